Context: an optimization exercise on an open-source flow, tuned for small area and a short achievable clock period. The choices shown serve that exercise and are no tape-out recipe. The RTL was checked by simulation tests, not by an equivalence proof against the original design. The runs stand in the order in which they began. Some may have run side by side, so a run need not build on the results above it, and the first need not be the original design. Not every run is shown, and edits may drop behaviour that the tests do not exercise. No activity file was given, so power comes from the tool's default toggle rates.

===== flow/config.mk =====
export PLATFORM = sky130hd
export DESIGN_NAME = adc_scan_engine
export DESIGN_NICKNAME = adc_scan_engine
export VERILOG_FILES = /design/flow/design.v
export SDC_FILE = /design/flow/constraint.sdc
export NUM_CORES = 4
export LEC_CHECK = 0
export CAP_MARGIN = 20
export CORE_MARGIN = 2
export CORE_UTILIZATION = 40
export SLEW_MARGIN = 20

===== flow/constraint.sdc =====
create_clock -name core_clock -period 6.0 [get_ports {clk}]
set_input_delay 1.2000 -clock core_clock [delete_from_list [all_inputs] [get_ports {clk}]]
set_output_delay 1.2000 -clock core_clock [all_outputs]
set_load 0.01 [all_outputs]

===== flow/design.v =====
module adc_scan_engine #(
    parameter [3:0] READALL_SCAN_MODE = 4'd3
) (
    input  wire        clk,
    input  wire        rst,           
    input  wire        req_valid,
    input  wire [15:0] req_word,
    output wire        req_ready,
    output wire        bus_cfg,       
    output wire        xfer_req,
    output wire [15:0] xfer_tx,
    input  wire        xfer_ack,
    input  wire [15:0] xfer_rx,
    input  wire [4:0]  slot_addr,
    output wire [15:0] slot_data,
    output wire [15:0] status,
    output wire [15:0] lastcmd
);
    localparam [2:0] ST_UNINIT  = 3'd0,
                     ST_INIT    = 3'd1,
                     ST_IDLE    = 3'd2,
                     ST_PRIMING = 3'd3,
                     ST_STEADY  = 3'd4;
    localparam [1:0] OP_INIT = 2'd0,
                     OP_CHAN = 2'd1,
                     OP_RANGE = 2'd2,
                     OP_ALL  = 2'd3;
    localparam [15:0] RESET_WORD = 16'h8040;
    reg  [2:0]  state;
    reg  [4:0]  idx;
    reg         ok;
    reg  [4:0]  len;
    reg  [15:0] lastcmd_q;
    reg  [1:0]  op_q;
    reg  [7:0]  a_q;
    reg  [4:0]  n_q;
    reg  [11:0] slot [0:31];
    wire busy = (state == ST_INIT) || (state == ST_PRIMING) || (state == ST_STEADY);
    wire [1:0] req_op   = req_word[15:14];
    wire       req_rsvd = req_word[13];
    wire [4:0] req_n    = req_word[12:8];
    wire [7:0] req_a    = req_word[7:0];
    assign req_ready = !req_rsvd &&
                       ((state == ST_IDLE) ||
                        (state == ST_UNINIT && req_op == OP_INIT));
    wire accept = req_valid && req_ready;
    assign bus_cfg = accept && (req_op == OP_INIT);
    wire signed [7:0] a_s = a_q;
    wire [3:0] a_clamped = a_s[7]          ? 4'd0  :
                           (a_s > 8'sd15)  ? 4'd15 : a_q[3:0];
    wire [5:0] n_minus_1 = {1'b0, n_q} - 6'd1;
    wire [3:0] sweep_chan = (n_q == 5'd0)  ? 4'd0  :
                            (n_q > 5'd16)  ? 4'd15 : n_minus_1[3:0];
    wire [9:0] a_ext = {{2{a_q[7]}}, a_q};
    wire [9:0] range_next = a_ext + {5'd0, idx} + 10'd1;
    wire [15:0] manual_prime = {1'b0, 4'd1, a_clamped, 2'b00, 2'b00, 1'b1, 1'b1, 1'b0};
    wire [15:0] manual_range = {1'b0, 4'd1, range_next[3:0], 2'b00, 2'b00, 1'b1, 1'b1, 1'b0};
    wire [15:0] sweep_cmd    = {1'b0, READALL_SCAN_MODE, sweep_chan, 2'b00, 2'b00, 1'b1, 1'b1, 1'b0};
    reg [15:0] tx_word;
    always @(*) begin
        case (state)
            ST_INIT:    tx_word = RESET_WORD;
            ST_PRIMING: tx_word = (op_q == OP_ALL) ? sweep_cmd : manual_prime;
            ST_STEADY:  tx_word = (op_q == OP_ALL)   ? sweep_cmd    :
                                  (op_q == OP_RANGE) ? manual_range : manual_prime;
            default:    tx_word = 16'h0000;
        endcase
    end
    assign xfer_req = busy;
    assign xfer_tx  = tx_word;
    wire [3:0]  rx_tag     = xfer_rx[15:12];
    wire [11:0] rx_payload = xfer_rx[11:0];
    reg [9:0] expected;
    always @(*) begin
        case (op_q)
            OP_CHAN:  expected = a_ext;
            OP_RANGE: expected = a_ext + {5'd0, idx};
            default:  expected = {5'd0, idx};
        endcase
    end
    wire        match     = (expected == {6'd0, rx_tag});
    wire [11:0] validated = match ? rx_payload : 12'd0;
    wire [4:0] total = (op_q == OP_CHAN) ? 5'd1 : n_q;
    wire xfer_done = xfer_req && xfer_ack;
    always @(posedge clk) begin
        if (rst) begin
            state <= ST_UNINIT;
        end else begin
            case (state)
                ST_UNINIT, ST_IDLE: begin
                    if (accept) begin
                        op_q <= req_op;
                        a_q  <= req_a;
                        n_q  <= req_n;
                        idx  <= 5'd0;
                        state <= (req_op == OP_INIT) ? ST_INIT : ST_PRIMING;
                    end
                end
                ST_INIT: begin
                    if (xfer_done) begin
                        lastcmd_q <= tx_word;
                        state     <= ST_IDLE;
                    end
                end
                ST_PRIMING: begin
                    if (xfer_done) begin
                        lastcmd_q <= tx_word;
                        if (op_q == OP_ALL)
                            ok <= 1'b1;
                        if (total == 5'd0) begin
                            len   <= 5'd0;
                            state <= ST_IDLE;
                        end else begin
                            state <= ST_STEADY;
                        end
                    end
                end
                ST_STEADY: begin
                    if (xfer_done) begin
                        lastcmd_q <= tx_word;
                        slot[idx] <= validated;
                        if (op_q == OP_ALL)
                            ok <= ok & match;
                        idx <= idx + 5'd1;
                        if (idx + 5'd1 == total) begin
                            len   <= total;
                            state <= ST_IDLE;
                        end
                    end
                end
                default: state <= ST_UNINIT;
            endcase
        end
    end
    reg [11:0] slot_rd_q;
    always @(posedge clk)
        slot_rd_q <= slot[slot_addr];
    assign slot_data = {4'd0, slot_rd_q};
    assign status    = {6'd0, len, ok, busy, state};
    assign lastcmd   = lastcmd_q;
endmodule

===== flow/run.sh =====
#!/bin/bash
# synth_recipe.tcl (not shown) runs the flow's synth.tcl, then flattens the netlist and writes it again
# the make line also repeats each setting of config.mk as NAME=value (left out here)
make -C /OpenROAD-flow-scripts/flow DESIGN_CONFIG=/design/flow/config.mk WORK_HOME=/design/flow/orfs CLKGATE_MAP_FILE= SYNTH_SCRIPT=/design/flow/synth_recipe.tcl finish

==> results.py, run 1 <==
metrics = {
    "run_status": {
        "status": "timing/DRC/antenna clean",
    },
    "synthesis": {
        "netlist_instances": 903,
        "synthAdderAreaFrac_pct": 1.16,
        "synth_edf_count": 417,
        "synth-main-ff-cell": "edfxtp_1",
        "synth-seq-cells": 432,
        "synthMuxAreaShare_pct": 16.1,
        "synth_xor_area_share_pct": 0.873,
        "yosysTopAreaCellShare_pct": 71.1,
        "synth_cell_types": 53,
        "synth_compound_gate_area_share_pct": 2.36,
        "synth.avg_cell_area_um2": 19.5,
        "synth_area_mm2": 0.0176,
        "yosysWarnings": 1,
        "synth_seq_area_share_pct": 72.8,
        "synthArstFlopShare_pct": 0,
        "yosysTopAreaCell": "edfxtp_1",
        "synth_comb_area_leader": "multiplexers",
        "netlist_top_cells_area": "edfxtp_1, mux4_2, dfxtp_1, buf_4, nor2_1",
        "yosys.area_share.simple_pct": 3.92,
    },
    "global_route": {
        "antenna_found_initial": 0,
        "grt_use_total_pct": 16.9,
        "overflow": 0,
        "grt_pass1_vias": 8733,
        "grt_max_degree": 97,
        "grt_pass1_wl_mm": 55.8,
    },
    "timing": {
        "setup_violations": 0,
        "worstMarginPinSlew_ps": 1090,
        "finClkSkew_ps": 20.4,
        "max_slew_margin_pct": 27.5,
        "period_share_pct": 79.4,
        "worst_slack_ps": 1230,
        "slew_violations": 0,
        "hold_violations": 0,
        "fin_tns_setup_ps": 0,
        "period_needed_ps": 4770,
        "hold_ws_ps": 607,
        "rsz0062_at_grt": "false",
        "max_freq_mhz": 210,
    },
    "setup_path": {
        "crit_required_ps": 4800,
        "critPathKind": "register to output pin",
        "max_stage_delay_ps": 610,
        "worstPathArrival_ps": 3570,
        "timing.critical_path.max_delay_family": "simple AND/OR/NAND/NOR gates",
        "critPathMaxFanout": 13,
        "path_buf_inv": 1,
        "endpoint_kind": "output pin",
        "crit_slowest_cell": "clkdlybuf4s50_1",
        "crit_path_start_kind": "register",
        "worstPathCellList": "ha_1 -> and3_1 -> or3_1 -> and2_1 -> xnor2_1 -> o21a_1 -> o21ai_0 -> clkdlybuf4s50_1",
    },
    "run": {
        "cap_violations": 0,
    },
    "die": {
        "die_width_um": 214,
        "die_area_mm2": 0.0457,
        "dieHeight_um": 214,
        "ios": 108,
        "std_cell_rows": 76,
        "core_area_mm2": 0.0433,
        "initial_core_util_pct": 40.7,
    },
    "detailed_routing": {
        "drt_iter0_drc": 722,
        "vias": 8717,
        "ant_nets": 0,
        "drc_errors": 0,
        "routed_wl_mm": 37.9,
        "routed_via_density": 5.29,
        "drtPass1Iterations": 6,
        "routedWlPerCell_um": 23.0,
    },
    "finish": {
        "fin_nets": 1083,
        "diodes": 0,
        "drive_gt1_share_pct": 24.5,
        "final_core_util_pct": 47.8,
        "areaGrowthSynthToFinish_pct": 17.4,
    },
    "power": {
        "powerDensity_mw_per_mm2": 301,
        "sequentialPowerShare_pct": 52.9,
        "ir_worst_vdd_mv": 0.201,
        "switching_share_pct": 20.1,
        "switchingPower_mw": 1.25,
        "p_leak_nw": 6.98,
        "power_frac_comb_pct": 4.5,
        "internal_power_mw": 4.98,
        "clkPwrFrac_pct": 42.6,
    },
    "cts": {
        "cts_tree": "built",
        "cts_buffers": 45,
        "cts_sinks": 432,
        "clock_path_buffers": 3,
        "cts_root_buf": "clkbuf_16",
        "path_clk_slew_ps": 60,
        "cts_hold_buf": 0,
        "cts.repair.resized": 0,
        "h-tree-depth": 2,
        "cts_setup_buffers": 0,
        "clk_latency_ps": 550,
    },
    "place": {
        "globalplace.congestion": 0.873,
        "dpl.hpwl_mm": 23.5,
        "dpl_worst_slack_ps": 1710,
        "portBuffers": 85,
    },
    "hold_path": {
        "worstHoldPathType": "register to register",
    },
}
[sequential cells by signal (all words and copies together) (netlist names)]
name / count
a_q: 8
lastcmd_q: 7
slot: 384
slot_rd_q: 12
ok: 1
n_q: 5
len: 5
op_q: 2
state: 3
idx: 5
[Yosys cell counts (4+ instances only)]
master,instances
edfxtp_1,417
mux4_2,120
nor2_1,56
nand2_1,41
buf_4,30
clkbuf_1,27
nor3_1,17
a21oi_1,16
inv_1,16
dfxtp_1,15
o21ai_0,15
ha_1,14
mux2_2,12
xor2_1,8
nand2b_1,7
xnor2_1,7
a31oi_1,6
buf_2,6
buf_1,5
buf_6,5
or3_1,5
nand3_1,4
nor2b_1,4
[logic make-up after synthesis]
family          count (synthesis)
xor+xnor                       16
mux                           132
compound gates                 66
flops                         432
buf+inv                        89
simple gates                  151
fa+ha+maj                      16
other cells                     1
[final cells by class]
class | count | area (µm²)
inverter | 16 | 60.1
tap | 585 | 732
fill | 3598 | 22600
clock buffer | 60 | 1250
timing repair buffer | 129 | 1190
clock inverter | 22 | 161
sequential | 432 | 12800
multi-input combinational | 403 | 4460
[power groups by stage]
stage	logic, mW	registers [mW]	clock network (mW)
detailed placement	0.284	3.35	0
finish	0.281	3.29	2.65
floorplan	0.180	3.35	0
CTS	0.286	3.29	2.72
global route	0.302	3.29	2.83
global placement	0.282	3.36	0
[placed cells by master (no fill, tap or decap), drive strengths merged, types with 3 or more instances in the layout]
| master | n |
|---|---|
| xor2 | 8 |
| mux4 | 120 |
| buf | 47 |
| o21a | 3 |
| a31oi | 6 |
| clkdlybuf4s50 | 82 |
| nor3 | 17 |
| inv | 17 |
| nand3b | 3 |
| nor2 | 56 |
| mux2 | 12 |
| nand4 | 3 |
| clkbuf | 60 |
| ha | 14 |
| o21ai | 17 |
| o22ai | 3 |
| a21o | 3 |
| clkinv | 17 |
| nor3b | 3 |
| xnor2 | 7 |
| nand2b | 7 |
| nand2 | 41 |
| nand3 | 4 |
| edfxtp | 417 |
| a21oi | 16 |
| conb | 22 |
| nor2b | 4 |
| dfxtp | 15 |
| or3 | 5 |
[path summary, 6_finish.rpt]
kind | from | to | slack, ps | cells past startpoint
setup / recovery | idx[2] | xfer_tx[10] | 1230 | 8
hold / removal | state[1] | state[1] | 610 | 2
setup reg to reg | idx[2] | slot[26][3] | 2420 | 8
hold reg to reg | state[1] | state[1] | 610 | 2
[metal layers]
layer,up-vias,wire (µm),GRT usage (%)
met4,0,602,3.90
met5,-,0,0
met1,4528,17200,25.2
met3,42,2770,3.79
met2,293,17300,25.5
li1,3854,-,-
[worst register-to-register path: cells and delay by family, from the launching register on]
family | cells | cell delay (ps)
xor+xnor | 1 | 690
flops | 1 | 570
fa+ha+maj | 1 | 440
simple gates | 4 | 970
buf+inv | 1 | 360
compound gates | 1 | 310
[through the flow]
step / area [µm²] / total power, mW / cells
floorplan: 17700 / 3.53 / 924
global route: 20700 / 6.42 / 1647
CTS: 20700 / 6.29 / 1647
finish: 20700 / 6.23 / 1647
global placement: 19300 / 3.64 / 1565
detailed placement: 19300 / 3.64 / 1565
==> run 2, diff against run 1 <==
==> flow/design.v (replaced) <==
module adc_scan_engine #(
    parameter [3:0] READALL_SCAN_MODE = 4'd3
) (
    input  wire        clk,
    input  wire        rst,           
    input  wire        req_valid,
    input  wire [15:0] req_word,
    output wire        req_ready,
    output wire        bus_cfg,       
    output wire        xfer_req,
    output wire [15:0] xfer_tx,
    input  wire        xfer_ack,
    input  wire [15:0] xfer_rx,
    input  wire [4:0]  slot_addr,
    output wire [15:0] slot_data,
    output wire [15:0] status,
    output wire [15:0] lastcmd
);
    localparam [2:0] ST_UNINIT  = 3'd0,
                     ST_INIT    = 3'd1,
                     ST_IDLE    = 3'd2,
                     ST_PRIMING = 3'd3,
                     ST_STEADY  = 3'd4;
    localparam [1:0] OP_INIT  = 2'd0,
                     OP_CHAN  = 2'd1,
                     OP_RANGE = 2'd2,
                     OP_ALL   = 2'd3;
    localparam [1:0] W_IN    = 2'd0,    
                     W_B1    = 2'd1,    
                     W_B2    = 2'd2,    
                     W_DEAD  = 2'd3;    
    reg  [2:0]  state;
    reg         xreq;         
    reg         t_init;       
    reg         t_sweep;      
    reg  [3:0]  t_chan;       
    reg         adv;          
    reg  [3:0]  x;            
    reg  [1:0]  w;            
    reg  [4:0]  idx;          
    reg  [4:0]  len;
    reg         ok;
    reg         hv;           
    reg  [11:0] hold;         
    reg  [4:0]  rot;          
    reg  [4:0]  rd_pos;       
    reg  [383:0] ring;
    wire st_init   = (state == ST_INIT);
    wire st_prim   = (state == ST_PRIMING);
    wire st_steady = (state == ST_STEADY);
    wire busy      = state[0] | state[2];
    wire [1:0] req_op   = req_word[15:14];
    wire       req_rsvd = req_word[13];
    wire [4:0] req_n    = req_word[12:8];
    wire [7:0] req_a    = req_word[7:0];
    assign req_ready = !req_rsvd &&
                       ((state == ST_IDLE) ||
                        (state == ST_UNINIT && req_op == OP_INIT));
    wire accept = req_valid && req_ready;
    assign bus_cfg = st_init && !xreq;
    wire [3:0] a_clamped = req_a[7]           ? 4'd0  :
                           (req_a[6:4] != 0)  ? 4'd15 : req_a[3:0];
    wire [3:0] n_m1       = req_n[3:0] - 4'd1;
    wire [3:0] sweep_chan = (req_n == 5'd0) ? 4'd0  :
                            (req_n > 5'd16) ? 4'd15 : n_m1;
    wire [1:0] a_win = (req_a[7:4] == 4'b0000) ? W_IN :
                       (req_a[7:4] == 4'b1111) ? W_B1 :
                       (req_a[7:4] == 4'b1110) ? W_B2 : W_DEAD;
    wire [15:0] word = {t_init, 2'b00, t_sweep, !t_init, t_chan,
                        t_init, 3'b000, !t_init, !t_init, 1'b0};
    assign xfer_req = xreq;
    assign xfer_tx  = word;
    wire [3:0]  rx_tag     = xfer_rx[15:12];
    wire [11:0] rx_payload = xfer_rx[11:0];
    wire        match      = (w == W_IN) && (rx_tag == x);
    wire [11:0] validated  = match ? rx_payload : 12'd0;
    wire xfer_done = xreq && xfer_ack;
    wire [4:0] idx_p1    = idx + 5'd1;
    wire       last_slot = (idx_p1 == len);
    wire [3:0] x_p1 = x + 4'd1;
    wire [4:0] pdist   = idx - rot;
    wire       wr_now = hv && (pdist[2:0] == 3'd1);
    wire       wr_nxt = hv && (pdist[2:0] == 3'd2);
    wire       raise  = st_steady && !xreq && (wr_now || wr_nxt) && !last_slot;
    always @(posedge clk) begin
        if (rst) begin
            state <= ST_UNINIT;
            xreq  <= 1'b0;
            hv    <= 1'b0;
        end else begin
            case (state)
                ST_UNINIT, ST_IDLE: begin
                    if (accept) begin
                        state <= (req_op == OP_INIT) ? ST_INIT : ST_PRIMING;
                        xreq  <= (req_op != OP_INIT);
                    end
                end
                ST_INIT: begin
                    if (xfer_done) begin
                        state <= ST_IDLE;
                        xreq  <= 1'b0;
                    end else begin
                        xreq  <= 1'b1;
                    end
                end
                ST_PRIMING: begin
                    if (xfer_done) begin
                        if (len == 5'd0) begin
                            state <= ST_IDLE;
                            xreq  <= 1'b0;
                        end else begin
                            state <= ST_STEADY;
                        end
                    end
                end
                default: begin    
                    if (xfer_done) begin
                        hv   <= 1'b1;
                        xreq <= 1'b0;
                    end else if (raise) begin
                        xreq <= 1'b1;
                    end
                    if (wr_now) begin
                        if (!xfer_done)
                            hv <= 1'b0;
                        if (last_slot)
                            state <= ST_IDLE;
                    end
                end
            endcase
        end
    end
    always @(posedge clk) begin
        if (!busy) begin
            if (accept) begin
                t_init  <= (req_op == OP_INIT);
                t_sweep <= (req_op == OP_ALL);
                t_chan  <= (req_op == OP_INIT) ? 4'd0 :
                           (req_op == OP_ALL)  ? sweep_chan : a_clamped;
                adv     <= (req_op == OP_RANGE);
                x       <= (req_op == OP_ALL) ? 4'd15 : (req_a[3:0] - 4'd1);
                w       <= (req_op == OP_ALL) ? W_IN : a_win;
                idx     <= 5'd0;
                if (req_op != OP_INIT)
                    len <= (req_op == OP_CHAN) ? 5'd1 : req_n;
                if (req_op == OP_ALL)
                    ok  <= 1'b1;
            end
        end else begin
            if (xfer_done && !st_init) begin
                x <= x_p1;
                if (adv && st_prim && len != 5'd0)
                    t_chan <= x_p1 + 4'd1;
                if (st_steady) begin
                    hold <= validated;
                    if (t_sweep)
                        ok <= ok & match;
                    if (x == 4'd15)
                        w <= {w[1] == w[0], w[1] | !w[0]};
                end
            end
            if (adv && raise)
                t_chan <= x_p1;
            if (wr_now)
                idx <= idx_p1;
        end
    end
    always @(posedge clk) begin
        if (rst)
            rot <= 5'd0;
        else
            rot <= rot + 5'd1;
    end
    genvar p;
    generate
        for (p = 0; p < 32; p = p + 1) begin : g_ring
            if (p % 8 == 0) begin : g_entry
                wire wr_here = wr_now && (pdist[4:3] == p / 8);
                always @(posedge clk)
                    ring[12*p +: 12] <= wr_here ? hold : ring[12*((p+1)%32) +: 12];
            end else begin : g_plain
                always @(posedge clk)
                    ring[12*p +: 12] <= ring[12*((p+1)%32) +: 12];
            end
        end
    endgenerate
    always @(posedge clk)
        rd_pos <= slot_addr + ~rot;
    assign slot_data = {4'd0, ring[12*rd_pos +: 12]};
    assign status    = {6'd0, len, ok, busy, state};
    assign lastcmd   = word;
endmodule
==> results.py, run 2 <==
metrics = {
    "run_status": {
        "status": "timing/DRC/antenna clean",
    },
    "timing": {
        "period_share_pct": 80.2,
        "hold_violations": 0,
        "finClkSkew_ps": 23.7,
        "rsz0062_at_grt": "false",
        "fin_tns_setup_ps": 0,
        "max_slew_margin_pct": 29.5,
        "worstMarginPinSlew_ps": 1060,
        "setup_violations": 0,
        "max_freq_mhz": 208,
        "slew_violations": 0,
        "period_needed_ps": 4810,
    },
    "cts": {
        "path_clk_slew_ps": 60,
        "clk_latency_ps": 550,
        "cts_root_buf": "clkbuf_16",
        "cts_setup_buffers": 0,
        "h-tree-depth": 2,
        "cts_buffers": 45,
        "cts_hold_buf": 0,
        "cts.repair.resized": 0,
        "cts_sinks": 435,
        "cts_tree": "built",
        "clock_path_buffers": 3,
    },
    "detailed_routing": {
        "drt_iter0_drc": 353,
        "routed_via_density": 4.98,
        "routedWlPerCell_um": 18.3,
        "drtPass1Iterations": 4,
        "routed_wl_mm": 27.7,
        "vias": 7547,
        "ant_nets": 0,
        "drc_errors": 0,
    },
    "synthesis": {
        "synth-main-ff-cell": "dfxtp_1",
        "synth_cell_types": 50,
        "synth_area_mm2": 0.0145,
        "yosysTopAreaCellShare_pct": 55.0,
        "yosysWarnings": 1,
        "synth.avg_cell_area_um2": 15.6,
        "yosysTopAreaCell": "dfxtp_1",
        "synthArstFlopShare_pct": 0,
        "synth.most_common_cell": "dfxtp_1",
        "netlist_top_cells_area": "dfxtp_1, mux4_2, edfxtp_1, mux2_2, buf_4",
        "netlist_instances": 934,
        "synth_seq_area_share_pct": 62.4,
        "synthTopCellsByCount": "dfxtp_1, mux4_2, mux2_2",
        "synth-seq-cells": 435,
        "synth_edf_count": 36,
    },
    "die": {
        "die_area_mm2": 0.0379,
        "dieHeight_um": 195,
        "std_cell_rows": 69,
        "core_area_mm2": 0.0357,
        "initial_core_util_pct": 40.7,
        "ios": 108,
        "die_width_um": 195,
    },
    "setup_path": {
        "reg2reg_slack_ps": 3090,
        "rr_endpoint": "ring[197]",
        "crit_required_ps": 4800,
        "critPathKind": "register to output pin",
        "cp-endpoint": "slot_data[1]",
        "crit_path_start_kind": "register",
        "critPathMaxFanout": 39,
        "r2r_cells": 9,
        "crit_start": "rd_pos[1]",
        "worstPathArrival_ps": 3610,
        "reg2reg_from": "idx[0]",
        "endpoint_kind": "output pin",
    },
    "finish": {
        "fin_nets": 1081,
        "multi_input_area_mm2": 0.00495,
        "final_cell_mix": "dfxtp_1, mux4_2, clkdlybuf4s50_1, mux2_2, clkbuf_16",
        "drive_gt1_share_pct": 25.7,
        "final_core_util_pct": 48.0,
        "final.fill_count": 3073,
        "final_common_cell": "dfxtp_1",
        "regMostFlops": "ring",
        "diodes": 0,
        "largest_reg_flops": 384,
        "largestRegisters": "ring: 384 flops, hold: 12 flops",
        "seqCellArea_mm2": 0.00908,
        "areaGrowthSynthToFinish_pct": 17.9,
    },
    "power": {
        "ir_worst_vdd_mv": 0.191,
        "p_total_mw": 6.10,
        "powerDensity_mw_per_mm2": 356,
        "p_leak_nw": 6.49,
    },
    "global_route": {
        "overflow": 0,
        "grt_pass1_vias": 8085,
        "grt_max_degree": 40,
        "grt_pass1_wl_mm": 44.5,
        "antenna_found_initial": 1,
        "grt_use_total_pct": 15.0,
    },
    "run": {
        "cap_violations": 0,
    },
    "place": {
        "globalplace.congestion": 0.785,
        "portBuffers": 85,
        "dpl.hpwl_mm": 17.4,
    },
    "hold_path": {
        "worstHoldPathType": "register to register",
    },
}
-- run 2: power breakdown --
group          leakage (nW)  internal [mW]  switching (mW)
registers              3.53           2.95          0.0861
clock network         0.710           1.60            1.08
logic                  2.25          0.202           0.176
-- run 2: worst min-delay path by stage --
stage,start,end,slack [ps],depth (start not counted)
floorplan,ring[120],ring[108],330,0
global placement,ring[274],ring[262],330,0
detailed placement,ring[368],ring[356],330,0
CTS,ring[25],ring[13],330,0
global route,ring[25],ring[13],340,0
finish,ring[97],ring[85],330,0
-- run 2: area by class of cell --
type	instances	share of cell area (%)
clock buffers	71	8.17
clock inverters	7	0.278
well taps	461	3.37
multi-input cells	415	28.9
repair buffers	99	5.73
flip-flops and latches	435	53.0
inverters	26	0.570
-- run 2: critical path, cell delays in order (launching register included) --
cell	delay (ps)
dfxtp_4	740
buf_4	460
mux4_2	560
mux4_2	470
mux2_2	310
clkdlybuf4s50_1	490
-- run 2: cells by family (layout without fill, tap and decap cells) --
| group | after synthesis | in the layout | synth area share, % |
|---|---|---|---|
| DFF | 435 | 435 | 62.4 |
| muxes | 180 | 180 | 23.3 |
| buffers and inverters | 105 | 203 | 4.19 |
| and+or+nand+nor | 100 | 100 | 3.63 |
| AOI/OAI and AO/OA | 60 | 60 | 2.68 |
| xor gates and xnor gates | 32 | 32 | 1.93 |
| adders and majority gates | 21 | 21 | 1.86 |
| other | 1 | 22 | 0.0258 |
-- run 2: layer usage --
layer | up-vias | global-route usage [%] | wire length, µm
li1 | 3540 | - | -
met1 | 3767 | 20.5 | 12900
met2 | 198 | 24.2 | 12900
met3 | 42 | 3.42 | 1530
met4 | 0 | 3.62 | 426
met5 | - | 0 | 0
-- run 2: stage by stage --
| stage | area, µm² | std cells | setup WS, ps | hold WS, ps |
|---|---|---|---|---|
| 3_3_place_gp | 15700 | 1436 | 1690 | 329 |
| 4_1_cts | 17100 | 1514 | 1070 | 333 |
| 6_report | 17100 | 1514 | 1190 | 329 |
| 5_1_grt | 17100 | 1514 | 977 | 342 |
| 3_5_place_dp | 15700 | 1436 | 1660 | 332 |
| 2_1_floorplan | 14600 | 955 | 2680 | 326 |
==> run 3, diff against run 2 <==
--- a/flow/config.mk
+++ b/flow/config.mk
@@ -9,3 +9,3 @@
 export CORE_MARGIN = 2
-export CORE_UTILIZATION = 40
+export CORE_UTILIZATION = 65
 export SLEW_MARGIN = 20
==> results.py, run 3 <==
metrics = {
    "synthesis": {
        "synth_edf_count": 36,
        "synth-main-ff-cell": "dfxtp_1",
        "synthArstFlopShare_pct": 0,
        "synth_cell_types": 50,
        "yosysTopAreaCellShare_pct": 55.0,
        "synth.most_common_cell": "dfxtp_1",
        "netlist_top_cells_area": "dfxtp_1, mux4_2, edfxtp_1, mux2_2, buf_4",
        "yosysTopAreaCell": "dfxtp_1",
        "synthTopCellsByCount": "dfxtp_1, mux4_2, mux2_2",
        "synth-seq-cells": 435,
        "netlist_instances": 934,
        "yosysWarnings": 1,
        "synth.avg_cell_area_um2": 15.6,
        "synth_area_mm2": 0.0145,
        "synth_seq_area_share_pct": 62.4,
    },
    "hold_path": {
        "min_from": "ring[45]",
        "worstHoldPathType": "register to register",
        "hold_depth": 0,
        "holdPathEnd": "ring[33]",
    },
    "power": {
        "switching_share_pct": 22.1,
        "clkPwrFrac_pct": 42.1,
        "power_frac_comb_pct": 6.1,
        "powerDensity_mw_per_mm2": 351,
        "switchingPower_mw": 1.30,
        "sequentialPowerShare_pct": 51.8,
        "internal_power_mw": 4.59,
        "ir_worst_vdd_mv": 0.264,
        "p_leak_nw": 6.43,
    },
    "timing": {
        "hold_ws_ps": 333,
        "hold_violations": 0,
        "rsz0062_at_grt": "false",
        "worstMarginPinSlew_ps": 1100,
        "max_freq_mhz": 208,
        "worst_slack_ps": 1180,
        "period_needed_ps": 4820,
        "fin_tns_setup_ps": 0,
        "finClkSkew_ps": 14.8,
        "period_share_pct": 80.3,
        "slew_violations": 0,
        "setup_violations": 0,
        "max_slew_margin_pct": 26.5,
    },
    "finish": {
        "largest_reg_flops": 384,
        "largestRegisters": "ring: 384 flops, hold: 12 flops",
        "drive_gt1_share_pct": 25.7,
        "diodes": 0,
        "areaGrowthSynthToFinish_pct": 15.4,
        "final_core_util_pct": 76.6,
        "final_cell_mix": "dfxtp_1, mux4_2, clkdlybuf4s50_1, mux2_2, clkbuf_16",
        "final.fill_count": 1310,
        "final_common_cell": "dfxtp_1",
        "regMostFlops": "ring",
        "fin_nets": 1074,
    },
    "place": {
        "dpl_worst_slack_ps": 1690,
        "dpl.hpwl_mm": 17.2,
        "portBuffers": 85,
        "globalplace.congestion": 0.863,
    },
    "cts": {
        "path_clk_slew_ps": 60,
        "cts_sinks": 435,
        "cts_tree": "built",
        "clk_latency_ps": 530,
        "h-tree-depth": 2,
        "cts.repair.resized": 0,
        "cts_root_buf": "clkbuf_16",
        "clock_path_buffers": 3,
        "cts_hold_buf": 0,
        "cts_setup_buffers": 0,
        "cts_buffers": 40,
    },
    "detailed_routing": {
        "routed_via_density": 5.74,
        "ant_nets": 0,
        "vias": 7619,
        "drtPass1Iterations": 5,
        "routedWlPerCell_um": 20.3,
        "drt_iter0_drc": 356,
        "drc_errors": 0,
        "routed_wl_mm": 26.9,
    },
    "die": {
        "die_area_mm2": 0.0236,
        "core_area_mm2": 0.0219,
        "initial_core_util_pct": 66.4,
        "die_width_um": 153,
        "ios": 108,
        "dieHeight_um": 153,
        "std_cell_rows": 54,
    },
    "global_route": {
        "grt_use_total_pct": 23.6,
        "overflow": 0,
        "grt_pass1_vias": 8266,
        "antenna_found_initial": 0,
        "grt_pass1_wl_mm": 44.1,
        "grt_max_degree": 43,
    },
    "setup_path": {
        "reg2reg_slack_ps": 2580,
        "rr_endpoint": "ring[294]",
        "reg2reg_from": "idx[0]",
        "worstPathCellList": "buf_4 -> mux4_2 -> mux4_2 -> mux2_2 -> clkdlybuf4s50_1",
        "crit_slowest_cell": "dfxtp_4",
        "critPathKind": "register to output pin",
        "crit_path_start_kind": "register",
        "critPathMaxFanout": 41,
        "crit_top_cell": "mux4_2",
        "crit_required_ps": 4800,
        "worstPathArrival_ps": 3620,
        "max_stage_delay_ps": 830,
        "endpoint_kind": "output pin",
        "r2r_cells": 8,
    },
    "run": {
        "cap_violations": 0,
    },
    "run_status": {
        "status": "timing/DRC/antenna clean",
    },
}
==> run 3: cells by family after synthesis <==
kind of cell	Yosys count	synth area share, %
AO/OA/AOI/OAI	60	2.68
XOR/XNOR	32	1.93
adder cells (fa/ha/maj)	21	1.86
buffers and inverters	105	4.19
flip-flops	435	62.4
multiplexers	180	23.3
other	1	0.0258
AND/OR/NAND/NOR	100	3.63
==> run 3: critical path, delay by kind of cell, from the launching register on <==
kind | cells | cell delay [ps]
multiplexers | 3 | 1320
buffers and inverters | 2 | 910
flip-flops | 1 | 830
==> run 3: per-stage QoR <==
step | power, mW | instance area [µm²] | cells
2_1_floorplan | 3.37 | 14600 | 955
3_3_place_gp | 3.47 | 15400 | 1252
3_5_place_dp | 3.48 | 15400 | 1253
4_1_cts | 5.94 | 16800 | 1327
5_1_grt | 6.09 | 16800 | 1327
6_report | 5.89 | 16800 | 1327
==> run 3: how the worst max path moves through the flow <==
stage                    to       from
2_1_floorplan  slot_data[0]  rd_pos[1]
3_3_place_gp   slot_data[5]  rd_pos[0]
3_5_place_dp   slot_data[5]  rd_pos[0]
4_1_cts        slot_data[5]  rd_pos[0]
5_1_grt        slot_data[5]  rd_pos[0]
6_report       slot_data[5]  rd_pos[0]
==> run 3: cell type report <==
type | instances | area [µm²] | area share, %
clock buffers | 56 | 1190 | 7.12
flip-flops and latches | 435 | 9080 | 54.1
clock inverters | 18 | 126 | 0.754
inverters | 26 | 97.6 | 0.582
well taps | 280 | 350 | 2.09
multi-input cells | 415 | 4960 | 29.6
repair buffers | 97 | 966 | 5.76
==> run 3: power groups by stage <==
stage | registers (mW) | clock network (mW) | logic (mW)
after global routing | 3.06 | 2.64 | 0.390
final | 3.05 | 2.48 | 0.360
after CTS | 3.06 | 2.52 | 0.365
after global placement | 3.14 | 0 | 0.332
after detailed placement | 3.12 | 0 | 0.363
after floorplan | 3.03 | 0 | 0.340
==> run 3: per-layer routing <==
| metal | vias to the layer above | global-route usage, % | wire [µm] |
|---|---|---|---|
| met5 | - | 0 | 0 |
| met4 | 0 | 6.16 | 461 |
| met3 | 39 | 3.86 | 1230 |
| met2 | 198 | 39.2 | 13300 |
| met1 | 3861 | 32.9 | 11900 |
| li1 | 3521 | - | - |
==> run 4, diff against run 3 <==
--- a/flow/design.v
+++ b/flow/design.v
@@ -45,3 +45,3 @@
     reg  [4:0]  rot;          
-    reg  [4:0]  rd_pos;       
+    reg  [11:0] rd_q;         
     reg  [383:0] ring;
@@ -186,5 +186,6 @@
     endgenerate
+    wire [4:0] rd_pos = slot_addr - rot;
     always @(posedge clk)
-        rd_pos <= slot_addr + ~rot;
-    assign slot_data = {4'd0, ring[12*rd_pos +: 12]};
+        rd_q <= ring[12*rd_pos +: 12];
+    assign slot_data = {4'd0, rd_q};
     assign status    = {6'd0, len, ok, busy, state};
--- a/flow/config.mk
+++ b/flow/config.mk
@@ -10,2 +10,3 @@
 export CORE_UTILIZATION = 65
+export SETUP_SLACK_MARGIN = 2.5
 export SLEW_MARGIN = 20
==> results.py, run 4 <==
metrics = {
    "run_status": {
        "status": "timing/DRC/antenna clean",
    },
    "detailed_routing": {
        "routedWlPerCell_um": 21.3,
        "vias": 7909,
        "routed_wl_mm": 29.2,
        "drc_errors": 0,
        "ant_nets": 0,
        "drtPass1Iterations": 5,
        "routed_via_density": 5.77,
        "drt_iter0_drc": 378,
    },
    "synthesis": {
        "netlist_top_cells_area": "dfxtp_1, mux4_2, edfxtp_1, mux2_2, buf_4",
        "synth.avg_cell_area_um2": 15.5,
        "yosysWarnings": 1,
        "yosysTopAreaCellShare_pct": 55.4,
        "yosysTopAreaCell": "dfxtp_1",
        "synth-main-ff-cell": "dfxtp_1",
        "synth_area_mm2": 0.0147,
        "synth_edf_count": 36,
        "netlist_instances": 947,
        "synthArstFlopShare_pct": 0,
        "synth_cell_types": 56,
        "synthTopCellsByCount": "dfxtp_1, mux4_2, mux2_2",
        "synth.most_common_cell": "dfxtp_1",
        "synth_seq_area_share_pct": 62.8,
        "synth-seq-cells": 442,
    },
    "timing": {
        "slew_violations": 0,
        "setup_violations": 0,
        "max_slew_margin_pct": 25.9,
        "period_share_pct": 57.9,
        "worst_slack_ps": 2530,
        "rsz0062_at_grt": "true",
        "fin_tns_setup_ps": 0,
        "worstMarginPinSlew_ps": 1110,
        "finClkSkew_ps": 18.6,
        "max_freq_mhz": 288,
        "period_needed_ps": 3470,
        "hold_violations": 0,
    },
    "global_route": {
        "grt_pass1_vias": 8647,
        "overflow": 0,
        "antenna_found_initial": 1,
        "grt_use_total_pct": 25.3,
        "grt_pass1_wl_mm": 46.5,
        "grt_max_degree": 37,
    },
    "place": {
        "portBuffers": 85,
        "globalplace.congestion": 0.880,
        "dpl_worst_slack_ps": 1310,
        "dpl.hpwl_mm": 17.3,
    },
    "cts": {
        "cts_hold_buf": 0,
        "clk_latency_ps": 520,
        "cts_tree": "built",
        "clock_path_buffers": 3,
        "cts_sinks": 442,
        "path_clk_slew_ps": 60,
        "cts_root_buf": "clkbuf_16",
        "h-tree-depth": 2,
        "cts_buffers": 41,
    },
    "finish": {
        "final_common_cell": "dfxtp_1",
        "areaGrowthSynthToFinish_pct": 19.8,
        "drive_gt1_share_pct": 26.9,
        "largest_reg_flops": 384,
        "regMostFlops": "ring",
        "final.fill_count": 1191,
        "seqCellArea_mm2": 0.00921,
        "largestRegisters": "ring: 384 flops, hold: 12 flops, rd_q: 12 flops",
        "multi_input_area_mm2": 0.00504,
        "fin_nets": 1117,
        "final_cell_mix": "dfxtp_1, mux4_2, clkdlybuf4s50_1, mux2_2, clkbuf_16",
    },
    "setup_path": {
        "worstPathArrival_ps": 3880,
        "crit_slowest_cell": "fa_4",
        "timing.critical_path.max_delay_family": "multiplexers",
        "crit_path_start_kind": "primary input",
        "critPathKind": "primary input to register",
        "path_buf_inv": 8,
        "crit_required_ps": 6410,
        "max_stage_delay_ps": 770,
        "worstPathCellList": "buf_6 -> inv_4 -> ha_4 -> inv_2 -> fa_4 -> buf_6 -> buf_12 -> buf_12 -> buf_12 -> buf_16 -> mux4_2 -> mux4_2 -> mux2_4",
        "endpoint_kind": "register",
        "crit_top_cell": "buf_12",
        "critPathMaxFanout": 5,
    },
    "power": {
        "ir_worst_vdd_mv": 0.226,
        "powerDensity_mw_per_mm2": 348,
        "p_leak_nw": 6.86,
    },
    "run": {
        "cap_violations": 0,
    },
    "hold_path": {
        "worstHoldPathType": "register to register",
    },
    "die": {
        "die_area_mm2": 0.0238,
        "dieHeight_um": 154,
        "die_width_um": 154,
        "initial_core_util_pct": 66.8,
        "ios": 108,
        "core_area_mm2": 0.0220,
        "std_cell_rows": 54,
    },
}
-- run 4: cell types whose count changed in the layout (fill, tap and decap cells not counted), sizes merged, moves of 4 or more --
cell / delta
buf: +29
nand3: +8
o21ai: +8
dfxtp: +7
a21oi: -6
inv: +6
clkdlybuf4s50: -5
xnor2: -4
-- run 4: metal layers --
layer / global-route usage (%) / vias to the layer above / routed length [µm]
met3: 4.31 / 43 / 1350
met1: 33.2 / 4016 / 12400
met2: 44.2 / 211 / 14900
li1: - / 3639 / -
met4: 6.76 / 0 / 485
met5: 0 / - / 0
-- run 4: cells by family after synthesis --
family | count (synthesis) | synth area share (%)
AO/OA/AOI/OAI | 60 | 2.55
XOR/XNOR | 29 | 1.88
adder cells (fa/ha/maj) | 19 | 1.71
buffers and inverters | 106 | 4.04
flip-flops | 442 | 62.8
multiplexers | 180 | 23.0
other | 1 | 0.0256
AND/OR/NAND/NOR | 110 | 3.98
-- run 4: power by group --
group | switching (mW) | internal (mW) | leakage (nW)
clock | 1.07 | 1.42 | 0.660
combinational | 0.279 | 0.345 | 2.62
sequential | 0.0153 | 2.99 | 3.58
total | 1.36 | 4.76 | 6.86
-- run 4: worst register-to-register path: stages, from the launching register on --
cell,delay (ps)
edfxtp_1,470
inv_1,70
ha_1,230
fa_1,410
xor2_1,330
and3_1,250
nand3_1,800
mux2_2,610
-- run 4: path summary, 6_finish.rpt --
| check | endpoint | depth (start not counted) | slack (ps) | start |
|---|---|---|---|---|
| worst min-delay path | ring[339] | 0 | 340 | ring[351] |
| worst max-delay path | rd_q[0] | 13 | 2530 | slot_addr[0] |
| worst min register to register | ring[339] | 0 | 340 | ring[351] |
| worst max register to register | ring[293] | 7 | 2710 | idx[0] |
-- run 4: timing repair --
| action | in CTS | in global routing |
|---|---|---|
| setup buffers | 22 | 1 |
| resized for setup | 39 | 5 |
| setup endpoints to repair | 14 | 13 |
| pin swaps | 3 | 2 |
| cloned | 8 | 0 |
-- run 4: area by class of cell --
class	count	share of cell area (%)
diodes	1	0.0142
clock buffers	57	6.70
clock inverters	18	0.740
inverters	28	0.612
multi-input cells	420	28.7
flip-flops and latches	442	52.4
well taps	280	1.99
repair buffers	125	8.84
-- run 4: stage by stage --
| stage | hold WS, ps | cells | instance area [µm²] | total power, mW | utilization (%) |
|---|---|---|---|---|---|
| 3_3_place_gp | 328 | 1264 | 15600 | 3.48 | 71.1 |
| 5_1_grt | 345 | 1370 | 17600 | 6.30 | 80.0 |
| 4_1_cts | 339 | 1369 | 17500 | 6.14 | 79.9 |
| 3_5_place_dp | 332 | 1264 | 15600 | 3.49 | 71.1 |
| 6_report | 337 | 1371 | 17600 | 6.12 | 80.0 |
| 2_1_floorplan | 326 | 968 | 14800 | 3.38 | - |
==> run 5, diff against run 4 <==
--- a/flow/config.mk
+++ b/flow/config.mk
@@ -10,3 +10,3 @@
 export CORE_UTILIZATION = 65
-export SETUP_SLACK_MARGIN = 2.5
+export SETUP_SLACK_MARGIN = 3.2
 export SLEW_MARGIN = 20
==> results.py, run 5 <==
metrics = {
    "detailed_routing": {
        "drtPass1Iterations": 4,
        "ant_nets": 0,
        "routed_via_density": 5.84,
        "drc_errors": 0,
        "routedWlPerCell_um": 22.8,
        "routed_wl_mm": 31.3,
        "vias": 8031,
        "drt_iter0_drc": 493,
    },
    "die": {
        "dieHeight_um": 154,
        "core_area_mm2": 0.0220,
        "std_cell_rows": 54,
        "die_area_mm2": 0.0238,
        "die_width_um": 154,
        "ios": 108,
        "initial_core_util_pct": 66.8,
    },
    "hold_path": {
        "holdPathEnd": "ring[88]",
        "min_from": "ring[100]",
        "worstHoldPathType": "register to register",
        "hold_depth": 0,
    },
    "synthesis": {
        "yosysWarnings": 1,
        "synth.most_common_cell": "dfxtp_1",
        "synth.avg_cell_area_um2": 15.5,
        "synth_area_mm2": 0.0147,
        "synthTopCellsByCount": "dfxtp_1, mux4_2, mux2_2",
        "synth-main-ff-cell": "dfxtp_1",
        "synthArstFlopShare_pct": 0,
        "synth-seq-cells": 442,
        "yosysTopAreaCellShare_pct": 55.4,
        "synth_seq_area_share_pct": 62.8,
        "synth_cell_types": 56,
        "yosysTopAreaCell": "dfxtp_1",
        "netlist_instances": 947,
        "netlist_top_cells_area": "dfxtp_1, mux4_2, edfxtp_1, mux2_2, buf_4",
        "synth_edf_count": 36,
    },
    "power": {
        "power_frac_comb_pct": 10.0,
        "internal_power_mw": 4.87,
        "sequentialPowerShare_pct": 48.0,
        "clkPwrFrac_pct": 42.0,
        "switching_share_pct": 22.0,
        "powerDensity_mw_per_mm2": 351,
        "p_leak_nw": 6.99,
        "ir_worst_vdd_mv": 0.272,
        "switchingPower_mw": 1.38,
    },
    "cts": {
        "h-tree-depth": 2,
        "clock_path_buffers": 3,
        "clk_latency_ps": 540,
        "cts_root_buf": "clkbuf_16",
        "cts_buffers": 42,
        "cts_tree": "built",
        "path_clk_slew_ps": 60,
        "cts_sinks": 442,
        "cts_hold_buf": 0,
    },
    "timing": {
        "hold_violations": 0,
        "hold_ws_ps": 326,
        "fin_tns_setup_ps": 0,
        "period_needed_ps": 3390,
        "max_freq_mhz": 295,
        "period_share_pct": 56.4,
        "max_slew_margin_pct": 43.2,
        "finClkSkew_ps": 26.4,
        "worstMarginPinSlew_ps": 838,
        "rsz0062_at_grt": "true",
        "slew_violations": 0,
        "setup_violations": 0,
    },
    "setup_path": {
        "reg2reg_from": "rot[0]",
        "r2r_cells": 9,
        "crit_required_ps": 6420,
        "critPathMaxFanout": 6,
        "crit_path_start_kind": "primary input",
        "worstPathArrival_ps": 3800,
        "critPathKind": "primary input to register",
        "rr_endpoint": "rd_q[6]",
        "reg2reg_slack_ps": 2910,
        "endpoint_kind": "register",
    },
    "global_route": {
        "grt_pass1_wl_mm": 47.4,
        "overflow": 0,
        "antenna_found_initial": 0,
        "grt_max_degree": 35,
        "grt_pass1_vias": 8597,
        "grt_use_total_pct": 26.0,
    },
    "finish": {
        "largest_reg_flops": 384,
        "diodes": 0,
        "regMostFlops": "ring",
        "final_common_cell": "dfxtp_1",
        "final_cell_mix": "dfxtp_1, mux4_2, clkdlybuf4s50_1, clkbuf_16, mux2_2",
        "instances_no_fill": 1374,
        "areaGrowthSynthToFinish_pct": 21.5,
        "drive_gt1_share_pct": 28.9,
        "fin_nets": 1125,
        "largestRegisters": "ring: 384 flops, hold: 12 flops, rd_q: 12 flops",
    },
    "place": {
        "dpl.hpwl_mm": 17.8,
        "placed_cells": 1265,
        "portBuffers": 85,
        "globalplace.congestion": 0.853,
    },
    "run": {
        "cap_violations": 0,
    },
    "run_status": {
        "status": "timing/DRC/antenna clean",
    },
}
[run 5: cell counts after synthesis]
No cell type changed its count.
[run 5: logic make-up after synthesis]
logic type	share of synthesized area (%)
muxes	23.0
DFF	62.8
and+or+nand+nor	3.98
other	0.0256
adders and majority gates	1.71
xor gates and xnor gates	1.88
buffers and inverters	4.04
AOI/OAI and AO/OA	2.55
[run 5: timing repair]
action                     in CTS  in global routing
gates cloned                    6                  6
setup endpoints to repair      73                 62
setup buffers                  20                  5
pin swaps                       5                  4
resized for setup              77                 27
[run 5: routing by layer]
metal / GRT usage, % / vias to the layer above / wire, µm
met5: 0 / - / 0
met1: 33.9 / 4089 / 12900
met2: 44.9 / 237 / 15900
li1: - / 3644 / -
met4: 7.97 / 0 / 792
met3: 4.71 / 61 / 1680
[run 5: area by class of cell]
cell class              instances  area, µm²
flip-flops and latches        442       9220
multi-input cells             422       5150
fillers                      1114       4140
repair buffers                130       1590
clock buffers                  62       1270
well taps                     280        350
inverters                      28        124
clock inverters                10        110
[run 5: critical path, stage by stage]
cell	delay, ps
buf_8	110
inv_12	40
ha_4	120
inv_4	40
fa_4	790
buf_12	150
buf_12	130
clkbuf_16	150
mux4_2	320
mux4_2	490
mux2_4	280
[run 5: worst max-delay path by stage]
stage	slack, ps	cells past startpoint	to	from
after floorplan	2590	10	rd_q[8]	slot_addr[0]
after global placement	1420	9	rd_q[11]	slot_addr[0]
after detailed placement	1380	9	rd_q[10]	slot_addr[0]
after CTS	2600	11	rd_q[3]	slot_addr[0]
after global routing	2600	11	rd_q[6]	slot_addr[0]
final	2610	11	rd_q[6]	slot_addr[0]
[run 5: power groups by stage]
| stage | Combinational (mW) | Clock [mW] | Sequential, mW |
|---|---|---|---|
| floorplan | 0.322 | 0 | 3.06 |
| global placement | 0.416 | 0 | 3.07 |
| detailed placement | 0.425 | 0 | 3.07 |
| CTS | 0.571 | 2.64 | 3.00 |
| global route | 0.658 | 2.77 | 3.00 |
| finish | 0.625 | 2.63 | 3.00 |
[run 5: metrics by stage]
stage,setup slack (ps),utilization (%),area (µm²),power (mW)
5_1_grt,2600,81.2,17800,6.43
2_1_floorplan,2590,-,14800,3.39
4_1_cts,2600,79.9,17600,6.22
3_5_place_dp,1380,71.3,15700,3.49
6_report,2610,81.2,17800,6.25
3_3_place_gp,1420,71.3,15700,3.48
==> run 6, diff against run 5 <==
--- a/flow/design.v
+++ b/flow/design.v
@@ -44,3 +44,3 @@
     reg  [11:0] hold;         
-    reg  [4:0]  rot;          
+    reg  [4:0]  nrot;         
     reg  [11:0] rd_q;         
@@ -80,3 +80,3 @@
     wire [3:0] x_p1 = x + 4'd1;
-    wire [4:0] pdist   = idx - rot;
+    wire [4:0] pdist   = idx + nrot;
     wire       wr_now = hv && (pdist[2:0] == 3'd1);
@@ -169,5 +169,5 @@
         if (rst)
-            rot <= 5'd0;
+            nrot <= 5'd0;
         else
-            rot <= rot + 5'd1;
+            nrot <= nrot - 5'd1;
     end
@@ -186,5 +186,41 @@
     endgenerate
-    wire [4:0] rd_pos = slot_addr - rot;
+    wire [4:0] rd_p;
+    wire [4:0] rd_g = slot_addr & nrot;
+    generate
+        for (p = 0; p < 5; p = p + 1) begin : g_rdp
+            adc_scan_xor2 u_xor (.a(slot_addr[p]), .b(nrot[p]), .y(rd_p[p]));
+        end
+    endgenerate
+    wire [4:0] rd_c;
+    assign rd_c[0] = 1'b0;
+    assign rd_c[1] = rd_g[0];
+    assign rd_c[2] = rd_g[1] | (rd_p[1] & rd_g[0]);
+    assign rd_c[3] = rd_g[2] | (rd_p[2] & rd_g[1]) | (rd_p[2] & rd_p[1] & rd_g[0]);
+    assign rd_c[4] = rd_g[3] | (rd_p[3] & rd_g[2]) | (rd_p[3] & rd_p[2] & rd_g[1]) |
+                     (rd_p[3] & rd_p[2] & rd_p[1] & rd_g[0]);
+    wire [4:0] rd_pos = rd_p ^ rd_c;
+    wire [32:0] rd_sel;
+    wire [11:0] rd_word;
+    genvar b, k;
+    generate
+        for (p = 0; p < 32; p = p + 1) begin : g_sel
+            assign rd_sel[p] = (rd_pos == p);
+        end
+        assign rd_sel[32] = 1'b0;
+        for (b = 0; b < 12; b = b + 1) begin : g_rd
+            wire [10:0] part_n;
+            for (k = 0; k < 11; k = k + 1) begin : g_part
+                adc_scan_aoi222 u_aoi (
+                    .a (ring[12*(3*k) + b]),     .sa(rd_sel[3*k]),
+                    .b (ring[12*(3*k+1) + b]),   .sb(rd_sel[3*k+1]),
+                    .c ((3*k+2 < 32) ? ring[12*((3*k+2)%32) + b] : 1'b0),
+                    .sc(rd_sel[3*k+2]),
+                    .y (part_n[k])
+                );
+            end
+            assign rd_word[b] = ~&part_n;
+        end
+    endgenerate
     always @(posedge clk)
-        rd_q <= ring[12*rd_pos +: 12];
+        rd_q <= rd_word;
     assign slot_data = {4'd0, rd_q};
@@ -193 +229,19 @@
 endmodule
+module adc_scan_aoi222 (
+    input  wire a,
+    input  wire sa,
+    input  wire b,
+    input  wire sb,
+    input  wire c,
+    input  wire sc,
+    output wire y
+);
+    assign y = ~((a & sa) | (b & sb) | (c & sc));
+endmodule
+module adc_scan_xor2 (
+    input  wire a,
+    input  wire b,
+    output wire y
+);
+    assign y = a ^ b;
+endmodule
--- a/flow/config.mk
+++ b/flow/config.mk
@@ -12 +12,3 @@
 export SLEW_MARGIN = 20
+export SYNTH_HIERARCHICAL = 1
+export SYNTH_MINIMUM_KEEP_SIZE = 0
==> results.py, run 6 <==
metrics = {
    "timing": {
        "hold_ws_ps": 347,
        "worst_slack_ps": 2690,
        "worstMarginPinSlew_ps": 784,
        "max_slew_margin_pct": 47.2,
        "rsz0062_at_grt": "true",
        "period_needed_ps": 3310,
        "fin_tns_setup_ps": 0,
        "period_share_pct": 55.2,
        "slew_violations": 0,
        "hold_violations": 0,
        "setup_violations": 0,
        "finClkSkew_ps": 25.3,
        "max_freq_mhz": 302,
    },
    "power": {
        "sequentialPowerShare_pct": 48.4,
        "clkPwrFrac_pct": 40.5,
        "p_leak_nw": 6.62,
        "p_total_mw": 6.24,
        "powerDensity_mw_per_mm2": 366,
        "power_frac_comb_pct": 11.1,
        "ir_worst_vdd_mv": 0.272,
        "internal_power_mw": 4.68,
        "switching_share_pct": 25.0,
        "switchingPower_mw": 1.56,
    },
    "finish": {
        "drive_gt1_share_pct": 17.2,
        "largest_reg_flops": 384,
        "largestRegisters": "ring: 384 flops, hold: 12 flops, rd_q: 12 flops",
        "areaGrowthSynthToFinish_pct": 25.2,
        "fin_area_mm2": 0.0170,
        "regMostFlops": "ring",
        "fin_nets": 1254,
        "final_cell_mix": "dfxtp_1, a222oi_1, clkdlybuf4s50_1, conb_1",
        "final_core_util_pct": 83.7,
        "instances_no_fill": 1498,
        "final_common_cell": "dfxtp_1",
    },
    "die": {
        "std_cell_rows": 52,
        "core_area_mm2": 0.0204,
        "die_area_mm2": 0.0221,
        "die_width_um": 149,
        "initial_core_util_pct": 66.8,
        "dieHeight_um": 149,
        "ios": 108,
    },
    "global_route": {
        "grt_use_total_pct": 35.9,
        "overflow": 0,
        "grt_pass1_wl_mm": 59.0,
        "grt_max_degree": 17,
        "grt_pass1_vias": 10000,
        "antenna_found_initial": 0,
    },
    "place": {
        "dpl.hpwl_mm": 22.6,
        "portBuffers": 85,
        "dpl_worst_slack_ps": 1740,
        "placed_cells": 1377,
        "globalplace.congestion": 0.898,
        "place_area_mm2": 0.0148,
    },
    "detailed_routing": {
        "ant_nets": 0,
        "routed_via_density": 6.60,
        "routed_wl_mm": 41.4,
        "drc_errors": 0,
        "drtPass1Iterations": 9,
        "routedWlPerCell_um": 27.6,
        "drt_iter0_drc": 1635,
        "vias": 9894,
    },
    "cts": {
        "cts_sinks": 442,
        "clk_latency_ps": 550,
        "cts_hold_buf": 0,
        "path_clk_slew_ps": 60,
        "h-tree-depth": 2,
        "cts_buffers": 40,
        "cts_tree": "built",
        "cts_root_buf": "clkbuf_16",
        "clock_path_buffers": 3,
    },
    "synthesis": {
        "synthArstFlopShare_pct": 0,
        "netlist_instances": 1017,
        "yosysWarnings": 7,
        "synth-seq-cells": 442,
        "synth_edf_count": 36,
        "synthTopCellsByCount": "dfxtp_1, a222oi_1, nor2_1",
        "synth_area_mm2": 0.0136,
        "synth.most_common_cell": "dfxtp_1",
        "yosysTopAreaCellShare_pct": 59.7,
        "netlist_top_cells_area": "dfxtp_1, a222oi_1, edfxtp_1, mux2_1, buf_4",
        "synth_cell_types": 69,
        "synth.avg_cell_area_um2": 13.4,
        "synth-main-ff-cell": "dfxtp_1",
        "synth_seq_area_share_pct": 67.7,
        "yosysTopAreaCell": "dfxtp_1",
    },
    "setup_path": {
        "endpoint_kind": "register",
        "r2r_cells": 11,
        "critPathKind": "primary input to register",
        "critPathMaxFanout": 6,
        "crit_required_ps": 6360,
        "worstPathArrival_ps": 3670,
        "crit_path_start_kind": "primary input",
    },
    "hold_path": {
        "hold_depth": 0,
        "worstHoldPathType": "register to register",
    },
    "run_status": {
        "status": "timing/DRC/antenna clean",
    },
    "run": {
        "cap_violations": 0,
    },
}
## run 6: power groups by stage
stage                     logic, mW  clock network [mW]  registers (mW)
after global routing          0.707                2.65            3.02
after CTS                     0.599                2.51            3.02
after detailed placement      0.416                   0            3.08
after floorplan               0.248                   0            3.08
after global placement        0.408                   0            3.08
final                         0.692                2.53            3.02
## run 6: cell type report
| type | instances | area (µm²) |
|---|---|---|
| Timing Repair Buffer | 148 | 1530 |
| Fill cell | 1039 | 3320 |
| Clock buffer | 60 | 1200 |
| Multi-Input combinational cell | 543 | 4560 |
| Antenna cell | 1 | 2.50 |
| Tap cell | 270 | 338 |
| Sequential cell | 442 | 9220 |
| Inverter | 24 | 93.8 |
| Clock inverter | 10 | 98.8 |
## run 6: path summary, 6_finish.rpt
| path | slack [ps] | to | start |
|---|---|---|---|
| min reg2reg | 350 | ring[366] | ring[378] |
| max reg2reg | 2930 | rd_q[3] | nrot[1] |
| max | 2690 | rd_q[3] | slot_addr[1] |
| min | 350 | ring[366] | ring[378] |
## run 6: timing repair
| item | in CTS | in global routing |
|---|---|---|
| gates cloned | 3 | 1 |
| setup endpoints to repair | 48 | 76 |
| gates resized for setup | 109 | 23 |
| pin swaps | 45 | 28 |
| setup buffers | 35 | 11 |
## run 6: worst max-delay path: stages
cell and delay (ps):
buf_8 100, xor2_2 150, a32o_2 300, a22o_4 260, mux2_4 370, nand2_8 140, buf_12 120, nor2_4 90
a222oi_1 410, nand4_1 180, nor2_1 200, nand4_1 150
## run 6: kinds of logic (layout without fill, tap and decap cells)
| family | count (synthesis) | count (layout) | share of synthesized area [%] |
|---|---|---|---|
| flops | 442 | 442 | 67.7 |
| simple gates | 201 | 202 | 7.86 |
| compound gates | 198 | 198 | 13.1 |
| buf+inv | 78 | 242 | 3.55 |
| mux | 52 | 52 | 4.28 |
| xor+xnor | 31 | 31 | 2.21 |
| fa+ha+maj | 14 | 14 | 1.34 |
| other cells | 1 | 47 | 0.0275 |
## run 6: Yosys stat by module, one instance, submodules excluded
module	area, µm²	flops+latches	cells inside	copies in the design
adc_scan_aoi222	10.0	0	1	132
adc_scan_engine	12200	442	880	1
adc_scan_xor2	8.76	0	1	5
## run 6: layer usage
| layer | vias to the layer above | GRT usage, % | part of all wire [%] |
|---|---|---|---|
| li1 | 4245 | - | - |
| met1 | 4783 | 44.9 | 37 |
| met2 | 710 | 58.6 | 47 |
| met3 | 156 | 7.85 | 11 |
| met4 | 0 | 19.4 | 5.5 |
| met5 | - | 0 | 0 |
==> run 7, diff against run 6 <==
--- a/flow/config.mk
+++ b/flow/config.mk
@@ -10,2 +10,3 @@
 export CORE_UTILIZATION = 65
+export CTS_BUF_LIST = sky130_fd_sc_hd__clkbuf_8
 export SETUP_SLACK_MARGIN = 3.2
==> results.py, run 7 <==
metrics = {
    "detailed_routing": {
        "ant_nets": 0,
        "drt_iter0_drc": 1566,
        "drtPass1Iterations": 10,
        "vias": 10200,
        "drc_errors": 0,
        "routedWlPerCell_um": 27.3,
        "routed_via_density": 6.56,
        "routed_wl_mm": 42.3,
    },
    "synthesis": {
        "netlist_instances": 1017,
        "synth-seq-cells": 442,
        "yosysTopAreaCellShare_pct": 59.7,
        "synth.avg_cell_area_um2": 13.4,
        "synth.most_common_cell": "dfxtp_1",
        "synth_edf_count": 36,
        "synth_area_mm2": 0.0136,
        "synthTopCellsByCount": "dfxtp_1, a222oi_1, nor2_1",
        "yosysWarnings": 7,
        "synthArstFlopShare_pct": 0,
        "yosysTopAreaCell": "dfxtp_1",
        "netlist_top_cells_area": "dfxtp_1, a222oi_1, edfxtp_1, mux2_1, buf_4",
        "synth_seq_area_share_pct": 67.7,
        "synth-main-ff-cell": "dfxtp_1",
        "synth_cell_types": 69,
    },
    "power": {
        "p_leak_nw": 6.78,
        "ir_worst_vdd_mv": 0.243,
        "powerDensity_mw_per_mm2": 364,
    },
    "die": {
        "die_area_mm2": 0.0221,
        "initial_core_util_pct": 66.8,
        "core_area_mm2": 0.0204,
        "die_width_um": 149,
        "std_cell_rows": 52,
        "ios": 108,
        "dieHeight_um": 149,
    },
    "timing": {
        "max_freq_mhz": 310,
        "max_slew_margin_pct": 49.6,
        "period_needed_ps": 3220,
        "rsz0062_at_grt": "true",
        "slew_violations": 0,
        "setup_violations": 0,
        "period_share_pct": 53.7,
        "fin_tns_setup_ps": 0,
        "worstMarginPinSlew_ps": 748,
        "hold_violations": 0,
        "finClkSkew_ps": 24.7,
    },
    "global_route": {
        "overflow": 0,
        "antenna_found_initial": 0,
        "grt_max_degree": 17,
        "grt_pass1_wl_mm": 60.9,
        "grt_use_total_pct": 37.2,
        "grt_pass1_vias": 10200,
    },
    "cts": {
        "clock_path_buffers": 3,
        "clk_latency_ps": 610,
        "path_clk_slew_ps": 70,
        "cts_tree": "built",
        "cts_sinks": 442,
        "h-tree-depth": 2,
        "cts_buffers": 61,
        "cts_root_buf": "clkbuf_8",
    },
    "finish": {
        "fin_nets": 1287,
        "largestRegisters": "ring: 384 flops, hold: 12 flops, rd_q: 12 flops",
        "drive_gt1_share_pct": 20.1,
        "fin_area_mm2": 0.0172,
        "multi_input_area_mm2": 0.00453,
        "largest_reg_flops": 384,
        "seqCellArea_mm2": 0.00922,
        "diodes": 0,
        "final_cell_mix": "dfxtp_1, a222oi_1, clkbuf_8, clkdlybuf4s50_1, conb_1",
        "instances_no_fill": 1551,
        "areaGrowthSynthToFinish_pct": 26.3,
        "regMostFlops": "ring",
        "final_common_cell": "dfxtp_1",
        "final.fill_count": 1027,
    },
    "run": {
        "cap_violations": 0,
    },
    "setup_path": {
        "critPathMaxFanout": 12,
        "path_buf_inv": 3,
        "endpoint_kind": "register",
        "critPathKind": "primary input to register",
        "worstPathCellList": "buf_8 -> xor2_4 -> buf_4 -> ha_1 -> a21oi_4 -> xor2_2 -> nand3_1 -> nor2_1 -> buf_4 -> a222oi_1 -> nand4_1",
        "crit_top_cell": "buf_4",
        "crit_required_ps": 6420,
        "timing.critical_path.max_delay_family": "compound AO/OA/AOI/OAI gates",
        "max_stage_delay_ps": 500,
        "crit_path_start_kind": "primary input",
        "crit_slowest_cell": "a222oi_1",
        "worstPathArrival_ps": 3640,
    },
    "place": {
        "portBuffers": 85,
        "globalplace.congestion": 0.898,
        "place_area_mm2": 0.0148,
        "placed_cells": 1377,
        "dpl.hpwl_mm": 22.6,
    },
    "hold_path": {
        "worstHoldPathType": "register to register",
    },
    "run_status": {
        "status": "timing/DRC/antenna clean",
    },
}
run 7: cell counts after synthesis:
No cell type changed its count.
run 7: cell families after synthesis:
kind of cell | synth area share (%)
other cells | 0.0275
flops | 67.7
buf+inv | 3.55
xor+xnor | 2.21
mux | 4.28
fa+ha+maj | 1.34
simple gates | 7.86
compound gates | 13.1
run 7: final cells by class:
cell class / count / share of cell area (%)
Sequential cell: 442 / 53.7
Multi-Input combinational cell: 545 / 26.3
Timing Repair Buffer: 158 / 9.44
Clock buffer: 86 / 6.89
Tap cell: 270 / 1.97
Clock inverter: 26 / 1.15
Inverter: 24 / 0.546
run 7: Yosys stat by module, one instance, submodules excluded:
module	copies in the design	flip-flops and latches	cell area, µm²
adc_scan_aoi222	132	0	10.0
adc_scan_engine	1	442	12200
adc_scan_xor2	5	0	8.76
run 7: power by group:
group          switching (mW)  leakage (nW)  internal (mW)
Clock                    1.14         0.771           1.40
Combinational           0.431          2.38          0.256
Sequential             0.0290          3.62           2.99
run 7: stage by stage:
step / setup WS (ps) / hold WS (ps) / power [mW] / utilization (%)
floorplan: 2950 / 330 / 3.33 / -
global placement: 1720 / 333 / 3.49 / 72.4
detailed placement: 1740 / 336 / 3.50 / 72.4
CTS: 2750 / 335 / 6.15 / 83.5
global route: 2680 / 343 / 6.39 / 84.4
finish: 2780 / 339 / 6.25 / 84.4
run 7: path summary, 6_finish.rpt:
path	start	endpoint	slack [ps]	cells past startpoint
setup / recovery	slot_addr[1]	rd_q[5]	2780	11
hold reg to reg	ring[82]	ring[70]	340	0
setup reg to reg	nrot[1]	rd_q[5]	3040	10
hold / removal	ring[82]	ring[70]	340	0
run 7: what timing repair did:
item                                   in CTS  in global routing
endpoints found under the hold margin       0                  0
hold buffers                                0                  0
resized for setup                         109                 23
pin swaps                                  48                 22
cloned                                      5                  1
setup endpoints to repair                  55                 73
setup buffers                              46                 10
run 7: per-layer routing:
metal | vias up | wire, µm | global-route usage, %
met5 | - | 0 | 0
met4 | 0 | 2980 | 21.8
met3 | 217 | 4820 | 9.54
met2 | 726 | 19500 | 61.0
met1 | 4897 | 15000 | 44.4
li1 | 4332 | - | -
==> run 8, diff against run 7 <==
==> flow/flow/run.sh (new file) <==
#!/bin/bash
# Standard layout (standard.sh) with two changes:
#  - the port buffers are the smallest plain buffer; repair_design and
#    repair_timing resize them where needed;
#  - clock tree synthesis without dummy balancing loads, clkbuf_8 buffers.
set -e -o pipefail
export BUFFER_PORTS_ARGS="-buffer_cell sky130_fd_sc_hd__buf_1"
export CTS_ARGS="-sink_clustering_enable -repair_clock_nets -dont_use_dummy_load -buf_list sky130_fd_sc_hd__clkbuf_8"
bash standard.sh > standard.log 2>&1
==> flow/standard.sh (new file) <==
#!/bin/bash
# synth_recipe.tcl (not shown) runs the flow's synth.tcl, then flattens the netlist and writes it again
# the make line also repeats each setting of config.mk as NAME=value (left out here)
make -C /OpenROAD-flow-scripts/flow DESIGN_CONFIG=/design/flow/config.mk WORK_HOME=/design/flow/orfs CLKGATE_MAP_FILE= SYNTH_SCRIPT=/design/flow/synth_recipe.tcl "${@:-finish}"
--- a/flow/config.mk
+++ b/flow/config.mk
@@ -9,4 +9,3 @@
 export CORE_MARGIN = 2
-export CORE_UTILIZATION = 65
-export CTS_BUF_LIST = sky130_fd_sc_hd__clkbuf_8
+export CORE_UTILIZATION = 55
 export SETUP_SLACK_MARGIN = 3.2
removed: flow/run.sh
==> results.py, run 8 <==
metrics = {
    "run_status": {
        "status": "timing/DRC/antenna clean",
    },
    "cts": {
        "h-tree-depth": 3,
        "cts_sinks": 442,
        "clk_latency_ps": 590,
        "cts_root_buf": "clkbuf_8",
        "clock_path_buffers": 3,
        "cts_buffers": 69,
        "cts_tree": "built",
        "path_clk_slew_ps": 60,
    },
    "timing": {
        "rsz0062_at_grt": "true",
        "period_share_pct": 51.4,
        "hold_violations": 0,
        "worstMarginPinSlew_ps": 964,
        "max_slew_margin_pct": 35.4,
        "slew_violations": 0,
        "period_needed_ps": 3080,
        "fin_tns_setup_ps": 0,
        "max_freq_mhz": 324,
        "finClkSkew_ps": 80.0,
        "setup_violations": 0,
    },
    "detailed_routing": {
        "routed_wl_mm": 36.5,
        "routedWlPerCell_um": 23.8,
        "ant_nets": 0,
        "vias": 9201,
        "drt_iter0_drc": 1239,
        "drc_errors": 0,
        "drtPass1Iterations": 8,
        "routed_via_density": 6.00,
    },
    "die": {
        "initial_core_util_pct": 56.0,
        "std_cell_rows": 57,
        "die_width_um": 161,
        "core_area_mm2": 0.0243,
        "die_area_mm2": 0.0260,
        "dieHeight_um": 161,
        "ios": 108,
    },
    "synthesis": {
        "yosysTopAreaCellShare_pct": 59.7,
        "synth_seq_area_share_pct": 67.7,
        "synth.most_common_cell": "dfxtp_1",
        "synth-main-ff-cell": "dfxtp_1",
        "synth-seq-cells": 442,
        "synth.avg_cell_area_um2": 13.4,
        "synthTopCellsByCount": "dfxtp_1, a222oi_1, nor2_1",
        "netlist_instances": 1017,
        "yosysWarnings": 7,
        "synth_area_mm2": 0.0136,
        "synthArstFlopShare_pct": 0,
        "netlist_top_cells_area": "dfxtp_1, a222oi_1, edfxtp_1, mux2_1, buf_4",
        "synth_edf_count": 36,
        "yosysTopAreaCell": "dfxtp_1",
        "synth_cell_types": 69,
    },
    "setup_path": {
        "crit_required_ps": 6380,
        "max_stage_delay_ps": 560,
        "path_buf_inv": 2,
        "worstPathCellList": "buf_8 -> xor2_2 -> a32o_2 -> a22o_4 -> mux2_4 -> nand2_2 -> nor2_1 -> buf_4 -> a222oi_1 -> nand4_1",
        "crit_path_start_kind": "primary input",
        "endpoint_kind": "register",
        "critPathKind": "primary input to register",
        "timing.critical_path.max_delay_family": "compound AO/OA/AOI/OAI gates",
        "crit_slowest_cell": "a222oi_1",
        "critPathMaxFanout": 12,
        "worstPathArrival_ps": 3470,
        "reg2reg_slack_ps": 3260,
    },
    "global_route": {
        "grt_use_total_pct": 27.4,
        "grt_pass1_wl_mm": 52.8,
        "antenna_found_initial": 0,
        "grt_max_degree": 16,
        "grt_pass1_vias": 8743,
        "overflow": 0,
    },
    "place": {
        "portBuffers": 85,
        "placed_cells": 1434,
        "dpl.hpwl_mm": 22.6,
        "globalplace.congestion": 0.802,
    },
    "hold_path": {
        "worstHoldPathType": "register to register",
    },
    "finish": {
        "final_core_util_pct": 65.2,
        "final_cell_mix": "dfxtp_1, a222oi_1, buf_1, clkbuf_8, nor2_1",
        "diodes": 0,
        "regMostFlops": "ring",
        "largest_reg_flops": 384,
        "instances_no_fill": 1534,
        "final.fill_count": 1895,
        "areaGrowthSynthToFinish_pct": 16.5,
        "final_common_cell": "dfxtp_1",
        "seqCellArea_mm2": 0.00922,
        "multi_input_area_mm2": 0.00443,
        "drive_gt1_share_pct": 15.9,
        "fin_nets": 1267,
        "largestRegisters": "ring: 384 flops, hold: 12 flops, rd_q: 12 flops",
    },
    "power": {
        "ir_worst_vdd_mv": 0.189,
        "p_leak_nw": 6.04,
        "powerDensity_mw_per_mm2": 350,
    },
    "run": {
        "cap_violations": 0,
    },
}
run 8: path summary, 6_finish.rpt:
check,from,to,cells after the start
min,ring[264],ring[252],0
min reg2reg,ring[264],ring[252],0
max reg2reg,nrot[4],rd_q[7],9
max,slot_addr[1],rd_q[10],10
run 8: metal layers:
layer,GRT usage [%],routed length (µm),vias to the layer above
met5,0,0,-
met4,9.74,872,0
met3,6.60,3350,63
met2,41.0,16100,423
met1,38.9,16200,4489
li1,-,-,4226
run 8: cells by family after synthesis:
| family | after synthesis | share of synthesized area [%] |
|---|---|---|
| AOI/OAI and AO/OA | 198 | 13.1 |
| xor gates and xnor gates | 31 | 2.21 |
| adders and majority gates | 14 | 1.34 |
| buffers and inverters | 78 | 3.55 |
| DFF | 442 | 67.7 |
| muxes | 52 | 4.28 |
| other | 1 | 0.0275 |
| and+or+nand+nor | 201 | 7.86 |
run 8: through the flow:
| step | instance area (µm²) | hold slack [ps] | power [mW] | setup slack [ps] |
|---|---|---|---|---|
| finish | 15900 | 305 | 5.55 | 2920 |
| global route | 15900 | 307 | 5.76 | 2840 |
| CTS | 15700 | 303 | 5.54 | 2950 |
| detailed placement | 14300 | 336 | 3.47 | 2090 |
| global placement | 14300 | 332 | 3.47 | 1990 |
| floorplan | 13800 | 330 | 3.33 | 2950 |
run 8: timing repair:
item | 4_1_cts | 5_1_grt
gates resized for setup | 62 | 23
setup endpoints to repair | 39 | 46
setup buffers | 17 | 8
hold buffers | 0 | 0
cloned | 1 | 5
pin swaps | 25 | 35
hold endpoints to repair | 0 | 0
run 8: cell type report:
cell class	instances	area share (%)
repair buffers	130	4.82
inverters	24	0.592
well taps	324	2.56
multi-input cells	545	27.9
flip-flops and latches	442	58.1
clock buffers	69	5.99
run 8: report_power, final:
part	leakage, nW	switching (mW)	total (mW)	internal (mW)
Clock	0.496	0.978	1.99	1.02
Combinational	1.92	0.362	0.533	0.171
Sequential	3.62	0.0245	3.02	3.00
Total	6.04	1.36	5.55	4.18
run 8: per-module statistics from Yosys, one instance, submodules excluded:
module | cells inside | flops+latches
adc_scan_aoi222 | 1 | 0
adc_scan_engine | 880 | 442
adc_scan_xor2 | 1 | 0
==> run 9, diff against run 8 <==
--- a/flow/config.mk
+++ b/flow/config.mk
@@ -10,3 +10,3 @@
 export CORE_UTILIZATION = 55
-export SETUP_SLACK_MARGIN = 3.2
+export SETUP_SLACK_MARGIN = 3.5
 export SLEW_MARGIN = 20
==> results.py, run 9 <==
metrics = {
    "setup_path": {
        "crit_top_cell": "nand4_1",
        "crit_path_start_kind": "primary input",
        "reg2reg_slack_ps": 3300,
        "critPathMaxFanout": 12,
        "endpoint_kind": "register",
        "critPathKind": "primary input to register",
        "crit_slowest_cell": "nor2_4",
        "worstPathArrival_ps": 3540,
        "max_stage_delay_ps": 380,
        "crit_required_ps": 6510,
        "worstPathCellList": "buf_8 -> xor2_2 -> a32o_2 -> a22o_4 -> xnor2_4 -> nand3_4 -> buf_4 -> nor2_4 -> a222oi_1 -> nand4_1 -> nor2_1 -> nand4_1",
    },
    "synthesis": {
        "synth_area_mm2": 0.0136,
        "yosysTopAreaCellShare_pct": 59.7,
        "synth.avg_cell_area_um2": 13.4,
        "synthTopCellsByCount": "dfxtp_1, a222oi_1, nor2_1",
        "synth_xor_area_share_pct": 2.21,
        "yosys.area_share.simple_pct": 7.86,
        "synth_compound_gate_area_share_pct": 13.1,
        "netlist_instances": 1017,
        "synth.most_common_cell": "dfxtp_1",
        "synthAdderAreaFrac_pct": 1.34,
        "synth_comb_area_leader": "compound AO/OA/AOI/OAI gates",
        "synth-seq-cells": 442,
        "netlist_top_cells_area": "dfxtp_1, a222oi_1, edfxtp_1, mux2_1, buf_4",
        "synth_edf_count": 36,
        "synthArstFlopShare_pct": 0,
        "yosysWarnings": 7,
        "yosysTopAreaCell": "dfxtp_1",
        "synth-main-ff-cell": "dfxtp_1",
        "synth_cell_types": 69,
        "synthMuxAreaShare_pct": 4.28,
        "synth_seq_area_share_pct": 67.7,
    },
    "global_route": {
        "grt_pass1_vias": 9394,
        "grt_use_total_pct": 29.7,
        "grt_max_degree": 16,
        "antenna_found_initial": 0,
        "grt_pass1_wl_mm": 57.1,
        "overflow": 0,
    },
    "timing": {
        "period_share_pct": 50.6,
        "fin_tns_setup_ps": 0,
        "slew_violations": 0,
        "finClkSkew_ps": 55.9,
        "hold_ws_ps": 321,
        "worstMarginPinSlew_ps": 1040,
        "max_slew_margin_pct": 30.4,
        "rsz0062_at_grt": "true",
        "setup_violations": 0,
        "hold_violations": 0,
        "max_freq_mhz": 330,
        "period_needed_ps": 3030,
    },
    "detailed_routing": {
        "drtPass1Iterations": 9,
        "drc_errors": 0,
        "drt_iter0_drc": 1298,
        "vias": 9468,
        "routed_via_density": 6.07,
        "routed_wl_mm": 38.8,
        "routedWlPerCell_um": 24.8,
        "ant_nets": 0,
    },
    "finish": {
        "final_common_cell": "dfxtp_1",
        "diodes": 0,
        "seqCellArea_mm2": 0.00923,
        "drive_gt1_share_pct": 20.1,
        "fin_nets": 1294,
        "multi_input_area_mm2": 0.00462,
        "regMostFlops": "ring",
        "final.fill_count": 1773,
        "final_core_util_pct": 67.8,
        "areaGrowthSynthToFinish_pct": 21.2,
        "largestRegisters": "ring: 384 flops, hold: 12 flops, rd_q: 12 flops",
        "largest_reg_flops": 384,
        "instances_no_fill": 1561,
        "final_cell_mix": "dfxtp_1, a222oi_1, buf_1, clkbuf_8, conb_1",
    },
    "hold_path": {
        "worstHoldPathType": "register to register",
    },
    "cts": {
        "cts_buffers": 69,
        "cts_tree": "built",
        "clk_latency_ps": 580,
        "cts_sinks": 442,
        "h-tree-depth": 3,
        "path_clk_slew_ps": 60,
        "cts_root_buf": "clkbuf_8",
        "cts_hold_buf": 0,
        "clock_path_buffers": 3,
    },
    "power": {
        "p_total_mw": 5.69,
        "sequentialPowerShare_pct": 53.1,
        "power_frac_comb_pct": 11.2,
        "clkPwrFrac_pct": 35.6,
        "switchingPower_mw": 1.45,
        "switching_share_pct": 25.5,
        "p_leak_nw": 6.32,
        "powerDensity_mw_per_mm2": 345,
        "internal_power_mw": 4.24,
        "ir_worst_vdd_mv": 0.175,
    },
    "place": {
        "portBuffers": 85,
        "placed_cells": 1429,
        "dpl.hpwl_mm": 23.6,
        "globalplace.congestion": 0.861,
    },
    "run_status": {
        "status": "timing/DRC/antenna clean",
    },
    "die": {
        "dieHeight_um": 161,
        "die_width_um": 161,
        "die_area_mm2": 0.0260,
        "ios": 108,
        "initial_core_util_pct": 56.0,
        "core_area_mm2": 0.0243,
        "std_cell_rows": 57,
    },
    "run": {
        "cap_violations": 0,
    },
}
-- run 9: cell counts after synthesis --
Identical to the previous run, type by type.
-- run 9: path summary, 6_finish.rpt --
| kind | from | to | cells after the start |
|---|---|---|---|
| hold reg to reg | ring[106] | ring[94] | 0 |
| hold / removal | ring[106] | ring[94] | 0 |
| setup / recovery | slot_addr[1] | rd_q[6] | 12 |
| setup reg to reg | nrot[1] | rd_q[6] | 11 |
-- run 9: cell families (layout without fill, tap and decap cells) --
family                     after synthesis  count (layout)
other                                    1              46
AOI/OAI and AO/OA                      198             198
adders and majority gates               14              14
buffers and inverters                   78             253
xor gates and xnor gates                31              31
DFF                                    442             442
muxes                                   52              52
and+or+nand+nor                        201             201
-- run 9: modules after synthesis, one instance, submodules excluded --
module	cells	area, µm²	flip-flops and latches	copies in the design
adc_scan_aoi222	1	10.0	0	132
adc_scan_engine	880	12200	442	1
adc_scan_xor2	1	8.76	0	5
-- run 9: worst max-delay path, delay by kind of cell --
family	cells	cell delay, ps
buf+inv	2	290
xor+xnor	2	460
compound gates	3	750
simple gates	5	830
-- run 9: final cells by class --
| type | instances | area share [%] |
|---|---|---|
| well taps | 324 | 2.46 |
| flip-flops and latches | 442 | 56.0 |
| repair buffers | 160 | 7.21 |
| multi-input cells | 542 | 28.0 |
| inverters | 24 | 0.584 |
| clock buffers | 69 | 5.76 |
-- run 9: what timing repair did --
action | 4_1_cts | 5_1_grt
pin swaps | 48 | 35
hold endpoints to repair | 0 | 0
setup endpoints to repair | 81 | 70
gates cloned | 3 | 0
resized for setup | 103 | 34
setup buffers | 49 | 11
-- run 9: stage by stage --
stage	worst slack (ps)	instance area (µm²)
floorplan	2950	13800
global placement	2000	14300
detailed placement	2060	14300
CTS	3040	16200
global route	2900	16500
finish	2970	16500
-- run 9: power groups by stage --
stage               sequential, mW  clock [mW]  combinational, mW
global route                  3.02        2.18              0.667
CTS                           3.02        2.05              0.573
floorplan                     3.08           0              0.248
global placement              3.08           0              0.395
detailed placement            3.08           0              0.402
finish                        3.02        2.03              0.640
-- run 9: layer usage --
layer	global-route usage [%]	up-vias	share of wire, %
met1	38.7	4608	41
met5	0	-	0
met2	48.7	485	47
met3	6.86	87	8.8
li1	-	4288	-
met4	10.6	0	3.3
==> run 10, diff against run 9 <==
--- a/flow/design.v
+++ b/flow/design.v
@@ -44,3 +44,3 @@
     reg  [11:0] hold;         
-    reg  [4:0]  nrot;         
+    reg  [2:0]  nrot;         
     reg  [11:0] rd_q;         
@@ -80,5 +80,5 @@
     wire [3:0] x_p1 = x + 4'd1;
-    wire [4:0] pdist   = idx + nrot;
-    wire       wr_now = hv && (pdist[2:0] == 3'd1);
-    wire       wr_nxt = hv && (pdist[2:0] == 3'd2);
+    wire [2:0] pdist  = idx[2:0] + nrot;
+    wire       wr_now = hv && (pdist == 3'd1);
+    wire       wr_nxt = hv && (pdist == 3'd2);
     wire       raise  = st_steady && !xreq && (wr_now || wr_nxt) && !last_slot;
@@ -169,5 +169,5 @@
         if (rst)
-            nrot <= 5'd0;
+            nrot <= 3'd0;
         else
-            nrot <= nrot - 5'd1;
+            nrot <= nrot - 3'd1;
     end
@@ -177,8 +177,8 @@
             if (p % 8 == 0) begin : g_entry
-                wire wr_here = wr_now && (pdist[4:3] == p / 8);
+                wire wr_here = wr_now && (idx[4:3] == p / 8);
                 always @(posedge clk)
-                    ring[12*p +: 12] <= wr_here ? hold : ring[12*((p+1)%32) +: 12];
+                    ring[12*p +: 12] <= wr_here ? hold : ring[12*(p+1) +: 12];
             end else begin : g_plain
                 always @(posedge clk)
-                    ring[12*p +: 12] <= ring[12*((p+1)%32) +: 12];
+                    ring[12*p +: 12] <= ring[12*(p - p % 8 + (p % 8 + 1) % 8) +: 12];
             end
@@ -186,17 +186,3 @@
     endgenerate
-    wire [4:0] rd_p;
-    wire [4:0] rd_g = slot_addr & nrot;
-    generate
-        for (p = 0; p < 5; p = p + 1) begin : g_rdp
-            adc_scan_xor2 u_xor (.a(slot_addr[p]), .b(nrot[p]), .y(rd_p[p]));
-        end
-    endgenerate
-    wire [4:0] rd_c;
-    assign rd_c[0] = 1'b0;
-    assign rd_c[1] = rd_g[0];
-    assign rd_c[2] = rd_g[1] | (rd_p[1] & rd_g[0]);
-    assign rd_c[3] = rd_g[2] | (rd_p[2] & rd_g[1]) | (rd_p[2] & rd_p[1] & rd_g[0]);
-    assign rd_c[4] = rd_g[3] | (rd_p[3] & rd_g[2]) | (rd_p[3] & rd_p[2] & rd_g[1]) |
-                     (rd_p[3] & rd_p[2] & rd_p[1] & rd_g[0]);
-    wire [4:0] rd_pos = rd_p ^ rd_c;
+    wire [2:0]  rd_pos = slot_addr[2:0] + nrot;
     wire [32:0] rd_sel;
@@ -206,3 +192,3 @@
         for (p = 0; p < 32; p = p + 1) begin : g_sel
-            assign rd_sel[p] = (rd_pos == p);
+            assign rd_sel[p] = (slot_addr[4:3] == p / 8) && (rd_pos == p % 8);
         end
@@ -240,8 +226 @@
 endmodule
-module adc_scan_xor2 (
-    input  wire a,
-    input  wire b,
-    output wire y
-);
-    assign y = a ^ b;
-endmodule
==> flow/flow/run.sh (replaced) <==
#!/bin/bash
# Standard layout (standard.sh) with two changes:
#  - the port buffers are the smallest plain buffer; repair_design and
#    repair_timing resize them where needed;
#  - clock tree synthesis with larger sink clusters, clkbuf_8 buffers and no
#    dummy balancing loads.
set -e -o pipefail
export BUFFER_PORTS_ARGS="-buffer_cell sky130_fd_sc_hd__buf_1"
export CTS_ARGS="-sink_clustering_enable -repair_clock_nets -dont_use_dummy_load -buf_list sky130_fd_sc_hd__clkbuf_8 -sink_clustering_size 16 -sink_clustering_max_diameter 60"
bash standard.sh > standard.log 2>&1
--- a/flow/config.mk
+++ b/flow/config.mk
@@ -10,3 +10,3 @@
 export CORE_UTILIZATION = 55
-export SETUP_SLACK_MARGIN = 3.5
+export SETUP_SLACK_MARGIN = 3.2
 export SLEW_MARGIN = 20
==> results.py, run 10 <==
metrics = {
    "setup_path": {
        "r2r_cells": 9,
        "rr_endpoint": "t_chan[1]",
        "max_stage_delay_ps": 580,
        "worstPathArrival_ps": 3340,
        "reg2reg_from": "idx[0]",
        "worstPathCellList": "buf_6 -> ha_4 -> fa_2 -> nor2_2 -> nand2_4 -> nor2_4 -> a222oi_1 -> nand4_1 -> nor2_1 -> nand4_1",
        "crit_slowest_cell": "fa_2",
        "reg2reg_slack_ps": 3360,
        "endpoint_kind": "register",
        "critPathMaxFanout": 12,
        "crit_required_ps": 6400,
        "crit_path_start_kind": "primary input",
        "crit_top_cell": "nand4_1",
        "critPathKind": "primary input to register",
    },
    "global_route": {
        "grt_use_total_pct": 24.1,
        "antenna_found_initial": 0,
        "grt_max_degree": 17,
        "grt_pass1_wl_mm": 48.0,
        "overflow": 0,
        "grt_pass1_vias": 8556,
    },
    "cts": {
        "cts_tree": "built",
        "cts_sinks": 440,
        "h-tree-depth": 2,
        "cts_root_buf": "clkbuf_8",
        "cts_hold_buf": 0,
        "clk_latency_ps": 540,
        "cts_buffers": 34,
        "clock_path_buffers": 3,
        "path_clk_slew_ps": 100,
    },
    "timing": {
        "worstMarginPinSlew_ps": 782,
        "finClkSkew_ps": 28.1,
        "setup_violations": 0,
        "rsz0062_at_grt": "true",
        "max_slew_margin_pct": 47.9,
        "hold_violations": 0,
        "fin_tns_setup_ps": 0,
        "worst_slack_ps": 3060,
        "period_share_pct": 48.9,
        "max_freq_mhz": 341,
        "slew_violations": 0,
        "period_needed_ps": 2940,
    },
    "finish": {
        "final_cell_mix": "dfxtp_1, a222oi_1, buf_1, conb_1, nand4_1",
        "final.fill_count": 1980,
        "diodes": 0,
        "largestRegisters": "ring: 384 flops, hold: 12 flops, rd_q: 12 flops",
        "regMostFlops": "ring",
        "fin_nets": 1174,
        "drive_gt1_share_pct": 17.2,
        "final_core_util_pct": 62.5,
        "final_common_cell": "dfxtp_1",
        "largest_reg_flops": 384,
        "areaGrowthSynthToFinish_pct": 12.5,
    },
    "synthesis": {
        "synth.avg_cell_area_um2": 13.6,
        "synth_seq_area_share_pct": 68.4,
        "yosysWarnings": 7,
        "synth_edf_count": 36,
        "netlist_instances": 985,
        "synth-seq-cells": 440,
        "synth_area_mm2": 0.0134,
        "synth.most_common_cell": "dfxtp_1",
        "yosysTopAreaCell": "dfxtp_1",
        "yosysTopAreaCellShare_pct": 60.4,
        "synth-main-ff-cell": "dfxtp_1",
        "netlist_top_cells_area": "dfxtp_1, a222oi_1, edfxtp_1, mux2_4, buf_4",
        "synth_cell_types": 57,
        "synthArstFlopShare_pct": 0,
        "synthTopCellsByCount": "dfxtp_1, a222oi_1, nor2_1",
    },
    "power": {
        "ir_worst_vdd_mv": 0.216,
        "powerDensity_mw_per_mm2": 311,
        "p_leak_nw": 5.52,
    },
    "die": {
        "std_cell_rows": 57,
        "ios": 108,
        "dieHeight_um": 160,
        "initial_core_util_pct": 55.6,
        "die_area_mm2": 0.0256,
        "core_area_mm2": 0.0241,
        "die_width_um": 160,
    },
    "detailed_routing": {
        "routedWlPerCell_um": 21.3,
        "drt_iter0_drc": 1204,
        "drc_errors": 0,
        "routed_via_density": 5.90,
        "ant_nets": 0,
        "vias": 8510,
        "routed_wl_mm": 30.7,
        "drtPass1Iterations": 8,
    },
    "place": {
        "globalplace.congestion": 0.831,
        "dpl_worst_slack_ps": 2370,
        "dpl.hpwl_mm": 21.9,
        "portBuffers": 85,
    },
    "hold_path": {
        "holdPathEnd": "ring[47]",
        "hold_depth": 0,
        "worstHoldPathType": "register to register",
        "min_from": "ring[59]",
    },
    "run": {
        "cap_violations": 0,
    },
    "run_status": {
        "status": "timing/DRC/antenna clean",
    },
}
run 10: metal layers:
| layer | wire, µm | GRT usage [%] | vias up |
|---|---|---|---|
| met1 | 14100 | 33.9 | 4198 |
| li1 | - | - | 3984 |
| met2 | 14300 | 39.3 | 274 |
| met4 | 722 | 6.88 | 0 |
| met5 | 0 | 0 | - |
| met3 | 1480 | 3.09 | 54 |
run 10: how the worst max path moves through the flow:
stage,from,end,slack (ps),cells after the start
after floorplan,slot_addr[0],rd_q[10],2990,9
after global placement,slot_addr[0],rd_q[11],2360,10
after detailed placement,slot_addr[0],rd_q[2],2370,10
after CTS,slot_addr[0],rd_q[0],3030,10
after global routing,slot_addr[0],rd_q[0],3020,10
final,slot_addr[0],rd_q[0],3060,10
run 10: Yosys stat by module (local to each module, per instance):
module | flops+latches | cells | copies in the design
adc_scan_engine | 440 | 853 | 1
adc_scan_aoi222 | 0 | 1 | 132
run 10: cells by family after synthesis:
kind of cell	synth area share, %
adder cells (fa/ha/maj)	1.23
AND/OR/NAND/NOR	7.95
buffers and inverters	3.52
AO/OA/AOI/OAI	12.1
multiplexers	5.03
other	0.0280
flip-flops	68.4
XOR/XNOR	1.68
run 10: layout make-up:
| type | count | area [µm²] | area share, % |
|---|---|---|---|
| Multi-Input combinational cell | 517 | 4390 | 29.1 |
| Sequential cell | 440 | 9180 | 60.9 |
| Inverter | 19 | 72.6 | 0.481 |
| Timing Repair Buffer | 109 | 567 | 3.76 |
| Tap cell | 324 | 405 | 2.69 |
| Clock buffer | 34 | 468 | 3.10 |
run 10: power by group:
part | switching, mW | leakage (nW) | internal [mW]
combinational | 0.210 | 1.70 | 0.110
clock | 0.866 | 0.244 | 0.512
sequential | 0.0142 | 3.57 | 2.97
total | 1.09 | 5.52 | 3.59
run 10: what timing repair did:
item	CTS	global route
gates cloned	1	0
setup buffers	14	8
resized for setup	53	10
setup endpoints to repair	38	50
pin swaps	52	24
run 10: worst max-delay path: cells and delay by family:
kind | cells | cell delay (ps)
AOI/OAI and AO/OA | 1 | 490
adders and majority gates | 2 | 720
buffers and inverters | 1 | 100
and+or+nand+nor | 6 | 810
run 10: through the flow:
step	total power [mW]	hold WS (ps)	cells	instance area (µm²)
6_report	4.68	324	1443	15100
5_1_grt	4.86	332	1443	15100
4_1_cts	4.71	329	1435	15000
3_5_place_dp	3.30	336	1386	14100
3_3_place_gp	3.29	333	1386	14100
2_1_floorplan	3.23	330	1030	13800
==> run 11, diff against run 10 <==
--- a/flow/design.v
+++ b/flow/design.v
@@ -187,3 +187,3 @@
     wire [2:0]  rd_pos = slot_addr[2:0] + nrot;
-    wire [32:0] rd_sel;
+    wire [31:0] rd_sel;
     wire [11:0] rd_word;
@@ -194,6 +194,5 @@
         end
-        assign rd_sel[32] = 1'b0;
         for (b = 0; b < 12; b = b + 1) begin : g_rd
             wire [10:0] part_n;
-            for (k = 0; k < 11; k = k + 1) begin : g_part
+            for (k = 0; k < 10; k = k + 1) begin : g_part
                 adc_scan_aoi222 u_aoi (
@@ -201,4 +200,3 @@
                     .b (ring[12*(3*k+1) + b]),   .sb(rd_sel[3*k+1]),
-                    .c ((3*k+2 < 32) ? ring[12*((3*k+2)%32) + b] : 1'b0),
-                    .sc(rd_sel[3*k+2]),
+                    .c (ring[12*(3*k+2) + b]),   .sc(rd_sel[3*k+2]),
                     .y (part_n[k])
@@ -206,2 +204,7 @@
             end
+            adc_scan_aoi22 u_aoi_last (
+                .a (ring[12*30 + b]), .sa(rd_sel[30]),
+                .b (ring[12*31 + b]), .sb(rd_sel[31]),
+                .y (part_n[10])
+            );
             assign rd_word[b] = ~&part_n;
@@ -226 +229,10 @@
 endmodule
+module adc_scan_aoi22 (
+    input  wire a,
+    input  wire sa,
+    input  wire b,
+    input  wire sb,
+    output wire y
+);
+    assign y = ~((a & sa) | (b & sb));
+endmodule
==> results.py, run 11 <==
metrics = {
    "detailed_routing": {
        "routedWlPerCell_um": 24.5,
        "drt_iter0_drc": 1024,
        "routed_via_density": 5.98,
        "routed_wl_mm": 35.7,
        "vias": 8715,
        "drtPass1Iterations": 9,
        "ant_nets": 0,
        "drc_errors": 0,
    },
    "setup_path": {
        "crit_required_ps": 6390,
        "critPathMaxFanout": 6,
        "max_stage_delay_ps": 690,
        "worstPathArrival_ps": 3470,
        "timing.critical_path.max_delay_family": "compound AO/OA/AOI/OAI gates",
        "path_buf_inv": 3,
        "endpoint_kind": "register",
        "crit_start": "slot_addr[0]",
        "reg2reg_from": "idx[0]",
        "crit_slowest_cell": "a222oi_1",
        "crit_path_start_kind": "primary input",
        "worstPathCellList": "buf_8 -> ha_4 -> fa_2 -> xor2_4 -> nand3_4 -> buf_6 -> nor2_4 -> buf_12 -> a222oi_1 -> nand4_1",
        "critPathKind": "primary input to register",
    },
    "die": {
        "die_area_mm2": 0.0257,
        "dieHeight_um": 160,
        "initial_core_util_pct": 55.6,
        "std_cell_rows": 57,
        "core_area_mm2": 0.0242,
        "ios": 108,
        "die_width_um": 160,
    },
    "synthesis": {
        "netlist_instances": 985,
        "synth.avg_cell_area_um2": 13.6,
        "synth.most_common_cell": "dfxtp_1",
        "synth_seq_area_share_pct": 68.3,
        "synth_cell_types": 58,
        "synth-seq-cells": 440,
        "synthTopCellsByCount": "dfxtp_1, a222oi_1, nor2_1",
        "yosysWarnings": 7,
        "synth_area_mm2": 0.0134,
        "netlist_top_cells_area": "dfxtp_1, a222oi_1, edfxtp_1, mux2_4, buf_4",
        "synth_edf_count": 36,
        "yosysTopAreaCell": "dfxtp_1",
        "synthArstFlopShare_pct": 0,
        "synth-main-ff-cell": "dfxtp_1",
        "yosysTopAreaCellShare_pct": 60.2,
    },
    "place": {
        "globalplace.congestion": 0.817,
        "dpl.hpwl_mm": 22.8,
        "portBuffers": 85,
        "dpl_worst_slack_ps": 1920,
        "place_area_mm2": 0.0140,
    },
    "finish": {
        "fin_nets": 1188,
        "areaGrowthSynthToFinish_pct": 15.7,
        "largest_reg_flops": 384,
        "final.fill_count": 1830,
        "largestRegisters": "ring: 384 flops, hold: 12 flops, rd_q: 12 flops",
        "final_common_cell": "dfxtp_1",
        "final_cell_mix": "dfxtp_1, a222oi_1, buf_1, nand4_1, nor2_4",
        "diodes": 0,
        "fin_area_mm2": 0.0155,
        "drive_gt1_share_pct": 21.2,
        "regMostFlops": "ring",
    },
    "run_status": {
        "status": "timing/DRC/antenna clean",
    },
    "timing": {
        "fin_tns_setup_ps": 0,
        "worst_slack_ps": 2920,
        "rsz0062_at_grt": "true",
        "worstMarginPinSlew_ps": 1010,
        "slew_violations": 0,
        "max_slew_margin_pct": 31.9,
        "hold_violations": 0,
        "setup_violations": 0,
        "period_share_pct": 51.3,
        "max_freq_mhz": 325,
        "finClkSkew_ps": 54.4,
        "period_needed_ps": 3080,
    },
    "hold_path": {
        "min_from": "ring[335]",
        "worstHoldPathType": "register to register",
    },
    "global_route": {
        "grt_use_total_pct": 27.4,
        "antenna_found_initial": 0,
        "grt_pass1_vias": 8483,
        "grt_pass1_wl_mm": 52.2,
        "overflow": 0,
        "grt_max_degree": 17,
    },
    "cts": {
        "clock_path_buffers": 3,
        "cts_buffers": 35,
        "cts_hold_buf": 0,
        "cts_root_buf": "clkbuf_8",
        "cts_sinks": 440,
        "h-tree-depth": 2,
        "clk_latency_ps": 530,
        "cts_tree": "built",
        "path_clk_slew_ps": 100,
    },
    "power": {
        "clkPwrFrac_pct": 29.3,
        "sequentialPowerShare_pct": 63.1,
        "power_frac_comb_pct": 7.6,
        "powerDensity_mw_per_mm2": 304,
        "switchingPower_mw": 1.10,
        "p_leak_nw": 5.71,
        "ir_worst_vdd_mv": 0.204,
        "internal_power_mw": 3.62,
        "switching_share_pct": 23.3,
    },
    "run": {
        "cap_violations": 0,
    },
}
==> run 11: cell types whose count changed after synthesis, sizes merged <==
cell    change
a222oi     -12
a22oi      +12
==> run 11: power by group through the flow <==
stage / Clock, mW / Combinational (mW) / Sequential (mW)
floorplan: 0 / 0.170 / 3.04
global placement: 0 / 0.233 / 3.05
detailed placement: 0 / 0.233 / 3.05
CTS: 1.41 / 0.327 / 2.98
global route: 1.53 / 0.378 / 2.98
finish: 1.38 / 0.361 / 2.98
==> run 11: timing repair <==
item	in CTS	in global routing
setup buffers	48	10
resized for setup	65	18
gates cloned	1	1
setup endpoints to repair	39	39
pin swaps	57	30
==> run 11: per-module statistics from Yosys (local to each module, per instance) <==
module,cells,flip-flops and latches,times used
adc_scan_aoi22,1,0,12
adc_scan_engine,853,440,1
adc_scan_aoi222,1,0,120
==> run 11: per-stage QoR <==
stage	total power [mW]	cells	hold slack, ps	utilization [%]
after CTS	4.72	1446	292	63.6
final	4.72	1457	289	64.3
after global placement	3.28	1362	332	58.1
after global routing	4.89	1457	292	64.3
after floorplan	3.21	1006	330	-
after detailed placement	3.28	1362	336	58.1
==> run 11: metal layers <==
layer / track usage (%) / vias to the layer above / part of all wire, %
li1: - / 4004 / -
met1: 36.1 / 4297 / 41
met2: 44.3 / 326 / 47
met3: 4.68 / 88 / 7.1
met4: 13.1 / 0 / 4.9
met5: 0 / - / 0
==> run 11: kinds of logic after synthesis <==
group                      after synthesis  share of synthesized area (%)
AOI/OAI and AO/OA                      180                           12.3
xor gates and xnor gates                24                           1.68
adders and majority gates               12                           1.23
buffers and inverters                   74                           3.51
DFF                                    440                           68.3
muxes                                   50                           5.02
other                                    1                         0.0279
and+or+nand+nor                        204                           7.93
==> run 11: layout make-up <==
class                   count  area (µm²)  area share, %
inverters                  19        75.1          0.483
clock buffers              35         482           3.10
flip-flops and latches    440        9180           59.0
well taps                 324         405           2.61
multi-input cells         494        4350           28.0
repair buffers            145        1060           6.79
==> run 11: worst paths after layout <==
| check | endpoint | slack, ps | cells past startpoint |
|---|---|---|---|
| setup / recovery | rd_q[6] | 2920 | 10 |
| hold / removal | ring[323] | 290 | 0 |
| setup reg to reg | t_chan[3] | 3250 | 9 |
| hold reg to reg | ring[323] | 290 | 0 |
==> run 12, diff against run 11 <==
==> flow/flow/run.sh (replaced) <==
#!/bin/bash
# Standard layout (standard.sh) with two changes:
#  - the port buffers are the smallest plain buffer; repair_design and
#    repair_timing resize them where needed;
#  - clock tree synthesis with larger sink clusters, clkbuf_8 buffers and no
#    dummy balancing loads;
#  - one tie cell drives all constant outputs.
set -e -o pipefail
export BUFFER_PORTS_ARGS="-buffer_cell sky130_fd_sc_hd__buf_1"
export SKIP_REPAIR_TIE_FANOUT=1
export CTS_ARGS="-sink_clustering_enable -repair_clock_nets -dont_use_dummy_load -buf_list sky130_fd_sc_hd__clkbuf_8 -sink_clustering_size 20 -sink_clustering_max_diameter 70"
bash standard.sh > standard.log 2>&1
==> results.py, run 12 <==
metrics = {
    "die": {
        "core_area_mm2": 0.0242,
        "die_width_um": 160,
        "std_cell_rows": 57,
        "dieHeight_um": 160,
        "initial_core_util_pct": 55.6,
        "ios": 108,
        "die_area_mm2": 0.0257,
    },
    "hold_path": {
        "min_from": "ring[347]",
        "worstHoldPathType": "register to register",
    },
    "setup_path": {
        "timing.critical_path.max_delay_family": "simple AND/OR/NAND/NOR gates",
        "worstPathArrival_ps": 3430,
        "critPathKind": "primary input to register",
        "endpoint_kind": "register",
        "rr_endpoint": "t_chan[3]",
        "path_buf_inv": 3,
        "crit_path_start_kind": "primary input",
        "reg2reg_slack_ps": 3300,
        "r2r_cells": 10,
        "crit_start": "slot_addr[0]",
        "max_stage_delay_ps": 420,
        "cp.depth": 12,
        "crit_required_ps": 6470,
        "cp-endpoint": "rd_q[4]",
        "worstPathCellList": "buf_6 -> ha_4 -> fa_2 -> buf_12 -> xnor2_4 -> nand2_4 -> nor2_4 -> buf_6 -> a222oi_1 -> nand4_1 -> nor2_2 -> nand4_1",
        "critPathMaxFanout": 5,
        "crit_slowest_cell": "a222oi_1",
        "reg2reg_from": "idx[0]",
    },
    "finish": {
        "final_common_cell": "dfxtp_1",
        "areaGrowthSynthToFinish_pct": 16.7,
        "largest_reg_flops": 384,
        "largestRegisters": "ring: 384 flops, hold: 12 flops, rd_q: 12 flops",
        "instances_no_fill": 1445,
        "fin_nets": 1176,
        "final_core_util_pct": 64.8,
        "multi_input_area_mm2": 0.00429,
        "fin_area_mm2": 0.0157,
        "diodes": 0,
        "regMostFlops": "ring",
        "drive_gt1_share_pct": 22.3,
        "final_cell_mix": "dfxtp_1, a222oi_1, buf_1, nand4_1, buf_4",
        "final.fill_count": 1772,
        "seqCellArea_mm2": 0.00918,
    },
    "synthesis": {
        "yosys.area_share.simple_pct": 7.93,
        "synth_cell_types": 58,
        "synth_seq_area_share_pct": 68.3,
        "synth_edf_count": 36,
        "synth.most_common_cell": "dfxtp_1",
        "synthAdderAreaFrac_pct": 1.23,
        "synth-main-ff-cell": "dfxtp_1",
        "netlist_instances": 985,
        "synthTopCellsByCount": "dfxtp_1, a222oi_1, nor2_1",
        "yosysWarnings": 7,
        "synth_xor_area_share_pct": 1.68,
        "synthMuxAreaShare_pct": 5.02,
        "synth_area_mm2": 0.0134,
        "synthArstFlopShare_pct": 0,
        "synth.avg_cell_area_um2": 13.6,
        "yosysTopAreaCellShare_pct": 60.2,
        "synth_comb_area_leader": "compound AO/OA/AOI/OAI gates",
        "netlist_top_cells_area": "dfxtp_1, a222oi_1, edfxtp_1, mux2_4, buf_4",
        "synth-seq-cells": 440,
        "synth_compound_gate_area_share_pct": 12.3,
        "yosysTopAreaCell": "dfxtp_1",
    },
    "timing": {
        "period_needed_ps": 2960,
        "slew_violations": 0,
        "setup_violations": 0,
        "period_share_pct": 49.3,
        "max_freq_mhz": 338,
        "rsz0062_at_grt": "true",
        "worst_slack_ps": 3040,
        "hold_ws_ps": 318,
        "finClkSkew_ps": 57.5,
        "max_slew_margin_pct": 40.2,
        "fin_tns_setup_ps": 0,
        "hold_violations": 0,
        "worstMarginPinSlew_ps": 897,
    },
    "global_route": {
        "grt_pass1_vias": 8712,
        "overflow": 0,
        "grt_use_total_pct": 28.7,
        "antenna_found_initial": 0,
        "grt_pass1_wl_mm": 54.8,
        "grt_max_degree": 23,
    },
    "power": {
        "powerDensity_mw_per_mm2": 295,
        "power_frac_comb_pct": 8.9,
        "switching_share_pct": 23.9,
        "ir_worst_vdd_mv": 0.230,
        "switchingPower_mw": 1.11,
        "p_total_mw": 4.63,
        "internal_power_mw": 3.52,
        "clkPwrFrac_pct": 26.7,
        "sequentialPowerShare_pct": 64.4,
        "p_leak_nw": 5.73,
    },
    "cts": {
        "cts_root_buf": "clkbuf_8",
        "path_clk_slew_ps": 120,
        "cts_sinks": 440,
        "cts_tree": "built",
        "cts_hold_buf": 0,
        "clk_latency_ps": 600,
        "h-tree-depth": 1,
        "clock_path_buffers": 3,
        "cts_buffers": 26,
    },
    "place": {
        "globalplace.congestion": 0.806,
        "dpl_worst_slack_ps": 2100,
        "placed_cells": 1344,
        "dpl.hpwl_mm": 21.8,
        "place_area_mm2": 0.0140,
        "portBuffers": 85,
    },
    "detailed_routing": {
        "drt_iter0_drc": 1109,
        "drtPass1Iterations": 6,
        "routed_via_density": 6.10,
        "vias": 8816,
        "routedWlPerCell_um": 25.8,
        "ant_nets": 0,
        "drc_errors": 0,
        "routed_wl_mm": 37.2,
    },
    "run_status": {
        "status": "timing/DRC/antenna clean",
    },
    "run": {
        "cap_violations": 0,
    },
}
-- run 12: how the worst min path moves through the flow --
stage                end  depth (start not counted)
2_1_floorplan  ring[251]                          0
3_3_place_gp   ring[379]                          0
3_5_place_dp    ring[33]                          0
4_1_cts        ring[335]                          0
5_1_grt        ring[335]                          0
6_report       ring[335]                          0
-- run 12: what timing repair did --
item | in CTS | in global routing
setup buffers | 64 | 9
pin swaps | 60 | 34
cloned | 2 | 0
gates resized for setup | 63 | 21
setup endpoints to repair | 47 | 36
-- run 12: cell families after synthesis --
logic type / Yosys count
buffers and inverters: 74
flip-flops: 440
multiplexers: 50
adder cells (fa/ha/maj): 12
AND/OR/NAND/NOR: 204
AO/OA/AOI/OAI: 180
other: 1
XOR/XNOR: 24
-- run 12: power groups by stage --
stage / clock (mW) / sequential (mW) / combinational [mW]
finish: 1.23 / 2.98 / 0.412
global route: 1.35 / 2.98 / 0.429
CTS: 1.24 / 2.98 / 0.367
detailed placement: 0 / 3.05 / 0.245
global placement: 0 / 3.05 / 0.243
floorplan: 0 / 3.04 / 0.170
-- run 12: layout make-up --
class,instances,share of cell area (%)
Inverter,19,0.479
Timing Repair Buffer,164,8.76
Multi-Input combinational cell,472,27.3
Sequential cell,440,58.5
Tap cell,324,2.59
Clock buffer,26,2.28
-- run 12: metal layers --
layer / track usage [%] / part of all wire [%] / vias to the layer above
li1: - / - / 4007
met1: 39.3 / 42 / 4336
met2: 47.3 / 47 / 384
met3: 4.34 / 7.3 / 89
met4: 9.13 / 3.6 / 0
met5: 0 / 0 / -
-- run 12: modules after synthesis, one instance, submodules excluded --
module,flip-flops and latches,cells,cell area (µm²),copies in the design
adc_scan_engine,440,853,12100,1
adc_scan_aoi22,0,1,12.5,12
adc_scan_aoi222,0,1,10.0,120
==> run 13, diff against run 12 <==
==> flow/flow/run.sh (replaced) <==
#!/bin/bash
# Standard layout (standard.sh) with two changes:
#  - the port buffers are the smallest plain buffer; repair_design and
#    repair_timing resize them where needed;
#  - clock tree synthesis with larger sink clusters, clkbuf_8 buffers and no
#    dummy balancing loads.
set -e -o pipefail
export BUFFER_PORTS_ARGS="-buffer_cell sky130_fd_sc_hd__buf_1"
export CTS_ARGS="-sink_clustering_enable -repair_clock_nets -dont_use_dummy_load -buf_list sky130_fd_sc_hd__clkbuf_8 -sink_clustering_size 16 -sink_clustering_max_diameter 60"
bash standard.sh > standard.log 2>&1
--- a/flow/config.mk
+++ b/flow/config.mk
@@ -10,3 +10,3 @@
 export CORE_UTILIZATION = 55
-export SETUP_SLACK_MARGIN = 3.2
+export SETUP_SLACK_MARGIN = 3.05
 export SLEW_MARGIN = 20
==> results.py, run 13 <==
metrics = {
    "run_status": {
        "status": "timing/DRC/antenna clean",
    },
    "setup_path": {
        "crit_slowest_cell": "a222oi_1",
        "critPathMaxFanout": 9,
        "timing.critical_path.max_delay_family": "compound AO/OA/AOI/OAI gates",
        "reg2reg_slack_ps": 3160,
        "r2r_cells": 9,
        "critPathKind": "primary input to register",
        "max_stage_delay_ps": 760,
        "worstPathCellList": "buf_8 -> ha_4 -> fa_2 -> xor2_4 -> nand3_4 -> buf_4 -> nor2_4 -> a222oi_1 -> nand4_1",
        "cp.depth": 9,
        "worstPathArrival_ps": 3430,
        "endpoint_kind": "register",
        "crit_path_start_kind": "primary input",
        "crit_required_ps": 6390,
        "path_buf_inv": 2,
    },
    "cts": {
        "cts_root_buf": "clkbuf_8",
        "cts_buffers": 35,
        "clk_latency_ps": 520,
        "h-tree-depth": 2,
        "path_clk_slew_ps": 100,
        "cts_hold_buf": 0,
        "clock_path_buffers": 3,
        "cts_sinks": 440,
        "cts_tree": "built",
    },
    "power": {
        "powerDensity_mw_per_mm2": 306,
        "internal_power_mw": 3.61,
        "sequentialPowerShare_pct": 63.4,
        "switchingPower_mw": 1.09,
        "power_frac_comb_pct": 7.2,
        "p_leak_nw": 5.64,
        "ir_worst_vdd_mv": 0.203,
        "p_total_mw": 4.70,
        "clkPwrFrac_pct": 29.4,
        "switching_share_pct": 23.2,
    },
    "global_route": {
        "grt_pass1_vias": 8472,
        "antenna_found_initial": 0,
        "grt_pass1_wl_mm": 51.6,
        "grt_use_total_pct": 27.1,
        "overflow": 0,
        "grt_max_degree": 17,
    },
    "synthesis": {
        "yosysWarnings": 7,
        "yosysTopAreaCell": "dfxtp_1",
        "synth_cell_types": 58,
        "synth_seq_area_share_pct": 68.3,
        "synth_edf_count": 36,
        "synthArstFlopShare_pct": 0,
        "synthTopCellsByCount": "dfxtp_1, a222oi_1, nor2_1",
        "synth-seq-cells": 440,
        "synth.most_common_cell": "dfxtp_1",
        "yosysTopAreaCellShare_pct": 60.2,
        "netlist_instances": 985,
        "synth.avg_cell_area_um2": 13.6,
        "netlist_top_cells_area": "dfxtp_1, a222oi_1, edfxtp_1, mux2_4, buf_4",
        "synth-main-ff-cell": "dfxtp_1",
        "synth_area_mm2": 0.0134,
    },
    "finish": {
        "final_cell_mix": "dfxtp_1, a222oi_1, buf_1, nand4_1",
        "largestRegisters": "ring: 384 flops, hold: 12 flops, rd_q: 12 flops",
        "diodes": 0,
        "drive_gt1_share_pct": 19.9,
        "final.fill_count": 1848,
        "largest_reg_flops": 384,
        "regMostFlops": "ring",
        "fin_area_mm2": 0.0154,
        "fin_nets": 1176,
        "final_common_cell": "dfxtp_1",
        "areaGrowthSynthToFinish_pct": 14.5,
    },
    "die": {
        "die_area_mm2": 0.0257,
        "core_area_mm2": 0.0242,
        "dieHeight_um": 160,
        "die_width_um": 160,
        "ios": 108,
        "std_cell_rows": 57,
        "initial_core_util_pct": 55.6,
    },
    "timing": {
        "rsz0062_at_grt": "true",
        "worstMarginPinSlew_ps": 1010,
        "max_slew_margin_pct": 31.8,
        "finClkSkew_ps": 49.8,
        "worst_slack_ps": 2970,
        "hold_violations": 0,
        "max_freq_mhz": 330,
        "fin_tns_setup_ps": 0,
        "setup_violations": 0,
        "hold_ws_ps": 292,
        "period_needed_ps": 3030,
        "slew_violations": 0,
        "period_share_pct": 50.6,
    },
    "detailed_routing": {
        "drc_errors": 0,
        "drtPass1Iterations": 7,
        "routedWlPerCell_um": 24.3,
        "vias": 8670,
        "drt_iter0_drc": 1108,
        "routed_via_density": 6.00,
        "routed_wl_mm": 35.1,
        "ant_nets": 0,
    },
    "run": {
        "cap_violations": 0,
    },
    "place": {
        "place_area_mm2": 0.0140,
        "globalplace.congestion": 0.817,
        "dpl_worst_slack_ps": 1920,
        "portBuffers": 85,
        "dpl.hpwl_mm": 22.8,
    },
    "hold_path": {
        "hold_depth": 0,
        "worstHoldPathType": "register to register",
    },
}
## run 13: worst reg2reg max path, cell delays in order (launching register included)
cell      delay [ps]
edfxtp_1         460
ha_1             230
inv_1             60
fa_1             470
xor2_1           200
nor4b_2          270
nand4_1          260
nor2_4           240
a21oi_1           80
a21oi_2          240
## run 13: kinds of logic (layout without fill, tap and decap cells)
| logic type | after synthesis | after routing | synth area share, % |
|---|---|---|---|
| AND/OR/NAND/NOR | 204 | 205 | 7.93 |
| flip-flops | 440 | 440 | 68.3 |
| adder cells (fa/ha/maj) | 12 | 12 | 1.23 |
| XOR/XNOR | 24 | 24 | 1.68 |
| buffers and inverters | 74 | 188 | 3.51 |
| AO/OA/AOI/OAI | 180 | 180 | 12.3 |
| multiplexers | 50 | 50 | 5.02 |
| other | 1 | 22 | 0.0279 |
## run 13: final timing paths
kind	startpoint	endpoint
worst min-delay path	ring[335]	ring[323]
worst max-delay path	slot_addr[0]	rd_q[6]
worst min register to register	ring[335]	ring[323]
worst max register to register	idx[0]	t_chan[3]
## run 13: power by group through the flow
stage,clock network [mW],logic (mW),registers (mW)
finish,1.38,0.339,2.98
global route,1.53,0.356,2.98
CTS,1.41,0.311,2.98
detailed placement,0,0.233,3.05
global placement,0,0.233,3.05
floorplan,0,0.170,3.04
## run 13: layout make-up
type	count	area, µm²	share of cell area (%)
well taps	324	405	2.64
flip-flops and latches	440	9170	59.7
inverters	19	75.1	0.488
multi-input cells	493	4320	28.1
clock buffers	35	482	3.13
repair buffers	134	916	5.96
## run 13: per-layer routing
layer  GRT usage (%)  part of all wire (%)
met1            36.4                    43
met2            42.5                    46
met3            4.78                   6.9
met4            13.4                   4.9
met5               0                     0
## run 13: timing repair
item,4_1_cts,5_1_grt
hold endpoints to repair,0,0
setup buffers,38,9
gates cloned,1,0
setup endpoints to repair,21,33
pin swaps,39,25
gates resized for setup,51,13
## run 13: modules after synthesis (local to each module, per instance)
module           flip-flops and latches  cells  area [µm²]  times used
adc_scan_aoi22                        0      1        12.5          12
adc_scan_engine                     440    853       12100           1
adc_scan_aoi222                       0      1        10.0         120
## run 13: per-stage QoR
stage	cells	util (%)
global placement	1362	58.1
global route	1445	63.6
CTS	1436	63.1
finish	1445	63.6
detailed placement	1362	58.1
floorplan	1006	-
==> run 14, diff against run 13 <==
==> flow/design.v (replaced) <==
module adc_scan_engine #(
    parameter [3:0] READALL_SCAN_MODE = 4'd3
) (
    input  wire        clk,
    input  wire        rst,           
    input  wire        req_valid,
    input  wire [15:0] req_word,
    output wire        req_ready,
    output wire        bus_cfg,       
    output wire        xfer_req,
    output wire [15:0] xfer_tx,
    input  wire        xfer_ack,
    input  wire [15:0] xfer_rx,
    input  wire [4:0]  slot_addr,
    output wire [15:0] slot_data,
    output wire [15:0] status,
    output wire [15:0] lastcmd
);
    localparam [2:0] ST_UNINIT  = 3'd0,
                     ST_INIT    = 3'd1,
                     ST_IDLE    = 3'd2,
                     ST_PRIMING = 3'd3,
                     ST_STEADY  = 3'd4;
    localparam [1:0] OP_INIT  = 2'd0,
                     OP_CHAN  = 2'd1,
                     OP_RANGE = 2'd2,
                     OP_ALL   = 2'd3;
    localparam [1:0] W_IN    = 2'd0,    
                     W_B1    = 2'd1,    
                     W_B2    = 2'd2,    
                     W_DEAD  = 2'd3;    
    reg  [2:0]  state;
    reg         t_init;       
    reg         t_sweep;      
    reg  [3:0]  t_chan;       
    reg         adv;          
    reg  [3:0]  x;            
    reg  [1:0]  w;            
    reg  [4:0]  idx;          
    reg  [4:0]  len;
    reg         ok;
    reg  [11:0] rd_q;         
    reg  [11:0] slot [0:30];  
    wire st_init   = (state == ST_INIT);
    wire st_prim   = (state == ST_PRIMING);
    wire st_steady = (state == ST_STEADY);
    wire busy      = state[0] | state[2];
    wire [1:0] req_op   = req_word[15:14];
    wire       req_rsvd = req_word[13];
    wire [4:0] req_n    = req_word[12:8];
    wire [7:0] req_a    = req_word[7:0];
    assign req_ready = !req_rsvd &&
                       ((state == ST_IDLE) ||
                        (state == ST_UNINIT && req_op == OP_INIT));
    wire accept = req_valid && req_ready;
    assign bus_cfg = accept && (req_op == OP_INIT);
    wire [3:0] a_clamped = req_a[7]           ? 4'd0  :
                           (req_a[6:4] != 0)  ? 4'd15 : req_a[3:0];
    wire [3:0] n_m1       = req_n[3:0] - 4'd1;
    wire [3:0] sweep_chan = (req_n == 5'd0) ? 4'd0  :
                            (req_n > 5'd16) ? 4'd15 : n_m1;
    wire [1:0] a_win = (req_a[7:4] == 4'b0000) ? W_IN :
                       (req_a[7:4] == 4'b1111) ? W_B1 :
                       (req_a[7:4] == 4'b1110) ? W_B2 : W_DEAD;
    wire [15:0] word = {t_init, 2'b00, t_sweep, !t_init, t_chan,
                        t_init, 3'b000, !t_init, !t_init, 1'b0};
    assign xfer_req = busy;
    assign xfer_tx  = word;
    wire [3:0]  rx_tag     = xfer_rx[15:12];
    wire [11:0] rx_payload = xfer_rx[11:0];
    wire        match      = (w == W_IN) && (rx_tag == x);
    wire [11:0] validated  = match ? rx_payload : 12'd0;
    wire xfer_done = busy && xfer_ack;
    wire [4:0] idx_p1    = idx + 5'd1;
    wire       last_slot = (idx_p1 == len);
    wire       last_x    = st_steady ? last_slot : (len == 5'd0);
    wire [3:0] x_p1 = x + 4'd1;
    always @(posedge clk) begin
        if (rst) begin
            state <= ST_UNINIT;
        end else begin
            case (state)
                ST_UNINIT, ST_IDLE: begin
                    if (accept)
                        state <= (req_op == OP_INIT) ? ST_INIT : ST_PRIMING;
                end
                ST_INIT: begin
                    if (xfer_done)
                        state <= ST_IDLE;
                end
                ST_PRIMING: begin
                    if (xfer_done)
                        state <= (len == 5'd0) ? ST_IDLE : ST_STEADY;
                end
                default: begin    
                    if (xfer_done && last_slot)
                        state <= ST_IDLE;
                end
            endcase
        end
    end
    always @(posedge clk) begin
        if (!busy) begin
            if (accept) begin
                t_init  <= (req_op == OP_INIT);
                t_sweep <= (req_op == OP_ALL);
                t_chan  <= (req_op == OP_INIT) ? 4'd0 :
                           (req_op == OP_ALL)  ? sweep_chan : a_clamped;
                adv     <= (req_op == OP_RANGE);
                x       <= (req_op == OP_ALL) ? 4'd15 : (req_a[3:0] - 4'd1);
                w       <= (req_op == OP_ALL) ? W_IN : a_win;
                idx     <= 5'd0;
                if (req_op != OP_INIT)
                    len <= (req_op == OP_CHAN) ? 5'd1 : req_n;
                if (req_op == OP_ALL)
                    ok  <= 1'b1;
            end
        end else if (xfer_done && !st_init) begin
            x <= x_p1;
            if (adv && !last_x)
                t_chan <= x_p1 + 4'd1;
            if (st_steady) begin
                idx <= idx_p1;
                if (t_sweep)
                    ok <= ok & match;
                if (x == 4'd15)
                    w <= {w[1] == w[0], w[1] | !w[0]};
            end
        end
    end
    always @(posedge clk) begin
        if (xfer_done && st_steady)
            slot[idx] <= validated;
    end
    wire [31:0] rd_sel;
    wire [11:0] rd_word;
    genvar p, b, k;
    generate
        for (p = 0; p < 32; p = p + 1) begin : g_sel
            assign rd_sel[p] = (slot_addr == p);
        end
        for (b = 0; b < 12; b = b + 1) begin : g_rd
            wire [10:0] part_n;
            for (k = 0; k < 10; k = k + 1) begin : g_part
                adc_scan_aoi222 u_aoi (
                    .a (slot[3*k][b]),     .sa(rd_sel[3*k]),
                    .b (slot[3*k+1][b]),   .sb(rd_sel[3*k+1]),
                    .c (slot[3*k+2][b]),   .sc(rd_sel[3*k+2]),
                    .y (part_n[k])
                );
            end
            adc_scan_nand2 u_last (.a(slot[30][b]), .b(rd_sel[30]), .y(part_n[10]));
            assign rd_word[b] = ~&part_n;
        end
    endgenerate
    always @(posedge clk)
        rd_q <= rd_word;
    assign slot_data = {4'd0, rd_q};
    assign status    = {6'd0, len, ok, busy, state};
    assign lastcmd   = word;
endmodule
module adc_scan_aoi222 (
    input  wire a,
    input  wire sa,
    input  wire b,
    input  wire sb,
    input  wire c,
    input  wire sc,
    output wire y
);
    assign y = ~((a & sa) | (b & sb) | (c & sc));
endmodule
module adc_scan_nand2 (
    input  wire a,
    input  wire b,
    output wire y
);
    assign y = ~(a & b);
endmodule
--- a/flow/config.mk
+++ b/flow/config.mk
@@ -10,3 +10,3 @@
 export CORE_UTILIZATION = 55
-export SETUP_SLACK_MARGIN = 3.05
+export SETUP_SLACK_MARGIN = 3.2
 export SLEW_MARGIN = 20
==> results.py, run 14 <==
metrics = {
    "run_status": {
        "status": "timing/DRC/antenna clean",
    },
    "setup_path": {
        "crit_path_start_kind": "primary input",
        "endpoint_kind": "output pin",
        "r2r_cells": 5,
        "path_buf_inv": 2,
        "critPathKind": "primary input to output pin",
        "max_stage_delay_ps": 500,
        "crit_slowest_cell": "or4b_4",
        "critPathMaxFanout": 2,
        "cp.depth": 4,
        "worstPathArrival_ps": 2060,
        "crit_required_ps": 4800,
        "worstPathCellList": "buf_8 -> or4b_4 -> nor3_4 -> buf_2",
        "timing.critical_path.max_delay_family": "simple AND/OR/NAND/NOR gates",
    },
    "global_route": {
        "overflow": 0,
        "grt_pass1_wl_mm": 54.8,
        "grt_max_degree": 32,
        "antenna_found_initial": 2,
        "grt_use_total_pct": 25.4,
        "grt_pass1_vias": 8859,
    },
    "cts": {
        "cts_hold_buf": 0,
        "cts_sinks": 411,
        "path_clk_slew_ps": 100,
        "clk_latency_ps": 600,
        "cts_tree": "built",
        "clock_path_buffers": 3,
        "cts_root_buf": "clkbuf_8",
        "h-tree-depth": 1,
        "cts_buffers": 31,
    },
    "synthesis": {
        "yosysTopAreaCell": "edfxtp_1",
        "synth_area_mm2": 0.0156,
        "yosysWarnings": 7,
        "yosysTopAreaCellShare_pct": 76.2,
        "netlist_instances": 908,
        "synth-main-ff-cell": "edfxtp_1",
        "synthArstFlopShare_pct": 0,
        "netlist_top_cells_area": "edfxtp_1, a222oi_1, buf_4, dfxtp_1, nor2_1",
        "synthTopCellsByCount": "edfxtp_1, a222oi_1, nor2_1",
        "synth_edf_count": 396,
        "synth.avg_cell_area_um2": 17.2,
        "synth_cell_types": 51,
        "synth.most_common_cell": "edfxtp_1",
        "synth-seq-cells": 411,
        "synth_seq_area_share_pct": 78.1,
    },
    "detailed_routing": {
        "ant_nets": 0,
        "drt_iter0_drc": 1738,
        "routed_wl_mm": 37.3,
        "routed_via_density": 6.47,
        "routedWlPerCell_um": 26.6,
        "drc_errors": 0,
        "vias": 9059,
        "drtPass1Iterations": 8,
    },
    "place": {
        "globalplace.congestion": 0.908,
        "dpl.hpwl_mm": 23.6,
        "placed_cells": 1356,
        "portBuffers": 85,
        "place_area_mm2": 0.0164,
        "dpl_worst_slack_ps": 2290,
    },
    "run": {
        "cap_violations": 0,
    },
    "finish": {
        "regMostFlops": "slot",
        "final_cell_mix": "edfxtp_1, a222oi_1, buf_1, nor2_1, nand4_1",
        "fin_area_mm2": 0.0171,
        "areaGrowthSynthToFinish_pct": 9.42,
        "fin_nets": 1073,
        "largestRegisters": "slot: 372 flops, rd_q: 12 flops",
        "instances_no_fill": 1400,
        "drive_gt1_share_pct": 13.7,
        "final_common_cell": "edfxtp_1",
        "largest_reg_flops": 372,
    },
    "timing": {
        "finClkSkew_ps": 34.1,
        "fin_tns_setup_ps": 0,
        "slew_violations": 0,
        "worst_slack_ps": 2740,
        "max_slew_margin_pct": 23.2,
        "period_needed_ps": 3260,
        "hold_violations": 0,
        "rsz0062_at_grt": "true",
        "worstMarginPinSlew_ps": 1150,
        "max_freq_mhz": 307,
        "setup_violations": 0,
        "period_share_pct": 54.3,
    },
    "die": {
        "die_area_mm2": 0.0297,
        "initial_core_util_pct": 56.0,
        "die_width_um": 172,
        "core_area_mm2": 0.0279,
        "ios": 108,
        "std_cell_rows": 61,
        "dieHeight_um": 172,
    },
    "power": {
        "ir_worst_vdd_mv": 0.177,
        "powerDensity_mw_per_mm2": 269,
        "p_total_mw": 4.60,
        "p_leak_nw": 5.36,
    },
    "hold_path": {
        "worstHoldPathType": "register to register",
        "hold_depth": 2,
    },
}
## run 14: cell count changes after synthesis, sizes merged, moves of 5 or more
cell / previous run / this run
nor3: 10 / 19
mux2: 49 / 0
buf: 48 / 43
edfxtp: 36 / 396
nor2: 72 / 78
dfxtp: 404 / 15
nand3b: 1 / 8
clkbuf: 7 / 14
o21ai: 15 / 9
a22oi: 18 / 3
## run 14: area by class of cell
| class | count | area (µm²) |
|---|---|---|
| Antenna cell | 2 | 5.00 |
| Clock buffer | 31 | 427 |
| Fill cell | 2060 | 10800 |
| Inverter | 19 | 75.1 |
| Multi-Input combinational cell | 442 | 3290 |
| Sequential cell | 411 | 12200 |
| Tap cell | 378 | 473 |
| Timing Repair Buffer | 117 | 617 |
## run 14: repair_timing
| action | CTS | global route |
|---|---|---|
| setup buffers | 6 | 3 |
| resized for setup | 34 | 33 |
| pin swaps | 1 | 4 |
| endpoints found under the setup margin | 136 | 193 |
## run 14: where the power goes
group / switching, mW / internal, mW / total (mW) / leakage [nW]
clock network: 0.803 / 0.460 / 1.26 / 0.223
logic: 0.131 / 0.0697 / 0.200 / 1.37
registers: 0.0131 / 3.12 / 3.13 / 3.76
total: 0.947 / 3.65 / 4.60 / 5.36
## run 14: per-stage QoR
| step | utilization, % | hold WS [ps] |
|---|---|---|
| 4_1_cts | 60.7 | 481 |
| 3_3_place_gp | 58.6 | 456 |
| 5_1_grt | 61.3 | 499 |
| 3_5_place_dp | 58.7 | 465 |
| 6_report | 61.3 | 481 |
| 2_1_floorplan | - | 447 |
## run 14: cell families after synthesis
kind of cell    synth area share, %
xor+xnor                       1.16
other cells                  0.0240
flops                          78.1
simple gates                   7.37
compound gates                 9.55
fa+ha+maj                     0.866
buf+inv                        2.93
## run 14: final timing paths
kind / slack [ps] / endpoint / start
hold / removal: 480 / rd_q[10] / slot[19][10]
hold reg to reg: 480 / rd_q[10] / slot[19][10]
setup reg to reg: 3630 / slot[3][9] / x[0]
setup / recovery: 2740 / bus_cfg / req_word[13]
## run 14: routing by layer
metal	GRT usage [%]	wire, µm	vias up	part of all wire, %
li1	-	-	3958	-
met1	37.4	15500	4621	41
met2	40.6	17700	429	47
met3	3.11	3360	51	9.0
met4	6.69	794	0	2.1
met5	0	0	-	0
## run 14: Yosys stat by module, one instance, submodules excluded
module,flip-flops and latches,area (µm²),cells inside
adc_scan_nand2,0,3.75,1
adc_scan_engine,411,14400,776
adc_scan_aoi222,0,10.0,1
## run 14: worst register-to-register path: cells and delay by family (launching register included)
kind | cells | cell delay, ps
simple gates | 2 | 880
flops | 1 | 460
compound gates | 1 | 330
buf+inv | 2 | 370
==> run 15, diff against run 14 <==
--- a/flow/design.v
+++ b/flow/design.v
@@ -32,2 +32,3 @@
     reg  [2:0]  state;
+    reg         xreq;         
     reg         t_init;       
@@ -41,4 +42,7 @@
     reg         ok;
+    reg         hv;           
+    reg  [11:0] hold;         
+    reg  [2:0]  nrot;         
     reg  [11:0] rd_q;         
-    reg  [11:0] slot [0:30];  
+    reg  [383:0] ring;
     wire st_init   = (state == ST_INIT);
@@ -51,7 +55,14 @@
     wire [7:0] req_a    = req_word[7:0];
-    assign req_ready = !req_rsvd &&
-                       ((state == ST_IDLE) ||
-                        (state == ST_UNINIT && req_op == OP_INIT));
-    wire accept = req_valid && req_ready;
-    assign bus_cfg = accept && (req_op == OP_INIT);
+    wire can_start = !req_rsvd &&
+                     ((state == ST_IDLE) ||
+                      (state == ST_UNINIT && req_op == OP_INIT));
+    adc_scan_ready u_ready (
+        .rsvd     (req_rsvd),
+        .op       (req_op),
+        .st_idle  (state == ST_IDLE),
+        .st_uninit(state == ST_UNINIT),
+        .ready    (req_ready)
+    );
+    wire accept = req_valid && can_start;
+    assign bus_cfg = st_init && !xreq;
     wire [3:0] a_clamped = req_a[7]           ? 4'd0  :
@@ -66,3 +77,3 @@
                         t_init, 3'b000, !t_init, !t_init, 1'b0};
-    assign xfer_req = busy;
+    assign xfer_req = xreq;
     assign xfer_tx  = word;
@@ -72,7 +83,10 @@
     wire [11:0] validated  = match ? rx_payload : 12'd0;
-    wire xfer_done = busy && xfer_ack;
+    wire xfer_done = xreq && xfer_ack;
     wire [4:0] idx_p1    = idx + 5'd1;
     wire       last_slot = (idx_p1 == len);
-    wire       last_x    = st_steady ? last_slot : (len == 5'd0);
     wire [3:0] x_p1 = x + 4'd1;
+    wire [2:0] pdist  = idx[2:0] + nrot;
+    wire       wr_now = hv && (pdist == 3'd1);
+    wire       wr_nxt = hv && (pdist == 3'd2);
+    wire       raise  = st_steady && !xreq && (wr_now || wr_nxt) && !last_slot;
     always @(posedge clk) begin
@@ -80,2 +94,4 @@
             state <= ST_UNINIT;
+            xreq  <= 1'b0;
+            hv    <= 1'b0;
         end else begin
@@ -83,16 +99,38 @@
                 ST_UNINIT, ST_IDLE: begin
-                    if (accept)
+                    if (accept) begin
                         state <= (req_op == OP_INIT) ? ST_INIT : ST_PRIMING;
+                        xreq  <= (req_op != OP_INIT);
+                    end
                 end
                 ST_INIT: begin
-                    if (xfer_done)
+                    if (xfer_done) begin
                         state <= ST_IDLE;
+                        xreq  <= 1'b0;
+                    end else begin
+                        xreq  <= 1'b1;
+                    end
                 end
                 ST_PRIMING: begin
-                    if (xfer_done)
-                        state <= (len == 5'd0) ? ST_IDLE : ST_STEADY;
+                    if (xfer_done) begin
+                        if (len == 5'd0) begin
+                            state <= ST_IDLE;
+                            xreq  <= 1'b0;
+                        end else begin
+                            state <= ST_STEADY;
+                        end
+                    end
                 end
                 default: begin    
-                    if (xfer_done && last_slot)
-                        state <= ST_IDLE;
+                    if (xfer_done) begin
+                        hv   <= 1'b1;
+                        xreq <= 1'b0;
+                    end else if (raise) begin
+                        xreq <= 1'b1;
+                    end
+                    if (wr_now) begin
+                        if (!xfer_done)
+                            hv <= 1'b0;
+                        if (last_slot)
+                            state <= ST_IDLE;
+                    end
                 end
@@ -117,13 +155,19 @@
             end
-        end else if (xfer_done && !st_init) begin
-            x <= x_p1;
-            if (adv && !last_x)
-                t_chan <= x_p1 + 4'd1;
-            if (st_steady) begin
+        end else begin
+            if (xfer_done && !st_init) begin
+                x <= x_p1;
+                if (adv && st_prim && len != 5'd0)
+                    t_chan <= x_p1 + 4'd1;
+                if (st_steady) begin
+                    hold <= validated;
+                    if (t_sweep)
+                        ok <= ok & match;
+                    if (x == 4'd15)
+                        w <= {w[1] == w[0], w[1] | !w[0]};
+                end
+            end
+            if (adv && raise)
+                t_chan <= x_p1;
+            if (wr_now)
                 idx <= idx_p1;
-                if (t_sweep)
-                    ok <= ok & match;
-                if (x == 4'd15)
-                    w <= {w[1] == w[0], w[1] | !w[0]};
-            end
         end
@@ -131,11 +175,40 @@
     always @(posedge clk) begin
-        if (xfer_done && st_steady)
-            slot[idx] <= validated;
+        if (rst)
+            nrot <= 3'd0;
+        else
+            nrot <= nrot - 3'd1;
     end
+    genvar p;
+    generate
+        for (p = 0; p < 32; p = p + 1) begin : g_ring
+            if (p % 8 == 0) begin : g_entry
+                wire wr_here = wr_now && (idx[4:3] == p / 8);
+                always @(posedge clk)
+                    ring[12*p +: 12] <= wr_here ? hold : ring[12*(p+1) +: 12];
+            end else begin : g_plain
+                always @(posedge clk)
+                    ring[12*p +: 12] <= ring[12*(p - p % 8 + (p % 8 + 1) % 8) +: 12];
+            end
+        end
+    endgenerate
+    wire [2:0] rd_p, rd_pos;
+    wire [2:0] rd_g = slot_addr[2:0] & nrot;
+    wire [2:0] rd_c = {rd_g[1] | (rd_p[1] & rd_g[0]), rd_g[0], 1'b0};
+    genvar i;
+    generate
+        for (i = 0; i < 3; i = i + 1) begin : g_rdp
+            adc_scan_xor2 u_p (.a(slot_addr[i]), .b(nrot[i]), .y(rd_p[i]));
+            if (i == 0) begin : g_s0
+                assign rd_pos[i] = rd_p[i];
+            end else begin : g_s
+                adc_scan_xor2 u_s (.a(rd_p[i]), .b(rd_c[i]), .y(rd_pos[i]));
+            end
+        end
+    endgenerate
     wire [31:0] rd_sel;
     wire [11:0] rd_word;
-    genvar p, b, k;
+    genvar b, k;
     generate
         for (p = 0; p < 32; p = p + 1) begin : g_sel
-            assign rd_sel[p] = (slot_addr == p);
+            assign rd_sel[p] = (slot_addr[4:3] == p / 8) && (rd_pos == p % 8);
         end
@@ -145,5 +218,5 @@
                 adc_scan_aoi222 u_aoi (
-                    .a (slot[3*k][b]),     .sa(rd_sel[3*k]),
-                    .b (slot[3*k+1][b]),   .sb(rd_sel[3*k+1]),
-                    .c (slot[3*k+2][b]),   .sc(rd_sel[3*k+2]),
+                    .a (ring[12*(3*k) + b]),     .sa(rd_sel[3*k]),
+                    .b (ring[12*(3*k+1) + b]),   .sb(rd_sel[3*k+1]),
+                    .c (ring[12*(3*k+2) + b]),   .sc(rd_sel[3*k+2]),
                     .y (part_n[k])
@@ -151,3 +224,7 @@
             end
-            adc_scan_nand2 u_last (.a(slot[30][b]), .b(rd_sel[30]), .y(part_n[10]));
+            adc_scan_aoi22 u_aoi_last (
+                .a (ring[12*30 + b]), .sa(rd_sel[30]),
+                .b (ring[12*31 + b]), .sb(rd_sel[31]),
+                .y (part_n[10])
+            );
             assign rd_word[b] = ~&part_n;
@@ -172,3 +249,12 @@
 endmodule
-module adc_scan_nand2 (
+module adc_scan_aoi22 (
+    input  wire a,
+    input  wire sa,
+    input  wire b,
+    input  wire sb,
+    output wire y
+);
+    assign y = ~((a & sa) | (b & sb));
+endmodule
+module adc_scan_xor2 (
     input  wire a,
@@ -177,3 +263,12 @@
 );
-    assign y = ~(a & b);
-endmodule
+    assign y = a ^ b;
+endmodule
+module adc_scan_ready (
+    input  wire       rsvd,
+    input  wire [1:0] op,
+    input  wire       st_idle,
+    input  wire       st_uninit,
+    output wire       ready
+);
+    assign ready = !rsvd && (st_idle || (st_uninit && op == 2'd0));
+endmodule
==> results.py, run 15 <==
metrics = {
    "setup_path": {
        "endpoint_kind": "output pin",
        "crit_path_start_kind": "primary input",
        "critPathMaxFanout": 5,
        "worstPathArrival_ps": 1970,
        "critPathKind": "primary input to output pin",
        "crit_required_ps": 4800,
    },
    "timing": {
        "slew_violations": 0,
        "worst_slack_ps": 2830,
        "period_needed_ps": 3170,
        "period_share_pct": 52.9,
        "fin_tns_setup_ps": 0,
        "rsz0062_at_grt": "true",
        "hold_violations": 0,
        "hold_ws_ps": 325,
        "setup_violations": 0,
        "max_slew_margin_pct": 47.4,
        "worstMarginPinSlew_ps": 789,
        "finClkSkew_ps": 56.9,
        "max_freq_mhz": 315,
    },
    "synthesis": {
        "yosysWarnings": 7,
        "yosysTopAreaCell": "dfxtp_1",
        "netlist_top_cells_area": "dfxtp_1, a222oi_1, edfxtp_1, mux2_1, buf_4",
        "synth_area_mm2": 0.0133,
        "synth-main-ff-cell": "dfxtp_1",
        "synth_edf_count": 36,
        "yosysTopAreaCellShare_pct": 60.6,
        "synth.avg_cell_area_um2": 13.5,
        "synth_cell_types": 64,
        "synthArstFlopShare_pct": 0,
        "synth-seq-cells": 440,
        "synth_seq_area_share_pct": 68.7,
        "synthTopCellsByCount": "dfxtp_1, a222oi_1, nor2_1",
        "synth.most_common_cell": "dfxtp_1",
        "netlist_instances": 987,
    },
    "die": {
        "std_cell_rows": 57,
        "ios": 108,
        "die_area_mm2": 0.0255,
        "initial_core_util_pct": 55.4,
        "dieHeight_um": 160,
        "core_area_mm2": 0.0241,
        "die_width_um": 160,
    },
    "global_route": {
        "grt_pass1_vias": 8497,
        "overflow": 0,
        "antenna_found_initial": 0,
        "grt_max_degree": 19,
        "grt_use_total_pct": 25.3,
        "grt_pass1_wl_mm": 49.8,
    },
    "hold_path": {
        "worstHoldPathType": "register to register",
    },
    "power": {
        "sequentialPowerShare_pct": 63.8,
        "switchingPower_mw": 1.07,
        "powerDensity_mw_per_mm2": 310,
        "ir_worst_vdd_mv": 0.278,
        "p_leak_nw": 5.59,
        "internal_power_mw": 3.61,
        "clkPwrFrac_pct": 29.6,
        "switching_share_pct": 22.8,
        "power_frac_comb_pct": 6.6,
    },
    "run_status": {
        "status": "timing/DRC/antenna clean",
    },
    "place": {
        "dpl.hpwl_mm": 22.5,
        "globalplace.congestion": 0.826,
        "dpl_worst_slack_ps": 2110,
        "place_area_mm2": 0.0140,
        "portBuffers": 85,
    },
    "detailed_routing": {
        "routed_wl_mm": 32.8,
        "routed_via_density": 5.97,
        "vias": 8603,
        "drt_iter0_drc": 1221,
        "drc_errors": 0,
        "ant_nets": 0,
        "routedWlPerCell_um": 22.7,
        "drtPass1Iterations": 8,
    },
    "finish": {
        "regMostFlops": "ring",
        "final_cell_mix": "dfxtp_1, a222oi_1, buf_1, mux2_1, nand4_1",
        "largest_reg_flops": 384,
        "drive_gt1_share_pct": 14.8,
        "diodes": 0,
        "fin_nets": 1171,
        "fin_area_mm2": 0.0151,
        "final.fill_count": 1989,
        "areaGrowthSynthToFinish_pct": 12.9,
        "final_common_cell": "dfxtp_1",
        "largestRegisters": "ring: 384 flops, hold: 12 flops, rd_q: 12 flops",
    },
    "cts": {
        "h-tree-depth": 2,
        "cts_sinks": 440,
        "clock_path_buffers": 3,
        "cts_tree": "built",
        "cts_buffers": 35,
        "path_clk_slew_ps": 100,
        "clk_latency_ps": 550,
        "cts_root_buf": "clkbuf_8",
    },
    "run": {
        "cap_violations": 0,
    },
}
## run 15: cell types whose count changed in the layout (fill, tap and decap cells not counted), moves of 13 or more
cell / previous run / this run
nor2_4: 8 / 28
nand2_1: 28 / 15
edfxtp_1: 396 / 36
nor2_1: 48 / 32
mux2_1: 0 / 44
dfxtp_1: 13 / 403
## run 15: cells by family after synthesis
| kind of cell | after synthesis | share of synthesized area (%) |
|---|---|---|
| muxes | 48 | 4.05 |
| DFF | 440 | 68.7 |
| buffers and inverters | 78 | 3.36 |
| xor gates and xnor gates | 25 | 1.96 |
| other | 1 | 0.0281 |
| and+or+nand+nor | 199 | 8.02 |
| AOI/OAI and AO/OA | 184 | 12.7 |
| adders and majority gates | 12 | 1.14 |
## run 15: final cells by class
class / count / area (µm²) / area share (%)
sequential: 440 / 9170 / 60.8
multi-input combinational: 493 / 4210 / 27.9
timing repair buffer: 128 / 724 / 4.80
clock buffer: 35 / 482 / 3.20
tap: 324 / 405 / 2.69
inverter: 22 / 86.3 / 0.573
## run 15: power groups by stage
stage | logic (mW) | registers, mW | clock network, mW
finish | 0.309 | 2.98 | 1.38
global route | 0.330 | 2.99 | 1.53
CTS | 0.281 | 2.98 | 1.42
detailed placement | 0.222 | 3.05 | 0
global placement | 0.220 | 3.05 | 0
floorplan | 0.161 | 3.05 | 0
## run 15: worst paths after layout
check	start	end	slack, ps	depth (start not counted)
setup / recovery	req_word[15]	req_ready	2830	4
hold / removal	ring[106]	ring[190]	330	0
setup reg to reg	nrot[0]	ring[288]	3320	7
hold reg to reg	ring[106]	ring[190]	330	0
## run 15: per-module statistics from Yosys, one instance, submodules excluded
module / cells / cell area, µm²
adc_scan_engine: 847 / 11900
adc_scan_xor2: 1 / 8.76
adc_scan_aoi222: 1 / 10.0
adc_scan_aoi22: 1 / 12.5
adc_scan_ready: 3 / 17.5
## run 15: critical path, cell delays in order
cell,delay (ps)
buf_1,120
or3b_4,410
a21oi_2,110
buf_2,130
## run 15: metal layers
metal	vias to the layer above	share of wire [%]	GRT usage, %
li1	3996	-	-
met1	4264	44	34.8
met5	-	0	0
met2	287	48	42.6
met4	0	2.6	7.00
met3	56	5.5	3.14
## run 15: metrics by stage
| step | instances | util [%] | total power, mW |
|---|---|---|---|
| floorplan | 1008 | - | 3.21 |
| global placement | 1371 | 58.0 | 3.27 |
| detailed placement | 1371 | 58.1 | 3.27 |
| CTS | 1430 | 61.9 | 4.68 |
| global route | 1442 | 62.5 | 4.85 |
| finish | 1442 | 62.5 | 4.68 |
## run 15: repair_timing
item / CTS / global route
endpoints found under the setup margin: 46 / 32
cloned: 2 / 2
pin swaps: 35 / 35
hold buffers: 0 / 0
gates resized for setup: 54 / 16
setup buffers: 22 / 10
==> run 16, diff against run 15 <==
==> flow/design.v (replaced) <==
module adc_scan_engine #(
    parameter [3:0] READALL_SCAN_MODE = 4'd3
) (
    input  wire        clk,
    input  wire        rst,           
    input  wire        req_valid,
    input  wire [15:0] req_word,
    output wire        req_ready,
    output wire        bus_cfg,       
    output wire        xfer_req,
    output wire [15:0] xfer_tx,
    input  wire        xfer_ack,
    input  wire [15:0] xfer_rx,
    input  wire [4:0]  slot_addr,
    output wire [15:0] slot_data,
    output wire [15:0] status,
    output wire [15:0] lastcmd
);
    localparam [2:0] ST_UNINIT  = 3'd0,
                     ST_INIT    = 3'd1,
                     ST_IDLE    = 3'd2,
                     ST_PRIMING = 3'd3,
                     ST_STEADY  = 3'd4;
    localparam [1:0] OP_INIT  = 2'd0,
                     OP_CHAN  = 2'd1,
                     OP_RANGE = 2'd2,
                     OP_ALL   = 2'd3;
    localparam [1:0] W_IN    = 2'd0,    
                     W_B1    = 2'd1,    
                     W_B2    = 2'd2,    
                     W_DEAD  = 2'd3;    
    reg  [2:0]  state;
    reg         t_init;       
    reg         t_sweep;      
    reg  [3:0]  t_chan;       
    reg         adv;          
    reg  [3:0]  x;            
    reg  [1:0]  w;            
    reg  [4:0]  idx;          
    reg  [4:0]  len;
    reg         ok;
    reg  [11:0] rd_q;         
    reg  [11:0] slot [0:30];  
    wire st_init   = (state == ST_INIT);
    wire st_prim   = (state == ST_PRIMING);
    wire st_steady = (state == ST_STEADY);
    wire busy      = state[0] | state[2];
    wire [1:0] req_op   = req_word[15:14];
    wire       req_rsvd = req_word[13];
    wire [4:0] req_n    = req_word[12:8];
    wire [7:0] req_a    = req_word[7:0];
    wire can_start = !req_rsvd &&
                     ((state == ST_IDLE) ||
                      (state == ST_UNINIT && req_op == OP_INIT));
    adc_scan_ready u_ready (
        .rsvd     (req_rsvd),
        .op       (req_op),
        .st_idle  (state == ST_IDLE),
        .st_uninit(state == ST_UNINIT),
        .ready    (req_ready)
    );
    wire accept = req_valid && can_start;
    reg cfg_q;
    always @(posedge clk)
        cfg_q <= !rst && accept && (req_op == OP_INIT);
    assign bus_cfg = cfg_q;
    wire [3:0] a_clamped = req_a[7]           ? 4'd0  :
                           (req_a[6:4] != 0)  ? 4'd15 : req_a[3:0];
    wire [3:0] n_m1       = req_n[3:0] - 4'd1;
    wire [3:0] sweep_chan = (req_n == 5'd0) ? 4'd0  :
                            (req_n > 5'd16) ? 4'd15 : n_m1;
    wire [1:0] a_win = (req_a[7:4] == 4'b0000) ? W_IN :
                       (req_a[7:4] == 4'b1111) ? W_B1 :
                       (req_a[7:4] == 4'b1110) ? W_B2 : W_DEAD;
    wire [15:0] word = {t_init, 2'b00, t_sweep, !t_init, t_chan,
                        t_init, 3'b000, !t_init, !t_init, 1'b0};
    assign xfer_req = busy;
    assign xfer_tx  = word;
    wire [3:0]  rx_tag     = xfer_rx[15:12];
    wire [11:0] rx_payload = xfer_rx[11:0];
    wire        match      = (w == W_IN) && (rx_tag == x);
    wire [11:0] validated  = match ? rx_payload : 12'd0;
    wire xfer_done = busy && xfer_ack;
    wire [4:0] idx_p1    = idx + 5'd1;
    wire       last_slot = (idx_p1 == len);
    wire       last_x    = st_steady ? last_slot : (len == 5'd0);
    wire [3:0] x_p1 = x + 4'd1;
    always @(posedge clk) begin
        if (rst) begin
            state <= ST_UNINIT;
        end else begin
            case (state)
                ST_UNINIT, ST_IDLE: begin
                    if (accept)
                        state <= (req_op == OP_INIT) ? ST_INIT : ST_PRIMING;
                end
                ST_INIT: begin
                    if (xfer_done)
                        state <= ST_IDLE;
                end
                ST_PRIMING: begin
                    if (xfer_done)
                        state <= (len == 5'd0) ? ST_IDLE : ST_STEADY;
                end
                default: begin    
                    if (xfer_done && last_slot)
                        state <= ST_IDLE;
                end
            endcase
        end
    end
    always @(posedge clk) begin
        if (!busy) begin
            if (accept) begin
                t_init  <= (req_op == OP_INIT);
                t_sweep <= (req_op == OP_ALL);
                t_chan  <= (req_op == OP_INIT) ? 4'd0 :
                           (req_op == OP_ALL)  ? sweep_chan : a_clamped;
                adv     <= (req_op == OP_RANGE);
                x       <= (req_op == OP_ALL) ? 4'd15 : (req_a[3:0] - 4'd1);
                w       <= (req_op == OP_ALL) ? W_IN : a_win;
                idx     <= 5'd0;
                if (req_op != OP_INIT)
                    len <= (req_op == OP_CHAN) ? 5'd1 : req_n;
                if (req_op == OP_ALL)
                    ok  <= 1'b1;
            end
        end else if (xfer_done && !st_init) begin
            x <= x_p1;
            if (adv && !last_x)
                t_chan <= x_p1 + 4'd1;
            if (st_steady) begin
                idx <= idx_p1;
                if (t_sweep)
                    ok <= ok & match;
                if (x == 4'd15)
                    w <= {w[1] == w[0], w[1] | !w[0]};
            end
        end
    end
    always @(posedge clk) begin
        if (xfer_done && st_steady)
            slot[idx] <= validated;
    end
    wire [31:0] rd_sel;
    wire [11:0] rd_word;
    genvar p, b, k;
    generate
        for (p = 0; p < 32; p = p + 1) begin : g_sel
            assign rd_sel[p] = (slot_addr == p);
        end
        for (b = 0; b < 12; b = b + 1) begin : g_rd
            wire [10:0] part_n;
            for (k = 0; k < 10; k = k + 1) begin : g_part
                adc_scan_aoi222 u_aoi (
                    .a (slot[3*k][b]),     .sa(rd_sel[3*k]),
                    .b (slot[3*k+1][b]),   .sb(rd_sel[3*k+1]),
                    .c (slot[3*k+2][b]),   .sc(rd_sel[3*k+2]),
                    .y (part_n[k])
                );
            end
            adc_scan_nand2 u_last (.a(slot[30][b]), .b(rd_sel[30]), .y(part_n[10]));
            assign rd_word[b] = ~&part_n;
        end
    endgenerate
    always @(posedge clk)
        rd_q <= rd_word;
    assign slot_data = {4'd0, rd_q};
    assign status    = {6'd0, len, ok, busy, state};
    assign lastcmd   = word;
endmodule
module adc_scan_aoi222 (
    input  wire a,
    input  wire sa,
    input  wire b,
    input  wire sb,
    input  wire c,
    input  wire sc,
    output wire y
);
    assign y = ~((a & sa) | (b & sb) | (c & sc));
endmodule
module adc_scan_nand2 (
    input  wire a,
    input  wire b,
    output wire y
);
    assign y = ~(a & b);
endmodule
module adc_scan_ready (
    input  wire       rsvd,
    input  wire [1:0] op,
    input  wire       st_idle,
    input  wire       st_uninit,
    output wire       ready
);
    assign ready = !rsvd && (st_idle || (st_uninit && op == 2'd0));
endmodule
==> results.py, run 16 <==
metrics = {
    "setup_path": {
        "max_stage_delay_ps": 380,
        "crit_path_start_kind": "primary input",
        "endpoint_kind": "output pin",
        "crit_required_ps": 4800,
        "critPathKind": "primary input to output pin",
        "worstPathArrival_ps": 1920,
        "crit_start": "req_word[14]",
        "crit_slowest_cell": "or3b_1",
        "reg2reg_from": "idx[0]",
        "worstPathCellList": "buf_8 -> or3b_1 -> a21oi_2 -> buf_2",
        "critPathMaxFanout": 2,
        "r2r_cells": 5,
    },
    "finish": {
        "final_common_cell": "edfxtp_1",
        "final_cell_mix": "edfxtp_1, a222oi_1, buf_1, nor2_1, nand4_1",
        "seqCellArea_mm2": 0.0122,
        "largestRegisters": "slot: 372 flops, rd_q: 12 flops",
        "drive_gt1_share_pct": 14.4,
        "final_core_util_pct": 61.9,
        "largest_reg_flops": 372,
        "fin_nets": 1075,
        "final.fill_count": 2054,
        "fin_area_mm2": 0.0173,
        "multi_input_area_mm2": 0.00342,
        "regMostFlops": "slot",
        "areaGrowthSynthToFinish_pct": 10.3,
    },
    "detailed_routing": {
        "vias": 9221,
        "drtPass1Iterations": 12,
        "routed_via_density": 6.58,
        "routed_wl_mm": 38.2,
        "drt_iter0_drc": 1643,
        "ant_nets": 0,
        "drc_errors": 0,
        "routedWlPerCell_um": 27.2,
    },
    "global_route": {
        "met2_usage_pct": 39.0,
        "met1_usage_pct": 37.8,
        "grt.met3_usage_pct": 4.90,
        "grt_use_total_pct": 25.4,
        "overflow": 0,
        "grt_pass1_wl_mm": 56.9,
        "antenna_found_initial": 1,
        "grt_pass1_vias": 9080,
        "grt_max_degree": 32,
        "top_usage_layer": "met2",
    },
    "timing": {
        "max_slew_margin_pct": 22.7,
        "fin_tns_setup_ps": 0,
        "period_share_pct": 52.0,
        "max_freq_mhz": 321,
        "period_needed_ps": 3120,
        "worst_slack_ps": 2880,
        "finClkSkew_ps": 46.5,
        "rsz0062_at_grt": "true",
        "hold_violations": 0,
        "slew_violations": 0,
        "worstMarginPinSlew_ps": 1160,
        "setup_violations": 0,
    },
    "place": {
        "place_area_mm2": 0.0163,
        "portBuffers": 85,
        "dpl.hpwl_mm": 24.3,
        "globalplace.congestion": 0.824,
        "dpl_worst_slack_ps": 2320,
    },
    "synthesis": {
        "netlist_instances": 911,
        "synth_edf_count": 396,
        "netlist_top_cells_area": "edfxtp_1, a222oi_1, dfxtp_1, buf_4, nor2_1",
        "synth_cell_types": 52,
        "synthTopCellsByCount": "edfxtp_1, a222oi_1, nor2_1",
        "yosysTopAreaCell": "edfxtp_1",
        "yosysTopAreaCellShare_pct": 75.9,
        "synth-main-ff-cell": "edfxtp_1",
        "synthArstFlopShare_pct": 0,
        "synth.avg_cell_area_um2": 17.2,
        "synth_seq_area_share_pct": 77.9,
        "synth-seq-cells": 412,
        "synth.most_common_cell": "edfxtp_1",
        "synth_area_mm2": 0.0157,
        "yosysWarnings": 7,
    },
    "die": {
        "initial_core_util_pct": 56.1,
        "core_area_mm2": 0.0279,
        "dieHeight_um": 173,
        "ios": 108,
        "die_area_mm2": 0.0299,
        "std_cell_rows": 61,
        "die_width_um": 173,
    },
    "power": {
        "ir_worst_vdd_mv": 0.196,
        "p_leak_nw": 5.38,
        "p_total_mw": 4.68,
        "powerDensity_mw_per_mm2": 271,
    },
    "cts": {
        "clk_latency_ps": 560,
        "cts_root_buf": "clkbuf_8",
        "cts_buffers": 34,
        "clock_path_buffers": 3,
        "path_clk_slew_ps": 90,
        "cts_sinks": 412,
        "cts_tree": "built",
        "cts_hold_buf": 0,
        "h-tree-depth": 2,
    },
    "hold_path": {
        "hold_depth": 2,
        "min_from": "slot[19][7]",
        "worstHoldPathType": "register to register",
    },
    "run": {
        "cap_violations": 0,
    },
    "run_status": {
        "status": "timing/DRC/antenna clean",
    },
}
[run 16: cell types whose count changed in the layout (fill, tap and decap cells not counted), sizes merged, moves of 5 or more]
cell and delta:
dfxtp -388, edfxtp +360, mux2 -48, buf -18, nand2 +14, a22oi -12
nor2 +8, nor3 +8, nand2b +7, nand3 -5
[run 16: final timing paths]
kind / endpoint / slack [ps]
setup / recovery: req_ready / 2880
hold / removal: rd_q[7] / 490
setup reg to reg: t_chan[1] / 3530
hold reg to reg: rd_q[7] / 490
[run 16: repair_timing]
item,CTS,global route
gates cloned,0,0
endpoints found under the setup margin,373,571
resized for setup,59,35
setup buffers,3,8
pin swaps,4,13
hold endpoints to repair,0,0
[run 16: cells by family (layout without fill, tap and decap cells)]
logic type / count (synthesis) / in the layout / synth area share (%)
buffers and inverters: 76 / 166 / 2.96
other: 1 / 23 / 0.0239
AND/OR/NAND/NOR: 225 / 225 / 7.33
flip-flops: 412 / 412 / 77.9
AO/OA/AOI/OAI: 165 / 165 / 9.60
adder cells (fa/ha/maj): 11 / 11 / 0.870
XOR/XNOR: 21 / 21 / 1.31
[run 16: final cells by class]
class / instances / share of cell area, %
multi-input cells: 444 / 19.8
inverters: 21 / 0.507
repair buffers: 111 / 3.56
well taps: 378 / 2.74
flip-flops and latches: 412 / 70.7
diodes: 1 / 0.0145
clock buffers: 34 / 2.71
[run 16: layer usage]
layer  vias up  part of all wire [%]
li1       3970                     -
met1      4683                    41
met2       515                    47
met3        53                    10
met4         0                   2.3
met5         -                     0
[run 16: modules after synthesis (local to each module, per instance)]
module           cell area (µm²)  flops+latches  cells  times used
adc_scan_engine            14400            412    776           1
adc_scan_ready              17.5              0      3           1
adc_scan_aoi222             10.0              0      1         120
adc_scan_nand2              3.75              0      1          12
[run 16: stage by stage]
stage               hold slack, ps  cells
finish                         487   1401
global route                   529   1401
CTS                            488   1392
detailed placement             468   1355
global placement               459   1355
floorplan                      447    932
[run 16: report_power, final]
part	leakage [nW]	total [mW]	internal, mW	switching, mW
clock network	0.244	1.34	0.510	0.829
logic	1.38	0.204	0.0685	0.135
registers	3.76	3.14	3.13	0.0131
total	5.38	4.68	3.71	0.977
[run 16: critical path: cells and delay by family]
kind / cells / cell delay [ps]
AOI/OAI and AO/OA: 1 / 110
buffers and inverters: 2 / 230
and+or+nand+nor: 1 / 380
==> run 17, diff against run 16 <==
--- a/flow/design.v
+++ b/flow/design.v
@@ -32,2 +32,3 @@
     reg  [2:0]  state;
+    reg         xreq;         
     reg         t_init;       
@@ -41,4 +42,7 @@
     reg         ok;
+    reg         hv;           
+    reg  [11:0] hold;         
+    reg  [2:0]  nrot;         
     reg  [11:0] rd_q;         
-    reg  [11:0] slot [0:30];  
+    reg  [383:0] ring;
     wire st_init   = (state == ST_INIT);
@@ -54,14 +58,11 @@
                       (state == ST_UNINIT && req_op == OP_INIT));
-    adc_scan_ready u_ready (
-        .rsvd     (req_rsvd),
-        .op       (req_op),
-        .st_idle  (state == ST_IDLE),
-        .st_uninit(state == ST_UNINIT),
-        .ready    (req_ready)
+    wire ready_n_rsvd;
+    adc_scan_o31ai u_ready0 (
+        .a1(state != ST_UNINIT), .a2(req_op[1]), .a3(req_op[0]),
+        .b1(state != ST_IDLE),
+        .y (ready_n_rsvd)
     );
+    adc_scan_nor2b u_ready1 (.a(req_rsvd), .b_n(ready_n_rsvd), .y(req_ready));
     wire accept = req_valid && can_start;
-    reg cfg_q;
-    always @(posedge clk)
-        cfg_q <= !rst && accept && (req_op == OP_INIT);
-    assign bus_cfg = cfg_q;
+    assign bus_cfg = st_init && !xreq;
     wire [3:0] a_clamped = req_a[7]           ? 4'd0  :
@@ -76,3 +77,3 @@
                         t_init, 3'b000, !t_init, !t_init, 1'b0};
-    assign xfer_req = busy;
+    assign xfer_req = xreq;
     assign xfer_tx  = word;
@@ -82,7 +83,10 @@
     wire [11:0] validated  = match ? rx_payload : 12'd0;
-    wire xfer_done = busy && xfer_ack;
+    wire xfer_done = xreq && xfer_ack;
     wire [4:0] idx_p1    = idx + 5'd1;
     wire       last_slot = (idx_p1 == len);
-    wire       last_x    = st_steady ? last_slot : (len == 5'd0);
     wire [3:0] x_p1 = x + 4'd1;
+    wire [2:0] pdist  = idx[2:0] + nrot;
+    wire       wr_now = hv && (pdist == 3'd1);
+    wire       wr_nxt = hv && (pdist == 3'd2);
+    wire       raise  = st_steady && !xreq && (wr_now || wr_nxt) && !last_slot;
     always @(posedge clk) begin
@@ -90,2 +94,4 @@
             state <= ST_UNINIT;
+            xreq  <= 1'b0;
+            hv    <= 1'b0;
         end else begin
@@ -93,16 +99,38 @@
                 ST_UNINIT, ST_IDLE: begin
-                    if (accept)
+                    if (accept) begin
                         state <= (req_op == OP_INIT) ? ST_INIT : ST_PRIMING;
+                        xreq  <= (req_op != OP_INIT);
+                    end
                 end
                 ST_INIT: begin
-                    if (xfer_done)
+                    if (xfer_done) begin
                         state <= ST_IDLE;
+                        xreq  <= 1'b0;
+                    end else begin
+                        xreq  <= 1'b1;
+                    end
                 end
                 ST_PRIMING: begin
-                    if (xfer_done)
-                        state <= (len == 5'd0) ? ST_IDLE : ST_STEADY;
+                    if (xfer_done) begin
+                        if (len == 5'd0) begin
+                            state <= ST_IDLE;
+                            xreq  <= 1'b0;
+                        end else begin
+                            state <= ST_STEADY;
+                        end
+                    end
                 end
                 default: begin    
-                    if (xfer_done && last_slot)
-                        state <= ST_IDLE;
+                    if (xfer_done) begin
+                        hv   <= 1'b1;
+                        xreq <= 1'b0;
+                    end else if (raise) begin
+                        xreq <= 1'b1;
+                    end
+                    if (wr_now) begin
+                        if (!xfer_done)
+                            hv <= 1'b0;
+                        if (last_slot)
+                            state <= ST_IDLE;
+                    end
                 end
@@ -127,13 +155,19 @@
             end
-        end else if (xfer_done && !st_init) begin
-            x <= x_p1;
-            if (adv && !last_x)
-                t_chan <= x_p1 + 4'd1;
-            if (st_steady) begin
+        end else begin
+            if (xfer_done && !st_init) begin
+                x <= x_p1;
+                if (adv && st_prim && len != 5'd0)
+                    t_chan <= x_p1 + 4'd1;
+                if (st_steady) begin
+                    hold <= validated;
+                    if (t_sweep)
+                        ok <= ok & match;
+                    if (x == 4'd15)
+                        w <= {w[1] == w[0], w[1] | !w[0]};
+                end
+            end
+            if (adv && raise)
+                t_chan <= x_p1;
+            if (wr_now)
                 idx <= idx_p1;
-                if (t_sweep)
-                    ok <= ok & match;
-                if (x == 4'd15)
-                    w <= {w[1] == w[0], w[1] | !w[0]};
-            end
         end
@@ -141,11 +175,40 @@
     always @(posedge clk) begin
-        if (xfer_done && st_steady)
-            slot[idx] <= validated;
+        if (rst)
+            nrot <= 3'd0;
+        else
+            nrot <= nrot - 3'd1;
     end
+    genvar p;
+    generate
+        for (p = 0; p < 32; p = p + 1) begin : g_ring
+            if (p % 8 == 0) begin : g_entry
+                wire wr_here = wr_now && (idx[4:3] == p / 8);
+                always @(posedge clk)
+                    ring[12*p +: 12] <= wr_here ? hold : ring[12*(p+1) +: 12];
+            end else begin : g_plain
+                always @(posedge clk)
+                    ring[12*p +: 12] <= ring[12*(p - p % 8 + (p % 8 + 1) % 8) +: 12];
+            end
+        end
+    endgenerate
+    wire [2:0] rd_p, rd_pos;
+    wire [2:0] rd_g = slot_addr[2:0] & nrot;
+    wire [2:0] rd_c = {rd_g[1] | (rd_p[1] & rd_g[0]), rd_g[0], 1'b0};
+    genvar i;
+    generate
+        for (i = 0; i < 3; i = i + 1) begin : g_rdp
+            adc_scan_xor2 u_p (.a(slot_addr[i]), .b(nrot[i]), .y(rd_p[i]));
+            if (i == 0) begin : g_s0
+                assign rd_pos[i] = rd_p[i];
+            end else begin : g_s
+                adc_scan_xor2 u_s (.a(rd_p[i]), .b(rd_c[i]), .y(rd_pos[i]));
+            end
+        end
+    endgenerate
     wire [31:0] rd_sel;
     wire [11:0] rd_word;
-    genvar p, b, k;
+    genvar b, k;
     generate
         for (p = 0; p < 32; p = p + 1) begin : g_sel
-            assign rd_sel[p] = (slot_addr == p);
+            assign rd_sel[p] = (slot_addr[4:3] == p / 8) && (rd_pos == p % 8);
         end
@@ -155,5 +218,5 @@
                 adc_scan_aoi222 u_aoi (
-                    .a (slot[3*k][b]),     .sa(rd_sel[3*k]),
-                    .b (slot[3*k+1][b]),   .sb(rd_sel[3*k+1]),
-                    .c (slot[3*k+2][b]),   .sc(rd_sel[3*k+2]),
+                    .a (ring[12*(3*k) + b]),     .sa(rd_sel[3*k]),
+                    .b (ring[12*(3*k+1) + b]),   .sb(rd_sel[3*k+1]),
+                    .c (ring[12*(3*k+2) + b]),   .sc(rd_sel[3*k+2]),
                     .y (part_n[k])
@@ -161,3 +224,7 @@
             end
-            adc_scan_nand2 u_last (.a(slot[30][b]), .b(rd_sel[30]), .y(part_n[10]));
+            adc_scan_aoi22 u_aoi_last (
+                .a (ring[12*30 + b]), .sa(rd_sel[30]),
+                .b (ring[12*31 + b]), .sb(rd_sel[31]),
+                .y (part_n[10])
+            );
             assign rd_word[b] = ~&part_n;
@@ -182,17 +249,33 @@
 endmodule
-module adc_scan_nand2 (
-    input  wire a,
+module adc_scan_aoi22 (
+    input  wire a,
+    input  wire sa,
     input  wire b,
-    output wire y
-);
-    assign y = ~(a & b);
-endmodule
-module adc_scan_ready (
-    input  wire       rsvd,
-    input  wire [1:0] op,
-    input  wire       st_idle,
-    input  wire       st_uninit,
-    output wire       ready
-);
-    assign ready = !rsvd && (st_idle || (st_uninit && op == 2'd0));
-endmodule
+    input  wire sb,
+    output wire y
+);
+    assign y = ~((a & sa) | (b & sb));
+endmodule
+module adc_scan_xor2 (
+    input  wire a,
+    input  wire b,
+    output wire y
+);
+    assign y = a ^ b;
+endmodule
+module adc_scan_o31ai (
+    input  wire a1,
+    input  wire a2,
+    input  wire a3,
+    input  wire b1,
+    output wire y
+);
+    assign y = ~((a1 | a2 | a3) & b1);
+endmodule
+module adc_scan_nor2b (
+    input  wire a,
+    input  wire b_n,
+    output wire y
+);
+    assign y = ~(a | ~b_n);
+endmodule
==> results.py, run 17 <==
metrics = {
    "detailed_routing": {
        "routed_via_density": 6.02,
        "vias": 8585,
        "drt_iter0_drc": 1176,
        "routedWlPerCell_um": 23.2,
        "drc_errors": 0,
        "ant_nets": 0,
        "routed_wl_mm": 33.2,
        "drtPass1Iterations": 9,
    },
    "power": {
        "p_leak_nw": 5.45,
        "powerDensity_mw_per_mm2": 312,
        "internal_power_mw": 3.60,
        "ir_worst_vdd_mv": 0.185,
        "power_frac_comb_pct": 6.7,
        "sequentialPowerShare_pct": 64.2,
        "switching_share_pct": 22.8,
        "clkPwrFrac_pct": 29.1,
        "switchingPower_mw": 1.06,
        "p_total_mw": 4.66,
    },
    "setup_path": {
        "critPathMaxFanout": 2,
        "endpoint_kind": "output pin",
        "crit_path_start_kind": "primary input",
        "crit_required_ps": 4800,
        "worstPathArrival_ps": 1770,
        "critPathKind": "primary input to output pin",
    },
    "finish": {
        "diodes": 0,
        "drive_gt1_share_pct": 18.2,
        "regMostFlops": "ring",
        "instances_no_fill": 1427,
        "largestRegisters": "ring: 384 flops, hold: 12 flops, rd_q: 12 flops",
        "areaGrowthSynthToFinish_pct": 11.9,
        "final_cell_mix": "dfxtp_1, a222oi_1, buf_1, mux2_2, nand4_1",
        "largest_reg_flops": 384,
        "final_common_cell": "dfxtp_1",
        "fin_nets": 1156,
    },
    "run": {
        "cap_violations": 0,
    },
    "synthesis": {
        "synth-seq-cells": 440,
        "synth.avg_cell_area_um2": 13.5,
        "synth_cell_types": 64,
        "netlist_instances": 989,
        "yosysWarnings": 7,
        "netlist_top_cells_area": "dfxtp_1, a222oi_1, edfxtp_1, mux2_2, buf_4",
        "synth_seq_area_share_pct": 68.6,
        "yosysTopAreaCellShare_pct": 60.5,
        "synth_edf_count": 36,
        "synth.most_common_cell": "dfxtp_1",
        "synthTopCellsByCount": "dfxtp_1, a222oi_1, nor2_1",
        "yosysTopAreaCell": "dfxtp_1",
        "synth-main-ff-cell": "dfxtp_1",
        "synthArstFlopShare_pct": 0,
        "synth_area_mm2": 0.0134,
    },
    "die": {
        "dieHeight_um": 160,
        "die_area_mm2": 0.0255,
        "die_width_um": 160,
        "initial_core_util_pct": 55.4,
        "core_area_mm2": 0.0241,
        "std_cell_rows": 57,
        "ios": 108,
    },
    "timing": {
        "slew_violations": 0,
        "max_freq_mhz": 337,
        "hold_violations": 0,
        "period_share_pct": 49.5,
        "worstMarginPinSlew_ps": 908,
        "finClkSkew_ps": 44.7,
        "max_slew_margin_pct": 39.4,
        "rsz0062_at_grt": "true",
        "period_needed_ps": 2970,
        "setup_violations": 0,
        "fin_tns_setup_ps": 0,
    },
    "cts": {
        "clock_path_buffers": 3,
        "h-tree-depth": 2,
        "cts_sinks": 440,
        "clk_latency_ps": 550,
        "cts_buffers": 34,
        "path_clk_slew_ps": 100,
        "cts_tree": "built",
        "cts_root_buf": "clkbuf_8",
    },
    "global_route": {
        "grt_use_total_pct": 24.9,
        "overflow": 0,
        "grt_pass1_wl_mm": 48.3,
        "grt_pass1_vias": 8181,
        "grt_max_degree": 17,
        "antenna_found_initial": 0,
    },
    "place": {
        "placed_cells": 1364,
        "globalplace.congestion": 0.867,
        "portBuffers": 85,
        "dpl.hpwl_mm": 23.5,
    },
    "hold_path": {
        "worstHoldPathType": "register to register",
    },
    "run_status": {
        "status": "timing/DRC/antenna clean",
    },
}
[run 17: cell types whose count changed in the layout (fill, tap and decap cells not counted), sizes merged, moves of 6 or more]
cell and change:
a21oi -10, a22oi +12, dfxtp +388, edfxtp -360
mux2 +48, nand2 -12, nand2b -7, nor2 -6
nor3 -6, o21ai +8
[run 17: worst paths after layout]
| kind | to | cells after the start | start | slack (ps) |
|---|---|---|---|---|
| min | ring[277] | 0 | ring[193] | 320 |
| min reg2reg | ring[277] | 0 | ring[193] | 320 |
| max reg2reg | ring[199] | 8 | nrot[0] | 3330 |
| max | req_ready | 4 | req_word[15] | 3030 |
[run 17: routing by layer]
| layer | GRT usage [%] | vias to the layer above | wire length (µm) |
|---|---|---|---|
| li1 | - | 3974 | - |
| met3 | 3.48 | 68 | 1970 |
| met5 | 0 | - | 0 |
| met1 | 32.5 | 4231 | 13900 |
| met4 | 9.71 | 0 | 1160 |
| met2 | 42.3 | 312 | 16100 |
[run 17: stage by stage]
step	utilization (%)	worst slack [ps]	hold WS, ps	cell area (µm²)
after floorplan	-	3080	330	13500
after global placement	57.7	2280	331	13900
after detailed placement	57.7	2260	335	13900
after CTS	61.5	3020	313	14800
after global routing	62.0	3020	310	14900
final	62.0	3030	318	14900
[run 17: critical path, stage by stage]
cell and delay (ps):
buf_8 100, o31ai_4 200, nor2b_4 170, buf_6 100
[run 17: repair_timing]
action	4_1_cts	5_1_grt
pin swaps	17	35
setup buffers	20	4
setup endpoints to repair	28	14
resized for setup	59	24
hold buffers	0	0
cloned	3	2
[run 17: per-module statistics from Yosys (local to each module, per instance)]
module	times used	cell area, µm²	cells
adc_scan_aoi22	12	12.5	1
adc_scan_aoi222	120	10.0	1
adc_scan_engine	1	11900	850
adc_scan_nor2b	1	13.8	1
adc_scan_o31ai	1	12.5	1
adc_scan_xor2	5	8.76	1
[run 17: cells by family after synthesis]
group,count (synthesis),share of synthesized area [%]
AOI/OAI and AO/OA,180,12.6
xor gates and xnor gates,25,1.98
adders and majority gates,12,1.14
buffers and inverters,80,3.57
DFF,440,68.6
muxes,49,4.12
other,1,0.0281
and+or+nand+nor,202,7.92
[run 17: area by class of cell]
type	instances	area, µm²
Inverter	23	90.1
Timing Repair Buffer	111	606
Multi-Input combinational cell	495	4200
Tap cell	324	405
Fill cell	1948	9160
Sequential cell	440	9180
Clock buffer	34	468
[run 17: power groups by stage]
stage	combinational, mW	sequential [mW]	clock (mW)
floorplan	0.166	3.05	0
CTS	0.285	2.99	1.39
finish	0.313	2.99	1.36
global route	0.331	2.99	1.50
detailed placement	0.218	3.06	0
global placement	0.217	3.06	0
==> run 18, diff against run 17 <==
==> flow/design.v (replaced) <==
module adc_scan_engine #(
    parameter [3:0] READALL_SCAN_MODE = 4'd3
) (
    input  wire        clk,
    input  wire        rst,           
    input  wire        req_valid,
    input  wire [15:0] req_word,
    output wire        req_ready,
    output wire        bus_cfg,       
    output wire        xfer_req,
    output wire [15:0] xfer_tx,
    input  wire        xfer_ack,
    input  wire [15:0] xfer_rx,
    input  wire [4:0]  slot_addr,
    output wire [15:0] slot_data,
    output wire [15:0] status,
    output wire [15:0] lastcmd
);
    localparam [2:0] ST_UNINIT  = 3'd0,
                     ST_INIT    = 3'd1,
                     ST_IDLE    = 3'd2,
                     ST_PRIMING = 3'd3,
                     ST_STEADY  = 3'd4;
    localparam [1:0] OP_INIT  = 2'd0,
                     OP_CHAN  = 2'd1,
                     OP_RANGE = 2'd2,
                     OP_ALL   = 2'd3;
    localparam [1:0] W_IN    = 2'd0,    
                     W_B1    = 2'd1,    
                     W_B2    = 2'd2,    
                     W_DEAD  = 2'd3;    
    reg  [2:0]  state;
    reg         t_init;       
    reg         t_sweep;      
    reg  [3:0]  t_chan;       
    reg         adv;          
    reg  [3:0]  x;            
    reg  [1:0]  w;            
    reg  [4:0]  idx;          
    reg  [4:0]  len;
    reg         ok;
    reg  [11:0] rd_q;         
    reg  [11:0] slot [0:30];  
    wire st_init   = (state == ST_INIT);
    wire st_prim   = (state == ST_PRIMING);
    wire st_steady = (state == ST_STEADY);
    wire busy      = state[0] | state[2];
    wire [1:0] req_op   = req_word[15:14];
    wire       req_rsvd = req_word[13];
    wire [4:0] req_n    = req_word[12:8];
    wire [7:0] req_a    = req_word[7:0];
    wire can_start = !req_rsvd &&
                     ((state == ST_IDLE) ||
                      (state == ST_UNINIT && req_op == OP_INIT));
    wire ready_n_rsvd;
    adc_scan_o31ai u_ready0 (
        .a1(state != ST_UNINIT), .a2(req_op[1]), .a3(req_op[0]),
        .b1(state != ST_IDLE),
        .y (ready_n_rsvd)
    );
    adc_scan_nor2b u_ready1 (.a(req_rsvd), .b_n(ready_n_rsvd), .y(req_ready));
    wire accept = req_valid && can_start;
    reg cfg_q;
    always @(posedge clk)
        cfg_q <= !rst && accept && (req_op == OP_INIT);
    assign bus_cfg = cfg_q;
    wire [3:0] a_clamped = req_a[7]           ? 4'd0  :
                           (req_a[6:4] != 0)  ? 4'd15 : req_a[3:0];
    wire [3:0] n_m1       = req_n[3:0] - 4'd1;
    wire [3:0] sweep_chan = (req_n == 5'd0) ? 4'd0  :
                            (req_n > 5'd16) ? 4'd15 : n_m1;
    wire [1:0] a_win = (req_a[7:4] == 4'b0000) ? W_IN :
                       (req_a[7:4] == 4'b1111) ? W_B1 :
                       (req_a[7:4] == 4'b1110) ? W_B2 : W_DEAD;
    wire [15:0] word = {t_init, 2'b00, t_sweep, !t_init, t_chan,
                        t_init, 3'b000, !t_init, !t_init, 1'b0};
    assign xfer_req = busy;
    assign xfer_tx  = word;
    wire [3:0]  rx_tag     = xfer_rx[15:12];
    wire [11:0] rx_payload = xfer_rx[11:0];
    wire        match      = (w == W_IN) && (rx_tag == x);
    wire [11:0] validated  = match ? rx_payload : 12'd0;
    wire xfer_done = busy && xfer_ack;
    wire [4:0] idx_p1    = idx + 5'd1;
    wire       last_slot = (idx_p1 == len);
    wire       last_x    = st_steady ? last_slot : (len == 5'd0);
    wire [3:0] x_p1 = x + 4'd1;
    always @(posedge clk) begin
        if (rst) begin
            state <= ST_UNINIT;
        end else begin
            case (state)
                ST_UNINIT, ST_IDLE: begin
                    if (accept)
                        state <= (req_op == OP_INIT) ? ST_INIT : ST_PRIMING;
                end
                ST_INIT: begin
                    if (xfer_done)
                        state <= ST_IDLE;
                end
                ST_PRIMING: begin
                    if (xfer_done)
                        state <= (len == 5'd0) ? ST_IDLE : ST_STEADY;
                end
                default: begin    
                    if (xfer_done && last_slot)
                        state <= ST_IDLE;
                end
            endcase
        end
    end
    always @(posedge clk) begin
        if (!busy) begin
            if (accept) begin
                t_init  <= (req_op == OP_INIT);
                t_sweep <= (req_op == OP_ALL);
                t_chan  <= (req_op == OP_INIT) ? 4'd0 :
                           (req_op == OP_ALL)  ? sweep_chan : a_clamped;
                adv     <= (req_op == OP_RANGE);
                x       <= (req_op == OP_ALL) ? 4'd15 : (req_a[3:0] - 4'd1);
                w       <= (req_op == OP_ALL) ? W_IN : a_win;
                idx     <= 5'd0;
                if (req_op != OP_INIT)
                    len <= (req_op == OP_CHAN) ? 5'd1 : req_n;
                if (req_op == OP_ALL)
                    ok  <= 1'b1;
            end
        end else if (xfer_done && !st_init) begin
            x <= x_p1;
            if (adv && !last_x)
                t_chan <= x_p1 + 4'd1;
            if (st_steady) begin
                idx <= idx_p1;
                if (t_sweep)
                    ok <= ok & match;
                if (x == 4'd15)
                    w <= {w[1] == w[0], w[1] | !w[0]};
            end
        end
    end
    always @(posedge clk) begin
        if (xfer_done && st_steady)
            slot[idx] <= validated;
    end
    wire [31:0] rd_sel;
    wire [11:0] rd_word;
    genvar p, b, k;
    generate
        for (p = 0; p < 32; p = p + 1) begin : g_sel
            assign rd_sel[p] = (slot_addr == p);
        end
        for (b = 0; b < 12; b = b + 1) begin : g_rd
            wire [10:0] part_n;
            for (k = 0; k < 10; k = k + 1) begin : g_part
                adc_scan_aoi222 u_aoi (
                    .a (slot[3*k][b]),     .sa(rd_sel[3*k]),
                    .b (slot[3*k+1][b]),   .sb(rd_sel[3*k+1]),
                    .c (slot[3*k+2][b]),   .sc(rd_sel[3*k+2]),
                    .y (part_n[k])
                );
            end
            adc_scan_nand2 u_last (.a(slot[30][b]), .b(rd_sel[30]), .y(part_n[10]));
            assign rd_word[b] = ~&part_n;
        end
    endgenerate
    always @(posedge clk)
        rd_q <= rd_word;
    assign slot_data = {4'd0, rd_q};
    assign status    = {6'd0, len, ok, busy, state};
    assign lastcmd   = word;
endmodule
module adc_scan_aoi222 (
    input  wire a,
    input  wire sa,
    input  wire b,
    input  wire sb,
    input  wire c,
    input  wire sc,
    output wire y
);
    assign y = ~((a & sa) | (b & sb) | (c & sc));
endmodule
module adc_scan_nand2 (
    input  wire a,
    input  wire b,
    output wire y
);
    assign y = ~(a & b);
endmodule
module adc_scan_o31ai (
    input  wire a1,
    input  wire a2,
    input  wire a3,
    input  wire b1,
    output wire y
);
    assign y = ~((a1 | a2 | a3) & b1);
endmodule
module adc_scan_nor2b (
    input  wire a,
    input  wire b_n,
    output wire y
);
    assign y = ~(a | ~b_n);
endmodule
==> results.py, run 18 <==
metrics = {
    "timing": {
        "slew_violations": 0,
        "period_needed_ps": 3050,
        "max_slew_margin_pct": 32.4,
        "worstMarginPinSlew_ps": 1010,
        "fin_tns_setup_ps": 0,
        "period_share_pct": 50.8,
        "hold_violations": 0,
        "max_freq_mhz": 328,
        "setup_violations": 0,
        "rsz0062_at_grt": "true",
        "finClkSkew_ps": 38.4,
    },
    "detailed_routing": {
        "routedWlPerCell_um": 31.2,
        "ant_nets": 0,
        "drtPass1Iterations": 7,
        "drc_errors": 0,
        "vias": 9528,
        "routed_via_density": 6.76,
        "routed_wl_mm": 44.0,
        "drt_iter0_drc": 1566,
    },
    "die": {
        "core_area_mm2": 0.0279,
        "initial_core_util_pct": 56.0,
        "die_area_mm2": 0.0298,
        "die_width_um": 173,
        "ios": 108,
        "std_cell_rows": 61,
        "dieHeight_um": 173,
    },
    "hold_path": {
        "worstHoldPathType": "register to register",
    },
    "place": {
        "dpl.hpwl_mm": 28.1,
        "portBuffers": 85,
        "globalplace.congestion": 0.961,
        "place_area_mm2": 0.0165,
    },
    "setup_path": {
        "endpoint_kind": "output pin",
        "crit_path_start_kind": "primary input",
        "critPathMaxFanout": 7,
        "crit_required_ps": 4800,
        "worstPathArrival_ps": 1850,
        "critPathKind": "primary input to output pin",
    },
    "finish": {
        "final.fill_count": 2104,
        "final_cell_mix": "edfxtp_1, a222oi_1, buf_1, nor2_1, nand4_1",
        "areaGrowthSynthToFinish_pct": 10.8,
        "seqCellArea_mm2": 0.0122,
        "final_core_util_pct": 62.0,
        "multi_input_area_mm2": 0.00343,
        "fin_area_mm2": 0.0173,
        "fin_nets": 1085,
        "largest_reg_flops": 372,
        "drive_gt1_share_pct": 15.3,
        "regMostFlops": "slot",
        "largestRegisters": "slot: 372 flops, rd_q: 12 flops",
        "final_common_cell": "edfxtp_1",
        "diodes": 0,
    },
    "synthesis": {
        "yosysTopAreaCellShare_pct": 76.0,
        "synthArstFlopShare_pct": 0,
        "synth_edf_count": 396,
        "synth_area_mm2": 0.0156,
        "synth-main-ff-cell": "edfxtp_1",
        "synthTopCellsByCount": "edfxtp_1, a222oi_1, nor2_1",
        "synth-seq-cells": 412,
        "synth_seq_area_share_pct": 78.0,
        "synth_cell_types": 52,
        "netlist_instances": 909,
        "yosysWarnings": 7,
        "synth.avg_cell_area_um2": 17.2,
        "yosysTopAreaCell": "edfxtp_1",
        "netlist_top_cells_area": "edfxtp_1, a222oi_1, dfxtp_1, nor2_1, buf_4",
        "synth.most_common_cell": "edfxtp_1",
    },
    "cts": {
        "cts_buffers": 31,
        "clock_path_buffers": 3,
        "cts_tree": "built",
        "h-tree-depth": 1,
        "clk_latency_ps": 630,
        "path_clk_slew_ps": 100,
        "cts_hold_buf": 0,
        "cts_sinks": 412,
        "cts_root_buf": "clkbuf_8",
    },
    "power": {
        "p_leak_nw": 5.33,
        "powerDensity_mw_per_mm2": 268,
        "p_total_mw": 4.64,
        "ir_worst_vdd_mv": 0.172,
    },
    "run": {
        "cap_violations": 0,
    },
    "global_route": {
        "overflow": 0,
        "grt_pass1_vias": 9234,
        "grt_use_total_pct": 29.4,
        "antenna_found_initial": 0,
        "grt_max_degree": 32,
        "grt_pass1_wl_mm": 62.9,
    },
    "run_status": {
        "status": "timing/DRC/antenna clean",
    },
}
[run 18: changes by cell type in the layout (fill, tap and decap cells not counted), sizes merged, moves of 4 or more]
cell	previous run	this run
nor3	11	19
a21oi	3	11
buf	111	123
xor2	11	4
dfxtp	404	16
nor2	74	82
mux2	48	0
nand3	13	6
edfxtp	36	396
o21ai	16	6
nand4	42	38
a22oi	17	4
nand2b	3	10
nand2	18	29
[run 18: logic make-up (layout without fill, tap and decap cells)]
| family | count (synthesis) | count (layout) | synth area share, % |
|---|---|---|---|
| compound gates | 167 | 167 | 9.76 |
| fa+ha+maj | 11 | 11 | 0.864 |
| other cells | 1 | 22 | 0.0240 |
| simple gates | 225 | 225 | 7.34 |
| buf+inv | 76 | 178 | 2.82 |
| flops | 412 | 412 | 78.0 |
| xor+xnor | 17 | 17 | 1.14 |
[run 18: final cells by class]
cell class,instances,area share (%)
Inverter,21,0.476
Timing Repair Buffer,126,4.01
Sequential cell,412,70.5
Clock buffer,31,2.46
Tap cell,378,2.73
Multi-Input combinational cell,442,19.8
[run 18: final timing paths]
| check | end | start | slack (ps) | cells after the start |
|---|---|---|---|---|
| hold reg to reg | rd_q[1] | slot[19][1] | 480 | 2 |
| setup / recovery | req_ready | req_word[14] | 2950 | 4 |
| hold / removal | rd_q[1] | slot[19][1] | 480 | 2 |
| setup reg to reg | slot[7][10] | state[0] | 3160 | 6 |
[run 18: routing by layer]
| layer | routed length, µm | track usage (%) | up-vias | share of wire (%) |
|---|---|---|---|---|
| li1 | - | - | 4002 | - |
| met1 | 16300 | 39.2 | 4834 | 37 |
| met2 | 21600 | 49.3 | 602 | 49 |
| met3 | 4510 | 5.69 | 90 | 10 |
| met4 | 1560 | 9.39 | 0 | 3.5 |
| met5 | 0 | 0 | - | 0 |
[run 18: report_power, final]
part	internal, mW	total (mW)	switching, mW	leakage (nW)
registers	3.13	3.15	0.0165	3.63
logic	0.0780	0.222	0.144	1.48
clock network	0.459	1.27	0.816	0.223
[run 18: timing repair]
action / 4_1_cts / 5_1_grt
setup buffers: 10 / 2
resized for setup: 43 / 23
setup endpoints to repair: 105 / 201
pin swaps: 4 / 3
[run 18: metrics by stage]
step | instances | hold slack (ps) | worst slack [ps]
after CTS | 1407 | 488 | 2960
after global routing | 1410 | 507 | 2920
final | 1410 | 483 | 2950
after floorplan | 930 | 447 | 3200
after global placement | 1363 | 463 | 2440
after detailed placement | 1366 | 465 | 2360
[run 18: modules after synthesis, one instance, submodules excluded]
module	copies in the design	flip-flops and latches
adc_scan_nand2	12	0
adc_scan_nor2b	1	0
adc_scan_o31ai	1	0
adc_scan_aoi222	120	0
adc_scan_engine	1	412
[run 18: critical path, cell delays in order]
cell and delay (ps):
buf_4 140, o31ai_4 210, nor2b_4 180, buf_6 110
==> run 19, diff against run 18 <==
==> flow/design.v: back to that of run 17 <==
--- a/flow/config.mk
+++ b/flow/config.mk
@@ -10,3 +10,3 @@
 export CORE_UTILIZATION = 55
-export SETUP_SLACK_MARGIN = 3.2
+export SETUP_SLACK_MARGIN = 3.1
 export SLEW_MARGIN = 20
==> results.py, run 19 <==
metrics = {
    "synthesis": {
        "synth_area_mm2": 0.0134,
        "yosysTopAreaCell": "dfxtp_1",
        "synth.most_common_cell": "dfxtp_1",
        "synth.avg_cell_area_um2": 13.5,
        "synth_cell_types": 64,
        "synthAdderAreaFrac_pct": 1.14,
        "yosysWarnings": 7,
        "synthMuxAreaShare_pct": 4.12,
        "synthArstFlopShare_pct": 0,
        "synth-seq-cells": 440,
        "synth_xor_area_share_pct": 1.98,
        "synth_compound_gate_area_share_pct": 12.6,
        "synthTopCellsByCount": "dfxtp_1, a222oi_1, nor2_1",
        "netlist_top_cells_area": "dfxtp_1, a222oi_1, edfxtp_1, mux2_2, buf_4",
        "yosysTopAreaCellShare_pct": 60.5,
        "synth_edf_count": 36,
        "netlist_instances": 989,
        "synth_comb_area_leader": "compound AO/OA/AOI/OAI gates",
        "synth_seq_area_share_pct": 68.6,
        "yosys.area_share.simple_pct": 7.92,
        "synth-main-ff-cell": "dfxtp_1",
    },
    "finish": {
        "drive_gt1_share_pct": 18.2,
        "final_cell_mix": "dfxtp_1, a222oi_1, buf_1, mux2_2, nand4_1",
        "final.fill_count": 1994,
        "areaGrowthSynthToFinish_pct": 12.2,
        "regMostFlops": "ring",
        "diodes": 0,
        "fin_area_mm2": 0.0150,
        "final_common_cell": "dfxtp_1",
        "largestRegisters": "ring: 384 flops, hold: 12 flops, rd_q: 12 flops",
        "fin_nets": 1162,
        "largest_reg_flops": 384,
    },
    "global_route": {
        "grt_use_total_pct": 24.7,
        "overflow": 0,
        "grt_pass1_vias": 8395,
        "grt_pass1_wl_mm": 48.6,
        "grt_max_degree": 17,
        "antenna_found_initial": 0,
    },
    "cts": {
        "cts_buffers": 34,
        "path_clk_slew_ps": 100,
        "cts_root_buf": "clkbuf_8",
        "clk_latency_ps": 540,
        "h-tree-depth": 2,
        "clock_path_buffers": 3,
        "cts_tree": "built",
        "cts_sinks": 440,
        "cts_hold_buf": 0,
    },
    "place": {
        "place_area_mm2": 0.0139,
        "dpl_worst_slack_ps": 2230,
        "globalplace.congestion": 0.866,
        "portBuffers": 85,
        "dpl.hpwl_mm": 23.3,
    },
    "power": {
        "ir_worst_vdd_mv": 0.189,
        "powerDensity_mw_per_mm2": 312,
        "sequentialPowerShare_pct": 63.9,
        "switchingPower_mw": 1.07,
        "clkPwrFrac_pct": 29.3,
        "internal_power_mw": 3.60,
        "power_frac_comb_pct": 6.9,
        "switching_share_pct": 23.0,
        "p_leak_nw": 5.47,
        "p_total_mw": 4.68,
    },
    "die": {
        "die_width_um": 160,
        "std_cell_rows": 57,
        "core_area_mm2": 0.0241,
        "initial_core_util_pct": 55.4,
        "die_area_mm2": 0.0255,
        "ios": 108,
        "dieHeight_um": 160,
    },
    "timing": {
        "worst_slack_ps": 3030,
        "max_slew_margin_pct": 49.2,
        "hold_violations": 0,
        "fin_tns_setup_ps": 0,
        "max_freq_mhz": 336,
        "period_needed_ps": 2970,
        "setup_violations": 0,
        "rsz0062_at_grt": "true",
        "hold_ws_ps": 347,
        "slew_violations": 0,
        "period_share_pct": 49.6,
        "finClkSkew_ps": 35.5,
        "worstMarginPinSlew_ps": 759,
    },
    "detailed_routing": {
        "vias": 8599,
        "routed_via_density": 6.00,
        "routed_wl_mm": 32.7,
        "routedWlPerCell_um": 22.8,
        "drtPass1Iterations": 9,
        "drc_errors": 0,
        "ant_nets": 0,
        "drt_iter0_drc": 1104,
    },
    "setup_path": {
        "critPathKind": "primary input to output pin",
        "endpoint_kind": "output pin",
        "worstPathArrival_ps": 1770,
        "critPathMaxFanout": 3,
        "crit_required_ps": 4800,
        "crit_path_start_kind": "primary input",
    },
    "hold_path": {
        "worstHoldPathType": "register to register",
    },
    "run_status": {
        "status": "timing/DRC/antenna clean",
    },
    "run": {
        "cap_violations": 0,
    },
}
-- run 19: routing by layer --
| metal | global-route usage [%] | wire, µm |
|---|---|---|
| met5 | 0 | 0 |
| met4 | 10.5 | 1350 |
| met3 | 3.43 | 1920 |
| met2 | 40.7 | 15200 |
| met1 | 33.1 | 14200 |
-- run 19: area by class of cell --
type	count	area (µm²)	share of cell area [%]
sequential	440	9180	61.2
multi-input combinational	493	4180	27.9
tap	324	405	2.70
clock buffer	34	468	3.12
inverter	23	90.1	0.601
timing repair buffer	119	676	4.51
-- run 19: worst paths after layout --
| check | startpoint | endpoint | slack [ps] | depth (start not counted) |
|---|---|---|---|---|
| worst max-delay path | req_word[14] | req_ready | 3030 | 4 |
| worst min-delay path | ring[240] | ring[228] | 350 | 0 |
| worst max register to register | idx[0] | ring[101] | 3310 | 8 |
| worst min register to register | ring[240] | ring[228] | 350 | 0 |
-- run 19: kinds of logic after synthesis --
group | count (synthesis)
fa+ha+maj | 12
simple gates | 202
other cells | 1
buf+inv | 80
mux | 49
xor+xnor | 25
compound gates | 180
flops | 440
-- run 19: what timing repair did --
action	in CTS	in global routing
pin swaps	12	22
gates resized for setup	47	34
cloned	0	3
setup endpoints to repair	15	26
setup buffers	21	10
-- run 19: Yosys stat by module, one instance, submodules excluded --
module           cells  copies in the design  cell area [µm²]  flip-flops and latches
adc_scan_aoi22       1                    12             12.5                       0
adc_scan_aoi222      1                   120             10.0                       0
adc_scan_engine    850                     1            11900                     440
adc_scan_nor2b       1                     1             13.8                       0
adc_scan_o31ai       1                     1             12.5                       0
adc_scan_xor2        1                     5             8.76                       0
-- run 19: per-stage QoR --
stage,util [%],instances
5_1_grt,62.2,1433
6_report,62.2,1433
3_5_place_dp,57.7,1365
4_1_cts,61.2,1420
2_1_floorplan,-,1010
3_3_place_gp,57.7,1365
-- run 19: critical path, cell delays in order --
cell and delay, ps:
buf_8 100, o31ai_4 200, nor2b_4 170, buf_6 100
-- run 19: power by group through the flow --
stage	Clock, mW	Sequential [mW]	Combinational (mW)
after floorplan	0	3.05	0.166
after global placement	0	3.06	0.220
after detailed placement	0	3.06	0.222
after CTS	1.40	2.99	0.276
after global routing	1.51	2.99	0.343
final	1.37	2.99	0.322
==> run 20, diff against run 19 <==
--- a/flow/config.mk
+++ b/flow/config.mk
@@ -10,3 +10,3 @@
 export CORE_UTILIZATION = 55
-export SETUP_SLACK_MARGIN = 3.1
+export SETUP_SLACK_MARGIN = 3.2
 export SLEW_MARGIN = 20
@@ -14 +14,2 @@
 export SYNTH_MINIMUM_KEEP_SIZE = 0
+export TNS_END_PERCENT = 20
==> results.py, run 20 <==
metrics = {
    "finish": {
        "largest_reg_flops": 384,
        "largestRegisters": "ring: 384 flops, hold: 12 flops, rd_q: 12 flops",
        "fin_nets": 1165,
        "final_common_cell": "dfxtp_1",
        "final.fill_count": 1942,
        "drive_gt1_share_pct": 18.2,
        "diodes": 0,
        "final_core_util_pct": 62.2,
        "regMostFlops": "ring",
        "final_cell_mix": "dfxtp_1, a222oi_1, buf_1, mux2_2, nand4_1",
        "areaGrowthSynthToFinish_pct": 12.2,
    },
    "setup_path": {
        "worstPathArrival_ps": 3380,
        "crit_required_ps": 6360,
        "endpoint_kind": "register",
        "crit_path_start_kind": "primary input",
        "critPathMaxFanout": 11,
        "critPathKind": "primary input to register",
    },
    "hold_path": {
        "worstHoldPathType": "register to register",
    },
    "timing": {
        "setup_violations": 0,
        "fin_tns_setup_ps": 0,
        "slew_violations": 0,
        "hold_violations": 0,
        "worstMarginPinSlew_ps": 841,
        "rsz0062_at_grt": "true",
        "finClkSkew_ps": 60.9,
        "max_freq_mhz": 331,
        "max_slew_margin_pct": 43.9,
        "period_needed_ps": 3020,
        "period_share_pct": 50.3,
    },
    "synthesis": {
        "synth-main-ff-cell": "dfxtp_1",
        "netlist_top_cells_area": "dfxtp_1, a222oi_1, edfxtp_1, mux2_2, buf_4",
        "yosysTopAreaCellShare_pct": 60.5,
        "synth_cell_types": 64,
        "synth_seq_area_share_pct": 68.6,
        "yosysTopAreaCell": "dfxtp_1",
        "synth.most_common_cell": "dfxtp_1",
        "netlist_instances": 989,
        "synth-seq-cells": 440,
        "synth_edf_count": 36,
        "synth.avg_cell_area_um2": 13.5,
        "yosysWarnings": 7,
        "synthArstFlopShare_pct": 0,
        "synth_area_mm2": 0.0134,
        "synthTopCellsByCount": "dfxtp_1, a222oi_1, nor2_1",
    },
    "cts": {
        "clk_latency_ps": 550,
        "cts_buffers": 35,
        "path_clk_slew_ps": 90,
        "cts_root_buf": "clkbuf_8",
        "h-tree-depth": 2,
        "cts_tree": "built",
        "clock_path_buffers": 3,
        "cts_sinks": 440,
    },
    "detailed_routing": {
        "routedWlPerCell_um": 23.0,
        "routed_via_density": 6.04,
        "drt_iter0_drc": 1042,
        "vias": 8674,
        "ant_nets": 0,
        "drtPass1Iterations": 9,
        "routed_wl_mm": 33.0,
        "drc_errors": 0,
    },
    "global_route": {
        "overflow": 0,
        "grt_max_degree": 17,
        "antenna_found_initial": 0,
        "grt_use_total_pct": 25.4,
        "grt_pass1_vias": 8371,
        "grt_pass1_wl_mm": 49.6,
    },
    "power": {
        "p_leak_nw": 5.50,
        "clkPwrFrac_pct": 29.5,
        "switchingPower_mw": 1.07,
        "switching_share_pct": 22.8,
        "p_total_mw": 4.68,
        "power_frac_comb_pct": 6.7,
        "internal_power_mw": 3.61,
        "sequentialPowerShare_pct": 63.8,
        "ir_worst_vdd_mv": 0.211,
        "powerDensity_mw_per_mm2": 312,
    },
    "die": {
        "ios": 108,
        "die_area_mm2": 0.0255,
        "core_area_mm2": 0.0241,
        "die_width_um": 160,
        "initial_core_util_pct": 55.4,
        "dieHeight_um": 160,
        "std_cell_rows": 57,
    },
    "run": {
        "cap_violations": 0,
    },
    "place": {
        "globalplace.congestion": 0.827,
        "portBuffers": 85,
        "dpl.hpwl_mm": 23.2,
    },
    "run_status": {
        "status": "timing/DRC/antenna clean",
    },
}
## run 20: what timing repair did
action                     CTS  global route
gates cloned                 0             1
setup endpoints to repair   28            39
setup buffers               33             0
pin swaps                   17             7
hold buffers                 0             0
resized for setup           64             5
## run 20: cell families after synthesis
family                     count (synthesis)  synth area share (%)
adders and majority gates                 12                  1.14
muxes                                     49                  4.12
and+or+nand+nor                          202                  7.92
other                                      1                0.0281
buffers and inverters                     80                  3.57
DFF                                      440                  68.6
AOI/OAI and AO/OA                        180                  12.6
xor gates and xnor gates                  25                  1.98
## run 20: final timing paths
check	start	cells past startpoint	slack [ps]	endpoint
max	slot_addr[1]	10	2980	rd_q[0]
min	ring[216]	0	320	ring[204]
max reg2reg	nrot[0]	8	3130	ring[104]
min reg2reg	ring[216]	0	320	ring[204]
## run 20: cell type report
class                   count  area, µm²  share of cell area (%)
clock buffers              35        482                    3.21
inverters                  23       90.1                   0.601
multi-input cells         491       4130                    27.5
flip-flops and latches    440       9180                    61.2
well taps                 324        405                    2.71
repair buffers            123        703                    4.69
## run 20: layer usage
layer  global-route usage, %  routed length [µm]
met1                    34.7               14300
met2                    41.3               15700
met3                    3.58                1880
met4                    9.87                1220
met5                       0                   0
## run 20: critical path, cell delays in order
cell and delay [ps]:
buf_8 110, xor2_4 140, a22o_4 250, xor2_4 220, or3_4 240, nor2_4 110, a222oi_1 610, nand4_1 210
nor2_2 180, nand4_1 100
## run 20: modules after synthesis, one instance, submodules excluded
module | area (µm²) | times used
adc_scan_aoi22 | 12.5 | 12
adc_scan_nor2b | 13.8 | 1
adc_scan_aoi222 | 10.0 | 120
adc_scan_engine | 11900 | 1
adc_scan_xor2 | 8.76 | 5
adc_scan_o31ai | 12.5 | 1
## run 20: per-stage QoR
step | setup WS [ps] | hold WS [ps] | std cells | instance area, µm²
4_1_cts | 3020 | 309 | 1435 | 15000
6_report | 2980 | 319 | 1436 | 15000
3_3_place_gp | 2230 | 333 | 1366 | 13900
5_1_grt | 2990 | 301 | 1436 | 15000
2_1_floorplan | 3080 | 330 | 1010 | 13500
3_5_place_dp | 2150 | 334 | 1367 | 13900
## run 20: power by group through the flow
stage / Combinational (mW) / Clock [mW] / Sequential (mW)
floorplan: 0.166 / 0 / 3.05
global placement: 0.219 / 0 / 3.06
detailed placement: 0.221 / 0 / 3.06
CTS: 0.298 / 1.41 / 2.99
global route: 0.334 / 1.53 / 2.99
finish: 0.312 / 1.38 / 2.99
==> run 21, diff against run 20 <==
--- a/flow/design.v
+++ b/flow/design.v
@@ -55,13 +55,6 @@
     wire [7:0] req_a    = req_word[7:0];
-    wire can_start = !req_rsvd &&
-                     ((state == ST_IDLE) ||
-                      (state == ST_UNINIT && req_op == OP_INIT));
-    wire ready_n_rsvd;
-    adc_scan_o31ai u_ready0 (
-        .a1(state != ST_UNINIT), .a2(req_op[1]), .a3(req_op[0]),
-        .b1(state != ST_IDLE),
-        .y (ready_n_rsvd)
-    );
-    adc_scan_nor2b u_ready1 (.a(req_rsvd), .b_n(ready_n_rsvd), .y(req_ready));
-    wire accept = req_valid && can_start;
+    assign req_ready = !req_rsvd &&
+                       ((state == ST_IDLE) ||
+                        (state == ST_UNINIT && req_op == OP_INIT));
+    wire accept = req_valid && req_ready;
     assign bus_cfg = st_init && !xreq;
@@ -265,17 +258 @@
 endmodule
-module adc_scan_o31ai (
-    input  wire a1,
-    input  wire a2,
-    input  wire a3,
-    input  wire b1,
-    output wire y
-);
-    assign y = ~((a1 | a2 | a3) & b1);
-endmodule
-module adc_scan_nor2b (
-    input  wire a,
-    input  wire b_n,
-    output wire y
-);
-    assign y = ~(a | ~b_n);
-endmodule
--- a/flow/config.mk
+++ b/flow/config.mk
@@ -14,2 +14 @@
 export SYNTH_MINIMUM_KEEP_SIZE = 0
-export TNS_END_PERCENT = 20
==> results.py, run 21 <==
metrics = {
    "synthesis": {
        "synthArstFlopShare_pct": 0,
        "synthAdderAreaFrac_pct": 1.07,
        "synth_area_mm2": 0.0134,
        "synth-main-ff-cell": "dfxtp_1",
        "synth_xor_area_share_pct": 2.34,
        "synth_cell_types": 66,
        "synth_edf_count": 36,
        "synth-seq-cells": 440,
        "synthTopCellsByCount": "dfxtp_1, a222oi_1, nor2_1",
        "yosysTopAreaCell": "dfxtp_1",
        "netlist_instances": 982,
        "synthMuxAreaShare_pct": 4.22,
        "synth_comb_area_leader": "compound AO/OA/AOI/OAI gates",
        "synth.avg_cell_area_um2": 13.6,
        "synth.most_common_cell": "dfxtp_1",
        "yosys.area_share.simple_pct": 7.68,
        "synth_compound_gate_area_share_pct": 12.7,
        "netlist_top_cells_area": "dfxtp_1, a222oi_1, edfxtp_1, mux2_2, buf_4",
        "yosysWarnings": 7,
        "yosysTopAreaCellShare_pct": 60.4,
        "synth_seq_area_share_pct": 68.5,
    },
    "timing": {
        "finClkSkew_ps": 57.3,
        "setup_violations": 0,
        "worst_slack_ps": 3000,
        "max_slew_margin_pct": 30.9,
        "period_share_pct": 50.0,
        "hold_violations": 0,
        "slew_violations": 0,
        "hold_ws_ps": 331,
        "max_freq_mhz": 334,
        "rsz0062_at_grt": "true",
        "fin_tns_setup_ps": 0,
        "worstMarginPinSlew_ps": 1030,
        "period_needed_ps": 3000,
    },
    "die": {
        "core_area_mm2": 0.0241,
        "die_width_um": 160,
        "die_area_mm2": 0.0256,
        "dieHeight_um": 160,
        "std_cell_rows": 57,
        "initial_core_util_pct": 55.5,
        "ios": 108,
    },
    "cts": {
        "cts_sinks": 440,
        "clock_path_buffers": 3,
        "path_clk_slew_ps": 100,
        "h-tree-depth": 2,
        "cts_buffers": 34,
        "cts_tree": "built",
        "clk_latency_ps": 550,
        "cts_root_buf": "clkbuf_8",
    },
    "detailed_routing": {
        "vias": 8623,
        "routed_via_density": 6.01,
        "ant_nets": 0,
        "routedWlPerCell_um": 24.5,
        "drtPass1Iterations": 9,
        "routed_wl_mm": 35.1,
        "drc_errors": 0,
        "drt_iter0_drc": 1291,
    },
    "power": {
        "p_leak_nw": 5.53,
        "powerDensity_mw_per_mm2": 310,
        "clkPwrFrac_pct": 29.6,
        "switchingPower_mw": 1.07,
        "switching_share_pct": 23.0,
        "ir_worst_vdd_mv": 0.170,
        "internal_power_mw": 3.59,
        "power_frac_comb_pct": 6.6,
        "sequentialPowerShare_pct": 63.9,
    },
    "finish": {
        "final_common_cell": "dfxtp_1",
        "fin_nets": 1164,
        "multi_input_area_mm2": 0.00414,
        "largest_reg_flops": 384,
        "final.fill_count": 1979,
        "final_cell_mix": "dfxtp_1, a222oi_1, buf_1, mux2_2, nand4_1",
        "drive_gt1_share_pct": 18.5,
        "final_core_util_pct": 62.3,
        "largestRegisters": "ring: 384 flops, hold: 12 flops, rd_q: 12 flops",
        "regMostFlops": "ring",
        "seqCellArea_mm2": 0.00917,
        "diodes": 0,
        "areaGrowthSynthToFinish_pct": 12.2,
    },
    "setup_path": {
        "path_buf_inv": 2,
        "crit_slowest_cell": "a222oi_1",
        "crit_path_start_kind": "primary input",
        "worstPathArrival_ps": 3390,
        "worstPathCellList": "buf_8 -> xor2_2 -> a22o_1 -> xor2_4 -> nor2_1 -> nand2_2 -> nor2_2 -> buf_6 -> a222oi_1 -> nand4_1 -> nor2_1 -> nand4_1",
        "critPathMaxFanout": 6,
        "critPathKind": "primary input to register",
        "timing.critical_path.max_delay_family": "compound AO/OA/AOI/OAI gates",
        "crit_required_ps": 6400,
        "endpoint_kind": "register",
        "max_stage_delay_ps": 550,
    },
    "global_route": {
        "grt_pass1_wl_mm": 50.8,
        "grt_pass1_vias": 8418,
        "antenna_found_initial": 0,
        "grt_use_total_pct": 26.6,
        "grt_max_degree": 17,
        "overflow": 0,
    },
    "run_status": {
        "status": "timing/DRC/antenna clean",
    },
    "place": {
        "globalplace.congestion": 0.825,
        "dpl_worst_slack_ps": 2160,
        "portBuffers": 85,
        "dpl.hpwl_mm": 23.7,
    },
    "run": {
        "cap_violations": 0,
    },
    "hold_path": {
        "worstHoldPathType": "register to register",
    },
}
run 21: cell types whose count changed in the layout (fill, tap and decap cells not counted), moves of 3 or more:
cell      delta
xor2_1       +3
nand3b_1     +3
nor2_2       -6
buf_4        +3
nand4_1      -3
a21oi_1      +5
nor2_4       +4
nand2_1      -4
run 21: worst paths after layout:
kind	cells past startpoint	endpoint	startpoint	slack, ps
hold / removal	0	ring[262]	ring[274]	330
setup / recovery	12	rd_q[1]	slot_addr[1]	3000
hold reg to reg	0	ring[262]	ring[274]	330
setup reg to reg	9	t_chan[3]	idx[0]	3310
run 21: routing by layer:
layer	part of all wire (%)	global-route usage (%)	routed length (µm)	up-vias
met5	0	0	0	-
li1	-	-	-	3952
met1	38	32.4	13400	4211
met3	6.3	3.53	2220	91
met4	4.4	11.6	1560	0
met2	51	47.4	17900	369
run 21: cell families after synthesis:
| kind of cell | Yosys count |
|---|---|
| flip-flops | 440 |
| AND/OR/NAND/NOR | 193 |
| AO/OA/AOI/OAI | 183 |
| buffers and inverters | 76 |
| multiplexers | 50 |
| XOR/XNOR | 28 |
| adder cells (fa/ha/maj) | 11 |
| other | 1 |
run 21: per-module statistics from Yosys, one instance, submodules excluded:
| module | flip-flops and latches | times used | cell area, µm² |
|---|---|---|---|
| adc_scan_engine | 440 | 1 | 12000 |
| adc_scan_aoi22 | 0 | 12 | 12.5 |
| adc_scan_aoi222 | 0 | 120 | 10.0 |
| adc_scan_xor2 | 0 | 5 | 8.76 |
run 21: what timing repair did:
item | CTS | global route
pin swaps | 23 | 20
endpoints found under the setup margin | 32 | 28
gates resized for setup | 36 | 27
cloned | 1 | 1
setup buffers | 14 | 19
hold buffers | 0 | 0
run 21: layout make-up:
class | instances | share of cell area (%)
multi-input cells | 488 | 27.6
flip-flops and latches | 440 | 61.0
well taps | 324 | 2.70
inverters | 21 | 0.550
clock buffers | 34 | 3.11
repair buffers | 128 | 5.01
run 21: stage by stage:
step           area, µm²  std cells  power, mW
6_report           15000       1435       4.66
5_1_grt            15000       1435       4.82
4_1_cts            14700       1415       4.64
3_5_place_dp       14000       1366       3.27
3_3_place_gp       14000       1366       3.26
2_1_floorplan      13600       1003       3.20
run 21: power by group through the flow:
stage	Clock (mW)	Sequential, mW	Combinational (mW)
floorplan	0	3.04	0.161
global placement	0	3.04	0.219
global route	1.52	2.98	0.324
finish	1.38	2.98	0.306
detailed placement	0	3.04	0.223
CTS	1.40	2.98	0.263
==> run 22, diff against run 21 <==
--- a/flow/config.mk
+++ b/flow/config.mk
@@ -10,3 +10,3 @@
 export CORE_UTILIZATION = 55
-export SETUP_SLACK_MARGIN = 3.2
+export SETUP_SLACK_MARGIN = 3.1
 export SLEW_MARGIN = 20
==> results.py, run 22 <==
metrics = {
    "detailed_routing": {
        "routed_wl_mm": 35.3,
        "drtPass1Iterations": 10,
        "ant_nets": 0,
        "vias": 8668,
        "drt_iter0_drc": 1179,
        "routedWlPerCell_um": 24.6,
        "routed_via_density": 6.04,
        "drc_errors": 0,
    },
    "setup_path": {
        "critPathKind": "primary input to register",
        "crit_path_start_kind": "primary input",
        "worstPathArrival_ps": 3500,
        "timing.critical_path.max_delay_family": "compound AO/OA/AOI/OAI gates",
        "critPathMaxFanout": 7,
        "endpoint_kind": "register",
        "crit_slowest_cell": "a222oi_1",
        "worstPathCellList": "buf_8 -> xor2_2 -> a22o_1 -> xor2_2 -> nand3b_1 -> nor2_4 -> buf_12 -> a222oi_1 -> nand4_1 -> nor2_1 -> nand4_1",
        "max_stage_delay_ps": 590,
        "crit_required_ps": 6420,
        "path_buf_inv": 2,
    },
    "finish": {
        "largest_reg_flops": 384,
        "drive_gt1_share_pct": 17.6,
        "diodes": 0,
        "multi_input_area_mm2": 0.00407,
        "final.fill_count": 1953,
        "areaGrowthSynthToFinish_pct": 11.8,
        "fin_area_mm2": 0.0150,
        "largestRegisters": "ring: 384 flops, hold: 12 flops, rd_q: 12 flops",
        "final_cell_mix": "dfxtp_1, a222oi_1, buf_1, mux2_2, nor2_1",
        "seqCellArea_mm2": 0.00917,
        "final_common_cell": "dfxtp_1",
        "regMostFlops": "ring",
        "fin_nets": 1163,
    },
    "synthesis": {
        "netlist_top_cells_area": "dfxtp_1, a222oi_1, edfxtp_1, mux2_2, buf_4",
        "yosysTopAreaCellShare_pct": 60.4,
        "synth.avg_cell_area_um2": 13.6,
        "synth_area_mm2": 0.0134,
        "synth_cell_types": 66,
        "synth-main-ff-cell": "dfxtp_1",
        "synthArstFlopShare_pct": 0,
        "synthTopCellsByCount": "dfxtp_1, a222oi_1, nor2_1",
        "synth.most_common_cell": "dfxtp_1",
        "yosysTopAreaCell": "dfxtp_1",
        "netlist_instances": 982,
        "yosysWarnings": 7,
        "synth_edf_count": 36,
        "synth_seq_area_share_pct": 68.5,
        "synth-seq-cells": 440,
    },
    "die": {
        "die_area_mm2": 0.0256,
        "core_area_mm2": 0.0241,
        "die_width_um": 160,
        "ios": 108,
        "std_cell_rows": 57,
        "initial_core_util_pct": 55.5,
        "dieHeight_um": 160,
    },
    "power": {
        "powerDensity_mw_per_mm2": 311,
        "p_total_mw": 4.65,
        "ir_worst_vdd_mv": 0.186,
        "p_leak_nw": 5.54,
    },
    "cts": {
        "path_clk_slew_ps": 90,
        "cts_tree": "built",
        "clock_path_buffers": 3,
        "cts_sinks": 440,
        "cts_hold_buf": 0,
        "cts_root_buf": "clkbuf_8",
        "clk_latency_ps": 560,
        "h-tree-depth": 2,
        "cts_buffers": 35,
    },
    "global_route": {
        "grt_pass1_vias": 8469,
        "grt_use_total_pct": 27.3,
        "overflow": 0,
        "antenna_found_initial": 1,
        "grt_max_degree": 17,
        "grt_pass1_wl_mm": 51.9,
    },
    "place": {
        "globalplace.congestion": 0.841,
        "dpl.hpwl_mm": 23.6,
        "portBuffers": 85,
        "place_area_mm2": 0.0140,
        "dpl_worst_slack_ps": 2160,
    },
    "timing": {
        "slew_violations": 0,
        "max_slew_margin_pct": 36.5,
        "max_freq_mhz": 325,
        "worst_slack_ps": 2920,
        "setup_violations": 0,
        "worstMarginPinSlew_ps": 942,
        "finClkSkew_ps": 77.3,
        "period_share_pct": 51.3,
        "hold_ws_ps": 328,
        "hold_violations": 0,
        "period_needed_ps": 3080,
        "fin_tns_setup_ps": 0,
        "rsz0062_at_grt": "true",
    },
    "run": {
        "cap_violations": 0,
    },
    "run_status": {
        "status": "timing/DRC/antenna clean",
    },
    "hold_path": {
        "worstHoldPathType": "register to register",
    },
}
## run 22: cell counts after synthesis
No cell type changed its count.
## run 22: final cells by class
type | count | share of cell area (%)
flip-flops and latches | 440 | 61.3
multi-input cells | 487 | 27.2
repair buffers | 127 | 5.07
clock buffers | 35 | 3.22
well taps | 324 | 2.71
inverters | 21 | 0.552
## run 22: Yosys stat by module, one instance, submodules excluded
| module | times used | cells inside |
|---|---|---|
| adc_scan_engine | 1 | 845 |
| adc_scan_aoi22 | 12 | 1 |
| adc_scan_aoi222 | 120 | 1 |
| adc_scan_xor2 | 5 | 1 |
## run 22: per-stage QoR
stage	util (%)	instances
global placement	58.2	1368
finish	62.1	1434
detailed placement	58.2	1369
CTS	61.6	1428
floorplan	-	1003
global route	62.1	1434
## run 22: repair_timing
action                                  4_1_cts  5_1_grt
pin swaps                                    21       30
setup buffers                                22        6
resized for setup                            26       19
endpoints found under the setup margin       19       27
endpoints found under the hold margin         0        0
cloned                                        2        0
## run 22: routing by layer
layer / vias to the layer above / global-route usage, % / part of all wire, %
met4: 0 / 12.3 / 4.8
met3: 84 / 4.55 / 7.1
met5: - / 0 / 0
met1: 4288 / 32.9 / 38
li1: 3946 / - / -
met2: 350 / 48.2 / 50
## run 22: final timing paths
check                                  start         to  slack (ps)  cells past startpoint
worst max-delay path            slot_addr[1]    rd_q[8]        2920                     11
worst min-delay path                ring[96]  ring[180]         330                      0
worst max register to register        idx[0]  ring[299]        3290                      7
worst min register to register      ring[96]  ring[180]         330                      0
## run 22: cell families (layout without fill, tap and decap cells)
group / Yosys count / in the layout / synth area share, %
muxes: 50 / 50 / 4.22
xor gates and xnor gates: 28 / 28 / 2.34
buffers and inverters: 76 / 183 / 3.49
adders and majority gates: 11 / 11 / 1.07
other: 1 / 22 / 0.0280
and+or+nand+nor: 193 / 193 / 7.68
DFF: 440 / 440 / 68.5
AOI/OAI and AO/OA: 183 / 183 / 12.7
## run 22: where the power goes
group / switching (mW) / total, mW / internal (mW) / leakage, nW
combinational: 0.182 / 0.284 / 0.101 / 1.68
sequential: 0.0108 / 2.98 / 2.97 / 3.61
clock: 0.865 / 1.39 / 0.526 / 0.252
==> run 23, diff against run 22 <==
--- a/flow/design.v
+++ b/flow/design.v
@@ -55,6 +55,13 @@
     wire [7:0] req_a    = req_word[7:0];
-    assign req_ready = !req_rsvd &&
-                       ((state == ST_IDLE) ||
-                        (state == ST_UNINIT && req_op == OP_INIT));
-    wire accept = req_valid && req_ready;
+    wire can_start = !req_rsvd &&
+                     ((state == ST_IDLE) ||
+                      (state == ST_UNINIT && req_op == OP_INIT));
+    wire ready_n_rsvd;
+    adc_scan_o31ai u_ready0 (
+        .a1(state != ST_UNINIT), .a2(req_op[1]), .a3(req_op[0]),
+        .b1(state != ST_IDLE),
+        .y (ready_n_rsvd)
+    );
+    adc_scan_nor2b u_ready1 (.a(req_rsvd), .b_n(ready_n_rsvd), .y(req_ready));
+    wire accept = req_valid && can_start;
     assign bus_cfg = st_init && !xreq;
@@ -258 +265,17 @@
 endmodule
+module adc_scan_o31ai (
+    input  wire a1,
+    input  wire a2,
+    input  wire a3,
+    input  wire b1,
+    output wire y
+);
+    assign y = ~((a1 | a2 | a3) & b1);
+endmodule
+module adc_scan_nor2b (
+    input  wire a,
+    input  wire b_n,
+    output wire y
+);
+    assign y = ~(a | ~b_n);
+endmodule
--- a/flow/config.mk
+++ b/flow/config.mk
@@ -9,4 +9,4 @@
 export CORE_MARGIN = 2
-export CORE_UTILIZATION = 55
-export SETUP_SLACK_MARGIN = 3.1
+export CORE_UTILIZATION = 45
+export SETUP_SLACK_MARGIN = 3.2
 export SLEW_MARGIN = 20
==> results.py, run 23 <==
metrics = {
    "global_route": {
        "grt_pass1_vias": 8612,
        "overflow": 0,
        "grt_max_degree": 17,
        "grt_use_total_pct": 21.6,
        "antenna_found_initial": 0,
        "grt_pass1_wl_mm": 50.5,
    },
    "synthesis": {
        "synthAdderAreaFrac_pct": 1.14,
        "synth-seq-cells": 440,
        "yosys.area_share.simple_pct": 7.92,
        "synth_xor_area_share_pct": 1.98,
        "synth_seq_area_share_pct": 68.6,
        "synth.avg_cell_area_um2": 13.5,
        "synth-main-ff-cell": "dfxtp_1",
        "yosysWarnings": 7,
        "yosysTopAreaCell": "dfxtp_1",
        "synth_comb_area_leader": "compound AO/OA/AOI/OAI gates",
        "synth.most_common_cell": "dfxtp_1",
        "netlist_instances": 989,
        "yosysTopAreaCellShare_pct": 60.5,
        "synthMuxAreaShare_pct": 4.12,
        "synthTopCellsByCount": "dfxtp_1, a222oi_1, nor2_1",
        "synth_compound_gate_area_share_pct": 12.6,
        "synth_cell_types": 64,
        "synth_area_mm2": 0.0134,
        "synthArstFlopShare_pct": 0,
        "netlist_top_cells_area": "dfxtp_1, a222oi_1, edfxtp_1, mux2_2, buf_4",
        "synth_edf_count": 36,
    },
    "timing": {
        "hold_violations": 0,
        "worst_slack_ps": 3030,
        "worstMarginPinSlew_ps": 1010,
        "max_freq_mhz": 337,
        "rsz0062_at_grt": "true",
        "fin_tns_setup_ps": 0,
        "period_share_pct": 49.5,
        "period_needed_ps": 2970,
        "slew_violations": 0,
        "setup_violations": 0,
        "finClkSkew_ps": 59.6,
        "max_slew_margin_pct": 32.4,
    },
    "hold_path": {
        "worstHoldPathType": "register to register",
        "holdPathEnd": "ring[69]",
        "min_from": "ring[81]",
        "hold_depth": 0,
    },
    "detailed_routing": {
        "ant_nets": 0,
        "drtPass1Iterations": 8,
        "drt_iter0_drc": 1118,
        "vias": 8661,
        "drc_errors": 0,
        "routed_wl_mm": 34.2,
        "routedWlPerCell_um": 22.8,
        "routed_via_density": 5.77,
    },
    "finish": {
        "final_cell_mix": "dfxtp_1, a222oi_1, buf_1, mux2_2, nand4_1",
        "largestRegisters": "ring: 384 flops, hold: 12 flops, rd_q: 12 flops",
        "final_common_cell": "dfxtp_1",
        "areaGrowthSynthToFinish_pct": 12.8,
        "largest_reg_flops": 384,
        "instances_no_fill": 1501,
        "diodes": 0,
        "drive_gt1_share_pct": 17.8,
        "fin_nets": 1164,
        "regMostFlops": "ring",
    },
    "die": {
        "initial_core_util_pct": 45.4,
        "dieHeight_um": 176,
        "die_width_um": 176,
        "core_area_mm2": 0.0294,
        "std_cell_rows": 63,
        "ios": 108,
        "die_area_mm2": 0.0311,
    },
    "setup_path": {
        "path_buf_inv": 2,
        "worstPathArrival_ps": 1770,
        "crit_required_ps": 4800,
        "rr_endpoint": "t_chan[1]",
        "critPathMaxFanout": 2,
        "r2r_cells": 8,
        "endpoint_kind": "output pin",
        "crit_slowest_cell": "o31ai_4",
        "worstPathCellList": "buf_8 -> o31ai_4 -> nor2b_4 -> buf_6",
        "reg2reg_slack_ps": 3400,
        "crit_path_start_kind": "primary input",
        "timing.critical_path.max_delay_family": "buffers and inverters",
        "critPathKind": "primary input to output pin",
        "max_stage_delay_ps": 200,
        "reg2reg_from": "idx[0]",
    },
    "place": {
        "placed_cells": 1436,
        "dpl.hpwl_mm": 23.3,
        "portBuffers": 85,
        "globalplace.congestion": 0.887,
        "dpl_worst_slack_ps": 2090,
    },
    "cts": {
        "cts_root_buf": "clkbuf_8",
        "cts_buffers": 34,
        "path_clk_slew_ps": 100,
        "clk_latency_ps": 570,
        "cts_tree": "built",
        "clock_path_buffers": 3,
        "cts_hold_buf": 0,
        "h-tree-depth": 2,
        "cts_sinks": 440,
    },
    "power": {
        "ir_worst_vdd_mv": 0.193,
        "p_leak_nw": 5.51,
        "powerDensity_mw_per_mm2": 310,
        "p_total_mw": 4.67,
    },
    "run_status": {
        "status": "timing/DRC/antenna clean",
    },
    "run": {
        "cap_violations": 0,
    },
}
[run 23: cell count changes in the layout (fill, tap and decap cells not counted), moves of 5 or more]
cell and delta:
buf_4 -7, a21oi_1 -5, nor2_4 +6, buf_6 +6
[run 23: layer usage]
layer / share of wire [%] / GRT usage, %
met1: 41 / 27.3
met2: 49 / 36.3
met3: 5.6 / 3.17
met4: 4.6 / 10.7
met5: 0 / 0
[run 23: area by class of cell]
cell class | count | area, µm²
clock buffer | 34 | 468
sequential | 440 | 9180
tap | 390 | 488
multi-input combinational | 491 | 4110
inverter | 23 | 90.1
fill | 2530 | 14300
timing repair buffer | 123 | 734
[run 23: report_power, final]
part | internal (mW) | total [mW] | switching, mW | leakage (nW)
clock network | 0.512 | 1.37 | 0.860 | 0.244
registers | 2.97 | 2.99 | 0.0167 | 3.61
logic | 0.113 | 0.309 | 0.196 | 1.65
total | 3.60 | 4.67 | 1.07 | 5.51
[run 23: per-stage QoR]
step | instance area [µm²] | hold WS, ps | utilization [%]
after floorplan | 13500 | 330 | -
final | 15100 | 309 | 51.3
after detailed placement | 14000 | 337 | 47.8
after global routing | 15100 | 321 | 51.3
after CTS | 14900 | 309 | 50.7
after global placement | 14000 | 332 | 47.7
[run 23: kinds of logic after synthesis]
family	Yosys count
flip-flops	440
AND/OR/NAND/NOR	202
AO/OA/AOI/OAI	180
buffers and inverters	80
multiplexers	49
XOR/XNOR	25
adder cells (fa/ha/maj)	12
other	1
[run 23: worst max path at each step]
stage / cells past startpoint / slack [ps] / start / end
final: 4 / 3030 / req_word[15] / req_ready
after CTS: 4 / 3030 / req_word[15] / req_ready
after floorplan: 9 / 3080 / slot_addr[1] / rd_q[0]
after global routing: 13 / 2990 / slot_addr[1] / rd_q[11]
after global placement: 10 / 2180 / slot_addr[1] / rd_q[5]
after detailed placement: 10 / 2090 / slot_addr[1] / rd_q[5]
[run 23: repair_timing]
item | CTS | global route
setup buffers | 20 | 10
pin swaps | 23 | 27
setup endpoints to repair | 27 | 28
resized for setup | 46 | 20
endpoints found under the hold margin | 0 | 0
cloned | 0 | 1
[run 23: worst register-to-register path: stages (launching register included)]
cell	delay (ps)
edfxtp_1	450
ha_1	220
inv_1	60
fa_1	470
xnor2_1	180
nand4_1	140
a311o_2	470
a21boi_0	260
o31ai_2	80
[run 23: per-module statistics from Yosys (local to each module, per instance)]
module           times used  flops+latches
adc_scan_engine           1            440
adc_scan_o31ai            1              0
adc_scan_nor2b            1              0
adc_scan_aoi22           12              0
adc_scan_aoi222         120              0
adc_scan_xor2             5              0
==> run 24, diff against run 23 <==
==> flow/flow/run.sh (replaced) <==
#!/bin/bash
# Standard layout (standard.sh) with two changes:
#  - the port buffers are the smallest plain buffer; repair_design and
#    repair_timing resize them where needed;
#  - clock tree synthesis with larger sink clusters, clkbuf_4 and clkbuf_8 buffers and no
#    dummy balancing loads.
set -e -o pipefail
export BUFFER_PORTS_ARGS="-buffer_cell sky130_fd_sc_hd__buf_1"
export CTS_ARGS='-sink_clustering_enable -repair_clock_nets -dont_use_dummy_load -buf_list {sky130_fd_sc_hd__clkbuf_4 sky130_fd_sc_hd__clkbuf_8} -sink_clustering_size 12 -sink_clustering_max_diameter 50'
bash standard.sh > standard.log 2>&1
--- a/flow/config.mk
+++ b/flow/config.mk
@@ -9,3 +9,3 @@
 export CORE_MARGIN = 2
-export CORE_UTILIZATION = 45
+export CORE_UTILIZATION = 55
 export SETUP_SLACK_MARGIN = 3.2
==> results.py, run 24 <==
metrics = {
    "die": {
        "core_area_mm2": 0.0241,
        "die_area_mm2": 0.0255,
        "dieHeight_um": 160,
        "initial_core_util_pct": 55.4,
        "die_width_um": 160,
        "std_cell_rows": 57,
        "ios": 108,
    },
    "timing": {
        "fin_tns_setup_ps": 0,
        "slew_violations": 0,
        "max_slew_margin_pct": 48.2,
        "hold_ws_ps": 315,
        "period_share_pct": 49.6,
        "period_needed_ps": 2980,
        "rsz0062_at_grt": "true",
        "worstMarginPinSlew_ps": 774,
        "hold_violations": 0,
        "setup_violations": 0,
        "finClkSkew_ps": 31.5,
        "max_freq_mhz": 336,
    },
    "detailed_routing": {
        "routedWlPerCell_um": 22.8,
        "routed_via_density": 6.02,
        "routed_wl_mm": 32.9,
        "drc_errors": 0,
        "drtPass1Iterations": 13,
        "drt_iter0_drc": 1116,
        "vias": 8712,
        "ant_nets": 0,
    },
    "synthesis": {
        "yosysTopAreaCellShare_pct": 60.5,
        "synth_cell_types": 64,
        "synth-seq-cells": 440,
        "synth-main-ff-cell": "dfxtp_1",
        "netlist_instances": 989,
        "synthArstFlopShare_pct": 0,
        "synth_edf_count": 36,
        "yosysWarnings": 7,
        "synth_area_mm2": 0.0134,
        "synth.most_common_cell": "dfxtp_1",
        "synth_seq_area_share_pct": 68.6,
        "synthTopCellsByCount": "dfxtp_1, a222oi_1, nor2_1",
        "synth.avg_cell_area_um2": 13.5,
        "yosysTopAreaCell": "dfxtp_1",
        "netlist_top_cells_area": "dfxtp_1, a222oi_1, edfxtp_1, mux2_2, buf_4",
    },
    "setup_path": {
        "path_buf_inv": 2,
        "endpoint_kind": "output pin",
        "critPathMaxFanout": 2,
        "reg2reg_slack_ps": 3380,
        "crit_start": "req_word[15]",
        "crit_required_ps": 4800,
        "timing.critical_path.max_delay_family": "buffers and inverters",
        "max_stage_delay_ps": 200,
        "worstPathArrival_ps": 1780,
        "crit_path_start_kind": "primary input",
        "reg2reg_from": "nrot[0]",
        "crit_slowest_cell": "o31ai_4",
        "worstPathCellList": "buf_8 -> o31ai_4 -> nor2b_4 -> buf_6",
        "critPathKind": "primary input to output pin",
    },
    "global_route": {
        "grt_max_degree": 17,
        "grt_pass1_wl_mm": 48.8,
        "overflow": 0,
        "antenna_found_initial": 0,
        "grt_pass1_vias": 8365,
        "grt_use_total_pct": 25.2,
    },
    "finish": {
        "regMostFlops": "ring",
        "largest_reg_flops": 384,
        "drive_gt1_share_pct": 20.0,
        "largestRegisters": "ring: 384 flops, hold: 12 flops, rd_q: 12 flops",
        "diodes": 0,
        "final.fill_count": 1934,
        "fin_nets": 1176,
        "final_common_cell": "dfxtp_1",
        "areaGrowthSynthToFinish_pct": 14.0,
        "final_core_util_pct": 63.1,
        "final_cell_mix": "dfxtp_1, a222oi_1, buf_1, mux2_2, clkbuf_8",
    },
    "place": {
        "globalplace.congestion": 0.867,
        "dpl.hpwl_mm": 23.5,
        "portBuffers": 85,
    },
    "cts": {
        "cts_tree": "built",
        "h-tree-depth": 2,
        "cts_sinks": 440,
        "clk_latency_ps": 550,
        "cts_hold_buf": 0,
        "clock_path_buffers": 3,
        "path_clk_slew_ps": 80,
        "cts_root_buf": "clkbuf_8",
        "cts_buffers": 45,
    },
    "power": {
        "ir_worst_vdd_mv": 0.163,
        "powerDensity_mw_per_mm2": 320,
        "p_leak_nw": 5.59,
    },
    "hold_path": {
        "min_from": "ring[287]",
        "worstHoldPathType": "register to register",
    },
    "run_status": {
        "status": "timing/DRC/antenna clean",
    },
    "run": {
        "cap_violations": 0,
    },
}
==> run 24: cell counts after synthesis <==
Identical to the previous run, type by type.
==> run 24: path summary, 6_finish.rpt <==
kind / endpoint / cells past startpoint
min: ring[275] / 0
max: req_ready / 4
min reg2reg: ring[275] / 0
max reg2reg: t_chan[1] / 8
==> run 24: metrics by stage <==
step	instances	setup slack [ps]	power (mW)	instance area, µm²
floorplan	1010	3080	3.22	13500
global placement	1364	2280	3.27	13900
detailed placement	1364	2260	3.27	13900
CTS	1435	3020	4.87	15000
global route	1447	3010	5.04	15200
finish	1447	3020	4.86	15200
==> run 24: report_power, final <==
group,switching [mW],internal (mW)
logic,0.203,0.123
registers,0.0183,2.97
clock network,0.882,0.668
total,1.10,3.76
==> run 24: layout make-up <==
class                   instances  area, µm²  share of cell area, %
well taps                     324        405                   2.66
flip-flops and latches        440       9180                   60.3
repair buffers                122        712                   4.68
multi-input cells             493       4220                   27.7
clock buffers                  45        619                   4.07
inverters                      23       90.1                  0.592
==> run 24: what timing repair did <==
item | 4_1_cts | 5_1_grt
endpoints found under the setup margin | 38 | 16
resized for setup | 68 | 27
gates cloned | 3 | 0
setup buffers | 23 | 12
pin swaps | 27 | 36
==> run 24: cells by family (layout without fill, tap and decap cells) <==
group | count (synthesis) | count (layout) | synth area share (%)
xor+xnor | 25 | 25 | 1.98
flops | 440 | 440 | 68.6
fa+ha+maj | 12 | 12 | 1.14
buf+inv | 80 | 190 | 3.57
compound gates | 180 | 180 | 12.6
mux | 49 | 49 | 4.12
simple gates | 202 | 205 | 7.92
other cells | 1 | 22 | 0.0281
==> run 24: per-module statistics from Yosys, one instance, submodules excluded <==
module / times used / cells inside / area, µm² / flip-flops and latches
adc_scan_xor2: 5 / 1 / 8.76 / 0
adc_scan_aoi22: 12 / 1 / 12.5 / 0
adc_scan_nor2b: 1 / 1 / 13.8 / 0
adc_scan_engine: 1 / 850 / 11900 / 440
adc_scan_o31ai: 1 / 1 / 12.5 / 0
adc_scan_aoi222: 120 / 1 / 10.0 / 0
==> run 24: layer usage <==
layer | share of wire, % | track usage, %
met2 | 48 | 42.3
met4 | 3.6 | 10.8
met1 | 42 | 32.4
met5 | 0 | 0
met3 | 5.8 | 4.08

[port drivers added, routing unchanged]
Ports are ideal in the flow. The routed layouts listed here were re-timed in OpenROAD.
Step 1, drivers: a clkbuf_16 drives clk and a buf_2 each remaining input, both assumed.
Step 2 adds t to the input delays and takes it off the output delays; t is the mean of the earliest and latest rising clock arrival at the registers after step 1. Input paths then give back, and output paths get back, about the clock's delay inside the block.
Slacks: ideal / step 1 / step 2; pairs: ideal / step 1.
| run | shift t [ns] | setup slack, ns | hold WS [ns] | worst setup path at the end | slew at the worst register clock pin (ns) |
|---|---|---|---|---|---|
| run 1 | 0.595 | 1.235 / 1.183 / 1.692 | 0.607 / 0.607 / 0.607 | input to output | 0.06 / 0.06 |
| run 2 | 0.583 | 1.188 / 1.141 / 1.724 | 0.329 / 0.329 / 0.329 | register to output | 0.06 / 0.06 |
| run 3 | 0.568 | 1.185 / 1.138 / 1.706 | 0.333 / 0.333 / 0.333 | register to output | 0.07 / 0.07 |
| run 4 | 0.563 | 2.526 / 2.543 / 1.980 | 0.337 / 0.337 / 0.337 | input to register | 0.07 / 0.07 |
| run 5 | 0.570 | 2.614 / 2.624 / 2.054 | 0.326 / 0.326 / 0.326 | input to register | 0.07 / 0.07 |
| run 6 | 0.581 | 2.691 / 2.700 / 2.119 | 0.347 / 0.347 / 0.347 | input to register | 0.07 / 0.07 |
| run 7 | 0.647 | 2.776 / 2.783 / 2.136 | 0.339 / 0.339 / 0.339 | input to register | 0.08 / 0.08 |
| run 8 | 0.597 | 2.917 / 2.925 / 2.328 | 0.305 / 0.305 / 0.305 | input to register | 0.06 / 0.06 |
| run 9 | 0.599 | 2.967 / 2.976 / 2.376 | 0.321 / 0.321 / 0.321 | input to register | 0.06 / 0.06 |
| run 10 | 0.571 | 3.063 / 3.072 / 2.501 | 0.324 / 0.324 / 0.324 | input to register | 0.10 / 0.10 |
| run 11 | 0.557 | 2.919 / 2.926 / 2.369 | 0.289 / 0.289 / 0.289 | input to register | 0.10 / 0.10 |
| run 12 | 0.611 | 3.040 / 3.047 / 2.437 | 0.318 / 0.318 / 0.318 | input to register | 0.12 / 0.12 |
| run 13 | 0.558 | 2.967 / 2.973 / 2.415 | 0.292 / 0.292 / 0.292 | input to register | 0.10 / 0.10 |
| run 14 | 0.627 | 2.740 / 2.695 / 2.604 | 0.481 / 0.481 / 0.481 | input to register | 0.10 / 0.10 |
| run 15 | 0.556 | 2.828 / 2.808 / 2.565 | 0.325 / 0.325 / 0.325 | input to register | 0.10 / 0.10 |
| run 16 | 0.583 | 2.880 / 2.840 / 2.655 | 0.487 / 0.487 / 0.487 | input to register | 0.10 / 0.10 |
| run 17 | 0.569 | 3.031 / 2.992 / 2.522 | 0.318 / 0.318 / 0.318 | input to register | 0.10 / 0.10 |
| run 18 | 0.659 | 2.954 / 2.912 / 2.474 | 0.483 / 0.483 / 0.483 | input to register | 0.10 / 0.10 |
| run 19 | 0.567 | 3.026 / 2.987 / 2.551 | 0.347 / 0.347 / 0.347 | input to register | 0.10 / 0.10 |
| run 20 | 0.561 | 2.982 / 2.949 / 2.427 | 0.319 / 0.319 / 0.319 | input to register | 0.10 / 0.10 |
| run 21 | 0.570 | 3.003 / 3.009 / 2.439 | 0.331 / 0.331 / 0.331 | input to register | 0.10 / 0.10 |
| run 22 | 0.568 | 2.923 / 2.932 / 2.365 | 0.328 / 0.328 / 0.328 | input to register | 0.10 / 0.10 |
| run 23 | 0.575 | 3.032 / 2.978 / 2.525 | 0.309 / 0.309 / 0.309 | input to register | 0.10 / 0.10 |
| run 24 | 0.582 | 3.024 / 2.985 / 2.518 | 0.315 / 0.315 / 0.315 | input to register | 0.08 / 0.08 |
After both steps setup and hold are still met in every run listed. For run 7, which loses most, drivers alone change the setup slack by +0.007 ns; drivers and shift together by -0.640 ns.
